Background: an optimization exercise with open tools, aiming at small area. Do not read the settings as production practice. Where RTL was checked, it was by simulation tests only, not by an equivalence proof against the original. The runs stand in the order in which they began. Some may have run side by side, so a run need not build on the results above it, and the first need not be the original design. Some runs may be left out. An edit can pass the tests and still lose a function that they never use. No functional check of the RTL was part of runs 1 to 5 and 8. No driver is modelled on the clock port, so clocking that relies on it looks cheaper here than on a real chip.

==> flow/design.v <==
module morbo_crom (
  input             clk,
  input             RST,             
  input      [31:0] CMD,
  input      [31:0] OPERAND,
  output reg [31:0] RESULT,
  input      [11:0] EXT_ADDR,        
  output     [31:0] EXT_DATA,
  output     [31:0] HDR_MIRROR,
  output     [31:0] BUSOPT_MIRROR,
  output            VALID_OUT
);
  localparam integer ROM_WORDS = 128;
  localparam integer AW        = 7;              
  localparam integer WPW       = 8;              
  localparam [23:0] VENDOR_ID         = 24'h123456;
  localparam [23:0] MODEL_ID          = 24'h654321;
  localparam [5:0]  INFO_KEY          = 6'h38;
  localparam [31:0] BUSOPT_CLEAR_MASK = 32'hD000_0000;
  localparam integer TEXT_LEN = 5;
  localparam [8*TEXT_LEN-1:0] TEXT = "HELLO";
  localparam integer T = (TEXT_LEN + 3) / 4;     
  localparam [23:0] INFO_OFS     = 4 + T;        
  localparam [15:0] TEXT_LEAF_N  = 2 + T;        
  localparam [WPW-1:0] BUILD_WP  = 16 + T;
  localparam [AW-1:0]  BUILD_SS  = 13 + T;
  localparam [7:0] E_ILLEGAL  = 8'h01;
  localparam [7:0] E_RESERVED = 8'h02;
  localparam [7:0] E_BADSEL   = 8'h03;
  localparam [7:0] E_NOSECT   = 8'h04;
  localparam [7:0] E_SECTOPEN = 8'h05;
  localparam [7:0] E_FULL     = 8'h06;
  localparam [7:0] E_RANGE    = 8'h07;
  localparam [7:0] E_LENGTH   = 8'h08;
  localparam [7:0] E_INPUT    = 8'h09;
  localparam [7:0] OP_NOP       = 8'h00;
  localparam [7:0] OP_CRC_CLR   = 8'h01;
  localparam [7:0] OP_CRC_WORD  = 8'h02;
  localparam [7:0] OP_CRC_READ  = 8'h03;
  localparam [7:0] OP_ROM_CLR   = 8'h10;
  localparam [7:0] OP_ROM_OPEN  = 8'h11;
  localparam [7:0] OP_ROM_PUT   = 8'h12;
  localparam [7:0] OP_ROM_CLOSE = 8'h13;
  localparam [7:0] OP_ROM_SEAL  = 8'h14;
  localparam [7:0] OP_ROM_READ  = 8'h15;
  localparam [7:0] OP_ROM_BUILD = 8'h16;
  localparam [7:0] OP_IN_WRITE  = 8'h20;
  localparam [7:0] OP_STAT_READ = 8'h30;
  function [15:0] crc_word;
    input [15:0] acc_in;
    input [31:0] w;
    integer i;
    reg [15:0] a;
    reg [3:0]  sum;
    begin
      a = acc_in;
      for (i = 7; i >= 0; i = i - 1) begin
        sum = a[15:12] ^ w[4*i +: 4];
        a   = {a[11:0], 4'b0000} ^ {sum, 12'b0} ^ {7'b0, sum, 5'b0} ^ {12'b0, sum};
      end
      crc_word = a;
    end
  endfunction
  function [7:0] text_byte;
    input integer m;
    begin
      if (m < TEXT_LEN) text_byte = TEXT[8*(TEXT_LEN-1-m) +: 8];
      else              text_byte = 8'h00;
    end
  endfunction
  function [31:0] text_word;
    input integer k;
    begin
      text_word = {text_byte(4*k), text_byte(4*k+1), text_byte(4*k+2), text_byte(4*k+3)};
    end
  endfunction
  reg [15:0]    acc;
  reg [15:0]    sacc;
  wire [32*ROM_WORDS-1:0] rom_flat;    
  reg [WPW-1:0] wp;
  reg [AW-1:0]  ss;
  reg           sopen;
  reg           skind;
  reg           valid;
  reg           align_warn;
  reg [7:0]     err;
  reg [31:0]    in_r [0:6];
  reg [6:0]     inset;
  wire [7:0]  opc = CMD[31:24];
  wire [7:0]  sel = CMD[23:16];
  wire [15:0] imm = CMD[15:0];
  reg known;
  always @* begin
    case (opc)
      OP_NOP, OP_CRC_CLR, OP_CRC_WORD, OP_CRC_READ,
      OP_ROM_CLR, OP_ROM_OPEN, OP_ROM_PUT, OP_ROM_CLOSE, OP_ROM_SEAL,
      OP_ROM_READ, OP_ROM_BUILD, OP_IN_WRITE, OP_STAT_READ: known = 1'b1;
      default:                                              known = 1'b0;
    endcase
  end
  wire          uses_sel = (opc == OP_ROM_OPEN) || (opc == OP_IN_WRITE) || (opc == OP_STAT_READ);
  wire [WPW-1:0] n_words = wp - {1'b0, ss} - 1'b1;    
  wire          rom_full = (wp == ROM_WORDS[WPW-1:0]);
  reg [7:0] fcode;
  always @* begin
    fcode = 8'h00;
    if (!known)                                   fcode = E_ILLEGAL;
    else if (!uses_sel && sel != 8'd0)            fcode = E_RESERVED;
    else if (opc != OP_ROM_READ && imm != 16'd0)  fcode = E_RESERVED;
    else if (opc == OP_ROM_OPEN  && sel > 8'd1)   fcode = E_BADSEL;
    else if (opc == OP_IN_WRITE  && sel > 8'd6)   fcode = E_BADSEL;
    else if (opc == OP_STAT_READ && sel > 8'd2)   fcode = E_BADSEL;
    else if (opc == OP_ROM_READ  && imm > ROM_WORDS[15:0] - 16'd1) fcode = E_RANGE;
    else begin
      case (opc)
        OP_ROM_OPEN:  if (sopen) fcode = E_SECTOPEN; else if (rom_full) fcode = E_FULL;
        OP_ROM_PUT:   if (!sopen) fcode = E_NOSECT;  else if (rom_full) fcode = E_FULL;
        OP_ROM_CLOSE: if (!sopen) fcode = E_NOSECT;
                      else if (!skind && n_words > 255) fcode = E_LENGTH;
        OP_ROM_SEAL:  if (sopen) fcode = E_SECTOPEN;
        OP_ROM_BUILD: if (inset != 7'h7f) fcode = E_INPUT;
        default:      ;
      endcase
    end
  end
  wire [31:0] busopt_san = in_r[1] & ~BUSOPT_CLEAR_MASK;
  wire [15:0] bib_crc = crc_word(crc_word(crc_word(crc_word(16'h0000,
                          in_r[0]), busopt_san), in_r[2]), in_r[3]);
  wire [31:0] ent_vendor = {2'd0, 6'h03, VENDOR_ID};
  wire [31:0] ent_model  = {2'd0, 6'h17, MODEL_ID};
  wire [31:0] ent_text   = {2'd2, 6'h01, 24'd2};
  wire [31:0] ent_info   = {2'd2, INFO_KEY, INFO_OFS};
  wire [15:0] dir_crc = crc_word(crc_word(crc_word(crc_word(16'h0000,
                          ent_vendor), ent_model), ent_text), ent_info);
  reg [15:0] text_crc;
  integer k;
  always @* begin
    text_crc = crc_word(crc_word(16'h0000, 32'h0), 32'h0);
    for (k = 0; k < T; k = k + 1)
      text_crc = crc_word(text_crc, text_word(k));
  end
  wire [15:0] info_crc = crc_word(crc_word(16'h0000, in_r[4]), in_r[5]);
  localparam integer IMG_WORDS = 16 + T;
  reg [31:0] img [0:IMG_WORDS-1];
  integer m;
  always @* begin
    img[0]  = {8'd4, 8'd4, bib_crc};
    img[1]  = in_r[0];
    img[2]  = busopt_san;
    img[3]  = in_r[2];
    img[4]  = in_r[3];
    img[5]  = {16'd4, dir_crc};
    img[6]  = ent_vendor;
    img[7]  = ent_model;
    img[8]  = ent_text;
    img[9]  = ent_info;
    img[10] = {TEXT_LEAF_N, text_crc};
    img[11] = 32'h0;
    img[12] = 32'h0;
    for (m = 0; m < T; m = m + 1)
      img[13+m] = text_word(m);
    img[13+T] = {16'd2, info_crc};
    img[14+T] = in_r[4];
    img[15+T] = in_r[5];
  end
  wire        exec      = !RST && fcode == 8'h00;
  wire        rom_clear = exec && opc == OP_ROM_CLR;
  wire        rom_build = exec && opc == OP_ROM_BUILD;
  wire        wr_at_wp  = exec && (opc == OP_ROM_OPEN || opc == OP_ROM_PUT);
  wire [31:0] wp_data   = (opc == OP_ROM_PUT) ? OPERAND : 32'h0;
  wire        wr_at_ss  = exec && opc == OP_ROM_CLOSE;
  wire [31:0] hdr_data  = skind ? {{(16-WPW){1'b0}}, n_words, sacc}
                                : {n_words[7:0], n_words[7:0], sacc};
  genvar g;
  generate
    for (g = 0; g < ROM_WORDS; g = g + 1) begin : g_word
      reg [31:0] q;
      always @(posedge clk) begin
        if (RST || rom_clear)
          q <= 32'h0;
        else if (rom_build)
          q <= (g < IMG_WORDS) ? img[g] : 32'h0;
        else if (wr_at_wp && wp[AW-1:0] == g)
          q <= wp_data;
        else if (wr_at_ss && ss == g)
          q <= hdr_data;
      end
      assign rom_flat[32*g +: 32] = q;
    end
  endgenerate
  wire [31:0] rd_cmd, rd_ext;
  morbo_rom_mux #(.AW(AW)) u_rd_cmd (.words(rom_flat), .idx(imm[AW-1:0]),       .q(rd_cmd));
  morbo_rom_mux #(.AW(AW)) u_rd_ext (.words(rom_flat), .idx(EXT_ADDR[AW+1:2]), .q(rd_ext));
  wire [31:0] status = {1'b0, inset, err, 1'b0, align_warn, valid, skind, sopen,
                        {(11-WPW){1'b0}}, wp};
  always @(posedge clk) begin
    if (RST) begin
      acc        <= 16'h0000;
      sacc       <= 16'h0000;
      wp         <= {WPW{1'b0}};
      ss         <= {AW{1'b0}};
      sopen      <= 1'b0;
      skind      <= 1'b0;
      valid      <= 1'b0;
      align_warn <= 1'b0;
      err        <= 8'h00;
      inset      <= 7'h00;
      RESULT     <= 32'h0;
    end else begin
      RESULT <= 32'h0;
      if (fcode != 8'h00) begin
        if (err == 8'h00)
          err <= fcode;
      end else begin
        case (opc)
          OP_CRC_CLR:  acc <= 16'h0000;
          OP_CRC_WORD: acc <= crc_word(acc, OPERAND);
          OP_CRC_READ: RESULT <= {16'h0000, acc};
          OP_ROM_CLR: begin
            wp         <= {WPW{1'b0}};
            ss         <= {AW{1'b0}};
            sopen      <= 1'b0;
            skind      <= 1'b0;
            sacc       <= 16'h0000;
            valid      <= 1'b0;
            align_warn <= 1'b0;
          end
          OP_ROM_OPEN: begin
            ss             <= wp[AW-1:0];
            wp             <= wp + 1'b1;
            sacc           <= 16'h0000;
            sopen          <= 1'b1;
            skind          <= sel[0];
            valid          <= 1'b0;
          end
          OP_ROM_PUT: begin
            wp              <= wp + 1'b1;
            sacc            <= crc_word(sacc, OPERAND);
          end
          OP_ROM_CLOSE: begin
            sopen <= 1'b0;
            skind <= 1'b0;
          end
          OP_ROM_SEAL: valid <= 1'b1;
          OP_ROM_READ: RESULT <= rd_cmd;
          OP_ROM_BUILD: begin
            wp         <= BUILD_WP;
            ss         <= BUILD_SS;
            sopen      <= 1'b0;
            skind      <= 1'b0;
            sacc       <= info_crc;
            valid      <= 1'b1;
            align_warn <= (in_r[6][9:0] != 10'd0);
          end
          OP_STAT_READ: begin
            case (sel[1:0])
              2'd0:    RESULT <= status;
              2'd1:    RESULT <= {{(32-AW){1'b0}}, ss};
              default: RESULT <= {16'h0000, sacc};
            endcase
          end
          default: ;    
        endcase
      end
      if (exec && opc == OP_IN_WRITE)
        inset[sel[2:0]] <= 1'b1;
    end
  end
  always @(posedge clk) begin
    if (exec && opc == OP_IN_WRITE)
      in_r[sel[2:0]] <= OPERAND;
  end
  assign EXT_DATA      = rd_ext;
  assign HDR_MIRROR    = rom_flat[31:0];
  assign BUSOPT_MIRROR = rom_flat[95:64];
  assign VALID_OUT     = valid;
endmodule
module morbo_rom_mux #(
  parameter integer AW = 7
) (
  input  [32*(1<<AW)-1:0] words,
  input  [AW-1:0]         idx,
  output [31:0]           q
);
  localparam integer N = 1 << AW;
  wire [32*(2*N-1)-1:0] node;
  genvar n;
  generate
    for (n = 0; n < 2*N-1; n = n + 1) begin : g_node
      if (n >= N-1) begin : g_leaf
        assign node[32*n +: 32] = words[32*(n-(N-1)) +: 32];
      end else begin : g_mux
        localparam integer DEPTH = $clog2(n+2) - 1;
        assign node[32*n +: 32] = idx[AW-1-DEPTH] ? node[32*(2*n+2) +: 32]
                                                  : node[32*(2*n+1) +: 32];
      end
    end
  endgenerate
  assign q = node[31:0];
endmodule
==> flow/run.sh <==
#!/bin/bash
# synth_recipe.tcl (not shown) runs the flow's synth.tcl, then flattens the netlist and writes it again
# the make line also repeats each setting of config.mk as NAME=value (left out here)
make -C /OpenROAD-flow-scripts/flow DESIGN_CONFIG=/design/flow/config.mk WORK_HOME=/design/flow/orfs CLKGATE_MAP_FILE= SYNTH_SCRIPT=/design/flow/synth_recipe.tcl finish
==> flow/config.mk <==
export PLATFORM = sky130hd
export DESIGN_NAME = morbo_crom
export DESIGN_NICKNAME = morbo_crom
export VERILOG_FILES = /design/flow/design.v
export SDC_FILE = /design/flow/constraint.sdc
export NUM_CORES = 8
export LEC_CHECK = 0
export CAP_MARGIN = 20
export CELL_PAD_IN_SITES_DETAIL_PLACEMENT = 2
export CELL_PAD_IN_SITES_GLOBAL_PLACEMENT = 2
export CORE_MARGIN = 2
export CORE_UTILIZATION = 25
export PLACE_DENSITY = 0.6
export SLEW_MARGIN = 20
==> flow/constraint.sdc <==
create_clock -name core_clock -period 10.0 [get_ports {clk}]
set_input_delay 2.0000 -clock core_clock [delete_from_list [all_inputs] [get_ports {clk}]]
set_output_delay 2.0000 -clock core_clock [all_outputs]
set_load 0.01 [all_outputs]
==> results of run 1 <==
[cells in the mapped netlist (15+ instances only)]
cell,count,area share (%)
a211oi_1,1837,5.4
a21oi_1,3163,6.2
a221oi_1,30,0.10
a22oi_1,2219,6.5
and2_0,18,0.044
and2_1,543,1.3
and3_1,41,0.10
buf_1,244,0.36
clkbuf_1,3147,4.6
dfxtp_1,4190,33
edfxtp_1,199,2.3
ha_1,15,0.074
inv_1,23,0.034
mux2_2,149,0.66
mux2i_1,311,1.2
mux4_2,2419,21
nand2_1,3642,5.4
nand3_1,111,0.22
nor2_1,1764,2.6
nor3_1,152,0.30
o211ai_1,369,1.1
o21ai_0,719,1.4
o221ai_1,154,0.53
o22ai_1,375,0.92
xnor2_1,452,1.6
xnor3_1,99,0.88
xnor3_2,32,0.30
xor2_1,151,0.52
xor3_1,19,0.18
[critical path: stages]
cell and delay, ns:
clkdlybuf4s50_1 0.58, inv_1 0.19, ha_1 0.79, nor2_1 0.41
or3_1 0.41, a21oi_1 0.30, nand4bb_1 0.24, or4_1 0.66
nor2_2 0.32, nand2_1 0.41, nor2_1 1.04, nand2_1 0.88
nor2_4 1.07, buf_12 0.31, a22oi_1 0.14, a21oi_1 0.20
[how the worst max path moves through the flow]
stage,depth (start not counted),end,slack [ns],from
final,16,g_word[86].q[15],1.10,CMD[17]
after global routing,16,g_word[86].q[15],1.19,CMD[17]
after global placement,16,g_word[86].q[25],0.64,CMD[17]
after floorplan,13,in_r[0][0],2.24,CMD[28]
after CTS,8,EXT_DATA[21],1.48,EXT_ADDR[2]
after detailed placement,16,g_word[86].q[21],0.58,CMD[17]
[cells by family after synthesis]
logic type	after synthesis	synth area share, %
adders and majority gates	16	0.0816
DFF	4389	35.3
AOI/OAI and AO/OA	8910	22.4
and+or+nand+nor	6332	10.1
buffers and inverters	3424	5.07
xor gates and xnor gates	786	3.70
muxes	2879	23.3
[routing by layer]
| layer | part of all wire [%] | track usage (%) | vias to the layer above | wire length (um) |
|---|---|---|---|---|
| met2 | 41 | 46.0 | 16500 | 710000 |
| met3 | 11 | 9.91 | 4680 | 189000 |
| li1 | - | - | 97900 | - |
| met5 | 0.063 | 0.124 | - | 1080 |
| met1 | 37 | 39.2 | 136000 | 641000 |
| met4 | 10 | 27.0 | 102 | 171000 |
[layout by cell type, fill, tap and decap left out, types with 19 or more instances in the layout]
master,n
dfxtp_1,4174
nand2_1,3539
a21oi_1,3089
mux4_2,2419
a22oi_1,2218
a211oi_1,1836
nor2_1,1498
buf_4,937
o21ai_0,717
clkbuf_16,591
and2_1,545
xnor2_1,444
o22ai_1,375
o211ai_1,369
mux2i_1,308
diode_2,295
nor2_4,199
edfxtp_1,199
clkdlybuf4s50_1,186
clkbuf_1,172
o221ai_1,150
mux2_2,149
xor2_1,147
buf_12,145
nor3_1,138
clkbuf_8,134
nand3_1,103
xnor3_1,99
nand2_2,68
a21oi_4,68
nor2_2,67
clkinv_2,52
nand2_4,35
and3_4,32
xnor3_2,32
a221oi_1,29
xnor2_2,22
inv_1,21
xor3_1,19
[stage by stage]
stage | instance area [um2] | hold slack, ns | util (%) | cells | setup slack [ns]
4_1_cts | 293000 | 0.465 | 28.8 | 39200 | 1.48
6_report | 293000 | 0.465 | 28.9 | 39500 | 1.10
3_5_place_dp | 274000 | 0.456 | 27.0 | 38200 | 0.578
2_1_floorplan | 254000 | 0.439 | - | 26700 | 2.24
3_3_place_gp | 274000 | 0.445 | 27.0 | 38200 | 0.643
5_1_grt | 293000 | 0.482 | 28.9 | 39400 | 1.19
[layout make-up]
type | count | area (um2)
well taps | 13600 | 17000
clock buffers | 896 | 17300
clock inverters | 118 | 1180
flip-flops and latches | 4389 | 89900
inverters | 26 | 115
repair buffers | 1283 | 12000
diodes | 295 | 738
fillers | 111000 | 721000
multi-input cells | 18900 | 155000
[flip-flops by register name, summed over array words and instances (netlist names), 4 cells and up]
register / cells
g_word.q: 4096
in_r: 199
RESULT: 32
acc: 16
sacc: 16
wp: 8
inset: 7
ss: 7
err: 4
==> results.tsv, run 1 <==
stage	metric	value	unit
critical_path	CP Max Fanout	17	
critical_path	reg2reg end	g_word[0].q[7]	
clock_tree	CTS tree	done	
global_routing	gr usage total	32.1	%
floorplanning	Die Wd	1.01	mm
floorplanning	Total Die Area	1030000	um2
yosys	sequential cell area fraction in the yosys report	35.3	%
global_routing	pin count of the biggest net entering global routing	177	
timing	fmax	112	MHz
timing	Setup Viol. Count Final	0	
yosys	#FFs+latches synth	4389	
route	total number of vias	255000	
clock_tree	H-tree depth	6	
global_routing	wire length of the first global-routing pass	2290	mm
floorplanning	Starting Density	25.1	%
clock_tree	CTS root buf	clkbuf_16	
critical_path	CP required	11.08	ns
cells_and_area	area delta synth->final	15.4	%
clock_tree	post-CTS setup buffers	0	
place	Final HPWL DP	1140	mm
yosys	Post-synth EDFFs	199	
run_status	status	timing/DRC/antenna clean	
timing	Final Skew	0.0676	ns
critical_path	critical path class	primary input to flop	
yosys	Post-Syn Instances	26700	
critical_path	Crit. End Element	flop	
floorplanning	Rows	370	
yosys	Most used DFF post-synth	dfxtp_1	
hold_path	min-delay src	g_word[22].q[19]	
critical_path	critical path launch point type	primary input	
global_routing	vias in the first global route	255000	
route	WL per Instance	43.3	um
critical_path	Critical Path AT	9.98	ns
clock_tree	clk sink count	4389	
timing	Final Hold Vio Count	0	
route	DR pass1 iterations	8	
yosys	YS warnings	2	
timing	crit share post-route	89.0	%
clock_tree	post_cts resized	0	
cells_and_area	layout cell share with drive strength beyond 1	20.0	%
cells_and_area	nets@finish	25300	
hold_path	worst hold stages	2	
critical_path	Reg2Reg Depth	15	
floorplanning	core footprint	1010000	um2
route	Initial DRC Count	36000	
clock_tree	maximum clock insertion buffer count	4	
critical_path	r2r setup slk	2.44	ns
floorplanning	# IOs	207	
hold_path	Hold Path Sink	g_word[22].q[19]	
global_routing	initial antenna violation count	262	
place	GP Congestion	0.963	
yosys	Netlist cell types	67	
clock_tree	CTS Buf Count	574	
timing	Slew Limit Fails	0	
timing	RSZ-0062 raised after global routing	no	
run	max cap viols	0	
timing	max_slew headroom	11.9	%
route	Total Wirelength	1710	mm
yosys	syn avg cell area	9.51	um2
critical_path	Worst R2R Start	in_r[0][31]	
yosys	Async S/R FF share, synth	0	%
clock_tree	Worst-path clk slew	0.05	ns
global_routing	global route overflow	0	
timing	min Tclk post-route	8.90	ns
clock_tree	Worst-Skew Late Latency	1.20	ns
timing	setup TNS	0	ns
yosys	Mapped Area	254000	um2
clock_tree	hold buffers post-CTS	0	
route	via/cell ratio	6.45	
route	antenna viol nets, final	0	
floorplanning	Die Y	1.01	mm
route	DRC viols	0	
timing	Worst Tran Pin Value	1.28	ns
place	Port Buf Inserts	201	
hold_path	Hold Crit Class	flop to flop	
Power of run 1 is not shown: the default activity estimate is doubtful for this run.
==> run 2: changes to the inputs <==
==> flow/design.v (replaced) <==
module morbo_crom (
  input             clk,
  input             RST,             
  input      [31:0] CMD,
  input      [31:0] OPERAND,
  output reg [31:0] RESULT,
  input      [11:0] EXT_ADDR,        
  output     [31:0] EXT_DATA,
  output     [31:0] HDR_MIRROR,
  output     [31:0] BUSOPT_MIRROR,
  output            VALID_OUT
);
  localparam [7:0] E_ILLEGAL  = 8'h01;
  localparam [7:0] E_RESERVED = 8'h02;
  localparam [7:0] E_BADSEL   = 8'h03;
  localparam [7:0] E_NOSECT   = 8'h04;
  localparam [7:0] E_SECTOPEN = 8'h05;
  localparam [7:0] E_FULL     = 8'h06;
  localparam [7:0] E_RANGE    = 8'h07;
  localparam [7:0] E_INPUT    = 8'h09;
  localparam [7:0] OP_NOP       = 8'h00;
  localparam [7:0] OP_CRC_CLR   = 8'h01;
  localparam [7:0] OP_CRC_WORD  = 8'h02;
  localparam [7:0] OP_CRC_READ  = 8'h03;
  localparam [7:0] OP_ROM_CLR   = 8'h10;
  localparam [7:0] OP_ROM_OPEN  = 8'h11;
  localparam [7:0] OP_ROM_PUT   = 8'h12;
  localparam [7:0] OP_ROM_CLOSE = 8'h13;
  localparam [7:0] OP_ROM_SEAL  = 8'h14;
  localparam [7:0] OP_ROM_READ  = 8'h15;
  localparam [7:0] OP_ROM_BUILD = 8'h16;
  localparam [7:0] OP_IN_WRITE  = 8'h20;
  localparam [7:0] OP_STAT_READ = 8'h30;
  function [15:0] crc_word;
    input [15:0] acc_in;
    input [31:0] w;
    integer i;
    reg [15:0] a;
    reg [3:0]  sum;
    begin
      a = acc_in;
      for (i = 7; i >= 0; i = i - 1) begin
        sum = a[15:12] ^ w[4*i +: 4];
        a   = {a[11:0], 4'b0000} ^ {sum, 12'b0} ^ {7'b0, sum, 5'b0} ^ {12'b0, sum};
      end
      crc_word = a;
    end
  endfunction
  reg [15:0] acc;
  reg [15:0] sacc;
  reg [7:0]  wp;
  reg [6:0]  ss;
  reg        sopen;
  reg        skind;
  reg        valid;
  reg        align_warn;
  reg [7:0]  err;
  reg [6:0]  inset;
  reg [31:0] in0, in1, in2, in3, in4, in5;
  reg        in6nz;
  wire [7:0]  opc = CMD[31:24];
  wire [7:0]  sel = CMD[23:16];
  wire [15:0] imm = CMD[15:0];
  wire op_nop   = opc == OP_NOP;
  wire op_cclr  = opc == OP_CRC_CLR;
  wire op_cword = opc == OP_CRC_WORD;
  wire op_cread = opc == OP_CRC_READ;
  wire op_rclr  = opc == OP_ROM_CLR;
  wire op_open  = opc == OP_ROM_OPEN;
  wire op_put   = opc == OP_ROM_PUT;
  wire op_close = opc == OP_ROM_CLOSE;
  wire op_seal  = opc == OP_ROM_SEAL;
  wire op_rread = opc == OP_ROM_READ;
  wire op_build = opc == OP_ROM_BUILD;
  wire op_inw   = opc == OP_IN_WRITE;
  wire op_stat  = opc == OP_STAT_READ;
  wire known    = op_nop | op_cclr | op_cword | op_cread | op_rclr | op_open | op_put |
                  op_close | op_seal | op_rread | op_build | op_inw | op_stat;
  wire uses_sel = op_open | op_inw | op_stat;
  wire rom_full = wp[7];
  reg [7:0] fcode;
  always @* begin
    fcode = 8'h00;
    if (!known)                               fcode = E_ILLEGAL;
    else if (!uses_sel && sel != 8'd0)        fcode = E_RESERVED;
    else if (!op_rread && imm != 16'd0)       fcode = E_RESERVED;
    else if (op_open && sel > 8'd1)           fcode = E_BADSEL;
    else if (op_inw  && sel > 8'd6)           fcode = E_BADSEL;
    else if (op_stat && sel > 8'd2)           fcode = E_BADSEL;
    else if (op_rread && imm[15:7] != 9'd0)   fcode = E_RANGE;
    else if (op_open && sopen)                fcode = E_SECTOPEN;
    else if (op_open && rom_full)             fcode = E_FULL;
    else if (op_put && !sopen)                fcode = E_NOSECT;
    else if (op_put && rom_full)              fcode = E_FULL;
    else if (op_close && !sopen)              fcode = E_NOSECT;
    else if (op_seal && sopen)                fcode = E_SECTOPEN;
    else if (op_build && inset != 7'h7f)      fcode = E_INPUT;
  end
  wire ok   = fcode == 8'h00;
  wire exec = !RST && ok;
  wire [15:0] crc_out = crc_word(op_put ? sacc : acc, OPERAND);
  wire [15:0] bib_crc  = crc_word(crc_word(crc_word(crc_word(16'h0000,
                           in0), in1 & 32'h2FFF_FFFF), in2), in3);
  wire [15:0] info_crc = crc_word(crc_word(16'h0000, in4), in5);
  wire        clr   = RST || (exec && op_rclr);
  wire        build = exec && op_build;
  wire        bulk  = clr || build;
  wire        wr    = exec && (op_open || op_put || op_close);
  wire [6:0]  waddr = op_close ? ss : wp[6:0];
  wire [6:0]  n7    = wp[6:0] - ss - 7'd1;        
  wire [31:0] hdr   = skind ? {9'd0, n7, sacc} : {1'b0, n7, 1'b0, n7, sacc};
  wire [31:0] wsrc  = op_put ? OPERAND : op_close ? hdr : 32'h0;
  function [31:0] img;
    input integer g;
    begin
      case (g)
        0:  img = {16'h0404, bib_crc};
        1:  img = in0;
        2:  img = in1 & 32'h2FFF_FFFF;
        3:  img = in2;
        4:  img = in3;
        5:  img = 32'h0004B339;
        6:  img = 32'h03123456;
        7:  img = 32'h17654321;
        8:  img = 32'h81000002;
        9:  img = 32'hB8000006;
        10: img = 32'h00040D83;
        13: img = 32'h48454C4C;
        14: img = 32'h4F000000;
        15: img = {16'h0002, info_crc};
        16: img = in4;
        17: img = in5;
        default: img = 32'h0;
      endcase
    end
  endfunction
  reg [31:0] rom [0:127];
  genvar g;
  generate
    for (g = 0; g < 128; g = g + 1) begin : g_word
      always @(posedge clk)
        if (bulk || (wr && waddr == g))
          rom[g] <= clr ? 32'h0 : build ? img(g) : wsrc;
    end
  endgenerate
  reg [31:0] rd_cmd, rd_ext;
  integer r;
  always @* begin
    rd_cmd = 32'h0;
    rd_ext = 32'h0;
    for (r = 0; r < 128; r = r + 1) begin
      rd_cmd = rd_cmd | (rom[r] & {32{imm[6:0] == r}});
      rd_ext = rd_ext | (rom[r] & {32{EXT_ADDR[8:2] == r}});
    end
  end
  wire [31:0] status = {1'b0, inset, err, 1'b0, align_warn, valid, skind, sopen, 3'b000, wp};
  always @(posedge clk) begin
    if (RST) begin
      acc        <= 16'h0000;
      sacc       <= 16'h0000;
      wp         <= 8'd0;
      ss         <= 7'd0;
      sopen      <= 1'b0;
      skind      <= 1'b0;
      valid      <= 1'b0;
      align_warn <= 1'b0;
      err        <= 8'h00;
      inset      <= 7'h00;
      RESULT     <= 32'h0;
    end else begin
      RESULT <= 32'h0;
      if (!ok) begin
        if (err == 8'h00)
          err <= fcode;
      end else begin
        if (op_cclr)  acc <= 16'h0000;
        if (op_cword) acc <= crc_out;
        if (op_cread) RESULT <= {16'h0000, acc};
        if (op_rclr) begin
          wp <= 8'd0; ss <= 7'd0; sopen <= 1'b0; skind <= 1'b0;
          sacc <= 16'h0000; valid <= 1'b0; align_warn <= 1'b0;
        end
        if (op_open) begin
          ss <= wp[6:0]; wp <= wp + 8'd1; sacc <= 16'h0000;
          sopen <= 1'b1; skind <= sel[0]; valid <= 1'b0;
        end
        if (op_put) begin
          wp <= wp + 8'd1; sacc <= crc_out;
        end
        if (op_close) begin
          sopen <= 1'b0; skind <= 1'b0;
        end
        if (op_seal)  valid <= 1'b1;
        if (op_rread) RESULT <= rd_cmd;
        if (op_build) begin
          wp <= 8'd18; ss <= 7'd15; sopen <= 1'b0; skind <= 1'b0;
          sacc <= info_crc; valid <= 1'b1; align_warn <= in6nz;
        end
        if (op_stat)
          RESULT <= (sel[1:0] == 2'd0) ? status :
                    (sel[1:0] == 2'd1) ? {25'd0, ss} : {16'h0000, sacc};
        if (op_inw) inset[sel[2:0]] <= 1'b1;
      end
    end
  end
  always @(posedge clk) begin
    if (exec && op_inw) begin
      case (sel[2:0])
        3'd0: in0 <= OPERAND;
        3'd1: in1 <= OPERAND;
        3'd2: in2 <= OPERAND;
        3'd3: in3 <= OPERAND;
        3'd4: in4 <= OPERAND;
        3'd5: in5 <= OPERAND;
        default: in6nz <= OPERAND[9:0] != 10'd0;
      endcase
    end
  end
  assign EXT_DATA      = rd_ext;
  assign HDR_MIRROR    = rom[0];
  assign BUSOPT_MIRROR = rom[2];
  assign VALID_OUT     = valid;
endmodule
--- a/flow/config.mk
+++ b/flow/config.mk
@@ -9,6 +9,6 @@
 export CELL_PAD_IN_SITES_DETAIL_PLACEMENT = 2
 export CELL_PAD_IN_SITES_GLOBAL_PLACEMENT = 2
 export CORE_MARGIN = 2
-export CORE_UTILIZATION = 25
-export PLACE_DENSITY = 0.6
+export CORE_UTILIZATION = 50
+export PLACE_DENSITY = 0.62
 export SLEW_MARGIN = 20
==> results.tsv, run 2 <==
stage	metric	value	unit	change
yosys	post-synthesis compound-gate area fraction	19.9	%	was 22.4%
yosys	top cells by count, synth	edfxtp_1, a22oi_1, a22o_1		was dfxtp_1, nand2_1, a21oi_1
floorplanning	Rows	225		was 370
yosys	most common cell in the netlist	edfxtp_1		was dfxtp_1
floorplanning	Starting Density	50.3	%	was 25.1%
place	Final HPWL DP	1150	mm	was 1140 mm
yosys	syn avg cell area	15.2	um2	was 9.51 um2
run_status	status	aborted with a tool error		was timing/DRC/antenna clean
yosys	top cell type's share of synthesized area	68.0	%	was 33.0%
yosys	Adder-Cell Fraction of Synth Area	0.0966	%	was 0.0816%
yosys	#FFs+latches synth	4380		was 4389
yosys	Post-synth EDFFs	4286		was 199
yosys	mux cell area share after synthesis	0.149	%	was 23.3%
yosys	Post-Syn Instances	12400		was 26700
yosys	Netlist cell types	58		was 67
place	Port Buf Inserts	201		unchanged
run_status	last stage reached	detailed placement		
place	GP Congestion	1.27		was 0.963
yosys	area leader, netlist	edfxtp_1		was dfxtp_1
yosys	Mapped Area	189000	um2	was 254000 um2
yosys	simple-gate area share of the yosys netlist	4.64	%	was 10.1%
yosys	YS warnings	2		unchanged
yosys	largest family of logic cells by synthesized area	compound AO/OA/AOI/OAI gates		was multiplexers
yosys	post-synthesis xor/xnor area fraction	4.34	%	was 3.70%
floorplanning	Die Y	619	um	was 1.01 mm
yosys	Async S/R FF share, synth	0	%	unchanged
yosys	Most used DFF post-synth	edfxtp_1		was dfxtp_1
floorplanning	Die Wd	619	um	was 1.01 mm
yosys	sequential cell area fraction in the yosys report	69.0	%	was 35.3%
floorplanning	# IOs	207		unchanged
run_status	Tool Error	[ERROR DPL-0033] detailed placement checks failed during check placement.		
yosys	ranking of synthesized cells by area	edfxtp_1, a22oi_1, a22o_1		was dfxtp_1, mux4_2, a22oi_1
-- run 2: cells by family after synthesis --
logic type	count (synthesis)
and+or+nand+nor	1684
adders and majority gates	14
muxes	28
DFF	4380
AOI/OAI and AO/OA	4699
xor gates and xnor gates	672
buffers and inverters	947
-- run 2: through the flow --
step	instances	hold slack, ns
2_1_floorplan	12400	0.442
3_3_place_gp	17700	0.501
-- run 2: worst max-delay path by stage --
stage                   end
3_3_place_gp   EXT_DATA[16]
2_1_floorplan   rom[100][4]
==> run 3: changes to the inputs <==
==> flow/config.mk (replaced) <==
export PLATFORM = sky130hd
export DESIGN_NAME = morbo_crom
export DESIGN_NICKNAME = morbo_crom
export VERILOG_FILES = /design/flow/design.v
export SDC_FILE = /design/flow/constraint.sdc
export NUM_CORES = 8
export LEC_CHECK = 0
export CAP_MARGIN = 0
export CELL_PAD_IN_SITES_DETAIL_PLACEMENT = 0
export CELL_PAD_IN_SITES_GLOBAL_PLACEMENT = 0
export CORE_MARGIN = 2
export CORE_UTILIZATION = 50
export PLACE_DENSITY = 0.6
export SLEW_MARGIN = 0
==> results.tsv, run 3 <==
stage	metric	value	unit	change
yosys	ranking of synthesized cells by area	edfxtp_1, a22oi_1, a22o_1		unchanged
yosys	syn avg cell area	15.2	um2	unchanged
floorplanning	Starting Density	50.3	%	unchanged
global_routing	wire length of the first global-routing pass	2460	mm	
clock_tree	post-CTS setup buffers	0		
global_routing	vias in the first global route	206000		
yosys	top cells by count, synth	edfxtp_1, a22oi_1, a22o_1		unchanged
yosys	YS warnings	2		unchanged
clock_tree	H-tree depth	5		
place	Port Buf Inserts	201		unchanged
yosys	Most used DFF post-synth	edfxtp_1		unchanged
global_routing	gr usage total	97.6	%	
clock_tree	hold buffers post-CTS	0		
run_status	last stage reached	global routing		was detailed placement
yosys	top cell type's share of synthesized area	68.0	%	unchanged
clock_tree	maximum clock insertion buffer count	4		
floorplanning	Die Y	619	um	unchanged
place	GP Congestion	1.29		was 1.27
floorplanning	# IOs	207		unchanged
yosys	area leader, netlist	edfxtp_1		unchanged
yosys	Mapped Area	189000	um2	unchanged
clock_tree	clk sink count	4380		
yosys	Post-synth EDFFs	4286		unchanged
yosys	Post-Syn Instances	12400		unchanged
floorplanning	Rows	225		unchanged
yosys	Async S/R FF share, synth	0	%	unchanged
yosys	Netlist cell types	58		unchanged
global_routing	pin count of the biggest net entering global routing	120		
clock_tree	post_cts resized	0		
clock_tree	CTS root buf	clkbuf_16		
yosys	sequential cell area fraction in the yosys report	69.0	%	unchanged
clock_tree	CTS Buf Count	454		
place	total placed cells including tap cells	17800		
yosys	#FFs+latches synth	4380		unchanged
place	Final HPWL DP	1100	mm	was 1150 mm
global_routing	global route overflow	8797		
yosys	most common cell in the netlist	edfxtp_1		unchanged
floorplanning	Die Wd	619	um	unchanged
run_status	Tool Error	[ERROR GRT-0116] Global routing finished with congestion. Check the congestion regions in the DRC Viewer.		was [ERROR DPL-0033] detailed placement checks failed during check placement.
run_status	status	aborted with a tool error		unchanged
==> run 3: worst max path at each step <==
stage | startpoint | to | depth (start not counted)
2_1_floorplan | CMD[27] | rom[100][4] | 12
3_3_place_gp | EXT_ADDR[2] | EXT_DATA[9] | 10
3_5_place_dp | EXT_ADDR[5] | EXT_DATA[14] | 10
4_1_cts | EXT_ADDR[5] | EXT_DATA[14] | 10
==> run 3: per-stage QoR <==
stage                     hold slack, ns  worst slack, ns  area (um2)
after floorplan                    0.442             1.58      189000
after global placement             0.488             1.07      209000
after detailed placement           0.486             1.11      209000
after CTS                          0.506             1.09      224000
==> run 3: metal layers <==
| layer | global-route usage (%) | overflow |
|---|---|---|
| met3 | 95.2 | 1684 |
| met2 | 101 | 3149 |
| met5 | 88.6 | 224 |
| met4 | 97.0 | 1940 |
| met1 | 96.9 | 1800 |
==> run 3: logic make-up after synthesis <==
kind of cell | share of synthesized area [%]
compound gates | 19.9
flops | 69.0
simple gates | 4.64
buf+inv | 1.88
xor+xnor | 4.34
mux | 0.149
fa+ha+maj | 0.0966
==> run 4: changes to the inputs <==
==> flow/config.mk (replaced) <==
export PLATFORM = sky130hd
export DESIGN_NAME = morbo_crom
export DESIGN_NICKNAME = morbo_crom
export VERILOG_FILES = /design/flow/design.v
export SDC_FILE = /design/flow/constraint.sdc
export NUM_CORES = 8
export LEC_CHECK = 0
export CAP_MARGIN = 0
export CELL_PAD_IN_SITES_DETAIL_PLACEMENT = 1
export CELL_PAD_IN_SITES_GLOBAL_PLACEMENT = 1
export CORE_MARGIN = 2
export CORE_UTILIZATION = 40
export PLACE_DENSITY = 0.55
export SLEW_MARGIN = 0
==> results.tsv, run 4 <==
stage	metric	value	unit	change
yosys	most common cell in the netlist	edfxtp_1		unchanged
yosys	YS warnings	2		unchanged
clock_tree	post-CTS setup buffers	0		unchanged
clock_tree	clk sink count	4380		unchanged
floorplanning	Rows	252		was 225
floorplanning	# IOs	207		unchanged
clock_tree	post_cts resized	0		unchanged
yosys	simple-gate area share of the yosys netlist	4.64	%	unchanged
yosys	syn avg cell area	15.2	um2	unchanged
clock_tree	H-tree depth	6		was 5
yosys	top cells by count, synth	edfxtp_1, a22oi_1, a22o_1		unchanged
yosys	Post-Syn Instances	12400		unchanged
yosys	Adder-Cell Fraction of Synth Area	0.0966	%	unchanged
run_status	last stage reached	global routing		unchanged
floorplanning	Die Y	692	um	was 619 um
yosys	post-synthesis xor/xnor area fraction	4.34	%	unchanged
global_routing	pin count of the biggest net entering global routing	119		
yosys	area leader, netlist	edfxtp_1		unchanged
floorplanning	Starting Density	40.2	%	was 50.3%
yosys	Post-synth EDFFs	4286		unchanged
global_routing	vias in the first global route	192000		
global_routing	gr usage total	85.7	%	
clock_tree	CTS Buf Count	519		was 454
yosys	top cell type's share of synthesized area	68.0	%	unchanged
global_routing	wire length of the first global-routing pass	2570	mm	
clock_tree	hold buffers post-CTS	0		unchanged
global_routing	global route overflow	9		
yosys	Mapped Area	189000	um2	unchanged
place	Port Buf Inserts	201		unchanged
floorplanning	Die Wd	692	um	was 619 um
yosys	Async S/R FF share, synth	0	%	unchanged
run_status	Tool Error	[ERROR GRT-0116] Global routing finished with congestion. Check the congestion regions in the DRC Viewer.		unchanged
yosys	#FFs+latches synth	4380		unchanged
yosys	largest family of logic cells by synthesized area	compound AO/OA/AOI/OAI gates		unchanged
yosys	sequential cell area fraction in the yosys report	69.0	%	unchanged
yosys	ranking of synthesized cells by area	edfxtp_1, a22oi_1, a22o_1		unchanged
place	GP Congestion	1.20		was 1.29
yosys	post-synthesis compound-gate area fraction	19.9	%	unchanged
clock_tree	maximum clock insertion buffer count	4		unchanged
run_status	status	aborted with a tool error		unchanged
clock_tree	CTS root buf	clkbuf_16		unchanged
yosys	Most used DFF post-synth	edfxtp_1		unchanged
place	Final HPWL DP	1260	mm	was 1100 mm
yosys	Netlist cell types	58		unchanged
yosys	mux cell area share after synthesis	0.149	%	unchanged
run 4: cell counts after synthesis:
No cell type changed its count.
run 4: worst max-delay path by stage:
stage | from | to | slack (ns) | cells past startpoint
2_1_floorplan | CMD[27] | rom[100][4] | 1.58 | 12
3_3_place_gp | EXT_ADDR[5] | EXT_DATA[5] | 0.93 | 10
3_5_place_dp | EXT_ADDR[2] | EXT_DATA[5] | 1.15 | 11
4_1_cts | EXT_ADDR[6] | EXT_DATA[5] | 1.13 | 9
run 4: cell families after synthesis:
kind of cell               after synthesis
and+or+nand+nor                       1684
buffers and inverters                  947
muxes                                   28
AOI/OAI and AO/OA                     4699
DFF                                   4380
xor gates and xnor gates               672
adders and majority gates               14
run 4: through the flow:
stage	cell area (um2)	instances	hold slack [ns]	utilization (%)	setup WS [ns]
after CTS	229000	20100	0.526	48.6	1.13
after floorplan	189000	12400	0.442	-	1.58
after global placement	213000	19100	0.492	45.1	0.926
after detailed placement	213000	19100	0.495	45.2	1.15
run 4: metal layers:
metal / global-route usage (%) / overflow
met5: 71.9 / 0
met3: 80.4 / 4
met1: 86.6 / 2
met2: 92.5 / 3
met4: 80.6 / 0
==> run 5: changes to the inputs <==
--- a/flow/design.v
+++ b/flow/design.v
@@ -138,21 +138,27 @@
   genvar g;
   generate
     for (g = 0; g < 128; g = g + 1) begin : g_word
+      wire        en = bulk || (wr && waddr == g);
+      wire [31:0] d  = clr ? 32'h0 : build ? img(g) : wsrc;
+      wire [31:0] nxt;
+      wire        en_n = ~en;
+      genvar b;
+      for (b = 0; b < 32; b = b + 1) begin : g_bit
+        morbo_hold u_hold (.q(rom[g][b]), .d(d[b]), .en(en), .en_n(en_n), .y(nxt[b]));
+      end
       always @(posedge clk)
-        if (bulk || (wr && waddr == g))
-          rom[g] <= clr ? 32'h0 : build ? img(g) : wsrc;
-    end
-  endgenerate
-  reg [31:0] rd_cmd, rd_ext;
-  integer r;
-  always @* begin
-    rd_cmd = 32'h0;
-    rd_ext = 32'h0;
-    for (r = 0; r < 128; r = r + 1) begin
-      rd_cmd = rd_cmd | (rom[r] & {32{imm[6:0] == r}});
-      rd_ext = rd_ext | (rom[r] & {32{EXT_ADDR[8:2] == r}});
-    end
-  end
+        rom[g] <= nxt;
+    end
+  endgenerate
+  wire [31:0] rd_cmd, rd_ext;
+  wire [32*128-1:0] rom_flat;
+  generate
+    for (g = 0; g < 128; g = g + 1) begin : g_flat
+      assign rom_flat[32*g +: 32] = rom[g];
+    end
+  endgenerate
+  morbo_rd u_rd_cmd (.words(rom_flat), .idx(imm[6:0]),      .q(rd_cmd));
+  morbo_rd u_rd_ext (.words(rom_flat), .idx(EXT_ADDR[8:2]), .q(rd_ext));
   wire [31:0] status = {1'b0, inset, err, 1'b0, align_warn, valid, skind, sopen, 3'b000, wp};
   always @(posedge clk) begin
     if (RST) begin
@@ -221,3 +227,44 @@
   assign BUSOPT_MIRROR = rom[2];
   assign VALID_OUT     = valid;
 endmodule
+module morbo_rd (
+  input  [32*128-1:0] words,
+  input  [6:0]        idx,
+  output [31:0]       q
+);
+  wire [128:0] oh;
+  genvar i, b;
+  generate
+    for (i = 0; i < 128; i = i + 1) begin : g_oh
+      assign oh[i] = idx == i;
+    end
+  endgenerate
+  assign oh[128] = 1'b0;
+  generate
+    for (b = 0; b < 32; b = b + 1) begin : g_bit
+      wire [42:0] t;
+      for (i = 0; i < 43; i = i + 1) begin : g_t
+        wire d2 = (3*i+2 < 128) ? words[32*(3*i+2)+b] : 1'b0;
+        morbo_aoi3 u (.s({oh[3*i+2], oh[3*i+1], oh[3*i]}),
+                      .d({d2, words[32*(3*i+1)+b], words[32*(3*i)+b]}), .y(t[i]));
+      end
+      assign q[b] = ~&t;
+    end
+  endgenerate
+endmodule
+module morbo_aoi3 (
+  input  [2:0] s,
+  input  [2:0] d,
+  output       y
+);
+  assign y = ~|(s & d);
+endmodule
+module morbo_hold (
+  input  q,
+  input  d,
+  input  en,
+  input  en_n,
+  output y
+);
+  assign y = (q | en) & (d | en_n);
+endmodule
==> flow/config.mk (replaced) <==
export PLATFORM = sky130hd
export DESIGN_NAME = morbo_crom
export DESIGN_NICKNAME = morbo_crom
export VERILOG_FILES = /design/flow/design.v
export SDC_FILE = /design/flow/constraint.sdc
export NUM_CORES = 8
export LEC_CHECK = 0
export CAP_MARGIN = 0
export CELL_PAD_IN_SITES_DETAIL_PLACEMENT = 2
export CELL_PAD_IN_SITES_GLOBAL_PLACEMENT = 2
export CORE_MARGIN = 2
export CORE_UTILIZATION = 25
export PLACE_DENSITY = 0.6
export SLEW_MARGIN = 0
export SYNTH_HIERARCHICAL = 1
==> results.tsv, run 5 <==
stage	metric	value	unit	change
run_status	status	finished with violations		was aborted with a tool error
run_status	Layout Check Fails	max-capacitance violations, max-slew violations		
clock_tree	clk sink count	4380		unchanged
cells_and_area	area of the multi-input gates	89900	um2	
clock_tree	Worst-path clk slew	0.05	ns	
route	antenna viol nets, final	0		
clock_tree	H-tree depth	6		unchanged
yosys	top cell type's share of synthesized area	47.8	%	was 68.0%
route	DRC viols	0		
timing	Final Hold Vio Count	0		
route	via/cell ratio	6.83		
floorplanning	# IOs	207		unchanged
yosys	ranking of synthesized cells by area	dfxtp_1, o22a_1, a222oi_1		was edfxtp_1, a22oi_1, a22o_1
cells_and_area	commonest cells after routing, fill and taps aside	dfxtp_1, o22a_1, a222oi_1, buf_4, nand4_1		
critical_path	CP required	8.00	ns	
place	Final HPWL DP	752	mm	was 1260 mm
critical_path	critical path launch point type	primary input		
global_routing	initial antenna violation count	99		
critical_path	Crit. End Element	primary output		
place	Port Buf Inserts	201		unchanged
cells_and_area	nets@finish	16300		
critical_path	CP Max Fanout	25		
timing	Worst Tran Pin Value	1.50	ns	
clock_tree	Worst-Skew Late Latency	1.14	ns	
timing	max_slew headroom	-0.577	%	
yosys	area leader, netlist	dfxtp_1		was edfxtp_1
cells_and_area	Final Util	31.5	%	
cells_and_area	Largest register FFs	4096		
yosys	syn avg cell area	12.1	um2	was 15.2 um2
route	Initial DRC Count	34000		
clock_tree	CTS tree	done		
timing	Final Skew	0.110	ns	
place	GP Congestion	0.945		was 1.20
cells_and_area	area delta synth->final	25.4	%	
yosys	YS warnings	9		was 2
clock_tree	post-CTS setup buffers	0		unchanged
clock_tree	CTS root buf	clkbuf_16		unchanged
floorplanning	Die Wd	842	um	was 692 um
clock_tree	hold buffers post-CTS	0		unchanged
route	total number of vias	177000		
floorplanning	Rows	307		was 252
cells_and_area	FILL cells	74000		
clock_tree	CTS Buf Count	527		was 519
route	DR pass1 iterations	11		
cells_and_area	most common cell after layout, fill and taps aside	dfxtp_1		
global_routing	pin count of the biggest net entering global routing	120		
yosys	Post-synth EDFFs	190		was 4286
yosys	top cells by count, synth	dfxtp_1, o22a_1, a222oi_1		was edfxtp_1, a22oi_1, a22o_1
floorplanning	Starting Density	25.1	%	was 40.2%
timing	min Tclk post-route	9.96	ns	
route	WL per Instance	43.8	um	
floorplanning	Total Die Area	708000	um2	
timing	Setup Viol. Count Final	0		
floorplanning	core footprint	699000	um2	
floorplanning	Die Y	842	um	was 692 um
clock_tree	post_cts resized	0		unchanged
timing	RSZ-0062 raised after global routing	no		
hold_path	Hold Crit Class	flop to flop		
timing	fmax	100	MHz	
cells_and_area	layout cell share with drive strength beyond 1	15.2	%	
timing	setup TNS	0	ns	
yosys	Netlist cell types	67		was 58
yosys	most common cell in the netlist	dfxtp_1		was edfxtp_1
clock_tree	maximum clock insertion buffer count	4		unchanged
yosys	sequential cell area fraction in the yosys report	51.1	%	was 69.0%
cells_and_area	largest reg by FF count	rom		
critical_path	Critical Path AT	7.96	ns	
global_routing	wire length of the first global-routing pass	1510	mm	
yosys	Most used DFF post-synth	dfxtp_1		was edfxtp_1
global_routing	global route overflow	0		
critical_path	critical path class	primary input to primary output		
timing	crit share post-route	99.6	%	
cells_and_area	Reg area	89600	um2	
yosys	Post-Syn Instances	14400		was 12400
global_routing	vias in the first global route	170000		
global_routing	gr usage total	30.3	%	
yosys	Mapped Area	175000	um2	was 189000 um2
timing	Slew Limit Fails	1		
route	Total Wirelength	1130	mm	
yosys	Async S/R FF share, synth	0	%	unchanged
run	max cap viols	2		
yosys	#FFs+latches synth	4380		unchanged
[run 5: changes by cell type after synthesis, moves of 169 or more]
cell	delta
clkbuf_1	-685
o22a_1	+4096
a22oi_1	-1655
dfxtp_1	+4096
a221oi_1	-1207
a22o_1	-1211
edfxtp_1	-4096
a222oi_1	+2753
o21a_1	+172
a21o_1	-169
[run 5: Yosys stat by module (local to each module, per instance)]
module,times used,area (um2)
morbo_rd,2,3630
morbo_hold,4096,8.76
morbo_aoi3,2752,10.0
morbo_crom,1,105000
[run 5: per-layer routing]
| layer | vias up | routed length [um] | global-route usage [%] |
|---|---|---|---|
| met5 | - | 452 | 0 |
| met4 | 68 | 85900 | 18.8 |
| met3 | 2383 | 131000 | 8.68 |
| met2 | 11200 | 477000 | 45.0 |
| met1 | 93500 | 441000 | 38.7 |
| li1 | 69600 | - | - |
[run 5: cell type report]
| cell class | instances | share of cell area, % |
|---|---|---|
| multi-input cells | 9895 | 40.9 |
| flip-flops and latches | 4380 | 40.7 |
| clock buffers | 767 | 6.98 |
| well taps | 9270 | 5.27 |
| repair buffers | 1221 | 4.90 |
| clock inverters | 161 | 0.949 |
| inverters | 147 | 0.251 |
| diodes | 34 | 0.0387 |
[run 5: kinds of logic after synthesis]
| kind of cell | after synthesis | synth area share, % |
|---|---|---|
| AO/OA/AOI/OAI | 7424 | 38.3 |
| XOR/XNOR | 703 | 4.87 |
| adder cells (fa/ha/maj) | 14 | 0.104 |
| buffers and inverters | 287 | 0.684 |
| flip-flops | 4380 | 51.1 |
| multiplexers | 23 | 0.131 |
| other | 2 | 0.00428 |
| AND/OR/NAND/NOR | 1603 | 4.83 |
[run 5: through the flow]
step	instance area, um2	cells	setup slack, ns	hold WS (ns)
finish	220000	25900	0.0422	0.497
global route	220000	25800	0.196	0.507
CTS	220000	25800	0.564	0.500
detailed placement	202000	24900	0.565	0.486
global placement	202000	24900	0.146	0.473
floorplan	176000	14600	0.868	0.436
[run 5: final timing paths]
| kind | startpoint | to | slack, ns | cells after the start |
|---|---|---|---|---|
| worst min register to register | rom[70][3] | rom[70][3] | 0.50 | 1 |
| worst max-delay path | EXT_ADDR[4] | EXT_DATA[22] | 0.04 | 12 |
| worst min-delay path | rom[70][3] | rom[70][3] | 0.50 | 1 |
| worst max register to register | in0[31] | rom[0][8] | 1.65 | 17 |
[run 5: critical path, cell delays in order]
cell and delay [ns]:
clkdlybuf4s50_1 0.66, nor2_1 0.19, nand2_2 0.87, buf_4 0.27, nor2_4 0.08, buf_4 0.32, a222oi_1 0.42, nand4_1 0.49
nor3_2 1.19, nand3_1 0.62, buf_4 0.31, clkdlybuf4s50_1 0.48
Power of run 5 is not shown: the default activity estimate is doubtful for this run.
==> run 6: changes to the inputs <==
--- a/flow/design.v
+++ b/flow/design.v
@@ -209,18 +209,25 @@
       end
     end
   end
+  wire inw = exec && op_inw;
+  wire [5:0] in_en;
+  genvar k;
+  generate
+    for (k = 0; k < 6; k = k + 1) begin : g_in
+      assign in_en[k] = inw && sel[2:0] == k;
+    end
+  endgenerate
+  wire [31:0] in0_n, in1_n, in2_n, in3_n, in4_n, in5_n;
+  morbo_hold32 u_in0 (.q(in0), .d(OPERAND), .en(in_en[0]), .en_n(~in_en[0]), .y(in0_n));
+  morbo_hold32 u_in1 (.q(in1), .d(OPERAND), .en(in_en[1]), .en_n(~in_en[1]), .y(in1_n));
+  morbo_hold32 u_in2 (.q(in2), .d(OPERAND), .en(in_en[2]), .en_n(~in_en[2]), .y(in2_n));
+  morbo_hold32 u_in3 (.q(in3), .d(OPERAND), .en(in_en[3]), .en_n(~in_en[3]), .y(in3_n));
+  morbo_hold32 u_in4 (.q(in4), .d(OPERAND), .en(in_en[4]), .en_n(~in_en[4]), .y(in4_n));
+  morbo_hold32 u_in5 (.q(in5), .d(OPERAND), .en(in_en[5]), .en_n(~in_en[5]), .y(in5_n));
   always @(posedge clk) begin
-    if (exec && op_inw) begin
-      case (sel[2:0])
-        3'd0: in0 <= OPERAND;
-        3'd1: in1 <= OPERAND;
-        3'd2: in2 <= OPERAND;
-        3'd3: in3 <= OPERAND;
-        3'd4: in4 <= OPERAND;
-        3'd5: in5 <= OPERAND;
-        default: in6nz <= OPERAND[9:0] != 10'd0;
-      endcase
-    end
+    in0 <= in0_n; in1 <= in1_n; in2 <= in2_n; in3 <= in3_n; in4 <= in4_n; in5 <= in5_n;
+    if (inw && sel[2:0] == 3'd6)
+      in6nz <= OPERAND[9:0] != 10'd0;
   end
   assign EXT_DATA      = rd_ext;
   assign HDR_MIRROR    = rom[0];
@@ -232,25 +239,32 @@
   input  [6:0]        idx,
   output [31:0]       q
 );
-  wire [128:0] oh;
+  wire [127:0] oh;
   genvar i, b;
   generate
     for (i = 0; i < 128; i = i + 1) begin : g_oh
       assign oh[i] = idx == i;
     end
   endgenerate
-  assign oh[128] = 1'b0;
   generate
     for (b = 0; b < 32; b = b + 1) begin : g_bit
       wire [42:0] t;
-      for (i = 0; i < 43; i = i + 1) begin : g_t
-        wire d2 = (3*i+2 < 128) ? words[32*(3*i+2)+b] : 1'b0;
+      for (i = 0; i < 42; i = i + 1) begin : g_t
         morbo_aoi3 u (.s({oh[3*i+2], oh[3*i+1], oh[3*i]}),
-                      .d({d2, words[32*(3*i+1)+b], words[32*(3*i)+b]}), .y(t[i]));
-      end
+                      .d({words[32*(3*i+2)+b], words[32*(3*i+1)+b], words[32*(3*i)+b]}),
+                      .y(t[i]));
+      end
+      morbo_aoi2 u_last (.s(oh[127:126]), .d({words[32*127+b], words[32*126+b]}), .y(t[42]));
       assign q[b] = ~&t;
     end
   endgenerate
+endmodule
+module morbo_aoi2 (
+  input  [1:0] s,
+  input  [1:0] d,
+  output       y
+);
+  assign y = ~|(s & d);
 endmodule
 module morbo_aoi3 (
   input  [2:0] s,
@@ -268,3 +282,17 @@
 );
   assign y = (q | en) & (d | en_n);
 endmodule
+module morbo_hold32 (
+  input  [31:0] q,
+  input  [31:0] d,
+  input         en,
+  input         en_n,
+  output [31:0] y
+);
+  genvar b;
+  generate
+    for (b = 0; b < 32; b = b + 1) begin : g_bit
+      morbo_hold u (.q(q[b]), .d(d[b]), .en(en), .en_n(en_n), .y(y[b]));
+    end
+  endgenerate
+endmodule
==> flow/config.mk (replaced) <==
export PLATFORM = sky130hd
export DESIGN_NAME = morbo_crom
export DESIGN_NICKNAME = morbo_crom
export VERILOG_FILES = /design/flow/design.v
export SDC_FILE = /design/flow/constraint.sdc
export NUM_CORES = 8
export LEC_CHECK = 0
export CAP_MARGIN = 10
export CELL_PAD_IN_SITES_DETAIL_PLACEMENT = 1
export CELL_PAD_IN_SITES_GLOBAL_PLACEMENT = 1
export CORE_MARGIN = 2
export CORE_UTILIZATION = 35
export PLACE_DENSITY = 0.65
export SLEW_MARGIN = 10
export SYNTH_HIERARCHICAL = 1
==> results.tsv, run 6 <==
stage	metric	value	unit	change
critical_path	CP Max Fanout	16		was 25
timing	Worst Tran Pin Value	1.61	ns	was 1.50 ns
place	Final HPWL DP	693	mm	was 752 mm
floorplanning	Starting Density	35.1	%	was 25.1%
clock_tree	CTS root buf	clkbuf_16		unchanged
cells_and_area	layout cell share with drive strength beyond 1	14.6	%	was 15.2%
floorplanning	Total Die Area	508000	um2	was 708000 um2
timing	Setup Viol. Count Final	1		was 0
yosys	syn avg cell area	12.0	um2	was 12.1 um2
cells_and_area	largest reg by FF count	rom		unchanged
critical_path	Critical Path AT	8.32	ns	was 7.96 ns
run_status	Layout Check Fails	max-capacitance violations, max-slew violations, negative setup slack		was max-capacitance violations, max-slew violations
timing	Final Skew	0.127	ns	was 0.110 ns
route	Total Wirelength	1050	mm	was 1130 mm
place	Port Buf Inserts	201		unchanged
cells_and_area	nets@finish	16200		was 16300
global_routing	vias in the first global route	164000		was 170000
clock_tree	CTS Buf Count	472		was 527
floorplanning	Die Y	713	um	was 842 um
clock_tree	Worst-path clk slew	0.07	ns	was 0.05 ns
route	Initial DRC Count	37300		was 34000
critical_path	slowest cell on the critical path	nor4_2		was nor3_2
floorplanning	Rows	260		was 307
global_routing	wire length of the first global-routing pass	1410	mm	was 1510 mm
critical_path	critical path launch point type	primary input		unchanged
critical_path	crit-path cells	clkdlybuf4s50_1 -> nor2b_1 -> nand3_2 -> nor2_4 -> buf_4 -> a222oi_1 -> nand4_1 -> nor4_2 -> nand3_1 -> clkdlybuf4s50_1		was clkdlybuf4s50_1 -> nor2_1 -> nand2_2 -> buf_4 -> nor2_4 -> buf_4 -> a222oi_1 -> nand4_1 -> nor3_2 -> nand3_1 -> buf_4 -> clkdlybuf4s50_1
timing	Final Hold Vio Count	0		unchanged
clock_tree	post-CTS setup buffers	0		unchanged
route	DRC viols	0		unchanged
timing	crit share post-route	103	%	was 99.6%
hold_path	Hold Crit Class	flop to flop		unchanged
timing	setup TNS	-0.316	ns	was 0 ns
yosys	YS warnings	9		unchanged
cells_and_area	commonest cells after routing, fill and taps aside	dfxtp_1, o22a_1, a222oi_1, buf_4, nand4_1		unchanged
global_routing	initial antenna violation count	108		was 99
timing	min Tclk post-route	10.32	ns	was 9.96 ns
place	GP Congestion	1.04		was 0.945
clock_tree	hold buffers post-CTS	0		unchanged
timing	Slew Limit Fails	5		was 1
cells_and_area	FILL cells	52800		was 74000
route	WL per Instance	45.3	um	was 43.8 um
cells_and_area	area delta synth->final	21.5	%	was 25.4%
critical_path	CP required	8.00	ns	about the same
critical_path	critical path class	primary input to primary output		unchanged
critical_path	Max stage delay on crit path	1.10	ns	was 1.19 ns
global_routing	pin count of the biggest net entering global routing	120		unchanged
floorplanning	Die Wd	713	um	was 842 um
run_status	status	finished with violations		unchanged
floorplanning	# IOs	207		unchanged
floorplanning	core footprint	501000	um2	was 699000 um2
cells_and_area	Largest register FFs	4096		unchanged
timing	Min Hold Slack	0.462	ns	was 0.497 ns
clock_tree	clk sink count	4380		unchanged
clock_tree	CTS tree	done		unchanged
route	via/cell ratio	7.65		was 6.83
clock_tree	H-tree depth	5		was 6
clock_tree	post_cts resized	0		unchanged
critical_path	most used cell, CP	clkdlybuf4s50_1		was buf_4
route	total number of vias	178000		was 177000
yosys	Post-Syn Instances	14700		was 14400
critical_path	Crit. End Element	primary output		unchanged
global_routing	gr usage total	39.2	%	was 30.3%
cells_and_area	most common cell after layout, fill and taps aside	dfxtp_1		unchanged
timing	fmax	96.9	MHz	was 100 MHz
run	max cap viols	3		was 2
timing	final worst slack	-0.316	ns	was 0.0422 ns
clock_tree	maximum clock insertion buffer count	4		unchanged
yosys	Mapped Area	176000	um2	was 175000 um2
route	DR pass1 iterations	12		was 11
timing	max_slew headroom	-8.03	%	was -0.577%
route	antenna viol nets, final	0		unchanged
global_routing	global route overflow	0		unchanged
clock_tree	Worst-Skew Late Latency	1.14	ns	about the same
timing	RSZ-0062 raised after global routing	no		unchanged
## run 6: metal layers
layer,track usage (%),up-vias,wire (um)
met1,47.8,91800,384000
met5,0.867,-,1420
li1,-,69900,-
met4,28.3,96,93600
met3,15.1,2887,150000
met2,55.9,13300,426000
## run 6: final timing paths
check / slack (ns) / to / start / cells after the start
hold reg to reg: 0.46 / align_warn / in6nz / 1
setup reg to reg: 2.40 / rom[0][15] / in0[26] / 16
hold / removal: 0.46 / align_warn / in6nz / 1
setup / recovery: -0.32 / EXT_DATA[24] / EXT_ADDR[4] / 10
## run 6: layout make-up
class / count / area (um2) / share of cell area (%)
diodes: 91 / 228 / 0.106
clock buffers: 694 / 13800 / 6.46
multi-input cells: 9985 / 91200 / 42.7
well taps: 6681 / 8360 / 3.91
repair buffers: 1117 / 9750 / 4.56
flip-flops and latches: 4380 / 87700 / 41.0
inverters: 169 / 634 / 0.297
clock inverters: 166 / 2110 / 0.988
## run 6: per-stage QoR
| step | setup WS (ns) | area, um2 | cells | utilization [%] |
|---|---|---|---|---|
| after floorplan | 0.679 | 176000 | 14700 | - |
| after global placement | 0.470 | 197000 | 22300 | 39.4 |
| after detailed placement | 0.484 | 198000 | 22300 | 39.4 |
| after CTS | 0.486 | 214000 | 23200 | 42.6 |
| after global routing | 0.241 | 214000 | 23200 | 42.6 |
| final | -0.316 | 214000 | 23300 | 42.7 |
## run 6: critical path: cells and delay by family
| kind | cells | cell delay (ns) |
|---|---|---|
| AOI/OAI and AO/OA | 1 | 0.36 |
| and+or+nand+nor | 6 | 4.29 |
| buffers and inverters | 3 | 1.59 |
Power of run 6 is not shown: the default activity estimate is doubtful for this run.
==> run 7: changes to the inputs <==
==> flow/flow/run.sh (new file) <==
#!/bin/bash
# Layout flow: the standard flow, with clock tree synthesis run without
# dummy loads and with a fixed buffer type and sink clustering.
set -euo pipefail
export CTS_ARGS="-sink_clustering_enable -repair_clock_nets -dont_use_dummy_load -sink_clustering_size 30 -sink_clustering_max_diameter 60 -buf_list sky130_fd_sc_hd__clkbuf_16"
bash standard.sh > standard.log 2>&1
==> flow/standard.sh (new file) <==
#!/bin/bash
# synth_recipe.tcl (not shown) runs the flow's synth.tcl, then flattens the netlist and writes it again
# the make line also repeats each setting of config.mk as NAME=value (left out here)
make -C /OpenROAD-flow-scripts/flow DESIGN_CONFIG=/design/flow/config.mk WORK_HOME=/design/flow/orfs CLKGATE_MAP_FILE= SYNTH_SCRIPT=/design/flow/synth_recipe.tcl "${@:-finish}"
removed: flow/run.sh
==> results.tsv, run 7 <==
stage	metric	value	unit	change
hold_path	Hold Crit Class	flop to flop		unchanged
cells_and_area	nets@finish	16200		about the same
critical_path	most used cell, CP	clkdlybuf4s50_1		unchanged
critical_path	Critical Path AT	8.27	ns	was 8.32 ns
cells_and_area	commonest cells after routing, fill and taps aside	dfxtp_1, o22a_1, a222oi_1, buf_4, nand4_1		unchanged
timing	fmax	97.4	MHz	was 96.9 MHz
timing	Slew Limit Fails	2		was 5
floorplanning	Die Y	713	um	unchanged
route	total number of vias	177000		was 178000
route	DRC viols	0		unchanged
clock_tree	hold buffers post-CTS	0		unchanged
clock_tree	clk sink count	4380		unchanged
clock_tree	H-tree depth	5		unchanged
floorplanning	# IOs	207		unchanged
critical_path	Max stage delay on crit path	1.12	ns	was 1.10 ns
clock_tree	CTS root buf	clkbuf_16		unchanged
yosys	Mapped Area	176000	um2	unchanged
critical_path	Crit. End Element	primary output		unchanged
global_routing	wire length of the first global-routing pass	1410	mm	about the same
timing	max_slew headroom	-3.07	%	was -8.03%
timing	final worst slack	-0.270	ns	was -0.316 ns
critical_path	CP required	8.00	ns	about the same
place	GP Congestion	1.04		unchanged
floorplanning	Die Wd	713	um	unchanged
critical_path	slowest cell on the critical path	nor4_2		unchanged
route	WL met3	148	mm	was 150 mm
route	DR pass1 iterations	13		was 12
timing	Final Hold Vio Count	0		unchanged
global_routing	gr usage total	39.0	%	was 39.2%
floorplanning	Starting Density	35.1	%	unchanged
timing	crit share post-route	103	%	about the same
timing	setup TNS	-0.270	ns	was -0.316 ns
route	antenna viol nets, final	0		unchanged
cells_and_area	area of the multi-input gates	91200	um2	about the same
clock_tree	CTS Buf Count	416		was 472
global_routing	vias in the first global route	163000		was 164000
yosys	syn avg cell area	12.0	um2	unchanged
yosys	YS warnings	9		unchanged
clock_tree	CTS tree	done		unchanged
timing	Setup Viol. Count Final	1		unchanged
run	max cap viols	5		was 3
floorplanning	core footprint	501000	um2	unchanged
timing	Final Skew	0.124	ns	was 0.127 ns
critical_path	Reg2Reg Depth	16		unchanged
timing	Worst Tran Pin Value	1.53	ns	was 1.61 ns
floorplanning	Rows	260		unchanged
clock_tree	Worst-Skew Late Latency	1.11	ns	was 1.14 ns
global_routing	pin count of the biggest net entering global routing	120		unchanged
cells_and_area	area delta synth->final	18.4	%	was 21.5%
critical_path	critical path launch point type	primary input		unchanged
clock_tree	post_cts resized	0		unchanged
route	Max Used Layer	met5		unchanged
route	Total Wirelength	1050	mm	about the same
cells_and_area	most common cell after layout, fill and taps aside	dfxtp_1		unchanged
place	Final HPWL DP	693	mm	unchanged
floorplanning	Total Die Area	508000	um2	unchanged
critical_path	CP Max Fanout	26		was 16
critical_path	crit-path cells	clkdlybuf4s50_1 -> nor2b_1 -> nand2_2 -> nor2_4 -> buf_4 -> a222oi_1 -> nand4_1 -> nor4_2 -> nand3_1 -> clkdlybuf4s50_1		was clkdlybuf4s50_1 -> nor2b_1 -> nand3_2 -> nor2_4 -> buf_4 -> a222oi_1 -> nand4_1 -> nor4_2 -> nand3_1 -> clkdlybuf4s50_1
timing	min Tclk post-route	10.27	ns	was 10.32 ns
cells_and_area	FILL cells	53000		was 52800
hold_path	worst hold stages	1		unchanged
critical_path	critical path class	primary input to primary output		unchanged
cells_and_area	Largest register FFs	4096		unchanged
route	WL per Instance	46.0	um	was 45.3 um
clock_tree	maximum clock insertion buffer count	4		unchanged
global_routing	initial antenna violation count	116		was 108
cells_and_area	largest reg by FF count	rom		unchanged
yosys	Post-Syn Instances	14700		unchanged
run_status	Layout Check Fails	max-capacitance violations, max-slew violations, negative setup slack		unchanged
run_status	status	finished with violations		unchanged
timing	RSZ-0062 raised after global routing	no		unchanged
cells_and_area	Reg area	87700	um2	unchanged
global_routing	global route overflow	0		unchanged
place	Port Buf Inserts	201		unchanged
route	wl on met1	383	mm	was 384 mm
place	worst slack, placed	0.484	ns	unchanged
route	met2 routed WL	425	mm	was 426 mm
route	via/cell ratio	7.74		was 7.65
clock_tree	Worst-path clk slew	0.06	ns	was 0.07 ns
route	Initial DRC Count	37000		was 37300
clock_tree	post-CTS setup buffers	0		unchanged
cells_and_area	layout cell share with drive strength beyond 1	12.9	%	was 14.6%
## run 7: final cells by class
| cell class | count | share of cell area [%] |
|---|---|---|
| Antenna cell | 85 | 0.102 |
| Tap cell | 6681 | 4.01 |
| Clock buffer | 416 | 5.00 |
| Sequential cell | 4380 | 42.1 |
| Timing Repair Buffer | 1120 | 4.69 |
| Inverter | 169 | 0.305 |
| Multi-Input combinational cell | 9985 | 43.8 |
## run 7: through the flow
stage                     instances  utilization (%)  hold slack (ns)  area, um2
final                         22800             41.6            0.363     208000
after global routing          22800             41.6            0.383     208000
after CTS                     22700             41.5            0.381     208000
after detailed placement      22300             39.4            0.456     198000
after global placement        22300             39.4            0.444     197000
after floorplan               14700                -            0.436     176000
## run 7: worst max-delay path, delay by kind of cell
| kind | cells | cell delay [ns] |
|---|---|---|
| simple gates | 6 | 4.17 |
| buf+inv | 3 | 1.60 |
| compound gates | 1 | 0.44 |
## run 7: path summary, 6_finish.rpt
| check | endpoint | from | slack, ns |
|---|---|---|---|
| worst max register to register | rom[0][15] | in0[26] | 2.42 |
| worst min-delay path | align_warn | in6nz | 0.36 |
| worst min register to register | align_warn | in6nz | 0.36 |
| worst max-delay path | EXT_DATA[24] | EXT_ADDR[3] | -0.27 |
## run 7: per-layer routing
| layer | GRT usage (%) | vias up |
|---|---|---|
| li1 | - | 69400 |
| met1 | 47.6 | 91300 |
| met2 | 55.9 | 13100 |
| met3 | 14.7 | 2868 |
| met4 | 28.1 | 100 |
| met5 | 0.650 | - |
Power of run 7 is not shown: the default activity estimate is doubtful for this run.
==> run 8: changes to the inputs <==
--- a/flow/design.v
+++ b/flow/design.v
@@ -106,10 +106,13 @@
   wire        build = exec && op_build;
   wire        bulk  = clr || build;
   wire        wr    = exec && (op_open || op_put || op_close);
-  wire [6:0]  waddr = op_close ? ss : wp[6:0];
+  wire        rread = exec && op_rread;
+  wire [6:0]  waddr = op_rread ? imm[6:0] : op_close ? ss : wp[6:0];
+  wire        wsel  = wr || rread;
   wire [6:0]  n7    = wp[6:0] - ss - 7'd1;        
   wire [31:0] hdr   = skind ? {9'd0, n7, sacc} : {1'b0, n7, 1'b0, n7, sacc};
-  wire [31:0] wsrc  = op_put ? OPERAND : op_close ? hdr : 32'h0;
+  wire [31:0] rd_cmd;
+  wire [31:0] wsrc  = op_put ? OPERAND : op_close ? hdr : op_rread ? rd_cmd : 32'h0;
   function [31:0] img;
     input integer g;
     begin
@@ -135,10 +138,12 @@
     end
   endfunction
   reg [31:0] rom [0:127];
+  wire [127:0] sel_cmd;
   genvar g;
   generate
     for (g = 0; g < 128; g = g + 1) begin : g_word
-      wire        en = bulk || (wr && waddr == g);
+      wire        en = bulk || (wsel && waddr == g);
+      assign sel_cmd[g] = en;
       wire [31:0] d  = clr ? 32'h0 : build ? img(g) : wsrc;
       wire [31:0] nxt;
       wire        en_n = ~en;
@@ -150,14 +155,14 @@
         rom[g] <= nxt;
     end
   endgenerate
-  wire [31:0] rd_cmd, rd_ext;
+  wire [31:0] rd_ext;
   wire [32*128-1:0] rom_flat;
   generate
     for (g = 0; g < 128; g = g + 1) begin : g_flat
       assign rom_flat[32*g +: 32] = rom[g];
     end
   endgenerate
-  morbo_rd u_rd_cmd (.words(rom_flat), .idx(imm[6:0]),      .q(rd_cmd));
+  morbo_rdoh u_rd_cmd (.words(rom_flat), .oh(sel_cmd), .q(rd_cmd));
   morbo_rd u_rd_ext (.words(rom_flat), .idx(EXT_ADDR[8:2]), .q(rd_ext));
   wire [31:0] status = {1'b0, inset, err, 1'b0, align_warn, valid, skind, sopen, 3'b000, wp};
   always @(posedge clk) begin
@@ -249,6 +254,25 @@
   generate
     for (b = 0; b < 32; b = b + 1) begin : g_bit
       wire [42:0] t;
+      for (i = 0; i < 42; i = i + 1) begin : g_t
+        morbo_aoi3 u (.s({oh[3*i+2], oh[3*i+1], oh[3*i]}),
+                      .d({words[32*(3*i+2)+b], words[32*(3*i+1)+b], words[32*(3*i)+b]}),
+                      .y(t[i]));
+      end
+      morbo_aoi2 u_last (.s(oh[127:126]), .d({words[32*127+b], words[32*126+b]}), .y(t[42]));
+      assign q[b] = ~&t;
+    end
+  endgenerate
+endmodule
+module morbo_rdoh (
+  input  [32*128-1:0] words,
+  input  [127:0]      oh,
+  output [31:0]       q
+);
+  genvar i, b;
+  generate
+    for (b = 0; b < 32; b = b + 1) begin : g_bit
+      wire [42:0] t;
       for (i = 0; i < 42; i = i + 1) begin : g_t
         morbo_aoi3 u (.s({oh[3*i+2], oh[3*i+1], oh[3*i]}),
                       .d({words[32*(3*i+2)+b], words[32*(3*i+1)+b], words[32*(3*i)+b]}),
==> flow/flow/run.sh (replaced) <==
#!/bin/bash
# Layout flow: the standard flow, with clock tree synthesis run without
# dummy loads, with clkbuf_8 buffers and sink clustering of at most 16 sinks.
set -euo pipefail
export CTS_ARGS="-sink_clustering_enable -repair_clock_nets -dont_use_dummy_load -sink_clustering_size 16 -sink_clustering_max_diameter 60 -buf_list sky130_fd_sc_hd__clkbuf_8"
bash standard.sh > standard.log 2>&1
==> flow/config.mk (replaced) <==
export PLATFORM = sky130hd
export DESIGN_NAME = morbo_crom
export DESIGN_NICKNAME = morbo_crom
export VERILOG_FILES = /design/flow/design.v
export SDC_FILE = /design/flow/constraint.sdc
export NUM_CORES = 8
export LEC_CHECK = 0
export CAP_MARGIN = 20
export CELL_PAD_IN_SITES_DETAIL_PLACEMENT = 1
export CELL_PAD_IN_SITES_GLOBAL_PLACEMENT = 1
export CORE_MARGIN = 2
export CORE_UTILIZATION = 45
export PLACE_DENSITY = 0.75
export SETUP_SLACK_MARGIN = 0.3
export SLEW_MARGIN = 20
export SYNTH_HIERARCHICAL = 1
==> results.tsv, run 8 <==
stage	metric	value	unit	change
clock_tree	CTS tree	done		unchanged
timing	Worst Tran Pin Value	1.32	ns	was 1.53 ns
clock_tree	clk sink count	4380		unchanged
timing	Final Hold Vio Count	0		unchanged
clock_tree	hold buffers post-CTS	0		unchanged
floorplanning	Total Die Area	393000	um2	was 508000 um2
critical_path	Worst R2R Start	inset[4]		was in0[26]
critical_path	WP buf/inv	2		was 3
cells_and_area	design area	203000	um2	was 208000 um2
clock_tree	Worst-path clk slew	0.11	ns	was 0.06 ns
route	Total Wirelength	899	mm	was 1050 mm
critical_path	Max stage delay on crit path	0.98	ns	was 1.12 ns
route	DR pass1 iterations	13		unchanged
critical_path	Reg2Reg Depth	22		was 16
global_routing	wire length of the first global-routing pass	1240	mm	was 1410 mm
cells_and_area	commonest cells after routing, fill and taps aside	dfxtp_1, o22a_1, a222oi_1, buf_4, nand4_1		unchanged
route	WL per Instance	42.1	um	was 46.0 um
timing	Setup Viol. Count Final	1		unchanged
cells_and_area	layout cell share with drive strength beyond 1	13.2	%	was 12.9%
critical_path	slowest cell on the critical path	nor4_2		unchanged
critical_path	critical path class	primary input to primary output		unchanged
clock_tree	Worst-Skew Late Latency	1.29	ns	was 1.11 ns
clock_tree	CTS Buf Count	390		was 416
place	DP Area	197000	um2	was 198000 um2
critical_path	CP required	8.00	ns	about the same
hold_path	Hold Path Sink	RESULT[14]		was align_warn
critical_path	reg2reg end	rom[74][11]		was rom[0][15]
clock_tree	H-tree depth	5		unchanged
run_status	Layout Check Fails	negative setup slack		was max-capacitance violations, max-slew violations, negative setup slack
floorplanning	Rows	228		was 260
global_routing	vias in the first global route	160000		was 163000
floorplanning	Die Wd	627	um	was 713 um
hold_path	min-delay src	align_warn		was in6nz
timing	final worst slack	-0.114	ns	was -0.270 ns
critical_path	CP Max Fanout	24		was 26
timing	setup TNS	-0.114	ns	was -0.270 ns
cells_and_area	largest reg by FF count	rom		unchanged
timing	Slew Limit Fails	0		was 2
timing	RSZ-0062 raised after global routing	no		unchanged
route	via/cell ratio	8.09		was 7.74
floorplanning	# IOs	207		unchanged
cells_and_area	Largest register FFs	4096		unchanged
run_status	status	finished with violations		unchanged
critical_path	Crit. End Element	primary output		unchanged
yosys	YS warnings	9		unchanged
run	max cap viols	0		was 5
place	GP Congestion	1.02		was 1.04
route	total number of vias	173000		was 177000
timing	max_slew headroom	11.4	%	was -3.07%
cells_and_area	nets@finish	16300		was 16200
place	Final HPWL DP	629	mm	was 693 mm
critical_path	r2r setup slk	2.21	ns	was 2.42 ns
route	DRC viols	0		unchanged
critical_path	Crit path max-delay family	simple AND/OR/NAND/NOR gates		unchanged
cells_and_area	most common cell after layout, fill and taps aside	dfxtp_1		unchanged
timing	min Tclk post-route	10.11	ns	was 10.27 ns
timing	crit share post-route	101	%	was 103%
global_routing	global route overflow	0		unchanged
critical_path	critical path launch point type	primary input		unchanged
place	Port Buf Inserts	201		unchanged
hold_path	Hold Crit Class	flop to flop		unchanged
critical_path	crit-path cells	clkdlybuf4s50_1 -> nor2b_1 -> nand2_1 -> nor2_2 -> a222oi_1 -> nand4_1 -> nor4_2 -> nand3_1 -> clkdlybuf4s50_1		was clkdlybuf4s50_1 -> nor2b_1 -> nand2_2 -> nor2_4 -> buf_4 -> a222oi_1 -> nand4_1 -> nor4_2 -> nand3_1 -> clkdlybuf4s50_1
global_routing	gr usage total	43.5	%	was 39.0%
clock_tree	maximum clock insertion buffer count	4		unchanged
hold_path	worst hold stages	2		was 1
timing	Final Skew	0.178	ns	was 0.124 ns
floorplanning	Die Y	627	um	was 713 um
critical_path	Critical Path AT	8.11	ns	was 8.27 ns
floorplanning	Starting Density	45.3	%	was 35.1%
cells_and_area	area delta synth->final	16.0	%	was 18.4%
route	antenna viol nets, final	0		unchanged
yosys	Post-Syn Instances	14500		was 14700
route	Initial DRC Count	35900		was 37000
clock_tree	CTS root buf	clkbuf_8		was clkbuf_16
cells_and_area	FILL cells	40000		was 53000
yosys	syn avg cell area	12.1	um2	was 12.0 um2
floorplanning	core footprint	386000	um2	was 501000 um2
timing	fmax	98.9	MHz	was 97.4 MHz
global_routing	initial antenna violation count	81		was 116
critical_path	most used cell, CP	clkdlybuf4s50_1		unchanged
yosys	Mapped Area	175000	um2	was 176000 um2
global_routing	pin count of the biggest net entering global routing	180		was 120
==> run 8: routing by layer <==
layer / routed length, um / up-vias / track usage [%]
li1: - / 69300 / -
met1: 331000 / 88200 / 56.0
met2: 368000 / 12800 / 62.2
met3: 127000 / 2533 / 13.2
met4: 72000 / 64 / 29.3
met5: 641 / - / 0.370
==> run 8: worst reg2reg max path, delay by kind of cell, from the launching register on <==
kind	cells	cell delay [ns]
compound gates	8	2.43
buf+inv	6	1.44
simple gates	8	3.40
flops	1	0.35
==> run 8: how the worst max path moves through the flow <==
stage | to | startpoint | cells after the start | slack [ns]
floorplan | rom[0][28] | CMD[28] | 26 | 0.48
global placement | rom[3][20] | CMD[28] | 29 | -0.07
detailed placement | rom[3][20] | CMD[28] | 29 | -0.08
CTS | EXT_DATA[13] | EXT_ADDR[3] | 11 | 0.43
global route | rom[74][11] | CMD[0] | 25 | 0.40
finish | EXT_DATA[15] | EXT_ADDR[3] | 9 | -0.11
==> run 8: what timing repair did <==
action,4_1_cts,5_1_grt
setup endpoints to repair,0,2
setup buffers,0,0
gates resized for setup,0,2
==> run 8: through the flow <==
stage               util (%)  setup WS (ns)  std cells  hold slack, ns
floorplan                  -          0.477      14500           0.432
global placement        51.0        -0.0691      20900           0.454
detailed placement      51.0        -0.0805      20900           0.459
CTS                     52.4          0.435      21300           0.469
global route            52.5          0.399      21300           0.477
finish                  52.5         -0.114      21400           0.465
==> run 8: layout make-up <==
type	instances	area, um2	share of cell area [%]
antenna	40	100	0.0494
clock buffer	390	5370	2.65
inverter	155	582	0.287
multi-input combinational	9801	89100	44.0
sequential	4380	87700	43.3
tap	5175	6470	3.20
timing repair buffer	1430	13300	6.58
Power of run 8 is not shown: the default activity estimate is doubtful for this run.
==> run 9: changes to the inputs <==
==> flow/design.v: back to that of run 6 <==
==> flow/run.sh (new file) <==
#!/bin/bash
# synth_recipe.tcl (not shown) runs the flow's synth.tcl, then flattens the netlist and writes it again
# the make line also repeats each setting of config.mk as NAME=value (left out here)
make -C /OpenROAD-flow-scripts/flow DESIGN_CONFIG=/design/flow/config.mk WORK_HOME=/design/flow/orfs CLKGATE_MAP_FILE= SYNTH_SCRIPT=/design/flow/synth_recipe.tcl finish
==> flow/config.mk (replaced) <==
export PLATFORM = sky130hd
export DESIGN_NAME = morbo_crom
export DESIGN_NICKNAME = morbo_crom
export VERILOG_FILES = /design/flow/design.v
export SDC_FILE = /design/flow/constraint.sdc
export NUM_CORES = 8
export LEC_CHECK = 0
export CAP_MARGIN = 30
export CELL_PAD_IN_SITES_DETAIL_PLACEMENT = 1
export CELL_PAD_IN_SITES_GLOBAL_PLACEMENT = 1
export CORE_MARGIN = 2
export CORE_UTILIZATION = 45
export PLACE_DENSITY = 0.75
export SETUP_SLACK_MARGIN = 1.0
export SLEW_MARGIN = 30
export SYNTH_HIERARCHICAL = 1
removed: flow/flow/run.sh
removed: flow/standard.sh
==> results.tsv, run 9 <==
stage	metric	value	unit	change
clock_tree	CTS root buf	clkbuf_16		was clkbuf_8
floorplanning	# IOs	207		unchanged
global_routing	global route overflow	0		unchanged
global_routing	vias in the first global route	169000		was 160000
floorplanning	core footprint	389000	um2	was 386000 um2
clock_tree	Worst-path clk slew	0.06	ns	was 0.11 ns
timing	Final Hold Vio Count	0		unchanged
global_routing	gr usage total	49.7	%	was 43.5%
critical_path	CP Max Fanout	12		was 24
place	GP Congestion	1.04		was 1.02
route	WL per Instance	47.7	um	was 42.1 um
critical_path	Critical Path AT	7.47	ns	was 8.11 ns
critical_path	Crit. End Element	primary output		unchanged
cells_and_area	commonest cells after routing, fill and taps aside	dfxtp_1, o22a_1, a222oi_1, buf_4, nand4_1		unchanged
timing	Slew Limit Fails	0		unchanged
timing	max_slew headroom	10.4	%	was 11.4%
timing	Setup Viol. Count Final	0		was 1
route	DR pass1 iterations	15		was 13
run_status	status	timing/DRC/antenna clean		was finished with violations
clock_tree	CTS tree	done		unchanged
place	total placed cells including tap cells	20900		about the same
timing	fmax	106	MHz	was 98.9 MHz
clock_tree	Worst-Skew Late Latency	1.08	ns	was 1.29 ns
floorplanning	Die Wd	629	um	was 627 um
route	total number of vias	183000		was 173000
cells_and_area	Finished Layout Cells	21800		was 21400
clock_tree	maximum clock insertion buffer count	4		unchanged
cells_and_area	Largest register FFs	4096		unchanged
global_routing	initial antenna violation count	94		was 81
yosys	Post-Syn Instances	14700		was 14500
run	max cap viols	0		unchanged
cells_and_area	largest reg by FF count	rom		unchanged
yosys	syn avg cell area	12.0	um2	was 12.1 um2
critical_path	Crit path max-delay family	simple AND/OR/NAND/NOR gates		unchanged
critical_path	slowest cell on the critical path	a222oi_1		was nor4_2
critical_path	most used cell, CP	clkdlybuf4s50_1		unchanged
timing	setup TNS	0	ns	was -0.114 ns
cells_and_area	area delta synth->final	20.9	%	was 16.0%
critical_path	CP required	8.00	ns	about the same
clock_tree	CTS Buf Count	461		was 390
cells_and_area	layout cell share with drive strength beyond 1	15.0	%	was 13.2%
place	Final HPWL DP	684	mm	was 629 mm
cells_and_area	most common cell after layout, fill and taps aside	dfxtp_1		unchanged
critical_path	WP buf/inv	3		was 2
place	Port Buf Inserts	201		unchanged
route	DRC viols	0		unchanged
cells_and_area	nets@finish	16300		about the same
floorplanning	Starting Density	45.2	%	was 45.3%
timing	crit share post-route	94.7	%	was 101%
timing	min Tclk post-route	9.47	ns	was 10.11 ns
critical_path	Max stage delay on crit path	1.06	ns	was 0.98 ns
hold_path	Hold Crit Class	flop to flop		unchanged
timing	Worst Tran Pin Value	1.33	ns	was 1.32 ns
timing	Final Skew	0.0479	ns	was 0.178 ns
yosys	YS warnings	9		unchanged
route	antenna viol nets, final	0		unchanged
critical_path	critical path launch point type	primary input		unchanged
critical_path	crit-path cells	clkdlybuf4s50_1 -> nor2_1 -> nand2_1 -> nor2_2 -> buf_4 -> a222oi_1 -> nand4_1 -> nor4_4 -> nand3_1 -> clkdlybuf4s50_1		was clkdlybuf4s50_1 -> nor2b_1 -> nand2_1 -> nor2_2 -> a222oi_1 -> nand4_1 -> nor4_2 -> nand3_1 -> clkdlybuf4s50_1
timing	RSZ-0062 raised after global routing	yes		was no
critical_path	critical path class	primary input to primary output		unchanged
floorplanning	Total Die Area	396000	um2	was 393000 um2
floorplanning	Rows	229		was 228
global_routing	wire length of the first global-routing pass	1400	mm	was 1240 mm
clock_tree	clk sink count	4380		unchanged
global_routing	pin count of the biggest net entering global routing	123		was 180
yosys	Mapped Area	176000	um2	was 175000 um2
route	via/cell ratio	8.40		was 8.09
clock_tree	H-tree depth	5		unchanged
route	Initial DRC Count	43900		was 35900
route	Total Wirelength	1040	mm	was 899 mm
floorplanning	Die Y	629	um	was 627 um
[run 9: per-layer routing]
layer	vias to the layer above	routed length [um]	GRT usage [%]
li1	70000	-	-
met1	92700	357000	59.3
met4	74	105000	38.8
met3	4148	181000	24.7
met5	-	1590	1.07
met2	16500	396000	67.0
[run 9: area by class of cell]
cell class,instances,area [um2]
repair buffers,1188,10800
flip-flops and latches,4380,87700
well taps,5197,6500
diodes,69,173
multi-input cells,9988,91100
clock inverters,166,2140
inverters,169,634
clock buffers,678,13700
fillers,39700,176000
[run 9: timing repair]
item                                    in CTS  in global routing
setup buffers                                4                  7
gates resized for setup                      5                 19
gates cloned                                 2                  1
hold buffers                                 0                  0
pin swaps                                    3                  9
endpoints found under the setup margin       9                 29
[run 9: final timing paths]
path | start | to | slack [ns] | depth (start not counted)
hold / removal | in6nz | align_warn | 0.48 | 1
hold reg to reg | in6nz | align_warn | 0.48 | 1
setup / recovery | EXT_ADDR[5] | EXT_DATA[9] | 0.53 | 10
setup reg to reg | in0[26] | rom[0][5] | 1.90 | 15
[run 9: metrics by stage]
stage / instance area, um2 / util [%] / hold WS (ns) / setup WS, ns
after floorplan: 176000 / - / 0.436 / 0.699
after global placement: 195000 / 50.2 / 0.439 / 0.629
after detailed placement: 196000 / 50.4 / 0.470 / 0.763
after CTS: 212000 / 54.5 / 0.484 / 0.886
after global routing: 213000 / 54.6 / 0.495 / 0.915
final: 213000 / 54.7 / 0.482 / 0.525
Power of run 9 is not shown: the default activity estimate is doubtful for this run.
==> run 10: changes to the inputs <==
==> flow/flow/run.sh (new file) <==
#!/bin/bash
# Layout flow: the standard flow, with clock tree synthesis run without
# dummy loads, with clkbuf_8 buffers and sink clusters of at most 12 sinks
# within 50 um.
set -euo pipefail
export CTS_ARGS="-sink_clustering_enable -repair_clock_nets -dont_use_dummy_load -sink_clustering_size 12 -sink_clustering_max_diameter 50 -buf_list sky130_fd_sc_hd__clkbuf_8"
bash standard.sh > standard.log 2>&1
==> flow/standard.sh (new file) <==
#!/bin/bash
# synth_recipe.tcl (not shown) runs the flow's synth.tcl, then flattens the netlist and writes it again
# the make line also repeats each setting of config.mk as NAME=value (left out here)
make -C /OpenROAD-flow-scripts/flow DESIGN_CONFIG=/design/flow/config.mk WORK_HOME=/design/flow/orfs CLKGATE_MAP_FILE= SYNTH_SCRIPT=/design/flow/synth_recipe.tcl "${@:-finish}"
removed: flow/run.sh
==> results.tsv, run 10 <==
stage	metric	value	unit	change
timing	max_slew headroom	16.2	%	was 10.4%
route	antenna viol nets, final	0		unchanged
clock_tree	CTS root buf	clkbuf_8		was clkbuf_16
yosys	syn avg cell area	12.0	um2	unchanged
floorplanning	# IOs	207		unchanged
clock_tree	Worst-path clk slew	0.09	ns	was 0.06 ns
run	max cap viols	0		unchanged
cells_and_area	nets@finish	16300		about the same
global_routing	global route overflow	0		unchanged
floorplanning	Die Y	629	um	unchanged
critical_path	CP required	8.00	ns	about the same
timing	Setup Viol. Count Final	0		unchanged
floorplanning	core footprint	389000	um2	unchanged
clock_tree	clk sink count	4380		unchanged
run_status	status	timing/DRC/antenna clean		unchanged
route	Total Wirelength	1030	mm	was 1040 mm
critical_path	critical path launch point type	primary input		unchanged
timing	RSZ-0062 raised after global routing	yes		unchanged
cells_and_area	commonest cells after routing, fill and taps aside	dfxtp_1, o22a_1, a222oi_1, buf_4, nand4_1		unchanged
timing	Final Hold Vio Count	0		unchanged
critical_path	critical path class	primary input to primary output		unchanged
cells_and_area	largest reg by FF count	rom		unchanged
cells_and_area	most common cell after layout, fill and taps aside	dfxtp_1		unchanged
timing	Final Skew	0.142	ns	was 0.0479 ns
floorplanning	Die Wd	629	um	unchanged
global_routing	wire length of the first global-routing pass	1390	mm	was 1400 mm
timing	fmax	106	MHz	about the same
hold_path	Hold Crit Class	flop to flop		unchanged
global_routing	pin count of the biggest net entering global routing	123		unchanged
floorplanning	Starting Density	45.2	%	unchanged
clock_tree	hold buffers post-CTS	0		unchanged
route	total number of vias	182000		was 183000
route	WL per Instance	47.8	um	was 47.7 um
place	GP Congestion	1.04		unchanged
place	Port Buf Inserts	201		unchanged
floorplanning	Total Die Area	396000	um2	unchanged
route	Initial DRC Count	43800		was 43900
cells_and_area	area delta synth->final	16.0	%	was 20.9%
timing	Slew Limit Fails	0		unchanged
route	DR pass1 iterations	15		unchanged
global_routing	initial antenna violation count	96		was 94
global_routing	gr usage total	49.1	%	was 49.7%
global_routing	vias in the first global route	167000		was 169000
floorplanning	Rows	229		unchanged
timing	crit share post-route	93.9	%	was 94.7%
critical_path	CP Max Fanout	24		was 12
timing	Worst Tran Pin Value	1.26	ns	was 1.33 ns
route	via/cell ratio	8.46		was 8.40
timing	min Tclk post-route	9.39	ns	was 9.47 ns
clock_tree	CTS Buf Count	521		was 461
clock_tree	CTS tree	done		unchanged
timing	final worst slack	0.610	ns	was 0.525 ns
cells_and_area	layout cell share with drive strength beyond 1	13.8	%	was 15.0%
place	worst slack, placed	0.763	ns	unchanged
yosys	Post-Syn Instances	14700		unchanged
timing	setup TNS	0	ns	unchanged
clock_tree	Worst-Skew Late Latency	1.39	ns	was 1.08 ns
clock_tree	H-tree depth	6		was 5
yosys	YS warnings	9		unchanged
route	DRC viols	0		unchanged
cells_and_area	design area	204000	um2	was 213000 um2
clock_tree	maximum clock insertion buffer count	4		unchanged
place	DP Area	196000	um2	unchanged
critical_path	Crit. End Element	primary output		unchanged
cells_and_area	Largest register FFs	4096		unchanged
yosys	Mapped Area	176000	um2	unchanged
place	Final HPWL DP	684	mm	unchanged
critical_path	Critical Path AT	7.39	ns	was 7.47 ns
## run 10: metal layers
metal / share of wire [%] / up-vias / global-route usage, % / wire length, um
met5: 0.072 / - / 0.0604 / 741
met4: 9.7 / 80 / 36.4 / 100000
met3: 17 / 3821 / 23.4 / 180000
met2: 38 / 16500 / 66.9 / 394000
met1: 34 / 91900 / 59.6 / 354000
li1: - / 69600 / - / -
## run 10: through the flow
step	std cells	hold slack (ns)	utilization, %
6_report	21500	0.453	52.4
5_1_grt	21500	0.463	52.4
4_1_cts	21400	0.455	52.2
3_5_place_dp	20900	0.470	50.4
3_3_place_gp	20900	0.439	50.2
2_1_floorplan	14700	0.436	-
## run 10: cell type report
| class | instances | area [um2] |
|---|---|---|
| Sequential cell | 4380 | 87700 |
| Timing Repair Buffer | 1182 | 10800 |
| Clock buffer | 521 | 7170 |
| Fill cell | 40300 | 185000 |
| Tap cell | 5197 | 6500 |
| Inverter | 169 | 634 |
| Antenna cell | 73 | 183 |
| Multi-Input combinational cell | 9988 | 91100 |
## run 10: what timing repair did
| action | 4_1_cts | 5_1_grt |
|---|---|---|
| pin swaps | 1 | 9 |
| setup buffers | 0 | 3 |
| setup endpoints to repair | 7 | 21 |
| gates cloned | 1 | 2 |
| resized for setup | 6 | 14 |
## run 10: path summary, 6_finish.rpt
path            endpoint  depth (start not counted)        start  slack, ns
min reg2reg   align_warn                          1        in6nz       0.45
max reg2reg    rom[0][5]                         16      in0[30]       1.98
max          EXT_DATA[6]                         11  EXT_ADDR[5]       0.61
min           align_warn                          1        in6nz       0.45
## run 10: worst max-delay path: stages
cell	delay, ns
clkdlybuf4s50_1	0.68
nor2_1	0.19
nand2_1	0.45
buf_4	0.50
nor2_4	0.27
buf_4	0.29
a222oi_1	0.35
nand4_1	0.61
nor4_1	0.83
nand3_1	0.52
clkdlybuf4s50_1	0.63
Power of run 10 is not shown: the default activity estimate is doubtful for this run.
==> run 11: changes to the inputs <==
--- a/flow/design.v
+++ b/flow/design.v
@@ -31,21 +31,6 @@
   localparam [7:0] OP_ROM_BUILD = 8'h16;
   localparam [7:0] OP_IN_WRITE  = 8'h20;
   localparam [7:0] OP_STAT_READ = 8'h30;
-  function [15:0] crc_word;
-    input [15:0] acc_in;
-    input [31:0] w;
-    integer i;
-    reg [15:0] a;
-    reg [3:0]  sum;
-    begin
-      a = acc_in;
-      for (i = 7; i >= 0; i = i - 1) begin
-        sum = a[15:12] ^ w[4*i +: 4];
-        a   = {a[11:0], 4'b0000} ^ {sum, 12'b0} ^ {7'b0, sum, 5'b0} ^ {12'b0, sum};
-      end
-      crc_word = a;
-    end
-  endfunction
   reg [15:0] acc;
   reg [15:0] sacc;
   reg [7:0]  wp;
@@ -98,10 +83,11 @@
   end
   wire ok   = fcode == 8'h00;
   wire exec = !RST && ok;
-  wire [15:0] crc_out = crc_word(op_put ? sacc : acc, OPERAND);
-  wire [15:0] bib_crc  = crc_word(crc_word(crc_word(crc_word(16'h0000,
-                           in0), in1 & 32'h2FFF_FFFF), in2), in3);
-  wire [15:0] info_crc = crc_word(crc_word(16'h0000, in4), in5);
+  wire [15:0] crc_out;
+  morbo_crcw u_crcw (.a(op_put ? sacc : acc), .w0(OPERAND), .y(crc_out));
+  wire [15:0] bib_crc, info_crc;
+  morbo_bib  u_bib  (.w0(in0), .w1(in1), .w2(in2), .w3(in3), .y(bib_crc));
+  morbo_info u_info (.w0(in4), .w1(in5), .y(info_crc));
   wire        clr   = RST || (exec && op_rclr);
   wire        build = exec && op_build;
   wire        bulk  = clr || build;
@@ -296,3 +282,718 @@
     end
   endgenerate
 endmodule
+module morbo_crcw (
+  input  [15:0] a,
+  input  [31:0] w0,
+  output [15:0] y
+);
+  wire [95:0] x;
+  morbo_xor2 u0 (.a(a[8]), .b(w0[24]), .y(x[0]));
+  morbo_xor2 u1 (.a(a[9]), .b(w0[25]), .y(x[1]));
+  morbo_xor2 u2 (.a(a[10]), .b(w0[26]), .y(x[2]));
+  morbo_xor2 u3 (.a(a[11]), .b(w0[27]), .y(x[3]));
+  morbo_xor2 u4 (.a(a[12]), .b(w0[28]), .y(x[4]));
+  morbo_xor2 u5 (.a(a[13]), .b(w0[29]), .y(x[5]));
+  morbo_xor2 u6 (.a(a[14]), .b(w0[30]), .y(x[6]));
+  morbo_xor2 u7 (.a(a[15]), .b(w0[31]), .y(x[7]));
+  morbo_xor2 u8 (.a(x[0]), .b(x[4]), .y(x[8]));
+  morbo_xor2 u9 (.a(x[1]), .b(x[5]), .y(x[9]));
+  morbo_xor2 u10 (.a(x[2]), .b(x[6]), .y(x[10]));
+  morbo_xor2 u11 (.a(x[3]), .b(x[7]), .y(x[11]));
+  morbo_xor2 u12 (.a(a[4]), .b(x[8]), .y(x[12]));
+  morbo_xor2 u13 (.a(a[5]), .b(x[9]), .y(x[13]));
+  morbo_xor2 u14 (.a(a[6]), .b(x[10]), .y(x[14]));
+  morbo_xor2 u15 (.a(a[7]), .b(x[11]), .y(x[15]));
+  morbo_xor2 u16 (.a(a[0]), .b(x[11]), .y(x[16]));
+  morbo_xor2 u17 (.a(a[1]), .b(x[4]), .y(x[17]));
+  morbo_xor2 u18 (.a(a[2]), .b(x[5]), .y(x[18]));
+  morbo_xor2 u19 (.a(x[8]), .b(x[5]), .y(x[19]));
+  morbo_xor2 u20 (.a(a[3]), .b(x[6]), .y(x[20]));
+  morbo_xor2 u21 (.a(x[9]), .b(x[6]), .y(x[21]));
+  morbo_xor2 u22 (.a(x[12]), .b(x[7]), .y(x[22]));
+  morbo_xor2 u23 (.a(x[10]), .b(x[7]), .y(x[23]));
+  morbo_xor2 u24 (.a(x[16]), .b(w0[16]), .y(x[24]));
+  morbo_xor2 u25 (.a(x[17]), .b(w0[17]), .y(x[25]));
+  morbo_xor2 u26 (.a(x[18]), .b(w0[18]), .y(x[26]));
+  morbo_xor2 u27 (.a(x[20]), .b(w0[19]), .y(x[27]));
+  morbo_xor2 u28 (.a(x[22]), .b(w0[20]), .y(x[28]));
+  morbo_xor2 u29 (.a(x[13]), .b(w0[21]), .y(x[29]));
+  morbo_xor2 u30 (.a(x[14]), .b(w0[22]), .y(x[30]));
+  morbo_xor2 u31 (.a(x[15]), .b(w0[23]), .y(x[31]));
+  morbo_xor2 u32 (.a(x[24]), .b(x[28]), .y(x[32]));
+  morbo_xor2 u33 (.a(x[25]), .b(x[29]), .y(x[33]));
+  morbo_xor2 u34 (.a(x[26]), .b(x[30]), .y(x[34]));
+  morbo_xor2 u35 (.a(x[27]), .b(x[31]), .y(x[35]));
+  morbo_xor2 u36 (.a(x[4]), .b(x[32]), .y(x[36]));
+  morbo_xor2 u37 (.a(x[19]), .b(x[33]), .y(x[37]));
+  morbo_xor2 u38 (.a(x[21]), .b(x[34]), .y(x[38]));
+  morbo_xor2 u39 (.a(x[23]), .b(x[35]), .y(x[39]));
+  morbo_xor2 u40 (.a(x[8]), .b(x[35]), .y(x[40]));
+  morbo_xor2 u41 (.a(x[9]), .b(x[28]), .y(x[41]));
+  morbo_xor2 u42 (.a(x[10]), .b(x[29]), .y(x[42]));
+  morbo_xor2 u43 (.a(x[32]), .b(x[29]), .y(x[43]));
+  morbo_xor2 u44 (.a(x[11]), .b(x[30]), .y(x[44]));
+  morbo_xor2 u45 (.a(x[33]), .b(x[30]), .y(x[45]));
+  morbo_xor2 u46 (.a(x[36]), .b(x[31]), .y(x[46]));
+  morbo_xor2 u47 (.a(x[34]), .b(x[31]), .y(x[47]));
+  morbo_xor2 u48 (.a(x[40]), .b(w0[8]), .y(x[48]));
+  morbo_xor2 u49 (.a(x[41]), .b(w0[9]), .y(x[49]));
+  morbo_xor2 u50 (.a(x[42]), .b(w0[10]), .y(x[50]));
+  morbo_xor2 u51 (.a(x[44]), .b(w0[11]), .y(x[51]));
+  morbo_xor2 u52 (.a(x[46]), .b(w0[12]), .y(x[52]));
+  morbo_xor2 u53 (.a(x[37]), .b(w0[13]), .y(x[53]));
+  morbo_xor2 u54 (.a(x[38]), .b(w0[14]), .y(x[54]));
+  morbo_xor2 u55 (.a(x[39]), .b(w0[15]), .y(x[55]));
+  morbo_xor2 u56 (.a(x[48]), .b(x[52]), .y(x[56]));
+  morbo_xor2 u57 (.a(x[49]), .b(x[53]), .y(x[57]));
+  morbo_xor2 u58 (.a(x[50]), .b(x[54]), .y(x[58]));
+  morbo_xor2 u59 (.a(x[51]), .b(x[55]), .y(x[59]));
+  morbo_xor2 u60 (.a(x[28]), .b(x[56]), .y(x[60]));
+  morbo_xor2 u61 (.a(x[43]), .b(x[57]), .y(x[61]));
+  morbo_xor2 u62 (.a(x[45]), .b(x[58]), .y(x[62]));
+  morbo_xor2 u63 (.a(x[47]), .b(x[59]), .y(x[63]));
+  morbo_xor2 u64 (.a(x[32]), .b(x[59]), .y(x[64]));
+  morbo_xor2 u65 (.a(x[33]), .b(x[52]), .y(x[65]));
+  morbo_xor2 u66 (.a(x[34]), .b(x[53]), .y(x[66]));
+  morbo_xor2 u67 (.a(x[56]), .b(x[53]), .y(x[67]));
+  morbo_xor2 u68 (.a(x[35]), .b(x[54]), .y(x[68]));
+  morbo_xor2 u69 (.a(x[57]), .b(x[54]), .y(x[69]));
+  morbo_xor2 u70 (.a(x[60]), .b(x[55]), .y(x[70]));
+  morbo_xor2 u71 (.a(x[58]), .b(x[55]), .y(x[71]));
+  morbo_xor2 u72 (.a(x[64]), .b(w0[0]), .y(x[72]));
+  morbo_xor2 u73 (.a(x[65]), .b(w0[1]), .y(x[73]));
+  morbo_xor2 u74 (.a(x[66]), .b(w0[2]), .y(x[74]));
+  morbo_xor2 u75 (.a(x[68]), .b(w0[3]), .y(x[75]));
+  morbo_xor2 u76 (.a(x[70]), .b(w0[4]), .y(x[76]));
+  morbo_xor2 u77 (.a(x[61]), .b(w0[5]), .y(x[77]));
+  morbo_xor2 u78 (.a(x[62]), .b(w0[6]), .y(x[78]));
+  morbo_xor2 u79 (.a(x[63]), .b(w0[7]), .y(x[79]));
+  morbo_xor2 u80 (.a(x[72]), .b(x[76]), .y(x[80]));
+  morbo_xor2 u81 (.a(x[73]), .b(x[77]), .y(x[81]));
+  morbo_xor2 u82 (.a(x[74]), .b(x[78]), .y(x[82]));
+  morbo_xor2 u83 (.a(x[75]), .b(x[79]), .y(x[83]));
+  morbo_xor2 u84 (.a(x[52]), .b(x[80]), .y(x[84]));
+  morbo_xor2 u85 (.a(x[67]), .b(x[81]), .y(x[85]));
+  morbo_xor2 u86 (.a(x[69]), .b(x[82]), .y(x[86]));
+  morbo_xor2 u87 (.a(x[71]), .b(x[83]), .y(x[87]));
+  morbo_xor2 u88 (.a(x[56]), .b(x[83]), .y(x[88]));
+  morbo_xor2 u89 (.a(x[57]), .b(x[76]), .y(x[89]));
+  morbo_xor2 u90 (.a(x[58]), .b(x[77]), .y(x[90]));
+  morbo_xor2 u91 (.a(x[80]), .b(x[77]), .y(x[91]));
+  morbo_xor2 u92 (.a(x[59]), .b(x[78]), .y(x[92]));
+  morbo_xor2 u93 (.a(x[81]), .b(x[78]), .y(x[93]));
+  morbo_xor2 u94 (.a(x[84]), .b(x[79]), .y(x[94]));
+  morbo_xor2 u95 (.a(x[82]), .b(x[79]), .y(x[95]));
+  assign y[0] = x[80];
+  assign y[1] = x[81];
+  assign y[2] = x[82];
+  assign y[3] = x[83];
+  assign y[4] = x[76];
+  assign y[5] = x[91];
+  assign y[6] = x[93];
+  assign y[7] = x[95];
+  assign y[8] = x[88];
+  assign y[9] = x[89];
+  assign y[10] = x[90];
+  assign y[11] = x[92];
+  assign y[12] = x[94];
+  assign y[13] = x[85];
+  assign y[14] = x[86];
+  assign y[15] = x[87];
+endmodule
+module morbo_bib (
+  input  [31:0] w0,
+  input  [31:0] w1,
+  input  [31:0] w2,
+  input  [31:0] w3,
+  output [15:0] y
+);
+  wire [364:0] x;
+  morbo_xor2 u0 (.a(w0[24]), .b(w0[28]), .y(x[0]));
+  morbo_xor2 u1 (.a(w0[25]), .b(w0[29]), .y(x[1]));
+  morbo_xor2 u2 (.a(w0[26]), .b(w0[30]), .y(x[2]));
+  morbo_xor2 u3 (.a(w0[27]), .b(w0[31]), .y(x[3]));
+  morbo_xor2 u4 (.a(x[0]), .b(w0[29]), .y(x[4]));
+  morbo_xor2 u5 (.a(x[1]), .b(w0[30]), .y(x[5]));
+  morbo_xor2 u6 (.a(x[0]), .b(w0[31]), .y(x[6]));
+  morbo_xor2 u7 (.a(x[2]), .b(w0[31]), .y(x[7]));
+  morbo_xor2 u8 (.a(x[3]), .b(w0[16]), .y(x[8]));
+  morbo_xor2 u9 (.a(w0[28]), .b(w0[17]), .y(x[9]));
+  morbo_xor2 u10 (.a(w0[29]), .b(w0[18]), .y(x[10]));
+  morbo_xor2 u11 (.a(w0[30]), .b(w0[19]), .y(x[11]));
+  morbo_xor2 u12 (.a(x[6]), .b(w0[20]), .y(x[12]));
+  morbo_xor2 u13 (.a(x[1]), .b(w0[21]), .y(x[13]));
+  morbo_xor2 u14 (.a(x[2]), .b(w0[22]), .y(x[14]));
+  morbo_xor2 u15 (.a(x[3]), .b(w0[23]), .y(x[15]));
+  morbo_xor2 u16 (.a(x[8]), .b(x[12]), .y(x[16]));
+  morbo_xor2 u17 (.a(x[9]), .b(x[13]), .y(x[17]));
+  morbo_xor2 u18 (.a(x[10]), .b(x[14]), .y(x[18]));
+  morbo_xor2 u19 (.a(x[11]), .b(x[15]), .y(x[19]));
+  morbo_xor2 u20 (.a(w0[28]), .b(x[16]), .y(x[20]));
+  morbo_xor2 u21 (.a(x[4]), .b(x[17]), .y(x[21]));
+  morbo_xor2 u22 (.a(x[5]), .b(x[18]), .y(x[22]));
+  morbo_xor2 u23 (.a(x[7]), .b(x[19]), .y(x[23]));
+  morbo_xor2 u24 (.a(x[0]), .b(x[19]), .y(x[24]));
+  morbo_xor2 u25 (.a(x[1]), .b(x[12]), .y(x[25]));
+  morbo_xor2 u26 (.a(x[2]), .b(x[13]), .y(x[26]));
+  morbo_xor2 u27 (.a(x[16]), .b(x[13]), .y(x[27]));
+  morbo_xor2 u28 (.a(x[3]), .b(x[14]), .y(x[28]));
+  morbo_xor2 u29 (.a(x[17]), .b(x[14]), .y(x[29]));
+  morbo_xor2 u30 (.a(x[20]), .b(x[15]), .y(x[30]));
+  morbo_xor2 u31 (.a(x[18]), .b(x[15]), .y(x[31]));
+  morbo_xor2 u32 (.a(x[24]), .b(w0[8]), .y(x[32]));
+  morbo_xor2 u33 (.a(x[25]), .b(w0[9]), .y(x[33]));
+  morbo_xor2 u34 (.a(x[26]), .b(w0[10]), .y(x[34]));
+  morbo_xor2 u35 (.a(x[28]), .b(w0[11]), .y(x[35]));
+  morbo_xor2 u36 (.a(x[30]), .b(w0[12]), .y(x[36]));
+  morbo_xor2 u37 (.a(x[21]), .b(w0[13]), .y(x[37]));
+  morbo_xor2 u38 (.a(x[22]), .b(w0[14]), .y(x[38]));
+  morbo_xor2 u39 (.a(x[23]), .b(w0[15]), .y(x[39]));
+  morbo_xor2 u40 (.a(x[32]), .b(x[36]), .y(x[40]));
+  morbo_xor2 u41 (.a(x[33]), .b(x[37]), .y(x[41]));
+  morbo_xor2 u42 (.a(x[34]), .b(x[38]), .y(x[42]));
+  morbo_xor2 u43 (.a(x[35]), .b(x[39]), .y(x[43]));
+  morbo_xor2 u44 (.a(x[12]), .b(x[40]), .y(x[44]));
+  morbo_xor2 u45 (.a(x[27]), .b(x[41]), .y(x[45]));
+  morbo_xor2 u46 (.a(x[29]), .b(x[42]), .y(x[46]));
+  morbo_xor2 u47 (.a(x[31]), .b(x[43]), .y(x[47]));
+  morbo_xor2 u48 (.a(x[16]), .b(x[43]), .y(x[48]));
+  morbo_xor2 u49 (.a(x[17]), .b(x[36]), .y(x[49]));
+  morbo_xor2 u50 (.a(x[18]), .b(x[37]), .y(x[50]));
+  morbo_xor2 u51 (.a(x[40]), .b(x[37]), .y(x[51]));
+  morbo_xor2 u52 (.a(x[19]), .b(x[38]), .y(x[52]));
+  morbo_xor2 u53 (.a(x[41]), .b(x[38]), .y(x[53]));
+  morbo_xor2 u54 (.a(x[44]), .b(x[39]), .y(x[54]));
+  morbo_xor2 u55 (.a(x[42]), .b(x[39]), .y(x[55]));
+  morbo_xor2 u56 (.a(x[48]), .b(w0[0]), .y(x[56]));
+  morbo_xor2 u57 (.a(x[49]), .b(w0[1]), .y(x[57]));
+  morbo_xor2 u58 (.a(x[50]), .b(w0[2]), .y(x[58]));
+  morbo_xor2 u59 (.a(x[52]), .b(w0[3]), .y(x[59]));
+  morbo_xor2 u60 (.a(x[54]), .b(w0[4]), .y(x[60]));
+  morbo_xor2 u61 (.a(x[45]), .b(w0[5]), .y(x[61]));
+  morbo_xor2 u62 (.a(x[46]), .b(w0[6]), .y(x[62]));
+  morbo_xor2 u63 (.a(x[47]), .b(w0[7]), .y(x[63]));
+  morbo_xor2 u64 (.a(x[56]), .b(x[60]), .y(x[64]));
+  morbo_xor2 u65 (.a(x[57]), .b(x[61]), .y(x[65]));
+  morbo_xor2 u66 (.a(x[58]), .b(x[62]), .y(x[66]));
+  morbo_xor2 u67 (.a(x[59]), .b(x[63]), .y(x[67]));
+  morbo_xor2 u68 (.a(x[36]), .b(x[64]), .y(x[68]));
+  morbo_xor2 u69 (.a(x[51]), .b(x[65]), .y(x[69]));
+  morbo_xor2 u70 (.a(x[53]), .b(x[66]), .y(x[70]));
+  morbo_xor2 u71 (.a(x[55]), .b(x[67]), .y(x[71]));
+  morbo_xor2 u72 (.a(x[40]), .b(x[67]), .y(x[72]));
+  morbo_xor2 u73 (.a(x[41]), .b(x[60]), .y(x[73]));
+  morbo_xor2 u74 (.a(x[42]), .b(x[61]), .y(x[74]));
+  morbo_xor2 u75 (.a(x[64]), .b(x[61]), .y(x[75]));
+  morbo_xor2 u76 (.a(x[43]), .b(x[62]), .y(x[76]));
+  morbo_xor2 u77 (.a(x[65]), .b(x[62]), .y(x[77]));
+  morbo_xor2 u78 (.a(x[68]), .b(x[63]), .y(x[78]));
+  morbo_xor2 u79 (.a(x[66]), .b(x[63]), .y(x[79]));
+  morbo_xor2 u80 (.a(x[72]), .b(w1[24]), .y(x[80]));
+  morbo_xor2 u81 (.a(x[73]), .b(w1[25]), .y(x[81]));
+  morbo_xor2 u82 (.a(x[74]), .b(w1[26]), .y(x[82]));
+  morbo_xor2 u83 (.a(x[76]), .b(w1[27]), .y(x[83]));
+  morbo_xor2 u84 (.a(x[69]), .b(w1[29]), .y(x[84]));
+  morbo_xor2 u85 (.a(x[80]), .b(x[78]), .y(x[85]));
+  morbo_xor2 u86 (.a(x[81]), .b(x[84]), .y(x[86]));
+  morbo_xor2 u87 (.a(x[82]), .b(x[70]), .y(x[87]));
+  morbo_xor2 u88 (.a(x[83]), .b(x[71]), .y(x[88]));
+  morbo_xor2 u89 (.a(x[60]), .b(x[85]), .y(x[89]));
+  morbo_xor2 u90 (.a(x[75]), .b(x[86]), .y(x[90]));
+  morbo_xor2 u91 (.a(x[77]), .b(x[87]), .y(x[91]));
+  morbo_xor2 u92 (.a(x[79]), .b(x[88]), .y(x[92]));
+  morbo_xor2 u93 (.a(x[64]), .b(x[88]), .y(x[93]));
+  morbo_xor2 u94 (.a(x[65]), .b(x[78]), .y(x[94]));
+  morbo_xor2 u95 (.a(x[66]), .b(x[84]), .y(x[95]));
+  morbo_xor2 u96 (.a(x[85]), .b(x[84]), .y(x[96]));
+  morbo_xor2 u97 (.a(x[67]), .b(x[70]), .y(x[97]));
+  morbo_xor2 u98 (.a(x[86]), .b(x[70]), .y(x[98]));
+  morbo_xor2 u99 (.a(x[89]), .b(x[71]), .y(x[99]));
+  morbo_xor2 u100 (.a(x[87]), .b(x[71]), .y(x[100]));
+  morbo_xor2 u101 (.a(x[93]), .b(w1[16]), .y(x[101]));
+  morbo_xor2 u102 (.a(x[94]), .b(w1[17]), .y(x[102]));
+  morbo_xor2 u103 (.a(x[95]), .b(w1[18]), .y(x[103]));
+  morbo_xor2 u104 (.a(x[97]), .b(w1[19]), .y(x[104]));
+  morbo_xor2 u105 (.a(x[99]), .b(w1[20]), .y(x[105]));
+  morbo_xor2 u106 (.a(x[90]), .b(w1[21]), .y(x[106]));
+  morbo_xor2 u107 (.a(x[91]), .b(w1[22]), .y(x[107]));
+  morbo_xor2 u108 (.a(x[92]), .b(w1[23]), .y(x[108]));
+  morbo_xor2 u109 (.a(x[101]), .b(x[105]), .y(x[109]));
+  morbo_xor2 u110 (.a(x[102]), .b(x[106]), .y(x[110]));
+  morbo_xor2 u111 (.a(x[103]), .b(x[107]), .y(x[111]));
+  morbo_xor2 u112 (.a(x[104]), .b(x[108]), .y(x[112]));
+  morbo_xor2 u113 (.a(x[78]), .b(x[109]), .y(x[113]));
+  morbo_xor2 u114 (.a(x[96]), .b(x[110]), .y(x[114]));
+  morbo_xor2 u115 (.a(x[98]), .b(x[111]), .y(x[115]));
+  morbo_xor2 u116 (.a(x[100]), .b(x[112]), .y(x[116]));
+  morbo_xor2 u117 (.a(x[85]), .b(x[112]), .y(x[117]));
+  morbo_xor2 u118 (.a(x[86]), .b(x[105]), .y(x[118]));
+  morbo_xor2 u119 (.a(x[87]), .b(x[106]), .y(x[119]));
+  morbo_xor2 u120 (.a(x[109]), .b(x[106]), .y(x[120]));
+  morbo_xor2 u121 (.a(x[88]), .b(x[107]), .y(x[121]));
+  morbo_xor2 u122 (.a(x[110]), .b(x[107]), .y(x[122]));
+  morbo_xor2 u123 (.a(x[113]), .b(x[108]), .y(x[123]));
+  morbo_xor2 u124 (.a(x[111]), .b(x[108]), .y(x[124]));
+  morbo_xor2 u125 (.a(x[117]), .b(w1[8]), .y(x[125]));
+  morbo_xor2 u126 (.a(x[118]), .b(w1[9]), .y(x[126]));
+  morbo_xor2 u127 (.a(x[119]), .b(w1[10]), .y(x[127]));
+  morbo_xor2 u128 (.a(x[121]), .b(w1[11]), .y(x[128]));
+  morbo_xor2 u129 (.a(x[123]), .b(w1[12]), .y(x[129]));
+  morbo_xor2 u130 (.a(x[114]), .b(w1[13]), .y(x[130]));
+  morbo_xor2 u131 (.a(x[115]), .b(w1[14]), .y(x[131]));
+  morbo_xor2 u132 (.a(x[116]), .b(w1[15]), .y(x[132]));
+  morbo_xor2 u133 (.a(x[125]), .b(x[129]), .y(x[133]));
+  morbo_xor2 u134 (.a(x[126]), .b(x[130]), .y(x[134]));
+  morbo_xor2 u135 (.a(x[127]), .b(x[131]), .y(x[135]));
+  morbo_xor2 u136 (.a(x[128]), .b(x[132]), .y(x[136]));
+  morbo_xor2 u137 (.a(x[105]), .b(x[133]), .y(x[137]));
+  morbo_xor2 u138 (.a(x[120]), .b(x[134]), .y(x[138]));
+  morbo_xor2 u139 (.a(x[122]), .b(x[135]), .y(x[139]));
+  morbo_xor2 u140 (.a(x[124]), .b(x[136]), .y(x[140]));
+  morbo_xor2 u141 (.a(x[109]), .b(x[136]), .y(x[141]));
+  morbo_xor2 u142 (.a(x[110]), .b(x[129]), .y(x[142]));
+  morbo_xor2 u143 (.a(x[111]), .b(x[130]), .y(x[143]));
+  morbo_xor2 u144 (.a(x[133]), .b(x[130]), .y(x[144]));
+  morbo_xor2 u145 (.a(x[112]), .b(x[131]), .y(x[145]));
+  morbo_xor2 u146 (.a(x[134]), .b(x[131]), .y(x[146]));
+  morbo_xor2 u147 (.a(x[137]), .b(x[132]), .y(x[147]));
+  morbo_xor2 u148 (.a(x[135]), .b(x[132]), .y(x[148]));
+  morbo_xor2 u149 (.a(x[141]), .b(w1[0]), .y(x[149]));
+  morbo_xor2 u150 (.a(x[142]), .b(w1[1]), .y(x[150]));
+  morbo_xor2 u151 (.a(x[143]), .b(w1[2]), .y(x[151]));
+  morbo_xor2 u152 (.a(x[145]), .b(w1[3]), .y(x[152]));
+  morbo_xor2 u153 (.a(x[147]), .b(w1[4]), .y(x[153]));
+  morbo_xor2 u154 (.a(x[138]), .b(w1[5]), .y(x[154]));
+  morbo_xor2 u155 (.a(x[139]), .b(w1[6]), .y(x[155]));
+  morbo_xor2 u156 (.a(x[140]), .b(w1[7]), .y(x[156]));
+  morbo_xor2 u157 (.a(x[149]), .b(x[153]), .y(x[157]));
+  morbo_xor2 u158 (.a(x[150]), .b(x[154]), .y(x[158]));
+  morbo_xor2 u159 (.a(x[151]), .b(x[155]), .y(x[159]));
+  morbo_xor2 u160 (.a(x[152]), .b(x[156]), .y(x[160]));
+  morbo_xor2 u161 (.a(x[129]), .b(x[157]), .y(x[161]));
+  morbo_xor2 u162 (.a(x[144]), .b(x[158]), .y(x[162]));
+  morbo_xor2 u163 (.a(x[146]), .b(x[159]), .y(x[163]));
+  morbo_xor2 u164 (.a(x[148]), .b(x[160]), .y(x[164]));
+  morbo_xor2 u165 (.a(x[133]), .b(x[160]), .y(x[165]));
+  morbo_xor2 u166 (.a(x[134]), .b(x[153]), .y(x[166]));
+  morbo_xor2 u167 (.a(x[135]), .b(x[154]), .y(x[167]));
+  morbo_xor2 u168 (.a(x[157]), .b(x[154]), .y(x[168]));
+  morbo_xor2 u169 (.a(x[136]), .b(x[155]), .y(x[169]));
+  morbo_xor2 u170 (.a(x[158]), .b(x[155]), .y(x[170]));
+  morbo_xor2 u171 (.a(x[161]), .b(x[156]), .y(x[171]));
+  morbo_xor2 u172 (.a(x[159]), .b(x[156]), .y(x[172]));
+  morbo_xor2 u173 (.a(x[165]), .b(w2[24]), .y(x[173]));
+  morbo_xor2 u174 (.a(x[166]), .b(w2[25]), .y(x[174]));
+  morbo_xor2 u175 (.a(x[167]), .b(w2[26]), .y(x[175]));
+  morbo_xor2 u176 (.a(x[169]), .b(w2[27]), .y(x[176]));
+  morbo_xor2 u177 (.a(x[171]), .b(w2[28]), .y(x[177]));
+  morbo_xor2 u178 (.a(x[162]), .b(w2[29]), .y(x[178]));
+  morbo_xor2 u179 (.a(x[163]), .b(w2[30]), .y(x[179]));
+  morbo_xor2 u180 (.a(x[164]), .b(w2[31]), .y(x[180]));
+  morbo_xor2 u181 (.a(x[173]), .b(x[177]), .y(x[181]));
+  morbo_xor2 u182 (.a(x[174]), .b(x[178]), .y(x[182]));
+  morbo_xor2 u183 (.a(x[175]), .b(x[179]), .y(x[183]));
+  morbo_xor2 u184 (.a(x[176]), .b(x[180]), .y(x[184]));
+  morbo_xor2 u185 (.a(x[153]), .b(x[181]), .y(x[185]));
+  morbo_xor2 u186 (.a(x[168]), .b(x[182]), .y(x[186]));
+  morbo_xor2 u187 (.a(x[170]), .b(x[183]), .y(x[187]));
+  morbo_xor2 u188 (.a(x[172]), .b(x[184]), .y(x[188]));
+  morbo_xor2 u189 (.a(x[157]), .b(x[184]), .y(x[189]));
+  morbo_xor2 u190 (.a(x[158]), .b(x[177]), .y(x[190]));
+  morbo_xor2 u191 (.a(x[159]), .b(x[178]), .y(x[191]));
+  morbo_xor2 u192 (.a(x[181]), .b(x[178]), .y(x[192]));
+  morbo_xor2 u193 (.a(x[160]), .b(x[179]), .y(x[193]));
+  morbo_xor2 u194 (.a(x[182]), .b(x[179]), .y(x[194]));
+  morbo_xor2 u195 (.a(x[185]), .b(x[180]), .y(x[195]));
+  morbo_xor2 u196 (.a(x[183]), .b(x[180]), .y(x[196]));
+  morbo_xor2 u197 (.a(x[189]), .b(w2[16]), .y(x[197]));
+  morbo_xor2 u198 (.a(x[190]), .b(w2[17]), .y(x[198]));
+  morbo_xor2 u199 (.a(x[191]), .b(w2[18]), .y(x[199]));
+  morbo_xor2 u200 (.a(x[193]), .b(w2[19]), .y(x[200]));
+  morbo_xor2 u201 (.a(x[195]), .b(w2[20]), .y(x[201]));
+  morbo_xor2 u202 (.a(x[186]), .b(w2[21]), .y(x[202]));
+  morbo_xor2 u203 (.a(x[187]), .b(w2[22]), .y(x[203]));
+  morbo_xor2 u204 (.a(x[188]), .b(w2[23]), .y(x[204]));
+  morbo_xor2 u205 (.a(x[197]), .b(x[201]), .y(x[205]));
+  morbo_xor2 u206 (.a(x[198]), .b(x[202]), .y(x[206]));
+  morbo_xor2 u207 (.a(x[199]), .b(x[203]), .y(x[207]));
+  morbo_xor2 u208 (.a(x[200]), .b(x[204]), .y(x[208]));
+  morbo_xor2 u209 (.a(x[177]), .b(x[205]), .y(x[209]));
+  morbo_xor2 u210 (.a(x[192]), .b(x[206]), .y(x[210]));
+  morbo_xor2 u211 (.a(x[194]), .b(x[207]), .y(x[211]));
+  morbo_xor2 u212 (.a(x[196]), .b(x[208]), .y(x[212]));
+  morbo_xor2 u213 (.a(x[181]), .b(x[208]), .y(x[213]));
+  morbo_xor2 u214 (.a(x[182]), .b(x[201]), .y(x[214]));
+  morbo_xor2 u215 (.a(x[183]), .b(x[202]), .y(x[215]));
+  morbo_xor2 u216 (.a(x[205]), .b(x[202]), .y(x[216]));
+  morbo_xor2 u217 (.a(x[184]), .b(x[203]), .y(x[217]));
+  morbo_xor2 u218 (.a(x[206]), .b(x[203]), .y(x[218]));
+  morbo_xor2 u219 (.a(x[209]), .b(x[204]), .y(x[219]));
+  morbo_xor2 u220 (.a(x[207]), .b(x[204]), .y(x[220]));
+  morbo_xor2 u221 (.a(x[213]), .b(w2[8]), .y(x[221]));
+  morbo_xor2 u222 (.a(x[214]), .b(w2[9]), .y(x[222]));
+  morbo_xor2 u223 (.a(x[215]), .b(w2[10]), .y(x[223]));
+  morbo_xor2 u224 (.a(x[217]), .b(w2[11]), .y(x[224]));
+  morbo_xor2 u225 (.a(x[219]), .b(w2[12]), .y(x[225]));
+  morbo_xor2 u226 (.a(x[210]), .b(w2[13]), .y(x[226]));
+  morbo_xor2 u227 (.a(x[211]), .b(w2[14]), .y(x[227]));
+  morbo_xor2 u228 (.a(x[212]), .b(w2[15]), .y(x[228]));
+  morbo_xor2 u229 (.a(x[221]), .b(x[225]), .y(x[229]));
+  morbo_xor2 u230 (.a(x[222]), .b(x[226]), .y(x[230]));
+  morbo_xor2 u231 (.a(x[223]), .b(x[227]), .y(x[231]));
+  morbo_xor2 u232 (.a(x[224]), .b(x[228]), .y(x[232]));
+  morbo_xor2 u233 (.a(x[201]), .b(x[229]), .y(x[233]));
+  morbo_xor2 u234 (.a(x[216]), .b(x[230]), .y(x[234]));
+  morbo_xor2 u235 (.a(x[218]), .b(x[231]), .y(x[235]));
+  morbo_xor2 u236 (.a(x[220]), .b(x[232]), .y(x[236]));
+  morbo_xor2 u237 (.a(x[205]), .b(x[232]), .y(x[237]));
+  morbo_xor2 u238 (.a(x[206]), .b(x[225]), .y(x[238]));
+  morbo_xor2 u239 (.a(x[207]), .b(x[226]), .y(x[239]));
+  morbo_xor2 u240 (.a(x[229]), .b(x[226]), .y(x[240]));
+  morbo_xor2 u241 (.a(x[208]), .b(x[227]), .y(x[241]));
+  morbo_xor2 u242 (.a(x[230]), .b(x[227]), .y(x[242]));
+  morbo_xor2 u243 (.a(x[233]), .b(x[228]), .y(x[243]));
+  morbo_xor2 u244 (.a(x[231]), .b(x[228]), .y(x[244]));
+  morbo_xor2 u245 (.a(x[237]), .b(w2[0]), .y(x[245]));
+  morbo_xor2 u246 (.a(x[238]), .b(w2[1]), .y(x[246]));
+  morbo_xor2 u247 (.a(x[239]), .b(w2[2]), .y(x[247]));
+  morbo_xor2 u248 (.a(x[241]), .b(w2[3]), .y(x[248]));
+  morbo_xor2 u249 (.a(x[243]), .b(w2[4]), .y(x[249]));
+  morbo_xor2 u250 (.a(x[234]), .b(w2[5]), .y(x[250]));
+  morbo_xor2 u251 (.a(x[235]), .b(w2[6]), .y(x[251]));
+  morbo_xor2 u252 (.a(x[236]), .b(w2[7]), .y(x[252]));
+  morbo_xor2 u253 (.a(x[245]), .b(x[249]), .y(x[253]));
+  morbo_xor2 u254 (.a(x[246]), .b(x[250]), .y(x[254]));
+  morbo_xor2 u255 (.a(x[247]), .b(x[251]), .y(x[255]));
+  morbo_xor2 u256 (.a(x[248]), .b(x[252]), .y(x[256]));
+  morbo_xor2 u257 (.a(x[225]), .b(x[253]), .y(x[257]));
+  morbo_xor2 u258 (.a(x[240]), .b(x[254]), .y(x[258]));
+  morbo_xor2 u259 (.a(x[242]), .b(x[255]), .y(x[259]));
+  morbo_xor2 u260 (.a(x[244]), .b(x[256]), .y(x[260]));
+  morbo_xor2 u261 (.a(x[229]), .b(x[256]), .y(x[261]));
+  morbo_xor2 u262 (.a(x[230]), .b(x[249]), .y(x[262]));
+  morbo_xor2 u263 (.a(x[231]), .b(x[250]), .y(x[263]));
+  morbo_xor2 u264 (.a(x[253]), .b(x[250]), .y(x[264]));
+  morbo_xor2 u265 (.a(x[232]), .b(x[251]), .y(x[265]));
+  morbo_xor2 u266 (.a(x[254]), .b(x[251]), .y(x[266]));
+  morbo_xor2 u267 (.a(x[257]), .b(x[252]), .y(x[267]));
+  morbo_xor2 u268 (.a(x[255]), .b(x[252]), .y(x[268]));
+  morbo_xor2 u269 (.a(x[261]), .b(w3[24]), .y(x[269]));
+  morbo_xor2 u270 (.a(x[262]), .b(w3[25]), .y(x[270]));
+  morbo_xor2 u271 (.a(x[263]), .b(w3[26]), .y(x[271]));
+  morbo_xor2 u272 (.a(x[265]), .b(w3[27]), .y(x[272]));
+  morbo_xor2 u273 (.a(x[267]), .b(w3[28]), .y(x[273]));
+  morbo_xor2 u274 (.a(x[258]), .b(w3[29]), .y(x[274]));
+  morbo_xor2 u275 (.a(x[259]), .b(w3[30]), .y(x[275]));
+  morbo_xor2 u276 (.a(x[260]), .b(w3[31]), .y(x[276]));
+  morbo_xor2 u277 (.a(x[269]), .b(x[273]), .y(x[277]));
+  morbo_xor2 u278 (.a(x[270]), .b(x[274]), .y(x[278]));
+  morbo_xor2 u279 (.a(x[271]), .b(x[275]), .y(x[279]));
+  morbo_xor2 u280 (.a(x[272]), .b(x[276]), .y(x[280]));
+  morbo_xor2 u281 (.a(x[249]), .b(x[277]), .y(x[281]));
+  morbo_xor2 u282 (.a(x[264]), .b(x[278]), .y(x[282]));
+  morbo_xor2 u283 (.a(x[266]), .b(x[279]), .y(x[283]));
+  morbo_xor2 u284 (.a(x[268]), .b(x[280]), .y(x[284]));
+  morbo_xor2 u285 (.a(x[253]), .b(x[280]), .y(x[285]));
+  morbo_xor2 u286 (.a(x[254]), .b(x[273]), .y(x[286]));
+  morbo_xor2 u287 (.a(x[255]), .b(x[274]), .y(x[287]));
+  morbo_xor2 u288 (.a(x[277]), .b(x[274]), .y(x[288]));
+  morbo_xor2 u289 (.a(x[256]), .b(x[275]), .y(x[289]));
+  morbo_xor2 u290 (.a(x[278]), .b(x[275]), .y(x[290]));
+  morbo_xor2 u291 (.a(x[281]), .b(x[276]), .y(x[291]));
+  morbo_xor2 u292 (.a(x[279]), .b(x[276]), .y(x[292]));
+  morbo_xor2 u293 (.a(x[285]), .b(w3[16]), .y(x[293]));
+  morbo_xor2 u294 (.a(x[286]), .b(w3[17]), .y(x[294]));
+  morbo_xor2 u295 (.a(x[287]), .b(w3[18]), .y(x[295]));
+  morbo_xor2 u296 (.a(x[289]), .b(w3[19]), .y(x[296]));
+  morbo_xor2 u297 (.a(x[291]), .b(w3[20]), .y(x[297]));
+  morbo_xor2 u298 (.a(x[282]), .b(w3[21]), .y(x[298]));
+  morbo_xor2 u299 (.a(x[283]), .b(w3[22]), .y(x[299]));
+  morbo_xor2 u300 (.a(x[284]), .b(w3[23]), .y(x[300]));
+  morbo_xor2 u301 (.a(x[293]), .b(x[297]), .y(x[301]));
+  morbo_xor2 u302 (.a(x[294]), .b(x[298]), .y(x[302]));
+  morbo_xor2 u303 (.a(x[295]), .b(x[299]), .y(x[303]));
+  morbo_xor2 u304 (.a(x[296]), .b(x[300]), .y(x[304]));
+  morbo_xor2 u305 (.a(x[273]), .b(x[301]), .y(x[305]));
+  morbo_xor2 u306 (.a(x[288]), .b(x[302]), .y(x[306]));
+  morbo_xor2 u307 (.a(x[290]), .b(x[303]), .y(x[307]));
+  morbo_xor2 u308 (.a(x[292]), .b(x[304]), .y(x[308]));
+  morbo_xor2 u309 (.a(x[277]), .b(x[304]), .y(x[309]));
+  morbo_xor2 u310 (.a(x[278]), .b(x[297]), .y(x[310]));
+  morbo_xor2 u311 (.a(x[279]), .b(x[298]), .y(x[311]));
+  morbo_xor2 u312 (.a(x[301]), .b(x[298]), .y(x[312]));
+  morbo_xor2 u313 (.a(x[280]), .b(x[299]), .y(x[313]));
+  morbo_xor2 u314 (.a(x[302]), .b(x[299]), .y(x[314]));
+  morbo_xor2 u315 (.a(x[305]), .b(x[300]), .y(x[315]));
+  morbo_xor2 u316 (.a(x[303]), .b(x[300]), .y(x[316]));
+  morbo_xor2 u317 (.a(x[309]), .b(w3[8]), .y(x[317]));
+  morbo_xor2 u318 (.a(x[310]), .b(w3[9]), .y(x[318]));
+  morbo_xor2 u319 (.a(x[311]), .b(w3[10]), .y(x[319]));
+  morbo_xor2 u320 (.a(x[313]), .b(w3[11]), .y(x[320]));
+  morbo_xor2 u321 (.a(x[315]), .b(w3[12]), .y(x[321]));
+  morbo_xor2 u322 (.a(x[306]), .b(w3[13]), .y(x[322]));
+  morbo_xor2 u323 (.a(x[307]), .b(w3[14]), .y(x[323]));
+  morbo_xor2 u324 (.a(x[308]), .b(w3[15]), .y(x[324]));
+  morbo_xor2 u325 (.a(x[317]), .b(x[321]), .y(x[325]));
+  morbo_xor2 u326 (.a(x[318]), .b(x[322]), .y(x[326]));
+  morbo_xor2 u327 (.a(x[319]), .b(x[323]), .y(x[327]));
+  morbo_xor2 u328 (.a(x[320]), .b(x[324]), .y(x[328]));
+  morbo_xor2 u329 (.a(x[297]), .b(x[325]), .y(x[329]));
+  morbo_xor2 u330 (.a(x[312]), .b(x[326]), .y(x[330]));
+  morbo_xor2 u331 (.a(x[314]), .b(x[327]), .y(x[331]));
+  morbo_xor2 u332 (.a(x[316]), .b(x[328]), .y(x[332]));
+  morbo_xor2 u333 (.a(x[301]), .b(x[328]), .y(x[333]));
+  morbo_xor2 u334 (.a(x[302]), .b(x[321]), .y(x[334]));
+  morbo_xor2 u335 (.a(x[303]), .b(x[322]), .y(x[335]));
+  morbo_xor2 u336 (.a(x[325]), .b(x[322]), .y(x[336]));
+  morbo_xor2 u337 (.a(x[304]), .b(x[323]), .y(x[337]));
+  morbo_xor2 u338 (.a(x[326]), .b(x[323]), .y(x[338]));
+  morbo_xor2 u339 (.a(x[329]), .b(x[324]), .y(x[339]));
+  morbo_xor2 u340 (.a(x[327]), .b(x[324]), .y(x[340]));
+  morbo_xor2 u341 (.a(x[333]), .b(w3[0]), .y(x[341]));
+  morbo_xor2 u342 (.a(x[334]), .b(w3[1]), .y(x[342]));
+  morbo_xor2 u343 (.a(x[335]), .b(w3[2]), .y(x[343]));
+  morbo_xor2 u344 (.a(x[337]), .b(w3[3]), .y(x[344]));
+  morbo_xor2 u345 (.a(x[339]), .b(w3[4]), .y(x[345]));
+  morbo_xor2 u346 (.a(x[330]), .b(w3[5]), .y(x[346]));
+  morbo_xor2 u347 (.a(x[331]), .b(w3[6]), .y(x[347]));
+  morbo_xor2 u348 (.a(x[332]), .b(w3[7]), .y(x[348]));
+  morbo_xor2 u349 (.a(x[341]), .b(x[345]), .y(x[349]));
+  morbo_xor2 u350 (.a(x[342]), .b(x[346]), .y(x[350]));
+  morbo_xor2 u351 (.a(x[343]), .b(x[347]), .y(x[351]));
+  morbo_xor2 u352 (.a(x[344]), .b(x[348]), .y(x[352]));
+  morbo_xor2 u353 (.a(x[321]), .b(x[349]), .y(x[353]));
+  morbo_xor2 u354 (.a(x[336]), .b(x[350]), .y(x[354]));
+  morbo_xor2 u355 (.a(x[338]), .b(x[351]), .y(x[355]));
+  morbo_xor2 u356 (.a(x[340]), .b(x[352]), .y(x[356]));
+  morbo_xor2 u357 (.a(x[325]), .b(x[352]), .y(x[357]));
+  morbo_xor2 u358 (.a(x[326]), .b(x[345]), .y(x[358]));
+  morbo_xor2 u359 (.a(x[327]), .b(x[346]), .y(x[359]));
+  morbo_xor2 u360 (.a(x[349]), .b(x[346]), .y(x[360]));
+  morbo_xor2 u361 (.a(x[328]), .b(x[347]), .y(x[361]));
+  morbo_xor2 u362 (.a(x[350]), .b(x[347]), .y(x[362]));
+  morbo_xor2 u363 (.a(x[353]), .b(x[348]), .y(x[363]));
+  morbo_xor2 u364 (.a(x[351]), .b(x[348]), .y(x[364]));
+  assign y[0] = x[349];
+  assign y[1] = x[350];
+  assign y[2] = x[351];
+  assign y[3] = x[352];
+  assign y[4] = x[345];
+  assign y[5] = x[360];
+  assign y[6] = x[362];
+  assign y[7] = x[364];
+  assign y[8] = x[357];
+  assign y[9] = x[358];
+  assign y[10] = x[359];
+  assign y[11] = x[361];
+  assign y[12] = x[363];
+  assign y[13] = x[354];
+  assign y[14] = x[355];
+  assign y[15] = x[356];
+endmodule
+module morbo_info (
+  input  [31:0] w0,
+  input  [31:0] w1,
+  output [15:0] y
+);
+  wire [175:0] x;
+  morbo_xor2 u0 (.a(w0[24]), .b(w0[28]), .y(x[0]));
+  morbo_xor2 u1 (.a(w0[25]), .b(w0[29]), .y(x[1]));
+  morbo_xor2 u2 (.a(w0[26]), .b(w0[30]), .y(x[2]));
+  morbo_xor2 u3 (.a(w0[27]), .b(w0[31]), .y(x[3]));
+  morbo_xor2 u4 (.a(x[0]), .b(w0[29]), .y(x[4]));
+  morbo_xor2 u5 (.a(x[1]), .b(w0[30]), .y(x[5]));
+  morbo_xor2 u6 (.a(x[0]), .b(w0[31]), .y(x[6]));
+  morbo_xor2 u7 (.a(x[2]), .b(w0[31]), .y(x[7]));
+  morbo_xor2 u8 (.a(x[3]), .b(w0[16]), .y(x[8]));
+  morbo_xor2 u9 (.a(w0[28]), .b(w0[17]), .y(x[9]));
+  morbo_xor2 u10 (.a(w0[29]), .b(w0[18]), .y(x[10]));
+  morbo_xor2 u11 (.a(w0[30]), .b(w0[19]), .y(x[11]));
+  morbo_xor2 u12 (.a(x[6]), .b(w0[20]), .y(x[12]));
+  morbo_xor2 u13 (.a(x[1]), .b(w0[21]), .y(x[13]));
+  morbo_xor2 u14 (.a(x[2]), .b(w0[22]), .y(x[14]));
+  morbo_xor2 u15 (.a(x[3]), .b(w0[23]), .y(x[15]));
+  morbo_xor2 u16 (.a(x[8]), .b(x[12]), .y(x[16]));
+  morbo_xor2 u17 (.a(x[9]), .b(x[13]), .y(x[17]));
+  morbo_xor2 u18 (.a(x[10]), .b(x[14]), .y(x[18]));
+  morbo_xor2 u19 (.a(x[11]), .b(x[15]), .y(x[19]));
+  morbo_xor2 u20 (.a(w0[28]), .b(x[16]), .y(x[20]));
+  morbo_xor2 u21 (.a(x[4]), .b(x[17]), .y(x[21]));
+  morbo_xor2 u22 (.a(x[5]), .b(x[18]), .y(x[22]));
+  morbo_xor2 u23 (.a(x[7]), .b(x[19]), .y(x[23]));
+  morbo_xor2 u24 (.a(x[0]), .b(x[19]), .y(x[24]));
+  morbo_xor2 u25 (.a(x[1]), .b(x[12]), .y(x[25]));
+  morbo_xor2 u26 (.a(x[2]), .b(x[13]), .y(x[26]));
+  morbo_xor2 u27 (.a(x[16]), .b(x[13]), .y(x[27]));
+  morbo_xor2 u28 (.a(x[3]), .b(x[14]), .y(x[28]));
+  morbo_xor2 u29 (.a(x[17]), .b(x[14]), .y(x[29]));
+  morbo_xor2 u30 (.a(x[20]), .b(x[15]), .y(x[30]));
+  morbo_xor2 u31 (.a(x[18]), .b(x[15]), .y(x[31]));
+  morbo_xor2 u32 (.a(x[24]), .b(w0[8]), .y(x[32]));
+  morbo_xor2 u33 (.a(x[25]), .b(w0[9]), .y(x[33]));
+  morbo_xor2 u34 (.a(x[26]), .b(w0[10]), .y(x[34]));
+  morbo_xor2 u35 (.a(x[28]), .b(w0[11]), .y(x[35]));
+  morbo_xor2 u36 (.a(x[30]), .b(w0[12]), .y(x[36]));
+  morbo_xor2 u37 (.a(x[21]), .b(w0[13]), .y(x[37]));
+  morbo_xor2 u38 (.a(x[22]), .b(w0[14]), .y(x[38]));
+  morbo_xor2 u39 (.a(x[23]), .b(w0[15]), .y(x[39]));
+  morbo_xor2 u40 (.a(x[32]), .b(x[36]), .y(x[40]));
+  morbo_xor2 u41 (.a(x[33]), .b(x[37]), .y(x[41]));
+  morbo_xor2 u42 (.a(x[34]), .b(x[38]), .y(x[42]));
+  morbo_xor2 u43 (.a(x[35]), .b(x[39]), .y(x[43]));
+  morbo_xor2 u44 (.a(x[12]), .b(x[40]), .y(x[44]));
+  morbo_xor2 u45 (.a(x[27]), .b(x[41]), .y(x[45]));
+  morbo_xor2 u46 (.a(x[29]), .b(x[42]), .y(x[46]));
+  morbo_xor2 u47 (.a(x[31]), .b(x[43]), .y(x[47]));
+  morbo_xor2 u48 (.a(x[16]), .b(x[43]), .y(x[48]));
+  morbo_xor2 u49 (.a(x[17]), .b(x[36]), .y(x[49]));
+  morbo_xor2 u50 (.a(x[18]), .b(x[37]), .y(x[50]));
+  morbo_xor2 u51 (.a(x[40]), .b(x[37]), .y(x[51]));
+  morbo_xor2 u52 (.a(x[19]), .b(x[38]), .y(x[52]));
+  morbo_xor2 u53 (.a(x[41]), .b(x[38]), .y(x[53]));
+  morbo_xor2 u54 (.a(x[44]), .b(x[39]), .y(x[54]));
+  morbo_xor2 u55 (.a(x[42]), .b(x[39]), .y(x[55]));
+  morbo_xor2 u56 (.a(x[48]), .b(w0[0]), .y(x[56]));
+  morbo_xor2 u57 (.a(x[49]), .b(w0[1]), .y(x[57]));
+  morbo_xor2 u58 (.a(x[50]), .b(w0[2]), .y(x[58]));
+  morbo_xor2 u59 (.a(x[52]), .b(w0[3]), .y(x[59]));
+  morbo_xor2 u60 (.a(x[54]), .b(w0[4]), .y(x[60]));
+  morbo_xor2 u61 (.a(x[45]), .b(w0[5]), .y(x[61]));
+  morbo_xor2 u62 (.a(x[46]), .b(w0[6]), .y(x[62]));
+  morbo_xor2 u63 (.a(x[47]), .b(w0[7]), .y(x[63]));
+  morbo_xor2 u64 (.a(x[56]), .b(x[60]), .y(x[64]));
+  morbo_xor2 u65 (.a(x[57]), .b(x[61]), .y(x[65]));
+  morbo_xor2 u66 (.a(x[58]), .b(x[62]), .y(x[66]));
+  morbo_xor2 u67 (.a(x[59]), .b(x[63]), .y(x[67]));
+  morbo_xor2 u68 (.a(x[36]), .b(x[64]), .y(x[68]));
+  morbo_xor2 u69 (.a(x[51]), .b(x[65]), .y(x[69]));
+  morbo_xor2 u70 (.a(x[53]), .b(x[66]), .y(x[70]));
+  morbo_xor2 u71 (.a(x[55]), .b(x[67]), .y(x[71]));
+  morbo_xor2 u72 (.a(x[40]), .b(x[67]), .y(x[72]));
+  morbo_xor2 u73 (.a(x[41]), .b(x[60]), .y(x[73]));
+  morbo_xor2 u74 (.a(x[42]), .b(x[61]), .y(x[74]));
+  morbo_xor2 u75 (.a(x[64]), .b(x[61]), .y(x[75]));
+  morbo_xor2 u76 (.a(x[43]), .b(x[62]), .y(x[76]));
+  morbo_xor2 u77 (.a(x[65]), .b(x[62]), .y(x[77]));
+  morbo_xor2 u78 (.a(x[68]), .b(x[63]), .y(x[78]));
+  morbo_xor2 u79 (.a(x[66]), .b(x[63]), .y(x[79]));
+  morbo_xor2 u80 (.a(x[72]), .b(w1[24]), .y(x[80]));
+  morbo_xor2 u81 (.a(x[73]), .b(w1[25]), .y(x[81]));
+  morbo_xor2 u82 (.a(x[74]), .b(w1[26]), .y(x[82]));
+  morbo_xor2 u83 (.a(x[76]), .b(w1[27]), .y(x[83]));
+  morbo_xor2 u84 (.a(x[78]), .b(w1[28]), .y(x[84]));
+  morbo_xor2 u85 (.a(x[69]), .b(w1[29]), .y(x[85]));
+  morbo_xor2 u86 (.a(x[70]), .b(w1[30]), .y(x[86]));
+  morbo_xor2 u87 (.a(x[71]), .b(w1[31]), .y(x[87]));
+  morbo_xor2 u88 (.a(x[80]), .b(x[84]), .y(x[88]));
+  morbo_xor2 u89 (.a(x[81]), .b(x[85]), .y(x[89]));
+  morbo_xor2 u90 (.a(x[82]), .b(x[86]), .y(x[90]));
+  morbo_xor2 u91 (.a(x[83]), .b(x[87]), .y(x[91]));
+  morbo_xor2 u92 (.a(x[60]), .b(x[88]), .y(x[92]));
+  morbo_xor2 u93 (.a(x[75]), .b(x[89]), .y(x[93]));
+  morbo_xor2 u94 (.a(x[77]), .b(x[90]), .y(x[94]));
+  morbo_xor2 u95 (.a(x[79]), .b(x[91]), .y(x[95]));
+  morbo_xor2 u96 (.a(x[64]), .b(x[91]), .y(x[96]));
+  morbo_xor2 u97 (.a(x[65]), .b(x[84]), .y(x[97]));
+  morbo_xor2 u98 (.a(x[66]), .b(x[85]), .y(x[98]));
+  morbo_xor2 u99 (.a(x[88]), .b(x[85]), .y(x[99]));
+  morbo_xor2 u100 (.a(x[67]), .b(x[86]), .y(x[100]));
+  morbo_xor2 u101 (.a(x[89]), .b(x[86]), .y(x[101]));
+  morbo_xor2 u102 (.a(x[92]), .b(x[87]), .y(x[102]));
+  morbo_xor2 u103 (.a(x[90]), .b(x[87]), .y(x[103]));
+  morbo_xor2 u104 (.a(x[96]), .b(w1[16]), .y(x[104]));
+  morbo_xor2 u105 (.a(x[97]), .b(w1[17]), .y(x[105]));
+  morbo_xor2 u106 (.a(x[98]), .b(w1[18]), .y(x[106]));
+  morbo_xor2 u107 (.a(x[100]), .b(w1[19]), .y(x[107]));
+  morbo_xor2 u108 (.a(x[102]), .b(w1[20]), .y(x[108]));
+  morbo_xor2 u109 (.a(x[93]), .b(w1[21]), .y(x[109]));
+  morbo_xor2 u110 (.a(x[94]), .b(w1[22]), .y(x[110]));
+  morbo_xor2 u111 (.a(x[95]), .b(w1[23]), .y(x[111]));
+  morbo_xor2 u112 (.a(x[104]), .b(x[108]), .y(x[112]));
+  morbo_xor2 u113 (.a(x[105]), .b(x[109]), .y(x[113]));
+  morbo_xor2 u114 (.a(x[106]), .b(x[110]), .y(x[114]));
+  morbo_xor2 u115 (.a(x[107]), .b(x[111]), .y(x[115]));
+  morbo_xor2 u116 (.a(x[84]), .b(x[112]), .y(x[116]));
+  morbo_xor2 u117 (.a(x[99]), .b(x[113]), .y(x[117]));
+  morbo_xor2 u118 (.a(x[101]), .b(x[114]), .y(x[118]));
+  morbo_xor2 u119 (.a(x[103]), .b(x[115]), .y(x[119]));
+  morbo_xor2 u120 (.a(x[88]), .b(x[115]), .y(x[120]));
+  morbo_xor2 u121 (.a(x[89]), .b(x[108]), .y(x[121]));
+  morbo_xor2 u122 (.a(x[90]), .b(x[109]), .y(x[122]));
+  morbo_xor2 u123 (.a(x[112]), .b(x[109]), .y(x[123]));
+  morbo_xor2 u124 (.a(x[91]), .b(x[110]), .y(x[124]));
+  morbo_xor2 u125 (.a(x[113]), .b(x[110]), .y(x[125]));
+  morbo_xor2 u126 (.a(x[116]), .b(x[111]), .y(x[126]));
+  morbo_xor2 u127 (.a(x[114]), .b(x[111]), .y(x[127]));
+  morbo_xor2 u128 (.a(x[120]), .b(w1[8]), .y(x[128]));
+  morbo_xor2 u129 (.a(x[121]), .b(w1[9]), .y(x[129]));
+  morbo_xor2 u130 (.a(x[122]), .b(w1[10]), .y(x[130]));
+  morbo_xor2 u131 (.a(x[124]), .b(w1[11]), .y(x[131]));
+  morbo_xor2 u132 (.a(x[126]), .b(w1[12]), .y(x[132]));
+  morbo_xor2 u133 (.a(x[117]), .b(w1[13]), .y(x[133]));
+  morbo_xor2 u134 (.a(x[118]), .b(w1[14]), .y(x[134]));
+  morbo_xor2 u135 (.a(x[119]), .b(w1[15]), .y(x[135]));
+  morbo_xor2 u136 (.a(x[128]), .b(x[132]), .y(x[136]));
+  morbo_xor2 u137 (.a(x[129]), .b(x[133]), .y(x[137]));
+  morbo_xor2 u138 (.a(x[130]), .b(x[134]), .y(x[138]));
+  morbo_xor2 u139 (.a(x[131]), .b(x[135]), .y(x[139]));
+  morbo_xor2 u140 (.a(x[108]), .b(x[136]), .y(x[140]));
+  morbo_xor2 u141 (.a(x[123]), .b(x[137]), .y(x[141]));
+  morbo_xor2 u142 (.a(x[125]), .b(x[138]), .y(x[142]));
+  morbo_xor2 u143 (.a(x[127]), .b(x[139]), .y(x[143]));
+  morbo_xor2 u144 (.a(x[112]), .b(x[139]), .y(x[144]));
+  morbo_xor2 u145 (.a(x[113]), .b(x[132]), .y(x[145]));
+  morbo_xor2 u146 (.a(x[114]), .b(x[133]), .y(x[146]));
+  morbo_xor2 u147 (.a(x[136]), .b(x[133]), .y(x[147]));
+  morbo_xor2 u148 (.a(x[115]), .b(x[134]), .y(x[148]));
+  morbo_xor2 u149 (.a(x[137]), .b(x[134]), .y(x[149]));
+  morbo_xor2 u150 (.a(x[140]), .b(x[135]), .y(x[150]));
+  morbo_xor2 u151 (.a(x[138]), .b(x[135]), .y(x[151]));
+  morbo_xor2 u152 (.a(x[144]), .b(w1[0]), .y(x[152]));
+  morbo_xor2 u153 (.a(x[145]), .b(w1[1]), .y(x[153]));
+  morbo_xor2 u154 (.a(x[146]), .b(w1[2]), .y(x[154]));
+  morbo_xor2 u155 (.a(x[148]), .b(w1[3]), .y(x[155]));
+  morbo_xor2 u156 (.a(x[150]), .b(w1[4]), .y(x[156]));
+  morbo_xor2 u157 (.a(x[141]), .b(w1[5]), .y(x[157]));
+  morbo_xor2 u158 (.a(x[142]), .b(w1[6]), .y(x[158]));
+  morbo_xor2 u159 (.a(x[143]), .b(w1[7]), .y(x[159]));
+  morbo_xor2 u160 (.a(x[152]), .b(x[156]), .y(x[160]));
+  morbo_xor2 u161 (.a(x[153]), .b(x[157]), .y(x[161]));
+  morbo_xor2 u162 (.a(x[154]), .b(x[158]), .y(x[162]));
+  morbo_xor2 u163 (.a(x[155]), .b(x[159]), .y(x[163]));
+  morbo_xor2 u164 (.a(x[132]), .b(x[160]), .y(x[164]));
+  morbo_xor2 u165 (.a(x[147]), .b(x[161]), .y(x[165]));
+  morbo_xor2 u166 (.a(x[149]), .b(x[162]), .y(x[166]));
+  morbo_xor2 u167 (.a(x[151]), .b(x[163]), .y(x[167]));
+  morbo_xor2 u168 (.a(x[136]), .b(x[163]), .y(x[168]));
+  morbo_xor2 u169 (.a(x[137]), .b(x[156]), .y(x[169]));
+  morbo_xor2 u170 (.a(x[138]), .b(x[157]), .y(x[170]));
+  morbo_xor2 u171 (.a(x[160]), .b(x[157]), .y(x[171]));
+  morbo_xor2 u172 (.a(x[139]), .b(x[158]), .y(x[172]));
+  morbo_xor2 u173 (.a(x[161]), .b(x[158]), .y(x[173]));
+  morbo_xor2 u174 (.a(x[164]), .b(x[159]), .y(x[174]));
+  morbo_xor2 u175 (.a(x[162]), .b(x[159]), .y(x[175]));
+  assign y[0] = x[160];
+  assign y[1] = x[161];
+  assign y[2] = x[162];
+  assign y[3] = x[163];
+  assign y[4] = x[156];
+  assign y[5] = x[171];
+  assign y[6] = x[173];
+  assign y[7] = x[175];
+  assign y[8] = x[168];
+  assign y[9] = x[169];
+  assign y[10] = x[170];
+  assign y[11] = x[172];
+  assign y[12] = x[174];
+  assign y[13] = x[165];
+  assign y[14] = x[166];
+  assign y[15] = x[167];
+endmodule
+module morbo_xor2 (
+  input  a,
+  input  b,
+  output y
+);
+  assign y = a ^ b;
+endmodule
==> flow/flow/run.sh (replaced) <==
#!/bin/bash
# Layout flow: the standard flow (standard.sh) with two changes:
#  - the ports are buffered with sky130_fd_sc_hd__buf_1 cells;
#  - clock tree synthesis runs without dummy loads, with clkbuf_8 buffers
#    and sink clusters of at most 12 sinks within 50 um.
# The full make/OpenROAD output goes to standard.log; ORFS's per-step logs
# are under orfs/logs.
set -euo pipefail
export BUFFER_PORTS_ARGS="-buffer_cell sky130_fd_sc_hd__buf_1"
export CTS_ARGS="-sink_clustering_enable -repair_clock_nets -dont_use_dummy_load -sink_clustering_size 12 -sink_clustering_max_diameter 50 -buf_list sky130_fd_sc_hd__clkbuf_8"
bash standard.sh > standard.log 2>&1
--- a/flow/config.mk
+++ b/flow/config.mk
@@ -10,7 +10,7 @@
 export CELL_PAD_IN_SITES_GLOBAL_PLACEMENT = 1
 export CORE_MARGIN = 2
 export CORE_UTILIZATION = 45
-export PLACE_DENSITY = 0.75
+export PLACE_DENSITY = 0.8
 export SETUP_SLACK_MARGIN = 1.0
 export SLEW_MARGIN = 30
 export SYNTH_HIERARCHICAL = 1
==> results.tsv, run 11 <==
stage	metric	value	unit	change
timing	crit share post-route	154	%	was 93.9%
place	GP Congestion	1.12		was 1.04
timing	Final Hold Vio Count	0		unchanged
cells_and_area	most common cell after layout, fill and taps aside	dfxtp_1		unchanged
run	max cap viols	0		unchanged
clock_tree	CTS root buf	clkbuf_8		unchanged
cells_and_area	layout cell share with drive strength beyond 1	15.4	%	was 13.8%
cells_and_area	design area	203000	um2	was 204000 um2
critical_path	critical path launch point type	flop		was primary input
timing	fmax	64.9	MHz	was 106 MHz
critical_path	CP Max Fanout	2		was 24
route	Initial DRC Count	45300		was 43800
floorplanning	Die Y	626	um	was 629 um
clock_tree	maximum clock insertion buffer count	4		unchanged
floorplanning	Starting Density	45.2	%	about the same
cells_and_area	Reg area	87700	um2	about the same
yosys	Mapped Area	174000	um2	was 176000 um2
cells_and_area	largest reg by FF count	rom		unchanged
critical_path	Crit. End Element	flop		was primary output
run_status	status	finished with violations		was timing/DRC/antenna clean
route	WL per Instance	46.9	um	was 47.8 um
timing	final worst slack	-5.41	ns	was 0.610 ns
route	Total Wirelength	1020	mm	was 1030 mm
yosys	Post-Syn Instances	14800		was 14700
cells_and_area	area delta synth->final	16.5	%	was 16.0%
global_routing	gr usage total	49.1	%	about the same
timing	max_slew headroom	15.3	%	was 16.2%
timing	Slew Limit Fails	0		unchanged
hold_path	Hold Crit Class	flop to flop		unchanged
run_status	Layout Check Fails	negative setup slack		
cells_and_area	FILL cells	40000		was 40300
critical_path	Crit path max-delay family	XOR/XNOR gates		was simple AND/OR/NAND/NOR gates
clock_tree	hold buffers post-CTS	0		unchanged
route	DR pass1 iterations	15		unchanged
critical_path	WP buf/inv	1		was 4
critical_path	CP required	11.18	ns	was 8.00 ns
floorplanning	# IOs	207		unchanged
floorplanning	Total Die Area	392000	um2	was 396000 um2
route	DRC viols	0		unchanged
critical_path	Max stage delay on crit path	0.37	ns	was 0.83 ns
place	DP Area	194000	um2	was 196000 um2
clock_tree	Worst-path clk slew	0.08	ns	was 0.09 ns
route	antenna viol nets, final	0		unchanged
critical_path	most used cell, CP	xor2_1		
global_routing	vias in the first global route	175000		was 167000
timing	Final Skew	0.159	ns	was 0.142 ns
clock_tree	H-tree depth	5		was 6
floorplanning	Die Wd	626	um	was 629 um
clock_tree	clk sink count	4380		unchanged
timing	Setup Viol. Count Final	16		was 0
global_routing	initial antenna violation count	87		was 96
yosys	syn avg cell area	11.8	um2	was 12.0 um2
route	total number of vias	188000		was 182000
cells_and_area	area of the multi-input gates	91300	um2	was 91100 um2
critical_path	slowest cell on the critical path	dfxtp_4		was nor4_1
timing	min Tclk post-route	15.41	ns	was 9.39 ns
timing	RSZ-0062 raised after global routing	yes		unchanged
floorplanning	Rows	228		was 229
cells_and_area	Largest register FFs	4096		unchanged
place	Final HPWL DP	630	mm	was 684 mm
clock_tree	CTS Buf Count	461		was 521
clock_tree	CTS tree	done		unchanged
route	via/cell ratio	8.67		was 8.46
floorplanning	core footprint	385000	um2	was 389000 um2
cells_and_area	commonest cells after routing, fill and taps aside	dfxtp_1, o22a_1, a222oi_1, buf_4, nand4_1		unchanged
critical_path	Critical Path AT	16.58	ns	was 7.39 ns
yosys	YS warnings	9		unchanged
global_routing	global route overflow	0		unchanged
clock_tree	Worst-Skew Late Latency	1.34	ns	was 1.39 ns
critical_path	critical path class	flop to flop		was primary input to primary output
global_routing	wire length of the first global-routing pass	1390	mm	about the same
global_routing	pin count of the biggest net entering global routing	159		was 123
timing	Worst Tran Pin Value	1.26	ns	about the same
place	Port Buf Inserts	201		unchanged
cells_and_area	nets@finish	16600		was 16300
[run 11: metrics by stage]
step                utilization [%]  hold WS (ns)  cells  worst slack [ns]  TNS [ns]
CTS                            52.3         0.483  21600             -4.13    -57.69
global placement               50.2         0.472  21000             -4.50    -59.85
floorplan                         -         0.436  14800             -5.82    -74.59
detailed placement             50.3         0.472  21000             -4.41    -58.75
finish                         52.7         0.480  21700             -5.41    -78.22
global route                   52.6         0.497  21700             -6.04    -88.01
[run 11: area by class of cell]
class | count | share of cell area (%)
multi-input cells | 10200 | 45.0
flip-flops and latches | 4380 | 43.2
repair buffers | 1438 | 5.35
well taps | 5175 | 3.19
clock buffers | 461 | 3.13
diodes | 58 | 0.0715
inverters | 16 | 0.0296
[run 11: repair_timing]
action | CTS | global route
resized for setup | 62 | 54
pin swaps | 84 | 81
setup buffers | 137 | 34
endpoints found under the setup margin | 24 | 40
[run 11: metal layers]
metal | share of wire (%) | up-vias | track usage (%)
met5 | 0.15 | - | 1.88
met1 | 33 | 93000 | 56.1
met4 | 12 | 93 | 43.6
li1 | - | 70400 | -
met2 | 38 | 18900 | 66.6
met3 | 18 | 5741 | 24.6
[run 11: final timing paths]
check / start / end / slack, ns / depth (start not counted)
setup / recovery: in0[24] / rom[0][12] / -5.41 / 64
hold / removal: acc[3] / RESULT[3] / 0.48 / 2
setup reg to reg: in0[24] / rom[0][12] / -5.41 / 64
hold reg to reg: acc[3] / RESULT[3] / 0.48 / 2
[run 11: tightest hold or removal path, stage by stage, from the launching register on]
cell	delay [ns]
dfxtp_1	0.33
nand2_1	0.06
a21oi_1	0.05
Power of run 11 is not shown: the default activity estimate is doubtful for this run.
==> run 12: changes to the inputs <==
--- a/flow/config.mk
+++ b/flow/config.mk
@@ -9,8 +9,8 @@
 export CELL_PAD_IN_SITES_DETAIL_PLACEMENT = 1
 export CELL_PAD_IN_SITES_GLOBAL_PLACEMENT = 1
 export CORE_MARGIN = 2
-export CORE_UTILIZATION = 45
+export CORE_UTILIZATION = 58
 export PLACE_DENSITY = 0.8
-export SETUP_SLACK_MARGIN = 1.0
+export SETUP_SLACK_MARGIN = 0.7
 export SLEW_MARGIN = 30
 export SYNTH_HIERARCHICAL = 1
==> results.tsv, run 12 <==
stage	metric	value	unit	change
clock_tree	H-tree depth	5		unchanged
clock_tree	CTS root buf	clkbuf_8		unchanged
yosys	syn avg cell area	11.8	um2	unchanged
yosys	Post-Syn Instances	14800		unchanged
floorplanning	Starting Density	58.2	%	was 45.2%
clock_tree	maximum clock insertion buffer count	4		unchanged
place	GP Congestion	1.10		was 1.12
floorplanning	Die Y	552	um	was 626 um
run_status	status	aborted with a tool error		was finished with violations
clock_tree	hold buffers post-CTS	0		unchanged
place	total placed cells including tap cells	19800		was 21000
run_status	Tool Error	[ERROR GRT-0232] Routing congestion too high. Check the congestion heatmap in the GUI.		
floorplanning	Rows	201		was 228
global_routing	pin count of the biggest net entering global routing	213		
global_routing	global route overflow	1309		
yosys	YS warnings	9		unchanged
place	Final HPWL DP	685	mm	was 630 mm
yosys	Mapped Area	174000	um2	unchanged
clock_tree	CTS Buf Count	462		was 461
floorplanning	Die Wd	552	um	was 626 um
global_routing	gr usage total	85.2	%	
place	Port Buf Inserts	201		unchanged
run_status	last stage reached	global routing		
floorplanning	# IOs	207		unchanged
==> run 12: how the worst max path moves through the flow <==
stage	start	endpoint	depth (start not counted)
after global placement	in0[24]	rom[0][12]	63
after floorplan	in0[28]	rom[0][12]	64
after detailed placement	in0[24]	rom[0][12]	63
after CTS	in0[24]	rom[0][12]	63
==> run 12: layer usage <==
metal	overflow	GRT usage (%)
met1	82	85.8
met2	468	95.9
met3	143	74.7
met4	598	85.0
met5	18	52.2
==> run 12: what timing repair did <==
| item | CTS |
|---|---|
| gates cloned | 0 |
| endpoints found under the setup margin | 24 |
| resized for setup | 58 |
| pin swaps | 82 |
| setup buffers | 147 |
==> run 12: through the flow <==
step	util (%)	TNS, ns	area [um2]	worst slack [ns]	hold WS [ns]
2_1_floorplan	-	-74.59	174000	-5.82	0.436
3_3_place_gp	64.0	-63.27	192000	-4.72	0.464
3_5_place_dp	64.5	-59.98	193000	-4.38	0.480
4_1_cts	67.1	-58.02	201000	-4.12	0.475
==> run 13: changes to the inputs <==
==> flow/design.v: back to that of run 6 <==
==> flow/flow/run.sh (replaced) <==
#!/bin/bash
# Layout flow: the standard flow (standard.sh) with these changes:
#  - the ports are buffered with sky130_fd_sc_hd__buf_1 cells;
#  - clock tree synthesis runs without dummy loads, with clkbuf_8 buffers and
#    sink clusters of at most 24 sinks within 70 um;
#  - after clock tree synthesis, flow/post_cts.tcl turns each leaf clock
#    buffer whose flip-flop clock pins see a slew above 100 ps into a
#    clkbuf_16 and legalizes the placement again.
# The full make/OpenROAD output goes to standard.log; ORFS's per-step logs
# are under orfs/logs.
set -euo pipefail
export BUFFER_PORTS_ARGS="-buffer_cell sky130_fd_sc_hd__buf_1"
export CTS_ARGS="-sink_clustering_enable -repair_clock_nets -dont_use_dummy_load -sink_clustering_size 24 -sink_clustering_max_diameter 70 -buf_list sky130_fd_sc_hd__clkbuf_8"
export POST_CTS_TCL="$PWD/flow/post_cts.tcl"
bash standard.sh > standard.log 2>&1
==> flow/flow/post_cts.tcl (new file) <==
# POST_CTS hook: a leaf clock buffer (clkbuf_8 driving only flip-flop clock
# pins) whose clock pins see a slew above 100 ps becomes a clkbuf_16; then the
# placement is legalized again.
estimate_parasitics -placement
set big [get_lib_cells sky130_fd_sc_hd__clkbuf_16]
set n 0
foreach inst [get_cells *] {
  if {[get_property $inst ref_name] ne "sky130_fd_sc_hd__clkbuf_8"} { continue }
  set out [get_pins -of_objects $inst -filter "direction==output"]
  set loads [get_pins -of_objects [get_nets -of_objects $out] -filter "direction==input"]
  set leaf 1
  set worst 0
  foreach l $loads {
    if {[get_property $l lib_pin_name] ne "CLK"} { set leaf 0; break }
    set s [get_property $l slew_max]
    if {$s > $worst} { set worst $s }
  }
  if {$leaf && $worst > 0.100} {
    replace_cell $inst $big
    incr n
  }
}
puts "post_cts: upsized $n leaf clock buffers to clkbuf_16"
estimate_parasitics -placement
detailed_placement
check_placement -verbose
estimate_parasitics -placement
--- a/flow/config.mk
+++ b/flow/config.mk
@@ -9,8 +9,8 @@
 export CELL_PAD_IN_SITES_DETAIL_PLACEMENT = 1
 export CELL_PAD_IN_SITES_GLOBAL_PLACEMENT = 1
 export CORE_MARGIN = 2
-export CORE_UTILIZATION = 58
+export CORE_UTILIZATION = 45
 export PLACE_DENSITY = 0.8
-export SETUP_SLACK_MARGIN = 0.7
+export SETUP_SLACK_MARGIN = 1.0
 export SLEW_MARGIN = 30
 export SYNTH_HIERARCHICAL = 1
==> results.tsv, run 13 <==
stage	metric	value	unit	change
yosys	syn avg cell area	12.0	um2	was 11.8 um2
route	via/cell ratio	8.58		
timing	Setup Viol. Count Final	0		
critical_path	Critical Path AT	7.33	ns	
cells_and_area	largest reg by FF count	rom		
global_routing	pin count of the biggest net entering global routing	123		
global_routing	M2 GR Usage	63.4	%	
route	DRC viols	0		
yosys	Post-Syn Instances	14700		was 14800
cells_and_area	commonest cells after routing, fill and taps aside	dfxtp_1, o22a_1, a222oi_1, buf_4, nand4_1		
floorplanning	Rows	229		was 201
timing	Worst Tran Pin Value	1.29	ns	
timing	Final Hold Vio Count	0		
floorplanning	core footprint	389000	um2	
global_routing	wire length of the first global-routing pass	1340	mm	
place	GP Congestion	1.06		was 1.10
route	Initial DRC Count	45100		
critical_path	CP Max Fanout	20		
cells_and_area	Largest register FFs	4096		
timing	min Tclk post-route	9.33	ns	
global_routing	vias in the first global route	166000		
global_routing	GRT busiest layer	met2		
route	total number of vias	181000		
critical_path	CP required	8.00	ns	
cells_and_area	nets@finish	15900		
timing	Final Skew	0.196	ns	
global_routing	global route overflow	0		
route	WL per Instance	46.7	um	
critical_path	Crit. End Element	primary output		
timing	max_slew headroom	14.3	%	
critical_path	critical path class	primary input to primary output		
route	antenna viol nets, final	0		
route	Total Wirelength	988	mm	
timing	RSZ-0062 raised after global routing	no		
run	max cap viols	0		
place	Port Buf Inserts	201		unchanged
timing	crit share post-route	93.3	%	
route	DR pass1 iterations	17		
clock_tree	CTS tree	done		
global_routing	gr usage total	47.0	%	
timing	setup TNS	0	ns	
clock_tree	Worst-path clk slew	0.09	ns	
floorplanning	Total Die Area	396000	um2	
global_routing	routing usage on met3	22.3	%	
timing	fmax	107	MHz	
cells_and_area	most common cell after layout, fill and taps aside	dfxtp_1		
global_routing	initial antenna violation count	130		
clock_tree	clk sink count	4380		
yosys	Mapped Area	176000	um2	was 174000 um2
clock_tree	Worst-Skew Late Latency	1.34	ns	
yosys	YS warnings	9		unchanged
floorplanning	# IOs	207		unchanged
cells_and_area	FILL cells	40500		
floorplanning	Die Y	629	um	was 552 um
floorplanning	Die Wd	629	um	was 552 um
timing	Slew Limit Fails	0		
place	Final HPWL DP	640	mm	was 685 mm
global_routing	GRT met1 Usage	56.2	%	
floorplanning	Starting Density	45.2	%	was 58.2%
run_status	status	timing/DRC/antenna clean		was aborted with a tool error
critical_path	critical path launch point type	primary input		
hold_path	Hold Crit Class	flop to flop		
cells_and_area	layout cell share with drive strength beyond 1	11.6	%	
cells_and_area	area delta synth->final	13.4	%	
run 13: metrics by stage:
step | cells | util [%] | hold WS (ns) | instance area (um2) | worst slack (ns)
floorplan | 14700 | - | 0.436 | 176000 | 0.699
detailed placement | 20800 | 49.7 | 0.456 | 193000 | 1.30
finish | 21100 | 51.3 | 0.400 | 200000 | 0.667
global route | 21100 | 51.2 | 0.402 | 199000 | 1.14
global placement | 20700 | 49.4 | 0.437 | 192000 | 1.18
run 13: area by class of cell:
cell class	count	area (um2)	share of cell area (%)
antenna	88	220	0.110
clock buffer	266	5560	2.79
inverter	169	634	0.318
multi-input combinational	9985	90900	45.5
sequential	4380	87700	43.9
tap	5197	6500	3.26
timing repair buffer	1053	8080	4.05
run 13: worst paths after layout:
| check | start | endpoint | slack (ns) | cells past startpoint |
|---|---|---|---|---|
| setup / recovery | EXT_ADDR[2] | EXT_DATA[3] | 0.67 | 10 |
| hold / removal | in6nz | align_warn | 0.40 | 1 |
| setup reg to reg | in0[26] | rom[0][9] | 2.11 | 16 |
| hold reg to reg | in6nz | align_warn | 0.40 | 1 |
run 13: worst max-delay path, stage by stage:
cell      delay (ns)
buf_1           0.32
nor2b_1         0.22
nand2_2         0.71
nor2_2          0.42
buf_4           0.32
a222oi_1        0.74
nand4_1         0.54
nor4_2          1.17
nand3_1         0.60
buf_1           0.27
run 13: metal layers:
layer	up-vias	routed length, um	part of all wire, %
li1	68900	-	-
met1	91000	331000	34
met2	17000	377000	38
met3	4323	175000	18
met4	100	104000	11
met5	-	1280	0.13
Power of run 13 is not shown: the default activity estimate is doubtful for this run.
==> run 14: changes to the inputs <==
--- a/flow/design.v
+++ b/flow/design.v
@@ -31,21 +31,6 @@
   localparam [7:0] OP_ROM_BUILD = 8'h16;
   localparam [7:0] OP_IN_WRITE  = 8'h20;
   localparam [7:0] OP_STAT_READ = 8'h30;
-  function [15:0] crc_word;
-    input [15:0] acc_in;
-    input [31:0] w;
-    integer i;
-    reg [15:0] a;
-    reg [3:0]  sum;
-    begin
-      a = acc_in;
-      for (i = 7; i >= 0; i = i - 1) begin
-        sum = a[15:12] ^ w[4*i +: 4];
-        a   = {a[11:0], 4'b0000} ^ {sum, 12'b0} ^ {7'b0, sum, 5'b0} ^ {12'b0, sum};
-      end
-      crc_word = a;
-    end
-  endfunction
   reg [15:0] acc;
   reg [15:0] sacc;
   reg [7:0]  wp;
@@ -98,10 +83,19 @@
   end
   wire ok   = fcode == 8'h00;
   wire exec = !RST && ok;
-  wire [15:0] crc_out = crc_word(op_put ? sacc : acc, OPERAND);
-  wire [15:0] bib_crc  = crc_word(crc_word(crc_word(crc_word(16'h0000,
-                           in0), in1 & 32'h2FFF_FFFF), in2), in3);
-  wire [15:0] info_crc = crc_word(crc_word(16'h0000, in4), in5);
+  wire        inw1    = op_inw && sel[2:0] == 3'd1;
+  wire [31:0] crc_w   = OPERAND & ~{inw1, inw1, 1'b0, inw1, 28'h0};
+  wire [15:0] crc_a   = op_put ? sacc : op_inw ? 16'h0000 : acc;
+  wire [15:0] crc_out;
+  morbo_crcw u_crcw (.a(crc_a), .w(crc_w), .y(crc_out));
+  wire [15:0] l_m1, l_m2, l_m3;
+  morbo_mpow1 u_m1 (.v(crc_out), .y(l_m1));
+  morbo_mpow2 u_m2 (.v(crc_out), .y(l_m2));
+  morbo_mpow3 u_m3 (.v(crc_out), .y(l_m3));
+  reg  [15:0] crcq0, crcq1, crcq2, crcq3, crcq4, crcq5;
+  wire [15:0] bib_crc, info_crc;
+  morbo_xor4x16 u_bib  (.a(crcq0), .b(crcq1), .c(crcq2), .d(crcq3), .y(bib_crc));
+  morbo_xor2x16 u_info (.a(crcq4), .b(crcq5), .y(info_crc));
   wire        clr   = RST || (exec && op_rclr);
   wire        build = exec && op_build;
   wire        bulk  = clr || build;
@@ -224,8 +218,17 @@
   morbo_hold32 u_in3 (.q(in3), .d(OPERAND), .en(in_en[3]), .en_n(~in_en[3]), .y(in3_n));
   morbo_hold32 u_in4 (.q(in4), .d(OPERAND), .en(in_en[4]), .en_n(~in_en[4]), .y(in4_n));
   morbo_hold32 u_in5 (.q(in5), .d(OPERAND), .en(in_en[5]), .en_n(~in_en[5]), .y(in5_n));
+  wire [15:0] crcq0_n, crcq1_n, crcq2_n, crcq3_n, crcq4_n, crcq5_n;
+  morbo_hold16 u_q0 (.q(crcq0), .d(l_m3),    .en(in_en[0]), .en_n(~in_en[0]), .y(crcq0_n));
+  morbo_hold16 u_q1 (.q(crcq1), .d(l_m2),    .en(in_en[1]), .en_n(~in_en[1]), .y(crcq1_n));
+  morbo_hold16 u_q2 (.q(crcq2), .d(l_m1),    .en(in_en[2]), .en_n(~in_en[2]), .y(crcq2_n));
+  morbo_hold16 u_q3 (.q(crcq3), .d(crc_out), .en(in_en[3]), .en_n(~in_en[3]), .y(crcq3_n));
+  morbo_hold16 u_q4 (.q(crcq4), .d(l_m1),    .en(in_en[4]), .en_n(~in_en[4]), .y(crcq4_n));
+  morbo_hold16 u_q5 (.q(crcq5), .d(crc_out), .en(in_en[5]), .en_n(~in_en[5]), .y(crcq5_n));
   always @(posedge clk) begin
     in0 <= in0_n; in1 <= in1_n; in2 <= in2_n; in3 <= in3_n; in4 <= in4_n; in5 <= in5_n;
+    crcq0 <= crcq0_n; crcq1 <= crcq1_n; crcq2 <= crcq2_n;
+    crcq3 <= crcq3_n; crcq4 <= crcq4_n; crcq5 <= crcq5_n;
     if (inw && sel[2:0] == 3'd6)
       in6nz <= OPERAND[9:0] != 10'd0;
   end
@@ -296,3 +299,415 @@
     end
   endgenerate
 endmodule
+module morbo_hold16 (
+  input  [15:0] q,
+  input  [15:0] d,
+  input         en,
+  input         en_n,
+  output [15:0] y
+);
+  genvar b;
+  generate
+    for (b = 0; b < 16; b = b + 1) begin : g_bit
+      morbo_hold u (.q(q[b]), .d(d[b]), .en(en), .en_n(en_n), .y(y[b]));
+    end
+  endgenerate
+endmodule
+module morbo_xor4x16 (
+  input  [15:0] a, b, c, d,
+  output [15:0] y
+);
+  wire [15:0] ab, cd;
+  genvar i;
+  generate
+    for (i = 0; i < 16; i = i + 1) begin : g_bit
+      morbo_xor2 u_ab (.a(a[i]),  .b(b[i]),  .y(ab[i]));
+      morbo_xor2 u_cd (.a(c[i]),  .b(d[i]),  .y(cd[i]));
+      morbo_xor2 u_y  (.a(ab[i]), .b(cd[i]), .y(y[i]));
+    end
+  endgenerate
+endmodule
+module morbo_xor2x16 (
+  input  [15:0] a, b,
+  output [15:0] y
+);
+  genvar i;
+  generate
+    for (i = 0; i < 16; i = i + 1) begin : g_bit
+      morbo_xor2 u (.a(a[i]), .b(b[i]), .y(y[i]));
+    end
+  endgenerate
+endmodule
+module morbo_crcw (
+  input  [15:0] a,
+  input  [31:0] w,
+  output [15:0] y
+);
+  wire [95:0] x;
+  morbo_xor2 u0 (.a(a[8]), .b(w[24]), .y(x[0]));
+  morbo_xor2 u1 (.a(a[9]), .b(w[25]), .y(x[1]));
+  morbo_xor2 u2 (.a(a[10]), .b(w[26]), .y(x[2]));
+  morbo_xor2 u3 (.a(a[11]), .b(w[27]), .y(x[3]));
+  morbo_xor2 u4 (.a(a[12]), .b(w[28]), .y(x[4]));
+  morbo_xor2 u5 (.a(a[13]), .b(w[29]), .y(x[5]));
+  morbo_xor2 u6 (.a(a[14]), .b(w[30]), .y(x[6]));
+  morbo_xor2 u7 (.a(a[15]), .b(w[31]), .y(x[7]));
+  morbo_xor2 u8 (.a(x[0]), .b(x[4]), .y(x[8]));
+  morbo_xor2 u9 (.a(x[1]), .b(x[5]), .y(x[9]));
+  morbo_xor2 u10 (.a(x[2]), .b(x[6]), .y(x[10]));
+  morbo_xor2 u11 (.a(x[3]), .b(x[7]), .y(x[11]));
+  morbo_xor2 u12 (.a(a[4]), .b(x[8]), .y(x[12]));
+  morbo_xor2 u13 (.a(a[5]), .b(x[9]), .y(x[13]));
+  morbo_xor2 u14 (.a(a[6]), .b(x[10]), .y(x[14]));
+  morbo_xor2 u15 (.a(a[7]), .b(x[11]), .y(x[15]));
+  morbo_xor2 u16 (.a(a[0]), .b(x[11]), .y(x[16]));
+  morbo_xor2 u17 (.a(a[1]), .b(x[4]), .y(x[17]));
+  morbo_xor2 u18 (.a(a[2]), .b(x[5]), .y(x[18]));
+  morbo_xor2 u19 (.a(x[8]), .b(x[5]), .y(x[19]));
+  morbo_xor2 u20 (.a(a[3]), .b(x[6]), .y(x[20]));
+  morbo_xor2 u21 (.a(x[9]), .b(x[6]), .y(x[21]));
+  morbo_xor2 u22 (.a(x[12]), .b(x[7]), .y(x[22]));
+  morbo_xor2 u23 (.a(x[10]), .b(x[7]), .y(x[23]));
+  morbo_xor2 u24 (.a(x[16]), .b(w[16]), .y(x[24]));
+  morbo_xor2 u25 (.a(x[17]), .b(w[17]), .y(x[25]));
+  morbo_xor2 u26 (.a(x[18]), .b(w[18]), .y(x[26]));
+  morbo_xor2 u27 (.a(x[20]), .b(w[19]), .y(x[27]));
+  morbo_xor2 u28 (.a(x[22]), .b(w[20]), .y(x[28]));
+  morbo_xor2 u29 (.a(x[13]), .b(w[21]), .y(x[29]));
+  morbo_xor2 u30 (.a(x[14]), .b(w[22]), .y(x[30]));
+  morbo_xor2 u31 (.a(x[15]), .b(w[23]), .y(x[31]));
+  morbo_xor2 u32 (.a(x[24]), .b(x[28]), .y(x[32]));
+  morbo_xor2 u33 (.a(x[25]), .b(x[29]), .y(x[33]));
+  morbo_xor2 u34 (.a(x[26]), .b(x[30]), .y(x[34]));
+  morbo_xor2 u35 (.a(x[27]), .b(x[31]), .y(x[35]));
+  morbo_xor2 u36 (.a(x[4]), .b(x[32]), .y(x[36]));
+  morbo_xor2 u37 (.a(x[19]), .b(x[33]), .y(x[37]));
+  morbo_xor2 u38 (.a(x[21]), .b(x[34]), .y(x[38]));
+  morbo_xor2 u39 (.a(x[23]), .b(x[35]), .y(x[39]));
+  morbo_xor2 u40 (.a(x[8]), .b(x[35]), .y(x[40]));
+  morbo_xor2 u41 (.a(x[9]), .b(x[28]), .y(x[41]));
+  morbo_xor2 u42 (.a(x[10]), .b(x[29]), .y(x[42]));
+  morbo_xor2 u43 (.a(x[32]), .b(x[29]), .y(x[43]));
+  morbo_xor2 u44 (.a(x[11]), .b(x[30]), .y(x[44]));
+  morbo_xor2 u45 (.a(x[33]), .b(x[30]), .y(x[45]));
+  morbo_xor2 u46 (.a(x[36]), .b(x[31]), .y(x[46]));
+  morbo_xor2 u47 (.a(x[34]), .b(x[31]), .y(x[47]));
+  morbo_xor2 u48 (.a(x[40]), .b(w[8]), .y(x[48]));
+  morbo_xor2 u49 (.a(x[41]), .b(w[9]), .y(x[49]));
+  morbo_xor2 u50 (.a(x[42]), .b(w[10]), .y(x[50]));
+  morbo_xor2 u51 (.a(x[44]), .b(w[11]), .y(x[51]));
+  morbo_xor2 u52 (.a(x[46]), .b(w[12]), .y(x[52]));
+  morbo_xor2 u53 (.a(x[37]), .b(w[13]), .y(x[53]));
+  morbo_xor2 u54 (.a(x[38]), .b(w[14]), .y(x[54]));
+  morbo_xor2 u55 (.a(x[39]), .b(w[15]), .y(x[55]));
+  morbo_xor2 u56 (.a(x[48]), .b(x[52]), .y(x[56]));
+  morbo_xor2 u57 (.a(x[49]), .b(x[53]), .y(x[57]));
+  morbo_xor2 u58 (.a(x[50]), .b(x[54]), .y(x[58]));
+  morbo_xor2 u59 (.a(x[51]), .b(x[55]), .y(x[59]));
+  morbo_xor2 u60 (.a(x[28]), .b(x[56]), .y(x[60]));
+  morbo_xor2 u61 (.a(x[43]), .b(x[57]), .y(x[61]));
+  morbo_xor2 u62 (.a(x[45]), .b(x[58]), .y(x[62]));
+  morbo_xor2 u63 (.a(x[47]), .b(x[59]), .y(x[63]));
+  morbo_xor2 u64 (.a(x[32]), .b(x[59]), .y(x[64]));
+  morbo_xor2 u65 (.a(x[33]), .b(x[52]), .y(x[65]));
+  morbo_xor2 u66 (.a(x[34]), .b(x[53]), .y(x[66]));
+  morbo_xor2 u67 (.a(x[56]), .b(x[53]), .y(x[67]));
+  morbo_xor2 u68 (.a(x[35]), .b(x[54]), .y(x[68]));
+  morbo_xor2 u69 (.a(x[57]), .b(x[54]), .y(x[69]));
+  morbo_xor2 u70 (.a(x[60]), .b(x[55]), .y(x[70]));
+  morbo_xor2 u71 (.a(x[58]), .b(x[55]), .y(x[71]));
+  morbo_xor2 u72 (.a(x[64]), .b(w[0]), .y(x[72]));
+  morbo_xor2 u73 (.a(x[65]), .b(w[1]), .y(x[73]));
+  morbo_xor2 u74 (.a(x[66]), .b(w[2]), .y(x[74]));
+  morbo_xor2 u75 (.a(x[68]), .b(w[3]), .y(x[75]));
+  morbo_xor2 u76 (.a(x[70]), .b(w[4]), .y(x[76]));
+  morbo_xor2 u77 (.a(x[61]), .b(w[5]), .y(x[77]));
+  morbo_xor2 u78 (.a(x[62]), .b(w[6]), .y(x[78]));
+  morbo_xor2 u79 (.a(x[63]), .b(w[7]), .y(x[79]));
+  morbo_xor2 u80 (.a(x[72]), .b(x[76]), .y(x[80]));
+  morbo_xor2 u81 (.a(x[73]), .b(x[77]), .y(x[81]));
+  morbo_xor2 u82 (.a(x[74]), .b(x[78]), .y(x[82]));
+  morbo_xor2 u83 (.a(x[75]), .b(x[79]), .y(x[83]));
+  morbo_xor2 u84 (.a(x[52]), .b(x[80]), .y(x[84]));
+  morbo_xor2 u85 (.a(x[67]), .b(x[81]), .y(x[85]));
+  morbo_xor2 u86 (.a(x[69]), .b(x[82]), .y(x[86]));
+  morbo_xor2 u87 (.a(x[71]), .b(x[83]), .y(x[87]));
+  morbo_xor2 u88 (.a(x[56]), .b(x[83]), .y(x[88]));
+  morbo_xor2 u89 (.a(x[57]), .b(x[76]), .y(x[89]));
+  morbo_xor2 u90 (.a(x[58]), .b(x[77]), .y(x[90]));
+  morbo_xor2 u91 (.a(x[80]), .b(x[77]), .y(x[91]));
+  morbo_xor2 u92 (.a(x[59]), .b(x[78]), .y(x[92]));
+  morbo_xor2 u93 (.a(x[81]), .b(x[78]), .y(x[93]));
+  morbo_xor2 u94 (.a(x[84]), .b(x[79]), .y(x[94]));
+  morbo_xor2 u95 (.a(x[82]), .b(x[79]), .y(x[95]));
+  assign y[0] = x[80];
+  assign y[1] = x[81];
+  assign y[2] = x[82];
+  assign y[3] = x[83];
+  assign y[4] = x[76];
+  assign y[5] = x[91];
+  assign y[6] = x[93];
+  assign y[7] = x[95];
+  assign y[8] = x[88];
+  assign y[9] = x[89];
+  assign y[10] = x[90];
+  assign y[11] = x[92];
+  assign y[12] = x[94];
+  assign y[13] = x[85];
+  assign y[14] = x[86];
+  assign y[15] = x[87];
+endmodule
+module morbo_mpow1 (
+  input  [15:0] v,
+  output [15:0] y
+);
+  wire [59:0] x;
+  morbo_xor2 u0 (.a(v[7]), .b(v[13]), .y(x[0]));
+  morbo_xor2 u1 (.a(v[8]), .b(v[14]), .y(x[1]));
+  morbo_xor2 u2 (.a(v[9]), .b(v[15]), .y(x[2]));
+  morbo_xor2 u3 (.a(v[6]), .b(v[12]), .y(x[3]));
+  morbo_xor2 u4 (.a(v[3]), .b(x[3]), .y(x[4]));
+  morbo_xor2 u5 (.a(v[4]), .b(v[10]), .y(x[5]));
+  morbo_xor2 u6 (.a(v[5]), .b(v[11]), .y(x[6]));
+  morbo_xor2 u7 (.a(v[1]), .b(x[2]), .y(x[7]));
+  morbo_xor2 u8 (.a(v[0]), .b(x[1]), .y(x[8]));
+  morbo_xor2 u9 (.a(v[2]), .b(x[6]), .y(x[9]));
+  morbo_xor2 u10 (.a(v[1]), .b(x[0]), .y(x[10]));
+  morbo_xor2 u11 (.a(v[11]), .b(x[4]), .y(x[11]));
+  morbo_xor2 u12 (.a(x[5]), .b(x[10]), .y(x[12]));
+  morbo_xor2 u13 (.a(v[10]), .b(x[9]), .y(x[13]));
+  morbo_xor2 u14 (.a(v[2]), .b(x[7]), .y(x[14]));
+  morbo_xor2 u15 (.a(v[0]), .b(v[8]), .y(x[15]));
+  morbo_xor2 u16 (.a(x[0]), .b(x[2]), .y(x[16]));
+  morbo_xor2 u17 (.a(v[7]), .b(v[10]), .y(x[17]));
+  morbo_xor2 u18 (.a(x[5]), .b(x[11]), .y(x[18]));
+  morbo_xor2 u19 (.a(v[4]), .b(v[12]), .y(x[19]));
+  morbo_xor2 u20 (.a(x[19]), .b(x[0]), .y(x[20]));
+  morbo_xor2 u21 (.a(x[20]), .b(x[6]), .y(x[21]));
+  morbo_xor2 u22 (.a(v[5]), .b(v[13]), .y(x[22]));
+  morbo_xor2 u23 (.a(x[22]), .b(x[1]), .y(x[23]));
+  morbo_xor2 u24 (.a(x[23]), .b(x[3]), .y(x[24]));
+  morbo_xor2 u25 (.a(v[6]), .b(v[14]), .y(x[25]));
+  morbo_xor2 u26 (.a(x[25]), .b(x[16]), .y(x[26]));
+  morbo_xor2 u27 (.a(v[15]), .b(x[8]), .y(x[27]));
+  morbo_xor2 u28 (.a(x[27]), .b(x[17]), .y(x[28]));
+  morbo_xor2 u29 (.a(x[4]), .b(x[5]), .y(x[29]));
+  morbo_xor2 u30 (.a(x[29]), .b(x[7]), .y(x[30]));
+  morbo_xor2 u31 (.a(x[30]), .b(x[15]), .y(x[31]));
+  morbo_xor2 u32 (.a(v[9]), .b(x[9]), .y(x[32]));
+  morbo_xor2 u33 (.a(x[32]), .b(x[12]), .y(x[33]));
+  morbo_xor2 u34 (.a(x[1]), .b(x[4]), .y(x[34]));
+  morbo_xor2 u35 (.a(x[34]), .b(x[13]), .y(x[35]));
+  morbo_xor2 u36 (.a(v[0]), .b(v[4]), .y(x[36]));
+  morbo_xor2 u37 (.a(x[36]), .b(x[11]), .y(x[37]));
+  morbo_xor2 u38 (.a(x[37]), .b(x[16]), .y(x[38]));
+  morbo_xor2 u39 (.a(v[5]), .b(v[12]), .y(x[39]));
+  morbo_xor2 u40 (.a(x[39]), .b(x[8]), .y(x[40]));
+  morbo_xor2 u41 (.a(x[40]), .b(x[12]), .y(x[41]));
+  morbo_xor2 u42 (.a(v[6]), .b(v[13]), .y(x[42]));
+  morbo_xor2 u43 (.a(x[42]), .b(x[7]), .y(x[43]));
+  morbo_xor2 u44 (.a(x[43]), .b(x[8]), .y(x[44]));
+  morbo_xor2 u45 (.a(x[44]), .b(x[9]), .y(x[45]));
+  morbo_xor2 u46 (.a(v[14]), .b(x[4]), .y(x[46]));
+  morbo_xor2 u47 (.a(x[46]), .b(x[14]), .y(x[47]));
+  morbo_xor2 u48 (.a(x[47]), .b(x[17]), .y(x[48]));
+  morbo_xor2 u49 (.a(v[2]), .b(v[15]), .y(x[49]));
+  morbo_xor2 u50 (.a(x[49]), .b(x[0]), .y(x[50]));
+  morbo_xor2 u51 (.a(x[50]), .b(x[3]), .y(x[51]));
+  morbo_xor2 u52 (.a(x[51]), .b(x[15]), .y(x[52]));
+  morbo_xor2 u53 (.a(v[3]), .b(v[9]), .y(x[53]));
+  morbo_xor2 u54 (.a(x[53]), .b(x[8]), .y(x[54]));
+  morbo_xor2 u55 (.a(x[54]), .b(x[10]), .y(x[55]));
+  morbo_xor2 u56 (.a(x[1]), .b(x[5]), .y(x[56]));
+  morbo_xor2 u57 (.a(x[56]), .b(x[14]), .y(x[57]));
+  morbo_xor2 u58 (.a(v[3]), .b(x[2]), .y(x[58]));
+  morbo_xor2 u59 (.a(x[58]), .b(x[13]), .y(x[59]));
+  assign y[0] = x[18];
+  assign y[1] = x[21];
+  assign y[2] = x[24];
+  assign y[3] = x[26];
+  assign y[4] = x[28];
+  assign y[5] = x[31];
+  assign y[6] = x[33];
+  assign y[7] = x[35];
+  assign y[8] = x[38];
+  assign y[9] = x[41];
+  assign y[10] = x[45];
+  assign y[11] = x[48];
+  assign y[12] = x[52];
+  assign y[13] = x[55];
+  assign y[14] = x[57];
+  assign y[15] = x[59];
+endmodule
+module morbo_mpow2 (
+  input  [15:0] v,
+  output [15:0] y
+);
+  wire [63:0] x;
+  morbo_xor2 u0 (.a(v[4]), .b(v[7]), .y(x[0]));
+  morbo_xor2 u1 (.a(v[3]), .b(v[6]), .y(x[1]));
+  morbo_xor2 u2 (.a(v[5]), .b(v[8]), .y(x[2]));
+  morbo_xor2 u3 (.a(v[14]), .b(v[15]), .y(x[3]));
+  morbo_xor2 u4 (.a(v[9]), .b(v[12]), .y(x[4]));
+  morbo_xor2 u5 (.a(v[11]), .b(x[2]), .y(x[5]));
+  morbo_xor2 u6 (.a(v[13]), .b(x[0]), .y(x[6]));
+  morbo_xor2 u7 (.a(v[10]), .b(x[4]), .y(x[7]));
+  morbo_xor2 u8 (.a(v[2]), .b(x[1]), .y(x[8]));
+  morbo_xor2 u9 (.a(v[0]), .b(v[1]), .y(x[9]));
+  morbo_xor2 u10 (.a(v[5]), .b(x[7]), .y(x[10]));
+  morbo_xor2 u11 (.a(v[10]), .b(x[6]), .y(x[11]));
+  morbo_xor2 u12 (.a(v[14]), .b(x[5]), .y(x[12]));
+  morbo_xor2 u13 (.a(v[1]), .b(v[2]), .y(x[13]));
+  morbo_xor2 u14 (.a(v[6]), .b(x[3]), .y(x[14]));
+  morbo_xor2 u15 (.a(v[0]), .b(v[11]), .y(x[15]));
+  morbo_xor2 u16 (.a(x[6]), .b(x[9]), .y(x[16]));
+  morbo_xor2 u17 (.a(v[13]), .b(x[15]), .y(x[17]));
+  morbo_xor2 u18 (.a(x[3]), .b(x[8]), .y(x[18]));
+  morbo_xor2 u19 (.a(v[8]), .b(v[15]), .y(x[19]));
+  morbo_xor2 u20 (.a(v[4]), .b(x[5]), .y(x[20]));
+  morbo_xor2 u21 (.a(v[12]), .b(x[3]), .y(x[21]));
+  morbo_xor2 u22 (.a(v[7]), .b(x[18]), .y(x[22]));
+  morbo_xor2 u23 (.a(x[11]), .b(x[12]), .y(x[23]));
+  morbo_xor2 u24 (.a(v[3]), .b(v[10]), .y(x[24]));
+  morbo_xor2 u25 (.a(x[24]), .b(x[0]), .y(x[25]));
+  morbo_xor2 u26 (.a(x[25]), .b(x[9]), .y(x[26]));
+  morbo_xor2 u27 (.a(x[26]), .b(x[19]), .y(x[27]));
+  morbo_xor2 u28 (.a(v[9]), .b(x[13]), .y(x[28]));
+  morbo_xor2 u29 (.a(x[28]), .b(x[20]), .y(x[29]));
+  morbo_xor2 u30 (.a(x[8]), .b(x[10]), .y(x[30]));
+  morbo_xor2 u31 (.a(v[11]), .b(x[1]), .y(x[31]));
+  morbo_xor2 u32 (.a(x[31]), .b(x[11]), .y(x[32]));
+  morbo_xor2 u33 (.a(v[12]), .b(x[0]), .y(x[33]));
+  morbo_xor2 u34 (.a(x[33]), .b(x[12]), .y(x[34]));
+  morbo_xor2 u35 (.a(x[1]), .b(x[10]), .y(x[35]));
+  morbo_xor2 u36 (.a(x[35]), .b(x[16]), .y(x[36]));
+  morbo_xor2 u37 (.a(v[2]), .b(v[6]), .y(x[37]));
+  morbo_xor2 u38 (.a(x[37]), .b(x[9]), .y(x[38]));
+  morbo_xor2 u39 (.a(x[38]), .b(x[23]), .y(x[39]));
+  morbo_xor2 u40 (.a(v[1]), .b(x[4]), .y(x[40]));
+  morbo_xor2 u41 (.a(x[40]), .b(x[5]), .y(x[41]));
+  morbo_xor2 u42 (.a(x[41]), .b(x[22]), .y(x[42]));
+  morbo_xor2 u43 (.a(x[6]), .b(x[7]), .y(x[43]));
+  morbo_xor2 u44 (.a(x[43]), .b(x[8]), .y(x[44]));
+  morbo_xor2 u45 (.a(x[44]), .b(x[19]), .y(x[45]));
+  morbo_xor2 u46 (.a(v[3]), .b(v[9]), .y(x[46]));
+  morbo_xor2 u47 (.a(x[46]), .b(x[23]), .y(x[47]));
+  morbo_xor2 u48 (.a(x[7]), .b(x[14]), .y(x[48]));
+  morbo_xor2 u49 (.a(x[48]), .b(x[20]), .y(x[49]));
+  morbo_xor2 u50 (.a(v[6]), .b(v[7]), .y(x[50]));
+  morbo_xor2 u51 (.a(x[50]), .b(v[15]), .y(x[51]));
+  morbo_xor2 u52 (.a(x[51]), .b(x[10]), .y(x[52]));
+  morbo_xor2 u53 (.a(x[52]), .b(x[17]), .y(x[53]));
+  morbo_xor2 u54 (.a(v[4]), .b(x[1]), .y(x[54]));
+  morbo_xor2 u55 (.a(x[54]), .b(x[17]), .y(x[55]));
+  morbo_xor2 u56 (.a(x[55]), .b(x[21]), .y(x[56]));
+  morbo_xor2 u57 (.a(v[5]), .b(x[16]), .y(x[57]));
+  morbo_xor2 u58 (.a(x[57]), .b(x[21]), .y(x[58]));
+  morbo_xor2 u59 (.a(v[13]), .b(x[2]), .y(x[59]));
+  morbo_xor2 u60 (.a(x[59]), .b(x[13]), .y(x[60]));
+  morbo_xor2 u61 (.a(x[60]), .b(x[14]), .y(x[61]));
+  morbo_xor2 u62 (.a(v[0]), .b(v[9]), .y(x[62]));
+  morbo_xor2 u63 (.a(x[62]), .b(x[22]), .y(x[63]));
+  assign y[0] = x[27];
+  assign y[1] = x[29];
+  assign y[2] = x[30];
+  assign y[3] = x[32];
+  assign y[4] = x[34];
+  assign y[5] = x[36];
+  assign y[6] = x[39];
+  assign y[7] = x[42];
+  assign y[8] = x[45];
+  assign y[9] = x[47];
+  assign y[10] = x[49];
+  assign y[11] = x[53];
+  assign y[12] = x[56];
+  assign y[13] = x[58];
+  assign y[14] = x[61];
+  assign y[15] = x[63];
+endmodule
+module morbo_mpow3 (
+  input  [15:0] v,
+  output [15:0] y
+);
+  wire [56:0] x;
+  morbo_xor2 u0 (.a(v[6]), .b(v[10]), .y(x[0]));
+  morbo_xor2 u1 (.a(v[3]), .b(v[5]), .y(x[1]));
+  morbo_xor2 u2 (.a(v[13]), .b(v[15]), .y(x[2]));
+  morbo_xor2 u3 (.a(v[2]), .b(v[4]), .y(x[3]));
+  morbo_xor2 u4 (.a(v[7]), .b(v[11]), .y(x[4]));
+  morbo_xor2 u5 (.a(v[0]), .b(v[14]), .y(x[5]));
+  morbo_xor2 u6 (.a(v[8]), .b(v[12]), .y(x[6]));
+  morbo_xor2 u7 (.a(v[9]), .b(x[2]), .y(x[7]));
+  morbo_xor2 u8 (.a(v[1]), .b(x[1]), .y(x[8]));
+  morbo_xor2 u9 (.a(v[5]), .b(x[5]), .y(x[9]));
+  morbo_xor2 u10 (.a(v[7]), .b(x[8]), .y(x[10]));
+  morbo_xor2 u11 (.a(v[8]), .b(x[3]), .y(x[11]));
+  morbo_xor2 u12 (.a(v[10]), .b(x[4]), .y(x[12]));
+  morbo_xor2 u13 (.a(v[2]), .b(v[9]), .y(x[13]));
+  morbo_xor2 u14 (.a(x[0]), .b(x[6]), .y(x[14]));
+  morbo_xor2 u15 (.a(v[1]), .b(v[4]), .y(x[15]));
+  morbo_xor2 u16 (.a(v[3]), .b(x[0]), .y(x[16]));
+  morbo_xor2 u17 (.a(v[4]), .b(v[9]), .y(x[17]));
+  morbo_xor2 u18 (.a(v[5]), .b(x[15]), .y(x[18]));
+  morbo_xor2 u19 (.a(x[3]), .b(x[5]), .y(x[19]));
+  morbo_xor2 u20 (.a(x[4]), .b(x[7]), .y(x[20]));
+  morbo_xor2 u21 (.a(v[0]), .b(v[1]), .y(x[21]));
+  morbo_xor2 u22 (.a(x[21]), .b(v[6]), .y(x[22]));
+  morbo_xor2 u23 (.a(x[22]), .b(v[15]), .y(x[23]));
+  morbo_xor2 u24 (.a(x[23]), .b(x[11]), .y(x[24]));
+  morbo_xor2 u25 (.a(x[10]), .b(x[13]), .y(x[25]));
+  morbo_xor2 u26 (.a(x[11]), .b(x[16]), .y(x[26]));
+  morbo_xor2 u27 (.a(v[0]), .b(x[1]), .y(x[27]));
+  morbo_xor2 u28 (.a(x[27]), .b(x[4]), .y(x[28]));
+  morbo_xor2 u29 (.a(x[28]), .b(x[17]), .y(x[29]));
+  morbo_xor2 u30 (.a(x[14]), .b(x[18]), .y(x[30]));
+  morbo_xor2 u31 (.a(v[8]), .b(x[18]), .y(x[31]));
+  morbo_xor2 u32 (.a(x[31]), .b(x[20]), .y(x[32]));
+  morbo_xor2 u33 (.a(x[9]), .b(x[13]), .y(x[33]));
+  morbo_xor2 u34 (.a(x[33]), .b(x[14]), .y(x[34]));
+  morbo_xor2 u35 (.a(v[1]), .b(x[16]), .y(x[35]));
+  morbo_xor2 u36 (.a(x[35]), .b(x[20]), .y(x[36]));
+  morbo_xor2 u37 (.a(v[14]), .b(x[3]), .y(x[37]));
+  morbo_xor2 u38 (.a(x[37]), .b(x[6]), .y(x[38]));
+  morbo_xor2 u39 (.a(x[38]), .b(x[12]), .y(x[39]));
+  morbo_xor2 u40 (.a(v[11]), .b(x[1]), .y(x[40]));
+  morbo_xor2 u41 (.a(x[40]), .b(x[6]), .y(x[41]));
+  morbo_xor2 u42 (.a(x[41]), .b(x[7]), .y(x[42]));
+  morbo_xor2 u43 (.a(v[12]), .b(v[13]), .y(x[43]));
+  morbo_xor2 u44 (.a(x[43]), .b(v[14]), .y(x[44]));
+  morbo_xor2 u45 (.a(x[44]), .b(x[0]), .y(x[45]));
+  morbo_xor2 u46 (.a(x[45]), .b(x[17]), .y(x[46]));
+  morbo_xor2 u47 (.a(x[2]), .b(x[9]), .y(x[47]));
+  morbo_xor2 u48 (.a(x[47]), .b(x[12]), .y(x[48]));
+  morbo_xor2 u49 (.a(v[11]), .b(v[12]), .y(x[49]));
+  morbo_xor2 u50 (.a(x[49]), .b(x[19]), .y(x[50]));
+  morbo_xor2 u51 (.a(v[12]), .b(x[2]), .y(x[51]));
+  morbo_xor2 u52 (.a(x[51]), .b(x[8]), .y(x[52]));
+  morbo_xor2 u53 (.a(v[6]), .b(v[13]), .y(x[53]));
+  morbo_xor2 u54 (.a(x[53]), .b(x[19]), .y(x[54]));
+  morbo_xor2 u55 (.a(v[15]), .b(x[5]), .y(x[55]));
+  morbo_xor2 u56 (.a(x[55]), .b(x[10]), .y(x[56]));
+  assign y[0] = x[24];
+  assign y[1] = x[25];
+  assign y[2] = x[26];
+  assign y[3] = x[29];
+  assign y[4] = x[30];
+  assign y[5] = x[32];
+  assign y[6] = x[34];
+  assign y[7] = x[36];
+  assign y[8] = x[39];
+  assign y[9] = x[42];
+  assign y[10] = x[46];
+  assign y[11] = x[48];
+  assign y[12] = x[50];
+  assign y[13] = x[52];
+  assign y[14] = x[54];
+  assign y[15] = x[56];
+endmodule
+module morbo_xor2 (
+  input  a,
+  input  b,
+  output y
+);
+  assign y = a ^ b;
+endmodule
==> results.tsv, run 14 <==
stage	metric	value	unit	change
run_status	status	timing/DRC/antenna clean		unchanged
cells_and_area	Finished Layout Cells	21300		was 21100
global_routing	vias in the first global route	174000		was 166000
cells_and_area	commonest cells after routing, fill and taps aside	dfxtp_1, o22a_1, a222oi_1, buf_4, nand4_1		unchanged
global_routing	wire length of the first global-routing pass	1380	mm	was 1340 mm
place	Port Buf Inserts	201		unchanged
critical_path	Critical Path AT	7.37	ns	was 7.33 ns
floorplanning	# IOs	207		unchanged
clock_tree	Worst-path clk slew	0.08	ns	was 0.09 ns
route	Total Wirelength	1010	mm	was 988 mm
timing	setup TNS	0	ns	unchanged
critical_path	critical path class	primary input to primary output		unchanged
global_routing	global route overflow	0		unchanged
clock_tree	Worst-Skew Late Latency	1.27	ns	was 1.34 ns
cells_and_area	most common cell after layout, fill and taps aside	dfxtp_1		unchanged
critical_path	CP Max Fanout	18		was 20
timing	Worst Tran Pin Value	1.34	ns	was 1.29 ns
timing	RSZ-0062 raised after global routing	no		unchanged
global_routing	initial antenna violation count	109		was 130
place	worst slack, placed	0.108	ns	was 1.30 ns
timing	Final Skew	0.168	ns	was 0.196 ns
timing	Final Hold Vio Count	0		unchanged
timing	crit share post-route	93.7	%	was 93.3%
yosys	Mapped Area	174000	um2	was 176000 um2
route	DR pass1 iterations	15		was 17
floorplanning	core footprint	386000	um2	was 389000 um2
critical_path	Crit. End Element	primary output		unchanged
run	max cap viols	0		unchanged
floorplanning	Rows	228		was 229
critical_path	critical path launch point type	primary input		unchanged
place	GP Congestion	1.06		about the same
timing	final worst slack	0.627	ns	was 0.667 ns
global_routing	gr usage total	48.9	%	was 47.0%
cells_and_area	area delta synth->final	15.4	%	was 13.4%
cells_and_area	Largest register FFs	4096		unchanged
floorplanning	Die Y	627	um	was 629 um
route	WL per Instance	47.6	um	was 46.7 um
cells_and_area	largest reg by FF count	rom		unchanged
floorplanning	Starting Density	45.2	%	about the same
route	via/cell ratio	8.77		was 8.58
clock_tree	CTS tree	done		unchanged
timing	max_slew headroom	10.6	%	was 14.3%
route	total number of vias	187000		was 181000
floorplanning	Total Die Area	393000	um2	was 396000 um2
cells_and_area	nets@finish	16100		was 15900
timing	Setup Viol. Count Final	0		unchanged
critical_path	CP required	8.00	ns	about the same
place	Final HPWL DP	631	mm	was 640 mm
timing	min Tclk post-route	9.37	ns	was 9.33 ns
yosys	syn avg cell area	11.7	um2	was 12.0 um2
clock_tree	clk sink count	4476		was 4380
timing	Slew Limit Fails	0		unchanged
cells_and_area	layout cell share with drive strength beyond 1	13.1	%	was 11.6%
route	Initial DRC Count	45700		was 45100
place	total placed cells including tap cells	20900		was 20800
global_routing	pin count of the biggest net entering global routing	122		was 123
yosys	YS warnings	9		unchanged
timing	fmax	107	MHz	about the same
hold_path	Hold Crit Class	flop to flop		unchanged
floorplanning	Die Wd	627	um	was 629 um
route	antenna viol nets, final	0		unchanged
yosys	Post-Syn Instances	14900		was 14700
route	DRC viols	0		unchanged
cells_and_area	FILL cells	40100		was 40500
[run 14: worst paths after layout]
kind	slack [ns]	to	depth (start not counted)	from
hold / removal	0.47	in4[29]	1	in4[29]
hold reg to reg	0.47	in4[29]	1	in4[29]
setup / recovery	0.63	EXT_DATA[18]	10	EXT_ADDR[4]
setup reg to reg	2.99	crcq1[9]	22	sacc[13]
[run 14: final cells by class]
type | count | area, um2 | area share (%)
multi-input combinational | 10100 | 89700 | 44.6
inverter | 59 | 221 | 0.110
clock buffer | 271 | 5750 | 2.86
antenna | 72 | 180 | 0.0896
tap | 5175 | 6470 | 3.22
timing repair buffer | 1166 | 9270 | 4.61
sequential | 4476 | 89600 | 44.5
[run 14: per-layer routing]
layer / up-vias / global-route usage [%] / wire, um
li1: 69700 / - / -
met1: 92800 / 55.1 / 328000
met2: 18700 / 65.2 / 382000
met3: 5494 / 26.4 / 184000
met4: 97 / 43.6 / 117000
met5: - / 6.19 / 3220
[run 14: worst max-delay path: stages]
cell and delay (ns):
buf_1 0.27, nor2b_1 0.14, nand3_1 0.64, nor2_2 0.44, buf_4 0.38, a222oi_1 0.36
nand4_1 0.58, nor4_4 1.22, nand3_1 0.95, buf_1 0.34
[run 14: through the flow]
step                utilization (%)  hold WS, ns  cell area, um2
finish                         52.2        0.473          201000
global route                   52.1        0.484          201000
detailed placement             50.4        0.456          194000
global placement               50.1        0.448          193000
floorplan                         -        0.433          174000
Power of run 14 is not shown: the default activity estimate is doubtful for this run.
==> run 15: changes to the inputs <==
--- a/flow/config.mk
+++ b/flow/config.mk
@@ -10,7 +10,7 @@
 export CELL_PAD_IN_SITES_GLOBAL_PLACEMENT = 1
 export CORE_MARGIN = 2
 export CORE_UTILIZATION = 45
-export PLACE_DENSITY = 0.8
+export PLACE_DENSITY = 0.75
 export SETUP_SLACK_MARGIN = 1.0
 export SLEW_MARGIN = 30
 export SYNTH_HIERARCHICAL = 1
==> results.tsv, run 15 <==
stage	metric	value	unit	change
global_routing	vias in the first global route	169000		was 174000
cells_and_area	Finished Layout Cells	21200		was 21300
route	Total Wirelength	985	mm	was 1010 mm
place	total placed cells including tap cells	20800		was 20900
timing	Slew Limit Fails	0		unchanged
global_routing	pin count of the biggest net entering global routing	122		unchanged
place	GP Congestion	1.07		was 1.06
run	max cap viols	0		unchanged
clock_tree	clk sink count	4476		unchanged
critical_path	critical path launch point type	primary input		unchanged
timing	crit share post-route	92.3	%	was 93.7%
timing	fmax	108	MHz	was 107 MHz
hold_path	Hold Crit Class	flop to flop		unchanged
route	Initial DRC Count	42600		was 45700
clock_tree	Worst-path clk slew	0.08	ns	about the same
cells_and_area	layout cell share with drive strength beyond 1	12.7	%	was 13.1%
critical_path	Max stage delay on crit path	1.22	ns	about the same
timing	min Tclk post-route	9.23	ns	was 9.37 ns
clock_tree	CTS tree	done		unchanged
yosys	Post-Syn Instances	14900		unchanged
floorplanning	Starting Density	45.2	%	unchanged
timing	Final Hold Vio Count	0		unchanged
cells_and_area	nets@finish	16100		about the same
cells_and_area	commonest cells after routing, fill and taps aside	dfxtp_1, o22a_1, a222oi_1, buf_4, nand4_1		unchanged
cells_and_area	Final Util	52.0	%	was 52.2%
timing	Worst Tran Pin Value	1.39	ns	was 1.34 ns
route	DR pass1 iterations	17		was 15
global_routing	gr usage total	47.5	%	was 48.9%
floorplanning	Rows	228		unchanged
floorplanning	Total Die Area	393000	um2	unchanged
global_routing	global route overflow	0		unchanged
clock_tree	Worst-Skew Late Latency	1.32	ns	was 1.27 ns
critical_path	most used cell, CP	buf_1		
critical_path	slowest cell on the critical path	nor4_1		was nor4_4
route	via/cell ratio	8.56		was 8.77
critical_path	Crit. End Element	primary output		unchanged
critical_path	CP Max Fanout	17		was 18
cells_and_area	FILL cells	40100		about the same
timing	Setup Viol. Count Final	0		unchanged
cells_and_area	Largest register FFs	4096		unchanged
critical_path	Critical Path AT	7.23	ns	was 7.37 ns
cells_and_area	most common cell after layout, fill and taps aside	dfxtp_1		unchanged
cells_and_area	largest reg by FF count	rom		unchanged
route	DRC viols	0		unchanged
timing	Final Skew	0.150	ns	was 0.168 ns
route	WL per Instance	46.5	um	was 47.6 um
cells_and_area	area delta synth->final	15.0	%	was 15.4%
floorplanning	core footprint	386000	um2	unchanged
yosys	Mapped Area	174000	um2	unchanged
global_routing	wire length of the first global-routing pass	1340	mm	was 1380 mm
floorplanning	Die Y	627	um	unchanged
timing	RSZ-0062 raised after global routing	no		unchanged
place	Final HPWL DP	616	mm	was 631 mm
place	Port Buf Inserts	201		unchanged
timing	max_slew headroom	7.47	%	was 10.6%
yosys	YS warnings	9		unchanged
critical_path	crit-path cells	buf_1 -> nor2b_1 -> nand2_1 -> nor2_4 -> buf_4 -> a222oi_1 -> nand4_1 -> nor4_1 -> nand3_1 -> buf_1		was buf_1 -> nor2b_1 -> nand3_1 -> nor2_2 -> buf_4 -> a222oi_1 -> nand4_1 -> nor4_4 -> nand3_1 -> buf_1
floorplanning	Die Wd	627	um	unchanged
critical_path	critical path class	primary input to primary output		unchanged
critical_path	CP required	8.00	ns	about the same
run_status	status	timing/DRC/antenna clean		unchanged
route	antenna viol nets, final	0		unchanged
global_routing	initial antenna violation count	78		was 109
route	total number of vias	181000		was 187000
timing	Min Hold Slack	0.472	ns	was 0.473 ns
yosys	syn avg cell area	11.7	um2	unchanged
floorplanning	# IOs	207		unchanged
timing	setup TNS	0	ns	unchanged
[run 15: area by class of cell]
cell class / instances / area, um2 / area share, %
Antenna cell: 49 / 123 / 0.0611
Clock buffer: 268 / 5690 / 2.84
Inverter: 59 / 221 / 0.110
Multi-Input combinational cell: 10100 / 89900 / 44.8
Sequential cell: 4476 / 89600 / 44.7
Tap cell: 5175 / 6470 / 3.23
Timing Repair Buffer: 1086 / 8500 / 4.24
[run 15: worst paths after layout]
| path | startpoint | slack [ns] | endpoint | cells after the start |
|---|---|---|---|---|
| min | in3[21] | 0.47 | in3[21] | 1 |
| max reg2reg | sacc[12] | 3.09 | crcq2[7] | 23 |
| min reg2reg | in3[21] | 0.47 | in3[21] | 1 |
| max | EXT_ADDR[2] | 0.77 | EXT_DATA[16] | 10 |
[run 15: stage by stage]
step | worst slack (ns) | instance area, um2
3_3_place_gp | 0.138 | 193000
2_1_floorplan | 1.03 | 174000
6_report | 0.773 | 201000
3_5_place_dp | 0.244 | 194000
5_1_grt | 1.01 | 200000
[run 15: per-layer routing]
layer / vias to the layer above / wire (um) / global-route usage, %
met4: 52 / 101000 / 38.6
met2: 16300 / 382000 / 65.2
met5: - / 653 / 0.630
met1: 91400 / 336000 / 56.4
met3: 4187 / 166000 / 22.0
li1: 69500 / - / -
[run 15: critical path: cells and delay by family]
family	cells	cell delay (ns)
AO/OA/AOI/OAI	1	0.36
buffers and inverters	3	0.94
AND/OR/NAND/NOR	6	3.88
Power of run 15 is not shown: the default activity estimate is doubtful for this run.
==> run 16: changes to the inputs <==
--- a/flow/config.mk
+++ b/flow/config.mk
@@ -10,7 +10,8 @@
 export CELL_PAD_IN_SITES_GLOBAL_PLACEMENT = 1
 export CORE_MARGIN = 2
 export CORE_UTILIZATION = 45
-export PLACE_DENSITY = 0.75
-export SETUP_SLACK_MARGIN = 1.0
+export GPL_ROUTABILITY_DRIVEN = 0
+export PLACE_DENSITY = 0.8
+export SETUP_SLACK_MARGIN = 0.7
 export SLEW_MARGIN = 30
 export SYNTH_HIERARCHICAL = 1
==> results.tsv, run 16 <==
stage	metric	value	unit	change
floorplanning	Die Y	627	um	unchanged
critical_path	WP buf/inv	6		was 3
floorplanning	Die Wd	627	um	unchanged
timing	Final Hold Vio Count	0		unchanged
route	total number of vias	187000		was 181000
clock_tree	CTS tree	done		unchanged
route	WL met3	185	mm	was 166 mm
critical_path	r2r setup slk	2.64	ns	was 3.09 ns
cells_and_area	commonest cells after routing, fill and taps aside	dfxtp_1, o22a_1, a222oi_1, buf_4, nand4_1		unchanged
global_routing	pin count of the biggest net entering global routing	122		unchanged
cells_and_area	layout cell share with drive strength beyond 1	12.6	%	was 12.7%
critical_path	Critical Path AT	7.15	ns	was 7.23 ns
clock_tree	Worst-Skew Late Latency	1.27	ns	was 1.32 ns
floorplanning	Rows	228		unchanged
route	Total Wirelength	1000	mm	was 985 mm
yosys	Post-Syn Instances	14900		unchanged
hold_path	min-delay src	err[0]		was in3[21]
hold_path	worst hold stages	2		was 1
critical_path	crit-path cells	buf_1 -> nor2b_1 -> nand2_1 -> buf_6 -> buf_4 -> nor2_4 -> buf_4 -> a222oi_1 -> nand4_1 -> nor4_2 -> buf_4 -> nand3_1 -> buf_1		was buf_1 -> nor2b_1 -> nand2_1 -> nor2_4 -> buf_4 -> a222oi_1 -> nand4_1 -> nor4_1 -> nand3_1 -> buf_1
critical_path	Reg2Reg Depth	21		was 23
place	DP Area	194000	um2	about the same
clock_tree	Worst-path clk slew	0.08	ns	about the same
route	met2 routed WL	376	mm	was 382 mm
floorplanning	Total Die Area	393000	um2	unchanged
critical_path	critical path launch point type	primary input		unchanged
route	wl on met1	323	mm	was 336 mm
critical_path	most used cell, CP	buf_4		was buf_1
critical_path	CP Max Fanout	28		was 17
yosys	Mapped Area	174000	um2	unchanged
critical_path	Max stage delay on crit path	0.94	ns	was 1.22 ns
critical_path	slowest cell on the critical path	a222oi_1		was nor4_1
cells_and_area	nets@finish	16100		about the same
critical_path	reg2reg end	crcq2[15]		was crcq2[7]
global_routing	initial antenna violation count	110		was 78
floorplanning	Starting Density	45.2	%	unchanged
route	Initial DRC Count	48200		was 42600
floorplanning	# IOs	207		unchanged
run	max cap viols	0		unchanged
hold_path	Hold Path Sink	err[0]		was in3[21]
critical_path	CP required	8.00	ns	about the same
route	Max Used Layer	met5		unchanged
critical_path	Worst R2R Start	sacc[15]		was sacc[12]
yosys	YS warnings	9		unchanged
yosys	syn avg cell area	11.7	um2	unchanged
route	DRC viols	0		unchanged
timing	fmax	109	MHz	was 108 MHz
critical_path	Crit. End Element	primary output		unchanged
timing	Final Skew	0.231	ns	was 0.150 ns
timing	min Tclk post-route	9.15	ns	was 9.23 ns
timing	Slew Limit Fails	0		unchanged
cells_and_area	design area	200000	um2	was 201000 um2
place	Port Buf Inserts	201		unchanged
timing	crit share post-route	91.5	%	was 92.3%
cells_and_area	largest reg by FF count	rom		unchanged
route	WL per Instance	47.2	um	was 46.5 um
hold_path	Hold Crit Class	flop to flop		unchanged
timing	Setup Viol. Count Final	0		unchanged
global_routing	global route overflow	0		unchanged
timing	max_slew headroom	12.0	%	was 7.47%
route	via/cell ratio	8.83		was 8.56
timing	RSZ-0062 raised after global routing	yes		was no
global_routing	vias in the first global route	175000		was 169000
cells_and_area	area delta synth->final	14.9	%	was 15.0%
critical_path	Crit path max-delay family	simple AND/OR/NAND/NOR gates		unchanged
cells_and_area	Largest register FFs	4096		unchanged
critical_path	critical path class	primary input to primary output		unchanged
clock_tree	clk sink count	4476		unchanged
timing	Worst Tran Pin Value	1.31	ns	was 1.39 ns
cells_and_area	most common cell after layout, fill and taps aside	dfxtp_1		unchanged
global_routing	wire length of the first global-routing pass	1370	mm	was 1340 mm
place	Final HPWL DP	608	mm	was 616 mm
route	DR pass1 iterations	17		unchanged
floorplanning	core footprint	386000	um2	unchanged
global_routing	gr usage total	48.4	%	was 47.5%
route	antenna viol nets, final	0		unchanged
run_status	status	timing/DRC/antenna clean		unchanged
run 16: worst max path at each step:
| stage | startpoint | to | cells past startpoint |
|---|---|---|---|
| finish | EXT_ADDR[2] | EXT_DATA[23] | 13 |
| global placement | CMD[31] | crcq4[13] | 25 |
| detailed placement | CMD[31] | crcq2[15] | 26 |
| global route | CMD[31] | crcq4[15] | 27 |
| floorplan | CMD[29] | crcq1[5] | 31 |
run 16: area by class of cell:
type	instances	area, um2
timing repair buffer	1096	8540
multi-input combinational	10100	89700
clock buffer	263	5620
inverter	59	221
fill	40200	185000
tap	5175	6470
sequential	4476	89600
antenna	92	230
run 16: routing by layer:
layer / track usage [%] / vias to the layer above
li1: - / 69600
met1: 55.1 / 92900
met2: 64.2 / 19100
met3: 26.6 / 5740
met4: 42.2 / 88
met5: 5.37 / -
run 16: through the flow:
stage	setup TNS, ns	hold WS (ns)	setup WS (ns)	cells	util, %
after floorplan	0	0.433	0.716	14900	-
after global placement	0	0.445	0.220	20800	50.0
after detailed placement	-0.103	0.456	-0.0323	20800	50.2
after global routing	0	0.484	0.698	21200	51.9
final	0	0.475	0.846	21200	52.0
run 16: tightest hold or removal path, stage by stage (launching register included):
cell and delay, ns:
dfxtp_1 0.33, inv_1 0.05, a21oi_1 0.05
Power of run 16 is not shown: the default activity estimate is doubtful for this run.
==> run 17: changes to the inputs <==
==> flow/design.v: back to that of run 6 <==
--- a/flow/config.mk
+++ b/flow/config.mk
@@ -10,8 +10,7 @@
 export CELL_PAD_IN_SITES_GLOBAL_PLACEMENT = 1
 export CORE_MARGIN = 2
 export CORE_UTILIZATION = 45
-export GPL_ROUTABILITY_DRIVEN = 0
-export PLACE_DENSITY = 0.8
-export SETUP_SLACK_MARGIN = 0.7
+export PLACE_DENSITY = 0.75
+export SETUP_SLACK_MARGIN = 1.0
 export SLEW_MARGIN = 30
 export SYNTH_HIERARCHICAL = 1
==> results.tsv, run 17 <==
stage	metric	value	unit	change
run_status	status	timing/DRC/antenna clean		unchanged
place	Port Buf Inserts	201		unchanged
timing	Final Skew	0.210	ns	was 0.231 ns
hold_path	Hold Path Sink	RESULT[25]		was err[0]
critical_path	Reg2Reg Depth	16		was 21
critical_path	critical path launch point type	primary input		unchanged
floorplanning	core footprint	389000	um2	was 386000 um2
yosys	Mapped Area	176000	um2	was 174000 um2
timing	setup TNS	0	ns	unchanged
critical_path	Crit. End Element	primary output		unchanged
critical_path	CP Max Fanout	21		was 28
route	via/cell ratio	8.53		was 8.83
cells_and_area	layout cell share with drive strength beyond 1	12.3	%	was 12.6%
route	total number of vias	181000		was 187000
place	GP Congestion	1.08		
route	antenna viol nets, final	0		unchanged
yosys	syn avg cell area	12.0	um2	was 11.7 um2
hold_path	min-delay src	inset[1]		was err[0]
clock_tree	Worst-path clk slew	0.09	ns	was 0.08 ns
timing	fmax	108	MHz	was 109 MHz
clock_tree	clk sink count	4380		was 4476
global_routing	gr usage total	48.1	%	was 48.4%
critical_path	r2r setup slk	2.21	ns	was 2.64 ns
timing	min Tclk post-route	9.22	ns	was 9.15 ns
route	Initial DRC Count	42800		was 48200
timing	RSZ-0062 raised after global routing	no		was yes
run	max cap viols	0		unchanged
timing	crit share post-route	92.2	%	was 91.5%
cells_and_area	most common cell after layout, fill and taps aside	dfxtp_1		unchanged
floorplanning	# IOs	207		unchanged
place	Final HPWL DP	662	mm	was 608 mm
critical_path	reg2reg end	rom[0][10]		was crcq2[15]
floorplanning	Rows	229		was 228
cells_and_area	area delta synth->final	14.1	%	was 14.9%
global_routing	pin count of the biggest net entering global routing	119		was 122
route	WL per Instance	47.5	um	was 47.2 um
route	Total Wirelength	1010	mm	was 1000 mm
timing	max_slew headroom	13.2	%	was 12.0%
floorplanning	Starting Density	45.2	%	about the same
cells_and_area	nets@finish	16000		was 16100
global_routing	vias in the first global route	166000		was 175000
cells_and_area	largest reg by FF count	rom		unchanged
clock_tree	CTS tree	done		unchanged
timing	Final Hold Vio Count	0		unchanged
yosys	Post-Syn Instances	14700		was 14900
global_routing	wire length of the first global-routing pass	1360	mm	was 1370 mm
route	DRC viols	0		unchanged
timing	Worst Tran Pin Value	1.30	ns	was 1.31 ns
cells_and_area	Largest register FFs	4096		unchanged
cells_and_area	commonest cells after routing, fill and taps aside	dfxtp_1, o22a_1, a222oi_1, buf_4, nand4_1		unchanged
global_routing	global route overflow	0		unchanged
hold_path	Hold Crit Class	flop to flop		unchanged
yosys	YS warnings	9		unchanged
hold_path	worst hold stages	1		was 2
critical_path	critical path class	primary input to primary output		unchanged
floorplanning	Die Wd	629	um	was 627 um
floorplanning	Total Die Area	396000	um2	was 393000 um2
clock_tree	Worst-Skew Late Latency	1.30	ns	was 1.27 ns
critical_path	CP required	8.00	ns	about the same
timing	Setup Viol. Count Final	0		unchanged
route	DR pass1 iterations	16		was 17
critical_path	Worst R2R Start	in0[20]		was sacc[15]
timing	Slew Limit Fails	0		unchanged
global_routing	initial antenna violation count	116		was 110
floorplanning	Die Y	629	um	was 627 um
critical_path	Critical Path AT	7.22	ns	was 7.15 ns
[run 17: metal layers]
metal	part of all wire, %	routed length, um	up-vias	track usage [%]
met5	0.14	1370	-	1.53
met4	9.5	96200	88	35.3
met3	17	175000	3967	23.6
met2	39	389000	16100	66.0
met1	34	347000	91600	57.5
li1	-	-	69000	-
[run 17: worst max-delay path by stage]
| stage | from | end | slack (ns) |
|---|---|---|---|
| final | EXT_ADDR[3] | EXT_DATA[24] | 0.78 |
| after global routing | EXT_ADDR[2] | EXT_DATA[11] | 1.13 |
| after detailed placement | EXT_ADDR[3] | EXT_DATA[12] | 1.27 |
| after global placement | EXT_ADDR[8] | EXT_DATA[30] | 0.57 |
| after floorplan | CMD[26] | rom[0][21] | 0.70 |
[run 17: area by class of cell]
class	count	area, um2
diodes	74	185
clock buffers	278	5770
fillers	40500	188000
inverters	169	636
multi-input cells	9985	91100
flip-flops and latches	4380	87700
well taps	5197	6500
repair buffers	1121	8760
[run 17: through the flow]
stage               util (%)  worst slack (ns)  cell area, um2  hold WS (ns)  cells
floorplan                  -             0.699          176000         0.436  14700
global placement        49.7             0.570          193000         0.438  20800
detailed placement      50.0              1.27          194000         0.479  20800
global route            51.5              1.13          201000         0.504  21200
finish                  51.6             0.775          201000         0.481  21200
[run 17: critical path, stage by stage]
cell	delay, ns
buf_1	0.31
nor2_1	0.19
nand2_1	0.62
buf_4	0.41
nor2_4	0.22
buf_4	0.31
a222oi_1	0.40
nand4_1	0.47
nor4_1	1.11
nand3_2	0.77
buf_1	0.31
Power of run 17 is not shown: the default activity estimate is doubtful for this run.

==> re-timing with driven ports <==
In the flow no input, the clock included, has a driving cell. The finished layouts below were timed again as built, in two steps.
Step 1, drivers: a clkbuf_16 drives clk and a buf_2 each remaining input, both assumed.
Step 2, shift: input delay + t, output delay - t, t = (earliest + latest rising clock arrival at the registers) / 2. This alone moves slack from input paths to output paths.
Slacks: ideal / step 1 / step 2; pairs: ideal / step 1.
run	t, ns	setup WS [ns]	worst setup path after step 2	worst register clock-pin slew, ns
run 1	1.333	1.101 / 1.219 / -0.094	input to register	0.07 / 0.07
run 5	1.253	0.042 / -0.189 / -0.189	input to output	0.07 / 0.07
run 6	1.218	-0.316 / -0.546 / -0.546	input to output	0.07 / 0.07
run 7	1.170	-0.270 / -0.486 / -0.486	input to output	0.09 / 0.09
run 8	1.312	-0.114 / -0.287 / -0.919	input to register	0.11 / 0.11
run 9	1.173	0.525 / 0.221 / 0.221	input to output	0.07 / 0.07
run 10	1.410	0.610 / 0.289 / 0.279	input to register	0.09 / 0.09
run 11	1.386	-5.406 / -5.406 / -5.406	register to register	0.09 / 0.09
run 13	1.342	0.667 / 0.455 / 0.455	input to output	0.11 / 0.11
run 14	1.349	0.627 / 0.368 / -0.097	input to register	0.11 / 0.11
run 15	1.357	0.773 / 0.499 / -0.183	input to register	0.11 / 0.11
run 16	1.300	0.846 / 0.537 / -0.462	input to register	0.11 / 0.11
run 17	1.304	0.775 / 0.464 / 0.464	input to output	0.11 / 0.11
For run 16, which loses most, drivers alone change the setup slack by -0.309 ns; drivers and shift together by -1.308 ns.
